Context: an optimization exercise on an open-source flow, tuned for small area, a short achievable clock period and few clock cycles. The choices shown serve that exercise and are no tape-out recipe.
Function was checked by simulation only, so behaviour that the tests miss may differ from the original.
Runs are listed by start time; runs that overlapped did not see each other's results, and the first one shown may already differ from the original design.
Not every run is shown, and edits may drop behaviour that the tests do not exercise.
Power is estimated from default activity; no workload was simulated.

<file path="design/flow/design.v">
module icf_pwm_calc (
    input  wire        clk,
    input  wire        rst,
    input  wire        start,
    output wire        ready,
    input  wire [31:0] freq,       
    input  wire [31:0] clkbase,    
    input  wire [31:0] duty,       
    input  wire [31:0] phase,      
    input  wire        geom,       
    output reg         done,
    output reg  [31:0] period,
    output reg  [31:0] cmpa,
    output reg  [31:0] phs
);
    localparam [19:0] MILLION = 20'd1000000;
    localparam S_IDLE  = 2'd0;
    localparam S_DIV_P = 2'd1;
    localparam S_DIV_Q = 2'd2;
    localparam S_DIV_H = 2'd3;
    reg [1:0]  state;
    reg [5:0]  count;
    reg        r_geom;
    reg [19:0] r_dutyc;      
    reg [19:0] r_ph;         
    reg [32:0] r_p;          
    reg [31:0] r_q;          
    reg [51:0] quo;
    reg [32:0] rem;
    reg [32:0] divisor;
    assign ready = (state == S_IDLE);
    wire signed [31:0] freq_s  = freq;
    wire signed [31:0] duty_s  = duty;
    wire signed [31:0] phase_s = phase;
    wire [30:0] f_clamped = (freq_s < 32'sd1000) ? 31'd1000 : freq[30:0];
    wire [19:0] d_clamped = (duty_s < 0) ? 20'd0 :
                            (duty_s > 32'sd1000000) ? MILLION : duty[19:0];
    wire [19:0] ph_clamped = (phase_s < 0) ? 20'd0 :
                             (phase_s > 32'sd1000000) ? MILLION : phase[19:0];
    wire [41:0] n_clk = clkbase * 10'd1000;
    wire [32:0] d_clk = geom ? {2'b00, f_clamped} : {1'b0, f_clamped, 1'b0};
    wire [33:0] rem_shift = {rem, quo[51]};
    wire        rem_ge    = (rem_shift >= {1'b0, divisor});
    wire [33:0] rem_sub   = rem_shift - {1'b0, divisor};
    wire [32:0] rem_next  = rem_ge ? rem_sub[32:0] : rem_shift[32:0];
    wire [51:0] quo_next  = {quo[50:0], rem_ge};
    wire        div_last  = (count == 6'd51);
    wire [32:0] pq      = {1'b0, quo_next[31:0]};
    wire [32:0] p_val   = r_geom ? (pq - 33'd1) : pq;
    wire [51:0] x_val   = pq * r_dutyc;
    wire [51:0] y_val   = r_p[31:0] * r_ph;
    wire [32:0] qd      = {1'b0, quo_next[31:0]};
    wire [32:0] q_val   = !r_geom ? qd :
                          (quo_next == 52'd0 && rem_next == 33'd0) ? 33'h1_FFFF_FFFF :
                          (qd == 33'd0) ? 33'd0 : (qd - 33'd1);
    always @(posedge clk) begin
        if (rst) begin
            state  <= S_IDLE;
            count  <= 6'd0;
            done   <= 1'b0;
            period <= 32'd0;
            cmpa   <= 32'd0;
            phs    <= 32'd0;
        end else begin
            done <= 1'b0;
            case (state)
                S_IDLE: begin
                    if (start) begin
                        r_geom  <= geom;
                        r_dutyc <= MILLION - d_clamped;
                        r_ph    <= ph_clamped;
                        quo     <= {10'd0, n_clk};
                        rem     <= 33'd0;
                        divisor <= d_clk;
                        count   <= 6'd0;
                        state   <= S_DIV_P;
                    end
                end
                S_DIV_P: begin
                    quo   <= quo_next;
                    rem   <= rem_next;
                    count <= count + 6'd1;
                    if (div_last) begin
                        r_p     <= p_val;
                        quo     <= x_val;
                        rem     <= 33'd0;
                        divisor <= {13'd0, MILLION};
                        count   <= 6'd0;
                        state   <= S_DIV_Q;
                    end
                end
                S_DIV_Q: begin
                    quo   <= quo_next;
                    rem   <= rem_next;
                    count <= count + 6'd1;
                    if (div_last) begin
                        r_q     <= q_val[31:0];
                        quo     <= y_val;
                        rem     <= 33'd0;
                        count   <= 6'd0;
                        state   <= S_DIV_H;
                    end
                end
                S_DIV_H: begin
                    quo   <= quo_next;
                    rem   <= rem_next;
                    count <= count + 6'd1;
                    if (div_last) begin
                        period <= r_p[31:0];
                        cmpa   <= r_q;
                        if (r_p[32])
                            phs <= (r_ph == MILLION) ? 32'hFFFF_FFFF : 32'd0;
                        else
                            phs <= quo_next[31:0];
                        done  <= 1'b1;
                        state <= S_IDLE;
                    end
                end
            endcase
        end
    end
endmodule
</file>
<file path="design/flow/run.sh">
#!/bin/bash
# synth_recipe.tcl (not shown) runs the flow's synth.tcl, then flattens the netlist and writes it again
# the make line also repeats each setting of config.mk as NAME=value (left out here)
make -C /OpenROAD-flow-scripts/flow DESIGN_CONFIG=/design/flow/config.mk WORK_HOME=/design/flow/orfs CLKGATE_MAP_FILE= SYNTH_SCRIPT=/design/flow/synth_recipe.tcl finish
</file>
<file path="design/flow/config.mk">
export PLATFORM = sky130hd
export DESIGN_NAME = icf_pwm_calc
export DESIGN_NICKNAME = icf_pwm_calc
export VERILOG_FILES = /design/flow/design.v
export SDC_FILE = /design/flow/constraint.sdc
export NUM_CORES = 4
export LEC_CHECK = 0
export CAP_MARGIN = 20
export CORE_MARGIN = 2
export CORE_UTILIZATION = 40
export SLEW_MARGIN = 20
</file>
<file path="design/flow/constraint.sdc">
create_clock -name core_clock -period 15.0 [get_ports {clk}]
set_input_delay 3.0000 -clock core_clock [delete_from_list [all_inputs] [get_ports {clk}]]
set_output_delay 3.0000 -clock core_clock [all_outputs]
set_load 0.01 [all_outputs]
</file>
==> results of run 1 <==
[tightest hold or removal path: cells and delay by family, from the launching register on]
family / cells / cell delay [ns]
AOI/OAI and AO/OA: 1 / 0.05
DFF: 1 / 0.30
and+or+nand+nor: 1 / 0.05
[area by class of cell]
type / count / area (sq um) / area share [%]
tap: 2072 / 2590 / 3.75
inverter: 1307 / 4910 / 7.10
multi-input combinational: 5073 / 48100 / 69.6
clock buffer: 60 / 1290 / 1.87
timing repair buffer: 339 / 3130 / 4.53
clock inverter: 26 / 245 / 0.355
antenna: 4 / 10.0 / 0.0145
sequential: 328 / 8800 / 12.7
[cells in the mapped netlist (28+ instances only)]
master	count	share of area (%)
xnor2_1	94	1.3
nand2_1	1273	7.5
fa_1	1191	38
nor4_1	42	0.41
nand4_1	38	0.38
and2_1	407	4.0
dfxtp_1	105	3.3
xor2_1	72	1.0
a21o_1	113	1.3
a21oi_1	304	2.4
nor2_1	228	1.4
nand2b_1	59	0.58
inv_1	1306	7.7
clkbuf_1	386	2.3
a31oi_1	30	0.30
ha_1	449	8.9
a211oi_1	59	0.70
edfxtp_1	223	11
o21bai_1	28	0.33
nor3_1	48	0.38
mux2i_1	41	0.65
o21ai_0	147	1.2
nand3_1	61	0.48
[per-stage QoR]
| step | instance area, sq um | hold WS, ns | worst slack, ns | util, % | cells |
|---|---|---|---|---|---|
| 2_1_floorplan | 63300 | 0.467 | 5.68 | - | 7126 |
| 3_3_place_gp | 67500 | 0.443 | 5.00 | 42.8 | 9116 |
| 3_5_place_dp | 67500 | 0.446 | 4.85 | 42.8 | 9116 |
| 6_report | 69100 | 0.451 | 4.78 | 43.8 | 9209 |
| 4_1_cts | 69000 | 0.454 | 4.84 | 43.7 | 9202 |
| 5_1_grt | 69100 | 0.463 | 4.38 | 43.8 | 9206 |
[sequential cells by signal, summed over array words and instances, names as in the netlist, 32 cells and up]
signal and count:
period 32, r_p 33, phs 32, quo 52
cmpa 32, rem 33, r_q 32, divisor 32
[metal layers]
layer	vias up	track usage (%)	part of all wire (%)
li1	22200	-	-
met1	25600	33.4	42
met2	1777	41.1	47
met3	286	4.31	7.8
met4	4	7.34	2.9
met5	-	0	0.012
[layout by cell type, fill, tap and decap left out, drive strengths merged, types with 30 or more instances in the layout]
cell / n
nand3: 61
o21ai: 147
nand4: 38
fa: 1191
a21oi: 304
edfxtp: 223
mux2i: 41
nor3: 48
nor4: 43
xor2: 72
dfxtp: 105
clkbuf: 60
buf: 112
a31oi: 30
xnor2: 94
nand2b: 59
a211oi: 59
and2: 407
nor2: 228
nand2: 1273
a21o: 113
inv: 1320
ha: 449
clkdlybuf4s50: 227
[kinds of logic (layout without fill, tap and decap cells)]
group,after synthesis,after routing
simple gates,2298,2298
buf+inv,1725,1732
fa+ha+maj,1640,1640
compound gates,922,922
flops,328,328
xor+xnor,166,166
mux,47,47
other cells,0,4
[worst paths after layout]
path | slack [ns] | start | to
max | 4.78 | quo[51] | quo[37]
max reg2reg | 4.78 | quo[51] | quo[37]
min | 0.45 | period[15] | period[15]
min reg2reg | 0.45 | period[15] | period[15]
==> results.json, run 1 <==
{
  "tightestPinTransition_ns": 1.19,
  "vias": 49900,
  "setup_viol": 0,
  "hold_viol_final": 0,
  "vias_per_cell": 5.42,
  "hold_path.class": "reg2reg",
  "syn_to_final_growth_pct": 9.08,
  "start_util_pct": 40.1,
  "crit_family": "adder cells",
  "post_cts_resized": 0,
  "io_pins": 230,
  "core_sq_mm": 0.158,
  "period_needed_ns": 10.22,
  "synth_ff_type": "edfxtp_1",
  "netlist_area_sq_mm": 0.0633,
  "clockBufferDepth": 3,
  "post_cts_buffers": 0,
  "start_kind": "register",
  "synth_enable_flop_cells": 223,
  "numCtsBuffers": 46,
  "rr_worst_depth": 34,
  "synth_cell_type_count": 88,
  "cp-end-kind": "register",
  "cts_htree_levels": 2,
  "ys_warn_count": 1,
  "die_h_microns": 402,
  "place_congestion": 0.925,
  "final.period_utilization_pct": 68.2,
  "crit_buf_inv": 8,
  "synthSimpleGateAreaFrac_pct": 16.8,
  "synthAdderAreaFrac_pct": 46.5,
  "fin_nets": 8867,
  "overflow": 0,
  "clock_latency_ns": 0.64,
  "grt_pass1_wl_microns": 312000,
  "dp_hpwl_microns": 152000,
  "wl_per_cell_microns": 21.5,
  "cp_slowest_cell": "o41a_1",
  "final_antenna_net_count": 0,
  "arrival_ns": 10.62,
  "outcome": "no timing/DRC/antenna violations",
  "avgSynthCellArea_sq_um": 8.88,
  "drt_wl_total_microns": 198000,
  "post-route-drc-count": 0,
  "synth_comb_area_leader": "adder cells",
  "synth_xor_area_share_pct": 2.30,
  "cp_max_fo": 49,
  "synth.yosys.seq_area_share_pct": 13.9,
  "max_freq_ghz": 0.0978,
  "cp_common_cell": "inv_1",
  "dieArea_sq_mm": 0.161,
  "antenna_found_initial": 5,
  "synth-compound-area-share_pct": 9.49,
  "critPathRequiredTime_ns": 15.40,
  "async_flop_share_pct": 0,
  "rows": 146,
  "grt_max_degree": 86,
  "timing.final.max_slew_violations": 0,
  "finalSetupTns_ns": 0,
  "grt_util_all_layers_pct": 24.8,
  "cts_tree": "done",
  "slowest_delay_ns": 0.68,
  "numPortBuffers": 229,
  "cp_num_cells": 34,
  "synth_seq_cells": 328,
  "finClkSkew_ns": 0.0273,
  "holdPathStages": 2,
  "numClockSinks": 328,
  "rsz0062_at_grt": "no",
  "synthCells": 7126,
  "worstSetupPathType": "reg2reg",
  "cap_violations": 0,
  "dr.pass1.iters": 7,
  "hold_buffers": 0,
  "drt-initial-drc-count": 3859,
  "synthMuxAreaShare_pct": 0.761,
  "fill_cells": 15600,
  "clkTransAtPathRegs_ns": 0.07,
  "die_x_microns": 402,
  "layout-drive-gt1-share_pct": 3.29,
  "cts-root-buf": "clkbuf_16",
  "synth_nets": 8898,
  "grt_pass1_vias": 52800,
  "max_slew_margin_pct": 20.7
}
Testbench counts, summed over its fixed seeds: cycles 188,400.
Power of run 1 is not shown: default switching activity piles up to over one toggle a cycle in this logic, so the estimate is an artifact.
==> run 2, diff against run 1 <==
==> design/flow/design.v (replaced) <==
module icf_pwm_calc (
    input  wire        clk,
    input  wire        rst,
    input  wire        start,
    output reg         ready,
    input  wire [31:0] freq,       
    input  wire [31:0] clkbase,    
    input  wire [31:0] duty,       
    input  wire [31:0] phase,      
    input  wire        geom,       
    output reg         done,
    output wire [31:0] period,
    output wire [31:0] cmpa,
    output wire [31:0] phs
);
    localparam [19:0] MILLION = 20'd1000000;
    reg        s_p1, s_p2, s_div, s_last;
    reg [4:0]  cnt;              
    reg [31:0] rf;               
    reg [31:0] rd;               
    reg [31:0] rp;               
    reg        rg;               
    reg [63:0] x;                
    reg [19:0] r_q, r_h;         
    reg [31:0] g_q, g_h;         
    assign period = x[31:0];
    assign cmpa   = g_q;
    assign phs    = g_h;
    wire acc = start & ready;
    wire [31:0] cb     = x[63:32];
    wire        f_low  = rf[31] | (rf[30:10] == 21'd0 && rf[9:0] < 10'd1000);
    wire [30:0] f_cl   = f_low ? 31'd1000 : rf[30:0];
    wire [31:0] d_new  = rg ? {1'b0, f_cl} : {f_cl, 1'b0};
    wire [38:0] cb125  = {cb, 7'd0} - {6'd0, cb, 1'b0} - {7'd0, cb};
    wire [41:0] n_new  = {cb125, 3'd0};
    function [4:0] msb32(input [31:0] v);
        integer i;
        begin
            msb32 = 5'd0;
            for (i = 0; i < 32; i = i + 1)
                if (v[i]) msb32 = i[4:0];
        end
    endfunction
    wire [4:0] m_cb  = msb32(cb);
    wire [4:0] m_rf  = msb32({1'b0, rf[30:0]});
    wire [4:0] m_f   = (rf[31] || m_rf < 5'd9) ? 5'd9 : m_rf;
    wire [6:0] j_raw = {2'd0, m_cb} + 7'd10 - {2'd0, m_f} - {6'd0, ~rg};
    wire [4:0] j_new = (cb == 32'd0 || j_raw[6]) ? 5'd0 :
                       (j_raw[5]) ? 5'd31 : j_raw[4:0];
    wire        d_neg  = rd[31];
    wire        d_big  = (rd[30:20] != 11'd0) || (rd[19:0] > MILLION);
    wire [19:0] dc_new = d_neg ? MILLION : d_big ? 20'd0 : (MILLION - rd[19:0]);
    wire        p_neg  = rp[31];
    wire        p_big  = (rp[30:20] != 11'd0) || (rp[19:0] > MILLION);
    wire [19:0] ph_new = p_neg ? 20'd0 : p_big ? MILLION : rp[19:0];
    wire [63:0] x_al = {22'd0, x[41:0]} << (~cnt);
    wire [33:0] dv_diff = {1'b0, x[63:31]} - {2'b0, rf};
    wire        dv_ge   = ~dv_diff[33];
    wire [31:0] dv_rem  = dv_ge ? dv_diff[31:0] : x[62:31];
    wire [63:0] x_step  = {dv_rem, x[30:0], dv_ge};
    wire [31:0] p_out = rg ? (x[31:0] - 32'd1) : x[31:0];
    wire a       = x[0];
    wire asym_l  = s_last & rg;
    wire [19:0] dcq = rd[19:0];
    wire [19:0] phh = rp[19:0];
    wire [21:0] sq   = {1'b0, r_q, 1'b0} + (a ? {2'd0, dcq} : 22'd0);
    wire        q_ge1 = sq >= 22'd1000000;
    wire        q_ge2 = sq >= 22'd2000000;
    wire [21:0] sq_m1 = sq - 22'd1000000;
    wire [21:0] sq_m2 = sq - 22'd2000000;
    wire [19:0] rq_n  = q_ge2 ? sq_m2[19:0] : q_ge1 ? sq_m1[19:0] : sq[19:0];
    wire [31:0] gq_p1 = g_q + 32'd1;
    wire [31:0] gq_m1 = g_q - 32'd1;
    wire        gq_z  = (g_q == 32'd0);
    wire        q_dm1 = asym_l & ~q_ge1;
    wire        q_d2  = ~asym_l & q_ge2;
    wire        q_lsb = asym_l ? ~(q_ge1 & ~q_ge2) : (q_ge1 & ~q_ge2);
    wire        q_zero = q_dm1 & gq_z & ~((r_q == 20'd0) & (~a | (dcq == 20'd0)));
    wire [31:0] gq_n  = q_zero ? 32'd0 :
                        q_dm1 ? {gq_m1[30:0], 1'b1} :
                        q_d2  ? {gq_p1[30:0], 1'b0} :
                                {g_q[30:0], q_lsb};
    wire        h_neg = asym_l & ~a;
    wire [22:0] sh    = {2'b0, r_h, 1'b0} +
                        (h_neg ? ({3'b111, ~phh} + 23'd1) : ((a & ~asym_l) ? {3'd0, phh} : 23'd0));
    wire        h_lt0 = sh[22];
    wire        h_ge1 = ~h_lt0 & (sh[21:0] >= 22'd1000000);
    wire        h_ge2 = ~h_lt0 & (sh[21:0] >= 22'd2000000);
    wire [22:0] sh_m1 = sh - 23'd1000000;
    wire [22:0] sh_m2 = sh - 23'd2000000;
    wire [19:0] rh_n  = h_ge2 ? sh_m2[19:0] : h_ge1 ? sh_m1[19:0] : sh[19:0];
    wire [31:0] gh_p1 = g_h + 32'd1;
    wire [31:0] gh_m1 = g_h - 32'd1;
    wire        gh_z  = (g_h == 32'd0);
    wire        h_zero = h_lt0 & gh_z & ~((r_h == 20'd0) & (phh == MILLION));
    wire [31:0] gh_n  = h_zero ? 32'd0 :
                        h_lt0 ? {gh_m1[30:0], 1'b1} :
                        h_ge2 ? {gh_p1[30:0], 1'b0} :
                                {g_h[30:0], h_ge1};
    always @(posedge clk) begin
        if (rst) begin
            ready  <= 1'b1;
            s_p1   <= 1'b0;
            s_p2   <= 1'b0;
            s_div  <= 1'b0;
            s_last <= 1'b0;
            done   <= 1'b0;
        end else begin
            s_p1   <= acc;
            s_p2   <= s_p1;
            s_div  <= s_p2 | (s_div & (cnt != 5'd0));
            s_last <= s_div & (cnt == 5'd0);
            ready  <= (s_div & (cnt == 5'd0)) | (ready & ~start);
            done   <= s_last;
        end
    end
    always @(posedge clk) begin
        if (ready) begin
            rf <= freq;
            rd <= duty;
            rp <= phase;
            rg <= geom;
        end else if (s_p1) begin
            rf <= d_new;
            rd[19:0] <= dc_new;
            rp[19:0] <= ph_new;
        end
        if (ready)
            x <= {clkbase, p_out};
        else if (s_p1)
            x <= {22'd0, n_new};
        else if (s_p2)
            x <= x_al;
        else
            x <= x_step;
        if (s_p1)
            cnt <= j_new;
        else if (s_div)
            cnt <= cnt - 5'd1;
        if (s_p2) begin
            r_q <= 20'd0;
            g_q <= 32'd0;
            r_h <= 20'd0;
            g_h <= 32'd0;
        end else begin
            r_q <= rq_n;
            g_q <= gq_n;
            r_h <= rh_n;
            g_h <= gh_n;
        end
    end
endmodule
==> results.json, run 2 <==
{
  "p_int_uw": 2980,
  "drt-initial-drc-count": 2340,
  "synthMuxAreaShare_pct": 7.30,
  "synth_ff_type": "dfxtp_1",
  "worstReg2RegEnd": "g_h[27]",
  "synth_comb_area_leader": "compound AO/OA/AOI/OAI gates",
  "synth_xor_area_share_pct": 6.88,
  "cts_htree_levels": 2,
  "tightestPinTransition_ns": 1.02,
  "finalSetupTns_ns": 0,
  "grt_util_all_layers_pct": 26.1,
  "outcome": "no timing/DRC/antenna violations",
  "critPathRequiredTime_ns": 15.51,
  "syn_to_final_growth_pct": 16.2,
  "power.density_mw_per_mm2": 190,
  "setup_viol": 0,
  "holdPathStages": 2,
  "hp-start": "g_q[28]",
  "leakage_uw": 0.0118,
  "avgSynthCellArea_sq_um": 8.30,
  "netlist_area_sq_mm": 0.0259,
  "r2r_slack_ns": 8.91,
  "synthCells": 3127,
  "seqPwrFrac_pct": 22.6,
  "max_slew_margin_pct": 31.9,
  "numCtsBuffers": 38,
  "comb_power_share_pct": 61.8,
  "timing.final.max_slew_violations": 0,
  "synth_nets": 3446,
  "synth_cell_type_count": 106,
  "drt_wl_total_microns": 89700,
  "post-route-drc-count": 0,
  "ys_warn_count": 1,
  "cap_violations": 0,
  "synth.area.top_cells": "edfxtp_1 16%, dfxtp_1 11%, ha_1 7.5%, nor2_1 4.4%, xnor2_1 4.4%",
  "overflow": 0,
  "r2r-start": "rg",
  "period_needed_ns": 6.09,
  "dr.pass1.iters": 5,
  "rows": 93,
  "arrival_ns": 6.59,
  "vias": 25200,
  "die_x_microns": 259,
  "hold_buffers": 0,
  "yosysTopAreaCell": "edfxtp_1",
  "final.period_utilization_pct": 40.6,
  "hold_viol_final": 0,
  "rr_worst_depth": 19,
  "finClkSkew_ns": 0.0206,
  "start_util_pct": 40.4,
  "synth_enable_flop_cells": 134,
  "synth_top_area_share_pct": 15.5,
  "fin_area_sq_mm": 0.0301,
  "fin_nets": 3581,
  "synth-compound-area-share_pct": 23.7,
  "antenna_found_initial": 4,
  "clockBufferDepth": 3,
  "switching_power_uw": 2740,
  "grt_pass1_wl_microns": 139000,
  "grt_pass1_vias": 24100,
  "antenna_cells": 0,
  "fill_cells": 6230,
  "cts-root-buf": "clkbuf_16",
  "wl_per_cell_microns": 21.6,
  "synth_commonest_cells": "304 x nor2_1, 254 x nand2_1, 191 x a21oi_1",
  "cp_max_fo": 43,
  "synthSimpleGateAreaFrac_pct": 21.0,
  "fin_total_pwr_uw": 5730,
  "swShare_pct": 47.9,
  "post_cts_buffers": 0,
  "synth.yosys.seq_area_share_pct": 26.5,
  "synth_seq_cells": 276,
  "dpl-instance-area_sq_mm": 0.0289,
  "yosysMostFrequentCell": "nor2_1",
  "dp_hpwl_microns": 68300,
  "io_pins": 230,
  "regMostFlops": "x",
  "numPortBuffers": 229,
  "async_flop_share_pct": 0,
  "numClockSinks": 276,
  "synthAdderAreaFrac_pct": 9.95,
  "clkTransAtPathRegs_ns": 0.06,
  "hold_path.class": "reg2reg",
  "clkPwrFrac_pct": 15.6,
  "final_antenna_net_count": 0,
  "start_kind": "register",
  "vias_per_cell": 6.09,
  "die_h_microns": 259,
  "worstSetupPathType": "reg2reg",
  "min_to": "g_q[29]",
  "cp-end-kind": "register",
  "max-vdd-ir-drop_mv": 0.105,
  "clock_latency_ns": 0.58,
  "layout-drive-gt1-share_pct": 6.53,
  "max_freq_ghz": 0.164,
  "largest_reg_flops": 64,
  "cts_tree": "done",
  "post_cts_resized": 0,
  "core_sq_mm": 0.0642,
  "final_common_cell": "nor2_1",
  "dieArea_sq_mm": 0.0669,
  "layout_common_cells": "303 x nor2_1, 252 x nand2_1, 229 x clkdlybuf4s50_1",
  "place_congestion": 0.970,
  "rsz0062_at_grt": "no",
  "grt_max_degree": 195
}
run 2: area by class of cell:
cell class	instances	area, sq um	area share [%]
clock inverters	20	199	0.660
inverters	159	597	1.98
flip-flops and latches	276	6880	22.8
well taps	855	1070	3.55
multi-input cells	2533	17900	59.3
clock buffers	48	1020	3.38
repair buffers	254	2490	8.27
run 2: per-layer routing:
layer / GRT usage [%] / vias to the layer above / share of wire (%)
met4: 8.32 / 8 / 3.2
met5: 0 / - / 0.098
met3: 4.16 / 186 / 6.8
li1: - / 11900 / -
met1: 33.4 / 12100 / 42
met2: 44.8 / 1014 / 48
run 2: cells by family after synthesis:
| family | after synthesis |
|---|---|
| AO/OA/AOI/OAI | 894 |
| multiplexers | 151 |
| adder cells (fa/ha/maj) | 187 |
| AND/OR/NAND/NOR | 1101 |
| buffers and inverters | 318 |
| XOR/XNOR | 200 |
| flip-flops | 276 |
run 2: through the flow:
stage               instances  setup WS (ns)  hold slack [ns]  utilization [%]
floorplan                3127          10.19            0.470                -
global placement         4077           8.83            0.499             45.0
detailed placement       4077           8.78            0.489             45.0
CTS                      4145           8.71            0.513             46.9
global route             4145           8.39            0.547             46.9
finish                   4145           8.91            0.510             46.9
run 2: worst max-delay path by stage:
| stage | start | to | slack [ns] | cells after the start |
|---|---|---|---|---|
| 2_1_floorplan | rg | r_h[16] | 10.19 | 22 |
| 6_report | rg | g_h[27] | 8.91 | 19 |
| 3_3_place_gp | rg | g_h[27] | 8.83 | 19 |
| 5_1_grt | rg | g_h[27] | 8.39 | 19 |
| 3_5_place_dp | rg | g_h[27] | 8.78 | 19 |
| 4_1_cts | rg | g_h[27] | 8.71 | 19 |
run 2: power by group through the flow:
| stage | registers, uW | clock network (uW) | logic (uW) |
|---|---|---|---|
| global route | 1320 | 942 | 3880 |
| floorplan | 1210 | 0 | 2560 |
| global placement | 1300 | 0 | 3420 |
| CTS | 1290 | 917 | 3500 |
| detailed placement | 1300 | 0 | 3480 |
| finish | 1290 | 894 | 3540 |
run 2: worst max-delay path, cell delays in order (launching register included):
cell	delay [ns]
edfxtp_1	0.32
buf_4	0.48
and2_1	0.49
nand2_1	0.43
o21ai_0	0.48
ha_1	0.32
a211oi_2	0.33
o21bai_1	0.14
a21oi_1	0.19
xnor2_1	0.17
inv_1	0.14
ha_1	0.16
o21ai_0	0.08
nor4bb_1	0.41
o41a_1	0.25
o211ai_2	0.20
a21boi_2	0.65
a31oi_1	0.26
or3_1	0.35
a21oi_1	0.15
Testbench counts for the RTL of run 2, summed over its fixed seeds: cycles 16,731.
==> run 3, diff against run 2 <==
--- a/design/flow/design.v
+++ b/design/flow/design.v
@@ -17,8 +17,10 @@
     reg        s_p1, s_p2, s_div, s_last;
     reg [4:0]  cnt;              
     reg [31:0] rf;               
-    reg [31:0] rd;               
-    reg [31:0] rp;               
+    reg [21:0] rd;               
+    reg [21:0] rp;               
+    reg        qa;               
+    reg        lq;               
     reg        rg;               
     reg [63:0] x;                
     reg [19:0] r_q, r_h;         
@@ -47,11 +49,11 @@
     wire [6:0] j_raw = {2'd0, m_cb} + 7'd10 - {2'd0, m_f} - {6'd0, ~rg};
     wire [4:0] j_new = (cb == 32'd0 || j_raw[6]) ? 5'd0 :
                        (j_raw[5]) ? 5'd31 : j_raw[4:0];
-    wire        d_neg  = rd[31];
-    wire        d_big  = (rd[30:20] != 11'd0) || (rd[19:0] > MILLION);
+    wire        d_neg  = rd[21];
+    wire        d_big  = rd[20] || (rd[19:0] > MILLION);
     wire [19:0] dc_new = d_neg ? MILLION : d_big ? 20'd0 : (MILLION - rd[19:0]);
-    wire        p_neg  = rp[31];
-    wire        p_big  = (rp[30:20] != 11'd0) || (rp[19:0] > MILLION);
+    wire        p_neg  = rp[21];
+    wire        p_big  = rp[20] || (rp[19:0] > MILLION);
     wire [19:0] ph_new = p_neg ? 20'd0 : p_big ? MILLION : rp[19:0];
     wire [63:0] x_al = {22'd0, x[41:0]} << (~cnt);
     wire [33:0] dv_diff = {1'b0, x[63:31]} - {2'b0, rf};
@@ -59,15 +61,19 @@
     wire [31:0] dv_rem  = dv_ge ? dv_diff[31:0] : x[62:31];
     wire [63:0] x_step  = {dv_rem, x[30:0], dv_ge};
     wire [31:0] p_out = rg ? (x[31:0] - 32'd1) : x[31:0];
-    wire a       = x[0];
-    wire asym_l  = s_last & rg;
+    wire a       = qa;
+    wire asym_l  = lq;
     wire [19:0] dcq = rd[19:0];
     wire [19:0] phh = rp[19:0];
-    wire [21:0] sq   = {1'b0, r_q, 1'b0} + (a ? {2'd0, dcq} : 22'd0);
-    wire        q_ge1 = sq >= 22'd1000000;
-    wire        q_ge2 = sq >= 22'd2000000;
-    wire [21:0] sq_m1 = sq - 22'd1000000;
-    wire [21:0] sq_m2 = sq - 22'd2000000;
+    localparam [22:0] NEG1M = 23'h70BDC0;    
+    localparam [22:0] NEG2M = 23'h617B80;    
+    wire [22:0] uq    = {2'b0, r_q, 1'b0};
+    wire [22:0] xq    = a ? {3'd0, dcq} : 23'd0;
+    wire [22:0] sq    = uq + xq;
+    wire [22:0] sq_m1 = uq + xq + NEG1M;
+    wire [22:0] sq_m2 = uq + xq + NEG2M;
+    wire        q_ge1 = ~sq_m1[22];
+    wire        q_ge2 = ~sq_m2[22];
     wire [19:0] rq_n  = q_ge2 ? sq_m2[19:0] : q_ge1 ? sq_m1[19:0] : sq[19:0];
     wire [31:0] gq_p1 = g_q + 32'd1;
     wire [31:0] gq_m1 = g_q - 32'd1;
@@ -80,14 +86,15 @@
                         q_dm1 ? {gq_m1[30:0], 1'b1} :
                         q_d2  ? {gq_p1[30:0], 1'b0} :
                                 {g_q[30:0], q_lsb};
-    wire        h_neg = asym_l & ~a;
-    wire [22:0] sh    = {2'b0, r_h, 1'b0} +
-                        (h_neg ? ({3'b111, ~phh} + 23'd1) : ((a & ~asym_l) ? {3'd0, phh} : 23'd0));
+    wire [22:0] uh    = {2'b0, r_h, 1'b0};
+    wire        hn    = asym_l & ~a;
+    wire [22:0] xh    = hn ? {3'b111, ~phh} : (a & ~asym_l) ? {3'd0, phh} : 23'd0;
+    wire [22:0] sh    = uh + xh + {22'd0, hn};
+    wire [22:0] sh_m1 = uh + xh + (NEG1M + {22'd0, hn});
+    wire [22:0] sh_m2 = uh + xh + (NEG2M + {22'd0, hn});
     wire        h_lt0 = sh[22];
-    wire        h_ge1 = ~h_lt0 & (sh[21:0] >= 22'd1000000);
-    wire        h_ge2 = ~h_lt0 & (sh[21:0] >= 22'd2000000);
-    wire [22:0] sh_m1 = sh - 23'd1000000;
-    wire [22:0] sh_m2 = sh - 23'd2000000;
+    wire        h_ge1 = ~h_lt0 & ~sh_m1[22];
+    wire        h_ge2 = ~h_lt0 & ~sh_m2[22];
     wire [19:0] rh_n  = h_ge2 ? sh_m2[19:0] : h_ge1 ? sh_m1[19:0] : sh[19:0];
     wire [31:0] gh_p1 = g_h + 32'd1;
     wire [31:0] gh_m1 = g_h - 32'd1;
@@ -117,8 +124,8 @@
     always @(posedge clk) begin
         if (ready) begin
             rf <= freq;
-            rd <= duty;
-            rp <= phase;
+            rd <= {duty[31], duty[30:20] != 11'd0, duty[19:0]};
+            rp <= {phase[31], phase[30:20] != 11'd0, phase[19:0]};
             rg <= geom;
         end else if (s_p1) begin
             rf <= d_new;
@@ -133,6 +140,8 @@
             x <= x_al;
         else
             x <= x_step;
+        qa <= s_div & dv_ge;
+        lq <= s_div & (cnt == 5'd0) & rg;
         if (s_p1)
             cnt <= j_new;
         else if (s_div)
==> results.json, run 3 <==
{
  "fill_cells": 6102,
  "numCtsBuffers": 36,
  "synth_ff_type": "dfxtp_1",
  "power.density_mw_per_mm2": 169,
  "grt_util_all_layers_pct": 27.1,
  "min_to": "done",
  "slowest_delay_ns": 0.82,
  "overflow": 0,
  "synth_enable_flop_cells": 114,
  "die_h_microns": 253,
  "synth.area.top_cells": "edfxtp_1 14%, dfxtp_1 12%, ha_1 7.5%, nor2_1 4.3%, xnor2_1 4.3%",
  "cp_common_cell": "nand2b_1",
  "switching_power_uw": 2280,
  "dieArea_sq_mm": 0.0640,
  "leakage_uw": 0.0114,
  "r2r-start": "qa",
  "utilization_pct": 46.9,
  "timing.final.max_slew_violations": 0,
  "drt_wl_total_microns": 88800,
  "numPortBuffers": 229,
  "synth_top_area_share_pct": 13.8,
  "cap_violations": 0,
  "tightestPinTransition_ns": 1.10,
  "layout_common_cells": "284 x nor2_1, 264 x nand2_1, 229 x clkdlybuf4s50_1",
  "yosysMostFrequentCell": "nor2_1",
  "comb_power_share_pct": 57.6,
  "cts_htree_levels": 2,
  "vias_per_cell": 6.15,
  "avgSynthCellArea_sq_um": 8.21,
  "worstReg2RegEnd": "r_h[10]",
  "ys_warn_count": 1,
  "cp_max_fo": 24,
  "regMostFlops": "x",
  "r2r_slack_ns": 8.32,
  "hold_path.class": "reg2reg",
  "hold_buffers": 0,
  "drt-initial-drc-count": 2022,
  "clockBufferDepth": 3,
  "setup_viol": 0,
  "wl_per_cell_microns": 22.4,
  "synth.yosys.seq_area_share_pct": 25.4,
  "netlist_area_sq_mm": 0.0248,
  "dp_hpwl_microns": 67500,
  "start_kind": "register",
  "final_antenna_net_count": 0,
  "antenna_cells": 0,
  "seqPwrFrac_pct": 24.6,
  "path_cells": "nand2b_1 > o21ai_0 > ha_1 > inv_1 > fa_1 > and2b_1 > o221a_4 > o2111ai_1 > o211ai_1 > xor2_1 > nand4_1 > or2_2 > nor4_4 > nand2b_1 > mux2_2 > or3_1 > a21oi_1",
  "arrival_ns": 7.17,
  "cp-end-kind": "register",
  "grt_max_degree": 159,
  "core_sq_mm": 0.0615,
  "numClockSinks": 258,
  "post_cts_resized": 0,
  "cts-root-buf": "clkbuf_16",
  "rsz0062_at_grt": "no",
  "synth_nets": 3337,
  "post-route-drc-count": 0,
  "worstSetupPathType": "reg2reg",
  "p_int_uw": 2590,
  "grt_pass1_vias": 23300,
  "rows": 91,
  "finClkSkew_ns": 0.0202,
  "synth_commonest_cells": "287 x nor2_1, 264 x nand2_1, 200 x a21oi_1",
  "die_x_microns": 253,
  "synth_cell_type_count": 103,
  "yosysTopAreaCell": "edfxtp_1",
  "post_cts_buffers": 0,
  "layout-drive-gt1-share_pct": 6.47,
  "period_needed_ns": 6.68,
  "swShare_pct": 46.8,
  "fin_total_pwr_uw": 4870,
  "clkPwrFrac_pct": 17.9,
  "cp_slowest_cell": "nor4_4",
  "final_common_cell": "nor2_1",
  "critPathRequiredTime_ns": 15.49,
  "final.period_utilization_pct": 44.6,
  "synthCells": 3024,
  "async_flop_share_pct": 0,
  "grt_pass1_wl_microns": 136000,
  "clkTransAtPathRegs_ns": 0.06,
  "syn_to_final_growth_pct": 16.3,
  "fin_nets": 3468,
  "max_freq_ghz": 0.150,
  "hold_viol_final": 0,
  "antenna_found_initial": 0,
  "finalSetupTns_ns": 0,
  "max_slew_margin_pct": 26.5,
  "largest_reg_flops": 64,
  "clock_latency_ns": 0.56,
  "max-vdd-ir-drop_mv": 0.108,
  "synth_seq_cells": 258,
  "holdPathStages": 1,
  "io_pins": 230,
  "start_util_pct": 40.4,
  "rr_worst_depth": 17,
  "cts_tree": "done",
  "dr.pass1.iters": 6,
  "hp-start": "s_last",
  "place_congestion": 0.977,
  "vias": 24400,
  "outcome": "no timing/DRC/antenna violations"
}
## run 3: per-layer routing
metal | global-route usage, % | vias to the layer above | wire length [microns]
li1 | - | 11500 | -
met4 | 9.28 | 0 | 3070
met5 | 0 | - | 0
met3 | 3.80 | 160 | 5990
met1 | 35.9 | 11800 | 38400
met2 | 45.0 | 973 | 41400
## run 3: cell type report
type	count	area (sq um)	area share, %
Sequential cell	258	6310	21.9
Multi-Input combinational cell	2456	17300	60.1
Clock inverter	14	108	0.373
Tap cell	790	988	3.42
Clock buffer	51	1060	3.68
Inverter	148	556	1.92
Timing Repair Buffer	255	2500	8.66
## run 3: logic make-up after synthesis
| group | after synthesis | share of synthesized area (%) |
|---|---|---|
| AO/OA/AOI/OAI | 881 | 24.0 |
| XOR/XNOR | 204 | 7.23 |
| adder cells (fa/ha/maj) | 181 | 10.1 |
| buffers and inverters | 310 | 4.88 |
| flip-flops | 258 | 25.4 |
| multiplexers | 149 | 7.89 |
| AND/OR/NAND/NOR | 1041 | 20.5 |
## run 3: power groups by stage
stage	logic [uW]	registers [uW]	clock network, uW
final	2800	1200	871
after global routing	3070	1220	907
after CTS	2760	1190	883
after detailed placement	2740	1200	0
after global placement	2710	1200	0
after floorplan	1950	1110	0
## run 3: metrics by stage
step	setup slack [ns]	instance area [sq um]	std cells	hold WS, ns
5_1_grt	7.80	28900	3972	0.464
4_1_cts	8.39	28900	3972	0.443
3_5_place_dp	8.44	27700	3907	0.442
2_1_floorplan	10.27	24800	3024	0.414
6_report	8.32	28900	3972	0.443
3_3_place_gp	8.52	27700	3907	0.428
## run 3: critical path: cells and delay by family (launching register included)
family / cells / cell delay, ns
flip-flops: 1 / 0.51
buffers and inverters: 1 / 0.06
XOR/XNOR: 1 / 0.29
AND/OR/NAND/NOR: 7 / 3.33
adder cells (fa/ha/maj): 2 / 0.64
multiplexers: 1 / 0.42
AO/OA/AOI/OAI: 5 / 1.33
## run 3: worst max-delay path by stage
stage	startpoint	end	slack [ns]	depth (start not counted)
floorplan	lq	r_h[10]	10.27	20
global placement	qa	r_h[10]	8.52	17
detailed placement	qa	r_h[10]	8.44	17
CTS	qa	r_h[10]	8.39	17
global route	qa	r_h[10]	7.80	17
finish	qa	r_h[10]	8.32	17
Testbench counts for the RTL of run 3, summed over its fixed seeds: cycles 16,731.
==> run 4, diff against run 3 <==
==> design/flow/flow/run.sh (new file) <==
#!/bin/bash
# Standard ORFS layout (standard.sh, standard synthesis unchanged), with
# timing repair asked to leave a setup slack margin, so that repair_timing works
# on the paths that set the achieved clock period. The SDC is not changed.
set -euo pipefail
export SETUP_SLACK_MARGIN=10
bash standard.sh > orfs_flow.log 2>&1
==> design/flow/standard.sh (new file) <==
#!/bin/bash
# synth_recipe.tcl (not shown) runs the flow's synth.tcl, then flattens the netlist and writes it again
# the make line also repeats each setting of config.mk as NAME=value (left out here)
make -C /OpenROAD-flow-scripts/flow DESIGN_CONFIG=/design/flow/config.mk WORK_HOME=/design/flow/orfs CLKGATE_MAP_FILE= SYNTH_SCRIPT=/design/flow/synth_recipe.tcl "${@:-finish}"
removed: design/flow/run.sh
==> results.json, run 4 <==
{
  "grt_pass1_vias": 23400,
  "numClockSinks": 258,
  "timing.final.max_slew_violations": 0,
  "dr.pass1.iters": 7,
  "synth_ff_type": "dfxtp_1",
  "seqPwrFrac_pct": 24.1,
  "holdPathStages": 1,
  "rsz0062_at_grt": "yes",
  "dp_hpwl_microns": 67500,
  "vias": 24700,
  "final_common_cell": "nor2_1",
  "synth_commonest_cells": "287 x nor2_1, 264 x nand2_1, 200 x a21oi_1",
  "drt-initial-drc-count": 1975,
  "finClkSkew_ns": 0.0268,
  "clock_latency_ns": 0.57,
  "place_inst": 3907,
  "synth_cell_type_count": 103,
  "worstReg2RegEnd": "cnt[4]",
  "utilization_pct": 48.1,
  "ys_warn_count": 1,
  "clockBufferDepth": 3,
  "wl_per_cell_microns": 22.5,
  "max-vdd-ir-drop_mv": 0.109,
  "max_slew_margin_pct": 31.3,
  "cp_num_cells": 1,
  "yosysMostFrequentCell": "nor2_1",
  "use_met2_pct": 45.5,
  "switching_power_uw": 2330,
  "dieArea_sq_mm": 0.0640,
  "final_cells": 4015,
  "tightestPinTransition_ns": 1.03,
  "rr_worst_depth": 18,
  "start_kind": "register",
  "slowest_delay_ns": 0.63,
  "cap_violations": 0,
  "layout_common_cells": "284 x nor2_1, 264 x nand2_1, 229 x clkdlybuf4s50_1",
  "synth_top_area_share_pct": 13.8,
  "path_cells": "clkdlybuf4s50_1",
  "hold_viol_final": 0,
  "core_sq_mm": 0.0615,
  "arrival_ns": 1.86,
  "async_flop_share_pct": 0,
  "setup_viol": 0,
  "largest_reg_flops": 64,
  "min_to": "done",
  "outcome": "no timing/DRC/antenna violations",
  "power.density_mw_per_mm2": 168,
  "numPortBuffers": 229,
  "cts-root-buf": "clkbuf_16",
  "finalSetupTns_ns": 0,
  "final.period_utilization_pct": 32.4,
  "grt_use_met1_pct": 36.3,
  "p_int_uw": 2640,
  "post-route-drc-count": 0,
  "die_x_microns": 253,
  "cts_tree": "done",
  "worst_slack_ns": 10.14,
  "r2r_slack_ns": 10.16,
  "period_needed_ns": 4.86,
  "vias_per_cell": 6.16,
  "overflow": 0,
  "synthCells": 3024,
  "numCtsBuffers": 36,
  "crit_buf_inv": 1,
  "max_freq_ghz": 0.206,
  "regMostFlops": "x",
  "crit_family": "flip-flops",
  "yosysTopAreaCell": "edfxtp_1",
  "antenna_found_initial": 0,
  "clkPwrFrac_pct": 17.6,
  "grt_max_degree": 159,
  "start_util_pct": 40.4,
  "busiest_layer": "met2",
  "r2r-start": "x[35]",
  "drt_wl_total_microns": 90200,
  "layout-drive-gt1-share_pct": 9.24,
  "die_h_microns": 253,
  "cp-end-kind": "output port",
  "rows": 91,
  "grt_use_met3_pct": 3.61,
  "fin_total_pwr_uw": 4970,
  "cp_max_fo": 34,
  "syn_to_final_growth_pct": 19.2,
  "critPathRequiredTime_ns": 12.00,
  "clkTransAtPathRegs_ns": 0.06,
  "synth.yosys.seq_area_share_pct": 25.4,
  "grt_util_all_layers_pct": 27.3,
  "leakage_uw": 0.0117,
  "fin_nets": 3511,
  "antenna_cells": 0,
  "dp_slack_ns": 8.44,
  "worstSetupPathType": "reg2out",
  "hold_path.class": "reg2reg",
  "hp-start": "s_last",
  "synth_seq_cells": 258,
  "io_pins": 230,
  "crit_start": "ready",
  "avgSynthCellArea_sq_um": 8.21,
  "netlist_area_sq_mm": 0.0248,
  "swShare_pct": 46.9,
  "synth_enable_flop_cells": 114,
  "cp_slowest_cell": "dfxtp_4",
  "synth.area.top_cells": "edfxtp_1 14%, dfxtp_1 12%, ha_1 7.5%, nor2_1 4.3%, xnor2_1 4.3%",
  "comb_power_share_pct": 58.4,
  "place_congestion": 0.977,
  "cts_htree_levels": 2,
  "final_antenna_net_count": 0,
  "grt_pass1_wl_microns": 138000,
  "hold_buffers": 0,
  "synth_nets": 3337
}
-- run 4: metrics by stage --
stage | hold WS (ns) | instance area [sq um]
floorplan | 0.414 | 24800
global placement | 0.428 | 27700
detailed placement | 0.442 | 27700
CTS | 0.443 | 29100
global route | 0.464 | 29600
finish | 0.438 | 29600
-- run 4: how the worst max path moves through the flow --
stage | endpoint | slack (ns)
2_1_floorplan | r_h[10] | 10.27
5_1_grt | r_h[13] | 9.94
3_3_place_gp | r_h[10] | 8.52
6_report | ready | 10.14
3_5_place_dp | r_h[10] | 8.44
4_1_cts | r_h[10] | 9.97
-- run 4: kinds of logic after synthesis --
| family | Yosys count | share of synthesized area (%) |
|---|---|---|
| simple gates | 1041 | 20.5 |
| compound gates | 881 | 24.0 |
| buf+inv | 310 | 4.88 |
| flops | 258 | 25.4 |
| xor+xnor | 204 | 7.23 |
| fa+ha+maj | 181 | 10.1 |
| mux | 149 | 7.89 |
-- run 4: timing repair --
action | 4_1_cts | 5_1_grt
pin swaps | 10 | 14
hold endpoints to repair | 0 | 0
endpoints found under the setup margin | 94 | 108
gates cloned | 1 | 1
gates resized for setup | 26 | 54
setup buffers | 15 | 26
-- run 4: layout make-up --
type | count | area, sq um
Multi-Input combinational cell | 2457 | 17700
Timing Repair Buffer | 297 | 2860
Sequential cell | 258 | 6320
Clock inverter | 14 | 108
Clock buffer | 51 | 1060
Tap cell | 790 | 988
Fill cell | 6051 | 31900
Inverter | 148 | 556
-- run 4: routing by layer --
metal  vias to the layer above  routed length [microns]
li1                      11600                        -
met1                     11900                    38700
met2                      1062                    42300
met3                       171                     6180
met4                         0                     3030
met5                         -                        0
-- run 4: power by group through the flow --
stage          registers, uW  logic [uW]  clock network, uW
3_5_place_dp            1200        2740                  0
4_1_cts                 1190        2790                883
3_3_place_gp            1200        2710                  0
5_1_grt                 1220        3160                907
2_1_floorplan           1110        1950                  0
6_report                1200        2900                873
==> run 5, diff against run 4 <==
==> design/flow/design.v (replaced) <==
module icf_pwm_calc (
    input  wire        clk,
    input  wire        rst,
    input  wire        start,
    output reg         ready,
    input  wire [31:0] freq,       
    input  wire [31:0] clkbase,    
    input  wire [31:0] duty,       
    input  wire [31:0] phase,      
    input  wire        geom,       
    output reg         done,
    output wire [31:0] period,
    output wire [31:0] cmpa,
    output wire [31:0] phs
);
    localparam [19:0] MILLION = 20'd1000000;
    localparam [22:0] NEG1M   = 23'h70BDC0;    
    localparam [22:0] NEG2M   = 23'h617B80;    
    reg        s_p1, s_p2, s_div, s_last, s_fin;
    reg [4:0]  cnt;              
    reg [31:0] rf;               
    reg [21:0] rd;               
    reg [21:0] rp;               
    reg        rg;               
    reg [63:0] x;                
    reg        qa;               
    reg        lq;               
    reg [19:0] r_q, r_h;         
    reg [31:0] g_q, g_h;         
    reg        q_m1, q_two, q_lsb, q_zc;
    reg        h_m1, h_two, h_lsb, h_zc;
    assign period = x[31:0];
    assign cmpa   = g_q;
    assign phs    = g_h;
    wire acc = start & ready;
    wire [31:0] cb     = x[63:32];
    wire        f_low  = rf[31] | (rf[30:10] == 21'd0 && rf[9:0] < 10'd1000);
    wire [30:0] f_cl   = f_low ? 31'd1000 : rf[30:0];
    wire [31:0] d_new  = rg ? {1'b0, f_cl} : {f_cl, 1'b0};
    wire [38:0] m_a  = {cb, 7'd0};
    wire [38:0] m_b  = {7'd0, cb};
    wire [38:0] m_c  = ~{5'd0, cb, 2'd0};
    wire [38:0] m_s  = m_a ^ m_b ^ m_c;
    wire [38:0] m_k  = {(m_a[37:0] & m_b[37:0]) | (m_a[37:0] & m_c[37:0]) | (m_b[37:0] & m_c[37:0]), 1'b0};
    wire [38:0] cb125;
    wire        m_co;
    pfx_add #(39) u_mul (.a(m_s), .b(m_k), .ci(1'b1), .s(cb125), .co(m_co));
    function [4:0] msb32(input [31:0] v);
        reg [15:0] v4;
        reg [7:0]  v3;
        reg [3:0]  v2;
        reg [1:0]  v1;
        begin
            msb32[4] = |v[31:16];
            v4 = msb32[4] ? v[31:16] : v[15:0];
            msb32[3] = |v4[15:8];
            v3 = msb32[3] ? v4[15:8] : v4[7:0];
            msb32[2] = |v3[7:4];
            v2 = msb32[2] ? v3[7:4] : v3[3:0];
            msb32[1] = |v2[3:2];
            v1 = msb32[1] ? v2[3:2] : v2[1:0];
            msb32[0] = v1[1];
        end
    endfunction
    wire [4:0] m_cb  = msb32(cb);
    wire [4:0] m_rf  = msb32({1'b0, rf[30:0]});
    wire       f_sm  = rf[31] | (rf[30:9] == 22'd0);       
    wire [4:0] m_f   = f_sm ? 5'd9 : m_rf;
    wire [6:0] j_raw = {2'd0, m_cb} + {6'd0, rg} + 7'd9 - {2'd0, m_f};
    wire [4:0] j_new = (cb == 32'd0 || j_raw[6]) ? 5'd0 :
                       (j_raw[5]) ? 5'd31 : j_raw[4:0];
    wire        d_neg  = rd[21];
    wire        d_big  = rd[20] || (rd[19:0] > MILLION);
    wire [19:0] dc_new = d_neg ? MILLION : d_big ? 20'd0 : (MILLION - rd[19:0]);
    wire        p_neg  = rp[21];
    wire        p_big  = rp[20] || (rp[19:0] > MILLION);
    wire [19:0] ph_new = p_neg ? 20'd0 : p_big ? MILLION : rp[19:0];
    wire [63:0] x_al = {22'd0, r_q[18:0], r_h, 3'd0} << (~cnt);
    wire [33:0] dv_diff;
    wire        dv_co;
    pfx_add #(34) u_div (.a({1'b0, x[63:31]}), .b(~{2'b0, rf}), .ci(1'b1), .s(dv_diff), .co(dv_co));
    wire        dv_ge   = ~dv_diff[33];
    wire [31:0] dv_rem  = dv_ge ? dv_diff[31:0] : x[62:31];
    wire [63:0] x_step  = {dv_rem, x[30:0], dv_ge};
    wire [31:0] p_out = rg ? (x[31:0] - 32'd1) : x[31:0];
    wire        a   = qa;
    wire [19:0] dcq = rd[19:0];
    wire [19:0] phh = rp[19:0];
    wire [22:0] uq    = {2'b0, r_q, 1'b0};
    wire [22:0] xq    = a ? {3'd0, dcq} : 23'd0;
    wire [22:0] sq    = uq + xq;
    wire [22:0] sq_m1 = uq + xq + NEG1M;
    wire [22:0] sq_m2 = uq + xq + NEG2M;
    wire        q_ge1 = ~sq_m1[22];
    wire        q_ge2 = ~sq_m2[22];
    wire [19:0] rq_n  = q_ge2 ? sq_m2[19:0] : q_ge1 ? sq_m1[19:0] : sq[19:0];
    wire        q_dm1 = lq & ~q_ge1;
    wire        q_zc_n = q_dm1 & ~((r_q == 20'd0) & (~a | (dcq == 20'd0)));
    wire [22:0] uh    = {2'b0, r_h, 1'b0};
    wire        hn    = lq & ~a;
    wire [22:0] xh    = hn ? {3'b111, ~phh} : (a & ~lq) ? {3'd0, phh} : 23'd0;
    wire [22:0] sh    = uh + xh + {22'd0, hn};
    wire [22:0] sh_m1 = uh + xh + (NEG1M + {22'd0, hn});
    wire [22:0] sh_m2 = uh + xh + (NEG2M + {22'd0, hn});
    wire        h_lt0 = sh[22];
    wire        h_ge1 = ~h_lt0 & ~sh_m1[22];
    wire        h_ge2 = ~h_lt0 & ~sh_m2[22];
    wire [19:0] rh_n  = h_ge2 ? sh_m2[19:0] : h_ge1 ? sh_m1[19:0] : sh[19:0];
    wire        h_zc_n = h_lt0 & ~((r_h == 20'd0) & (phh == MILLION));
    wire [31:0] gq_p1 = g_q + 32'd1;
    wire [31:0] gq_m1 = g_q - 32'd1;
    wire [31:0] gq_n  = (q_zc & (g_q == 32'd0)) ? 32'd0 :
                        q_m1  ? {gq_m1[30:0], 1'b1} :
                        q_two ? {gq_p1[30:0], 1'b0} :
                                {g_q[30:0], q_lsb};
    wire [31:0] gh_p1 = g_h + 32'd1;
    wire [31:0] gh_m1 = g_h - 32'd1;
    wire [31:0] gh_n  = (h_zc & (g_h == 32'd0)) ? 32'd0 :
                        h_m1  ? {gh_m1[30:0], 1'b1} :
                        h_two ? {gh_p1[30:0], 1'b0} :
                                {g_h[30:0], h_lsb};
    always @(posedge clk) begin
        if (rst) begin
            ready  <= 1'b1;
            s_p1   <= 1'b0;
            s_p2   <= 1'b0;
            s_div  <= 1'b0;
            s_last <= 1'b0;
            s_fin  <= 1'b0;
            done   <= 1'b0;
        end else begin
            s_p1   <= acc;
            s_p2   <= s_p1;
            s_div  <= s_p2 | (s_div & (cnt != 5'd0));
            s_last <= s_div & (cnt == 5'd0);
            s_fin  <= s_last;
            ready  <= (s_div & (cnt == 5'd0)) | (ready & ~start);
            done   <= s_fin;
        end
    end
    always @(posedge clk) begin
        if (ready) begin
            rf <= freq;
            rd <= {duty[31], duty[30:20] != 11'd0, duty[19:0]};
            rp <= {phase[31], phase[30:20] != 11'd0, phase[19:0]};
            rg <= geom;
        end else if (s_p1) begin
            rf <= d_new;
            rd[19:0] <= dc_new;
            rp[19:0] <= ph_new;
        end
        if (ready)
            x[63:32] <= clkbase;
        else if (s_p2)
            x[63:32] <= x_al[63:32];
        else if (!s_p1)
            x[63:32] <= x_step[63:32];
        if (s_last)
            x[31:0] <= p_out;
        else if (s_p2)
            x[31:0] <= x_al[31:0];
        else if (s_div)
            x[31:0] <= x_step[31:0];
        qa <= s_div & dv_ge;
        lq <= s_div & (cnt == 5'd0) & rg;
        if (s_p1)
            cnt <= j_new;
        else if (s_div)
            cnt <= cnt - 5'd1;
        if (s_p1) begin
            r_q <= {1'b0, cb125[38:20]};
            r_h <= cb125[19:0];
        end else if (s_p2) begin
            r_q <= 20'd0;
            r_h <= 20'd0;
        end else begin
            r_q <= rq_n;
            r_h <= rh_n;
        end
        if (s_p2) begin
            {q_m1, q_two, q_lsb, q_zc} <= 4'd0;
            {h_m1, h_two, h_lsb, h_zc} <= 4'd0;
            g_q <= 32'd0;
            g_h <= 32'd0;
        end else begin
            q_m1  <= q_dm1;
            q_two <= ~lq & q_ge2;
            q_lsb <= lq ? ~(q_ge1 & ~q_ge2) : (q_ge1 & ~q_ge2);
            q_zc  <= q_zc_n;
            h_m1  <= h_lt0;
            h_two <= h_ge2;
            h_lsb <= h_ge1 & ~h_ge2;
            h_zc  <= h_zc_n;
            g_q   <= gq_n;
            g_h   <= gh_n;
        end
    end
endmodule
module pfx_add #(parameter W = 8) (
    input  wire [W-1:0] a,
    input  wire [W-1:0] b,
    input  wire         ci,
    output wire [W-1:0] s,
    output wire         co
);
    reg [W-1:0] g, p, gn, pn;
    integer l, i, j;
    always @* begin
        g = a & b;
        p = a ^ b;
        g[0] = g[0] | (p[0] & ci);
        for (l = 0; (1 << l) < W; l = l + 1) begin
            gn = g;
            pn = p;
            for (i = 0; i < W; i = i + 1)
                if ((i >> l) & 1) begin
                    j = ((i >> l) << l) - 1;
                    gn[i] = g[i] | (p[i] & g[j]);
                    pn[i] = p[i] & p[j];
                end
            g = gn;
            p = pn;
        end
    end
    assign s  = a ^ b ^ {g[W-2:0], ci};
    assign co = g[W-1];
endmodule
==> results.json, run 5 <==
{
  "max_slew_margin_pct": 26.5,
  "critPathRequiredTime_ns": 15.29,
  "ys_warn_count": 3,
  "grt_util_all_layers_pct": 26.0,
  "cts_htree_levels": 2,
  "wl_per_cell_microns": 21.6,
  "finalSetupTns_ns": 0,
  "yosysTopAreaCell": "edfxtp_1",
  "fin_area_sq_mm": 0.0292,
  "start_util_pct": 40.5,
  "synth_commonest_cells": "264 x nor2_1, 247 x nand2_1, 196 x a21oi_1",
  "hold_buffers": 0,
  "crit_buf_inv": 4,
  "max-vdd-ir-drop_mv": 0.107,
  "numPortBuffers": 229,
  "timing.final.max_slew_violations": 0,
  "vias": 23500,
  "syn_to_final_growth_pct": 19.6,
  "period_needed_ns": 4.83,
  "setup_viol": 0,
  "antenna_found_initial": 2,
  "start_kind": "register",
  "worstSetupPathType": "reg2reg",
  "synth_seq_cells": 267,
  "power.density_mw_per_mm2": 169,
  "synth_cell_type_count": 108,
  "arrival_ns": 5.12,
  "regMostFlops": "x",
  "core_sq_mm": 0.0604,
  "fin_nets": 3434,
  "finClkSkew_ns": 0.0258,
  "synth.area.top_cells": "edfxtp_1 18%, dfxtp_1 9.9%, ha_1 7.2%, xnor2_1 4.2%, nor2_1 4.1%",
  "async_flop_share_pct": 0,
  "synth.yosys.seq_area_share_pct": 27.9,
  "fin_total_pwr_uw": 4920,
  "dpl-instance-area_sq_mm": 0.0273,
  "io_pins": 230,
  "switching_power_uw": 2240,
  "clkTransAtPathRegs_ns": 0.06,
  "cts-root-buf": "clkbuf_16",
  "largest_reg_flops": 64,
  "cap_violations": 0,
  "synth_nets": 3240,
  "slowest_delay_ns": 0.43,
  "tightestPinTransition_ns": 1.10,
  "hold_path.class": "reg2reg",
  "drt_wl_total_microns": 84900,
  "rows": 90,
  "outcome": "no timing/DRC/antenna violations",
  "hold_ws_ns": 0.454,
  "dp_slack_ns": 9.11,
  "r2r_slack_ns": 10.17,
  "numCtsBuffers": 36,
  "avgSynthCellArea_sq_um": 8.34,
  "hold_viol_final": 0,
  "synth_top_area_share_pct": 18.0,
  "grt_pass1_wl_microns": 130000,
  "dieArea_sq_mm": 0.0630,
  "layout-drive-gt1-share_pct": 8.93,
  "grt_pass1_vias": 22100,
  "worst_slack_ns": 10.17,
  "p_int_uw": 2690,
  "swShare_pct": 45.4,
  "dr.pass1.iters": 6,
  "synthCells": 2928,
  "cp_slowest_cell": "edfxtp_1",
  "die_x_microns": 251,
  "final_common_cell": "nor2_1",
  "synth_enable_flop_cells": 146,
  "cts_tree": "done",
  "overflow": 0,
  "clkPwrFrac_pct": 18.2,
  "clock_latency_ns": 0.56,
  "place_congestion": 0.974,
  "clockBufferDepth": 3,
  "die_h_microns": 251,
  "numClockSinks": 267,
  "rsz0062_at_grt": "yes",
  "leakage_uw": 0.0117,
  "synth_ff_type": "edfxtp_1",
  "drt-initial-drc-count": 1859,
  "grt_max_degree": 65,
  "yosysMostFrequentCell": "nor2_1",
  "vias_per_cell": 5.98,
  "final.period_utilization_pct": 32.2,
  "layout_common_cells": "261 x nor2_1, 246 x nand2_1, 229 x clkdlybuf4s50_1",
  "seqPwrFrac_pct": 25.8,
  "max_freq_ghz": 0.207,
  "final_antenna_net_count": 0,
  "dp_hpwl_microns": 65700,
  "cp_max_fo": 6,
  "post-route-drc-count": 0,
  "cp-end-kind": "register",
  "comb_power_share_pct": 56.0,
  "crit_family": "simple AND/OR/NAND/NOR gates",
  "netlist_area_sq_mm": 0.0244
}
-- run 5: metal layers --
metal / wire, microns / up-vias / global-route usage (%)
li1: - / 11100 / -
met2: 40200 / 887 / 43.8
met5: 0 / - / 0
met3: 5440 / 138 / 3.39
met1: 37100 / 11300 / 35.3
met4: 2100 / 0 / 6.77
-- run 5: power by group through the flow --
| stage | sequential (uW) | clock [uW] | combinational [uW] |
|---|---|---|---|
| 3_3_place_gp | 1280 | 0 | 2580 |
| 6_report | 1270 | 895 | 2750 |
| 5_1_grt | 1290 | 942 | 3020 |
| 2_1_floorplan | 1130 | 0 | 1920 |
| 3_5_place_dp | 1290 | 0 | 2610 |
| 4_1_cts | 1270 | 916 | 2650 |
-- run 5: cells by family after synthesis --
kind of cell               count (synthesis)  synth area share (%)
and+or+nand+nor                          981                  19.8
AOI/OAI and AO/OA                        837                  22.9
buffers and inverters                    336                  5.47
DFF                                      267                  27.9
xor gates and xnor gates                 217                  7.81
adders and majority gates                180                  10.4
muxes                                    110                  5.80
-- run 5: layout make-up --
type                            instances  area [sq um]
Inverter                              193           724
Clock buffer                           51          1070
Antenna cell                            1          2.50
Timing Repair Buffer                  297          2830
Multi-Input combinational cell       2327         16600
Tap cell                              782           978
Sequential cell                       267          6820
Fill cell                            5850         31200
Clock inverter                         12           154
-- run 5: per-stage QoR --
| stage | std cells | utilization (%) |
|---|---|---|
| after global routing | 3929 | 48.4 |
| after floorplan | 2928 | - |
| after global placement | 3818 | 45.2 |
| after detailed placement | 3818 | 45.2 |
| final | 3930 | 48.4 |
| after CTS | 3890 | 47.6 |
-- run 5: path summary, 6_finish.rpt --
| kind | from | to | depth (start not counted) |
|---|---|---|---|
| worst max-delay path | x[63] | cnt[3] | 25 |
| worst min-delay path | s_fin | done | 1 |
| worst max register to register | x[63] | cnt[3] | 25 |
| worst min register to register | s_fin | done | 1 |
-- run 5: repair_timing --
item,4_1_cts,5_1_grt
cloned,0,2
resized for setup,24,36
setup buffers,9,36
pin swaps,4,18
endpoints found under the setup margin,35,39
Testbench counts for the RTL of run 5, summed over its fixed seeds: cycles 16,739.
==> run 6, diff against run 5 <==
==> design/flow/flow/run.sh (replaced) <==
#!/bin/bash
# Standard ORFS layout (standard.sh, standard synthesis unchanged), with
# timing repair asked to leave a setup slack margin, so that repair_timing works
# on the paths that set the achieved clock period. The SDC is not changed.
set -euo pipefail
export SETUP_SLACK_MARGIN=10.4
bash standard.sh > orfs_flow.log 2>&1
==> results.json, run 6 <==
{
  "layout-drive-gt1-share_pct": 15.3,
  "async_flop_share_pct": 0,
  "cap_violations": 0,
  "die_h_microns": 251,
  "place_inst": 3820,
  "numCtsBuffers": 37,
  "drt-initial-drc-count": 1882,
  "finalSetupTns_ns": 0,
  "dp_hpwl_microns": 65800,
  "p_int_uw": 2780,
  "cp-end-kind": "register",
  "critPathRequiredTime_ns": 15.31,
  "hold_path.class": "reg2reg",
  "place_congestion": 0.920,
  "clkTransAtPathRegs_ns": 0.06,
  "tightestPinTransition_ns": 1.06,
  "synth.area.top_cells": "edfxtp_1 18%, dfxtp_1 9.9%, ha_1 7.2%, xnor2_1 4.2%, nor2_1 4.1%",
  "grt_util_all_layers_pct": 26.9,
  "cts_tree": "done",
  "syn_to_final_growth_pct": 25.0,
  "numClockSinks": 267,
  "dr.pass1.iters": 6,
  "period_needed_ns": 4.64,
  "cp_common_cell": "inv_2",
  "rsz0062_at_grt": "yes",
  "hold_buffers": 0,
  "synth_top_area_share_pct": 18.0,
  "synthSimpleGateAreaFrac_pct": 19.8,
  "worstSetupPathType": "reg2reg",
  "yosysMostFrequentCell": "nor2_1",
  "max-vdd-ir-drop_mv": 0.0863,
  "clockBufferDepth": 3,
  "layout_common_cells": "252 x nor2_1, 247 x nand2_1, 226 x clkdlybuf4s50_1",
  "yosysTopAreaCell": "edfxtp_1",
  "grt_pass1_vias": 22800,
  "rows": 90,
  "synth_seq_cells": 267,
  "hold_viol_final": 0,
  "seqPwrFrac_pct": 25.2,
  "power.density_mw_per_mm2": 168,
  "post-route-drc-count": 0,
  "final_common_cell": "nor2_1",
  "timing.final.max_slew_violations": 0,
  "comb_power_share_pct": 57.2,
  "switching_power_uw": 2350,
  "wl_per_cell_microns": 21.9,
  "synth_ff_type": "edfxtp_1",
  "regMostFlops": "x",
  "clock_latency_ns": 0.58,
  "leakage_uw": 0.0122,
  "max_slew_margin_pct": 29.3,
  "largest_reg_flops": 64,
  "synthMuxAreaShare_pct": 5.80,
  "fin_nets": 3523,
  "antenna_found_initial": 1,
  "netlist_area_sq_mm": 0.0244,
  "setup_viol": 0,
  "drt_wl_total_microns": 88100,
  "cts_htree_levels": 2,
  "final.period_utilization_pct": 30.9,
  "synthAdderAreaFrac_pct": 10.4,
  "finClkSkew_ns": 0.0324,
  "synth_comb_area_leader": "compound AO/OA/AOI/OAI gates",
  "antenna_cells": 0,
  "cp_slowest_cell": "edfxtp_1",
  "vias_per_cell": 5.90,
  "ys_warn_count": 3,
  "die_x_microns": 251,
  "grt_max_degree": 57,
  "synth_nets": 3240,
  "cts-root-buf": "clkbuf_16",
  "slowest_delay_ns": 0.44,
  "grt_pass1_wl_microns": 133000,
  "synth_xor_area_share_pct": 7.81,
  "synth_commonest_cells": "264 x nor2_1, 247 x nand2_1, 196 x a21oi_1",
  "avgSynthCellArea_sq_um": 8.34,
  "synth_enable_flop_cells": 146,
  "start_kind": "register",
  "fill_cells": 5799,
  "final_antenna_net_count": 0,
  "synth_cell_type_count": 108,
  "overflow": 0,
  "max_freq_ghz": 0.216,
  "core_sq_mm": 0.0604,
  "outcome": "no timing/DRC/antenna violations",
  "arrival_ns": 4.95,
  "start_util_pct": 40.5,
  "cp_max_fo": 6,
  "numPortBuffers": 229,
  "synth-compound-area-share_pct": 22.9,
  "vias": 23700,
  "swShare_pct": 45.8,
  "io_pins": 230,
  "final_cells": 4022,
  "seq_area_sq_mm": 0.00689,
  "synthCells": 2928,
  "multiInputGateArea_sq_mm": 0.0172,
  "dieArea_sq_mm": 0.0630,
  "synth.yosys.seq_area_share_pct": 27.9,
  "clkPwrFrac_pct": 17.6
}
run 6: cell count changes in the layout (fill, tap and decap cells not counted), moves of 6 or more:
cell | before | now
dfxtp_2 | 1 | 42
dfxtp_1 | 118 | 71
a21oi_1 | 192 | 180
ha_2 | 1 | 10
ha_1 | 140 | 126
buf_4 | 65 | 144
a21oi_2 | 5 | 13
nor2_1 | 261 | 252
nor2_2 | 2 | 9
dfxtp_4 | 2 | 8
o21ai_0 | 179 | 166
run 6: kinds of logic (layout without fill, tap and decap cells):
logic type | after synthesis | after routing
muxes | 110 | 110
and+or+nand+nor | 981 | 982
adders and majority gates | 180 | 180
DFF | 267 | 267
buffers and inverters | 336 | 644
xor gates and xnor gates | 217 | 217
AOI/OAI and AO/OA | 837 | 840
run 6: repair_timing:
item                       in CTS  in global routing
setup endpoints to repair     121                 57
resized for setup             106                141
cloned                          2                  4
setup buffers                  67                 59
pin swaps                      17                 45
run 6: area by class of cell:
type / instances / area share (%)
sequential: 267 / 22.6
inverter: 193 / 2.37
clock buffer: 48 / 3.34
multi-input combinational: 2329 / 56.3
timing repair buffer: 383 / 11.5
clock inverter: 20 / 0.643
tap: 782 / 3.21
run 6: through the flow:
stage          power, uW  area (sq um)  util, %  setup WS, ns  hold WS (ns)
5_1_grt             5430         30500     50.6         10.15         0.474
3_3_place_gp        3880         27300     45.3          9.33         0.418
4_1_cts             4940         29400     48.7         10.40         0.445
3_5_place_dp        3910         27300     45.3          9.19         0.432
6_report            5130         30500     50.6         10.36         0.454
2_1_floorplan       3050         24400        -         10.44         0.414
run 6: critical path, delay by kind of cell, from the launching register on:
family,cells,cell delay (ns)
adder cells (fa/ha/maj),4,0.96
XOR/XNOR,1,0.17
AO/OA/AOI/OAI,8,1.05
buffers and inverters,6,0.47
flip-flops,1,0.44
AND/OR/NAND/NOR,7,1.27
run 6: worst paths after layout:
path / startpoint / slack (ns) / endpoint / depth (start not counted)
setup reg to reg: x[61] / 10.36 / cnt[1] / 26
hold / removal: s_fin / 0.45 / done / 1
hold reg to reg: s_fin / 0.45 / done / 1
setup / recovery: x[61] / 10.36 / cnt[1] / 26
run 6: per-layer routing:
| metal | up-vias | routed length [microns] | GRT usage (%) |
|---|---|---|---|
| met4 | 0 | 3370 | 9.10 |
| met3 | 179 | 5840 | 3.66 |
| met5 | - | 0 | 0 |
| met1 | 11400 | 38300 | 36.2 |
| li1 | 11300 | - | - |
| met2 | 858 | 40600 | 44.2 |
run 6: power by group through the flow:
stage	Clock (uW)	Combinational (uW)	Sequential (uW)
finish	905	2930	1290
global route	945	3190	1300
CTS	919	2740	1290
detailed placement	0	2610	1310
global placement	0	2570	1300
floorplan	0	1920	1130
==> run 7, diff against run 6 <==
--- a/design/flow/design.v
+++ b/design/flow/design.v
@@ -66,7 +66,14 @@
     wire [4:0] m_rf  = msb32({1'b0, rf[30:0]});
     wire       f_sm  = rf[31] | (rf[30:9] == 22'd0);       
     wire [4:0] m_f   = f_sm ? 5'd9 : m_rf;
-    wire [6:0] j_raw = {2'd0, m_cb} + {6'd0, rg} + 7'd9 - {2'd0, m_f};
+    wire [6:0] j_a   = {2'd0, m_cb};
+    wire [6:0] j_b   = {2'b11, ~m_f};
+    wire [6:0] j_c   = {5'b00010, rg, ~rg};
+    wire [6:0] j_s   = j_a ^ j_b ^ j_c;
+    wire [6:0] j_k   = {(j_a[5:0] & j_b[5:0]) | (j_a[5:0] & j_c[5:0]) | (j_b[5:0] & j_c[5:0]), 1'b0};
+    wire [6:0] j_raw;
+    wire       j_co;
+    pfx_add #(7) u_j (.a(j_s), .b(j_k), .ci(1'b1), .s(j_raw), .co(j_co));
     wire [4:0] j_new = (cb == 32'd0 || j_raw[6]) ? 5'd0 :
                        (j_raw[5]) ? 5'd31 : j_raw[4:0];
     wire        d_neg  = rd[21];
@@ -107,18 +114,23 @@
     wire        h_ge2 = ~h_lt0 & ~sh_m2[22];
     wire [19:0] rh_n  = h_ge2 ? sh_m2[19:0] : h_ge1 ? sh_m1[19:0] : sh[19:0];
     wire        h_zc_n = h_lt0 & ~((r_h == 20'd0) & (phh == MILLION));
-    wire [31:0] gq_p1 = g_q + 32'd1;
-    wire [31:0] gq_m1 = g_q - 32'd1;
-    wire [31:0] gq_n  = (q_zc & (g_q == 32'd0)) ? 32'd0 :
-                        q_m1  ? {gq_m1[30:0], 1'b1} :
-                        q_two ? {gq_p1[30:0], 1'b0} :
-                                {g_q[30:0], q_lsb};
-    wire [31:0] gh_p1 = g_h + 32'd1;
-    wire [31:0] gh_m1 = g_h - 32'd1;
-    wire [31:0] gh_n  = (h_zc & (g_h == 32'd0)) ? 32'd0 :
-                        h_m1  ? {gh_m1[30:0], 1'b1} :
-                        h_two ? {gh_p1[30:0], 1'b0} :
-                                {g_h[30:0], h_lsb};
+    function [31:0] incdec(input [31:0] g, input up, input dn);
+        reg [31:0] t;
+        reg        c;
+        integer i;
+        begin
+            t = dn ? ~g : g;
+            c = up | dn;
+            for (i = 0; i < 32; i = i + 1) begin
+                incdec[i] = g[i] ^ c;
+                c = c & t[i];
+            end
+        end
+    endfunction
+    wire [31:0] gq_a  = incdec(g_q, q_two, q_m1);
+    wire [31:0] gq_n  = (q_zc & (g_q == 32'd0)) ? 32'd0 : {gq_a[30:0], q_lsb | q_m1};
+    wire [31:0] gh_a  = incdec(g_h, h_two, h_m1);
+    wire [31:0] gh_n  = (h_zc & (g_h == 32'd0)) ? 32'd0 : {gh_a[30:0], h_lsb | h_m1};
     always @(posedge clk) begin
         if (rst) begin
             ready  <= 1'b1;
==> results.json, run 7 <==
{
  "outcome": "no timing/DRC/antenna violations",
  "clockBufferDepth": 3,
  "vias_per_cell": 5.93,
  "r2r-start": "x[48]",
  "overflow": 0,
  "avgSynthCellArea_sq_um": 8.31,
  "final.period_utilization_pct": 33.5,
  "antenna_found_initial": 2,
  "numCtsBuffers": 37,
  "worstReg2RegEnd": "cnt[2]",
  "hp-start": "s_fin",
  "layout_common_cells": "296 x nand2_1, 222 x clkdlybuf4s50_1, 208 x nor2_1",
  "syn_to_final_growth_pct": 26.1,
  "cp_max_fo": 5,
  "cap_violations": 0,
  "dr.pass1.iters": 8,
  "period_needed_ns": 5.03,
  "ys_warn_count": 4,
  "synth_seq_cells": 267,
  "hold_path.class": "reg2reg",
  "synth.yosys.seq_area_share_pct": 28.3,
  "cts-root-buf": "clkbuf_16",
  "cp_slowest_cell": "fa_1",
  "synth_cell_type_count": 111,
  "crit_family": "simple AND/OR/NAND/NOR gates",
  "r2r_slack_ns": 9.97,
  "drt-initial-drc-count": 1812,
  "hold_viol_final": 0,
  "rr_worst_depth": 24,
  "max_freq_ghz": 0.199,
  "cp-end-kind": "register",
  "synth_commonest_cells": "302 x nand2_1, 216 x nor2_1, 212 x o21ai_0",
  "cp_common_cell": "o21ai_1",
  "netlist_area_sq_mm": 0.0241,
  "cp_num_cells": 24,
  "crit_buf_inv": 2,
  "timing.final.max_slew_violations": 0,
  "dp_hpwl_microns": 63200,
  "drt_wl_total_microns": 85500,
  "antenna_cells": 0,
  "async_flop_share_pct": 0,
  "regMostFlops": "x",
  "numPortBuffers": 229,
  "cts_htree_levels": 2,
  "tightestPinTransition_ns": 1.04,
  "numClockSinks": 267,
  "place_inst": 3782,
  "layout-drive-gt1-share_pct": 15.2,
  "max_slew_margin_pct": 30.4,
  "setup_viol": 0,
  "final_cells": 3984,
  "synth_nets": 3205,
  "grt_pass1_vias": 22700,
  "synthCells": 2899,
  "vias": 23600,
  "finalSetupTns_ns": 0,
  "io_pins": 230,
  "leakage_uw": 0.0121,
  "worstSetupPathType": "reg2reg",
  "synth.area.top_cells": "edfxtp_1 18%, dfxtp_1 10%, ha_1 6.9%, nand2_1 4.7%, o21ai_0 4.4%",
  "largest_reg_flops": 64,
  "start_kind": "register",
  "cts_tree": "done",
  "core_sq_mm": 0.0592,
  "min_to": "done",
  "rsz0062_at_grt": "yes",
  "path_cells": "nor4_2 > and3_1 > nand3_4 > inv_4 > nand2_4 > and3_4 > a21oi_2 > nor2_1 > a221oi_2 > and3_4 > a21oi_2 > a21oi_1 > o21ai_1 > fa_1 > inv_2 > fa_2 > nor2b_1 > o21ai_1 > nand2b_1 > fa_2 > xor2_4 > nand2_1 > nand3_1 > o21ai_1",
  "max-vdd-ir-drop_mv": 0.101,
  "synth_enable_flop_cells": 146,
  "yosysTopAreaCell": "edfxtp_1",
  "fin_nets": 3489,
  "clkTransAtPathRegs_ns": 0.06,
  "start_util_pct": 40.7,
  "critPathRequiredTime_ns": 15.28,
  "grt_util_all_layers_pct": 26.5,
  "place_congestion": 0.964,
  "clock_latency_ns": 0.56,
  "power.density_mw_per_mm2": 163,
  "grt_max_degree": 82,
  "final_antenna_net_count": 0,
  "holdPathStages": 1,
  "final_common_cell": "nand2_1",
  "synth_ff_type": "edfxtp_1",
  "yosysMostFrequentCell": "nand2_1",
  "wl_per_cell_microns": 21.5,
  "finClkSkew_ns": 0.0210,
  "die_x_microns": 249,
  "dieArea_sq_mm": 0.0622,
  "grt_pass1_wl_microns": 131000,
  "arrival_ns": 5.31,
  "rows": 89,
  "synth_top_area_share_pct": 18.2,
  "post-route-drc-count": 0,
  "slowest_delay_ns": 0.59,
  "die_h_microns": 249
}
run 7: cell count changes after synthesis, moves of 10 or more:
cell and change:
a31oi_1 -14, mux2_2 -11, nor2_1 -48, buf_2 -10, or3_1 +14, o21ai_0 +32, a21o_1 -19, nand4_1 -12
clkbuf_1 +13, nand3_1 -17, o22ai_1 -16, nand2_1 +55
run 7: area by class of cell:
cell class | count | area (sq um)
Timing Repair Buffer | 388 | 3530
Fill cell | 5605 | 28900
Inverter | 187 | 717
Tap cell | 773 | 967
Clock inverter | 13 | 119
Multi-Input combinational cell | 2302 | 17000
Clock buffer | 54 | 1110
Sequential cell | 267 | 6870
run 7: worst register-to-register path: cells and delay by family (launching register included):
family | cells | cell delay [ns]
xor+xnor | 1 | 0.26
buf+inv | 2 | 0.15
compound gates | 7 | 0.83
flops | 1 | 0.50
simple gates | 11 | 1.79
fa+ha+maj | 3 | 1.22
run 7: logic make-up after synthesis:
family                     count (synthesis)  synth area share (%)
AOI/OAI and AO/OA                        859                  23.7
buffers and inverters                    333                  5.37
DFF                                      267                  28.3
and+or+nand+nor                          957                  19.4
muxes                                    101                  5.40
xor gates and xnor gates                 208                  7.59
adders and majority gates                174                  10.3
run 7: report_power, final:
group / total (uW) / internal [uW] / switching (uW)
Combinational: 2820 / 1230 / 1580
Clock: 903 / 551 / 353
Sequential: 1230 / 936 / 292
run 7: how the worst max path moves through the flow:
stage           start     end  slack [ns]
4_1_cts        rf[16]  cnt[2]       10.31
2_1_floorplan   x[55]  cnt[4]       10.41
3_5_place_dp       qa  r_h[8]        9.01
3_3_place_gp       qa  r_h[8]        9.18
6_report        x[48]  cnt[2]        9.97
5_1_grt         x[48]  cnt[3]        9.80
run 7: through the flow:
stage / setup WS (ns) / power [uW] / hold slack [ns] / cell area, sq um / utilization [%]
2_1_floorplan: 10.41 / 2960 / 0.414 / 24100 / -
3_3_place_gp: 9.18 / 3700 / 0.422 / 27100 / 45.7
3_5_place_dp: 9.01 / 3730 / 0.439 / 27100 / 45.7
4_1_cts: 10.31 / 4790 / 0.453 / 29500 / 49.7
5_1_grt: 9.80 / 5280 / 0.462 / 30400 / 51.3
6_report: 9.97 / 4950 / 0.446 / 30400 / 51.3
run 7: per-layer routing:
| metal | part of all wire [%] | global-route usage (%) | vias up | routed length [microns] |
|---|---|---|---|---|
| met5 | 0.015 | 0 | - | 13 |
| met4 | 3.6 | 8.88 | 2 | 3050 |
| met3 | 6.1 | 3.68 | 156 | 5200 |
| met2 | 47 | 44.3 | 767 | 40200 |
| met1 | 43 | 35.2 | 11500 | 37100 |
| li1 | - | - | 11200 | - |
run 7: repair_timing:
| item | 4_1_cts | 5_1_grt |
|---|---|---|
| hold buffers | 0 | 0 |
| pin swaps | 35 | 57 |
| cloned | 4 | 0 |
| endpoints found under the setup margin | 89 | 71 |
| endpoints found under the hold margin | 0 | 0 |
| setup buffers | 91 | 40 |
| resized for setup | 124 | 133 |
Testbench counts for the RTL of run 7, summed over its fixed seeds: cycles 16,739.
==> run 8, diff against run 7 <==
--- a/design/flow/design.v
+++ b/design/flow/design.v
@@ -22,6 +22,7 @@
     reg [21:0] rd;               
     reg [21:0] rp;               
     reg        rg;               
+    reg        cb_hi, rf_hi;     
     reg [63:0] x;                
     reg        qa;               
     reg        lq;               
@@ -45,13 +46,13 @@
     wire [38:0] cb125;
     wire        m_co;
     pfx_add #(39) u_mul (.a(m_s), .b(m_k), .ci(1'b1), .s(cb125), .co(m_co));
-    function [4:0] msb32(input [31:0] v);
+    function [4:0] msb32(input [31:0] v, input hi);
         reg [15:0] v4;
         reg [7:0]  v3;
         reg [3:0]  v2;
         reg [1:0]  v1;
         begin
-            msb32[4] = |v[31:16];
+            msb32[4] = hi;               
             v4 = msb32[4] ? v[31:16] : v[15:0];
             msb32[3] = |v4[15:8];
             v3 = msb32[3] ? v4[15:8] : v4[7:0];
@@ -62,19 +63,12 @@
             msb32[0] = v1[1];
         end
     endfunction
-    wire [4:0] m_cb  = msb32(cb);
-    wire [4:0] m_rf  = msb32({1'b0, rf[30:0]});
-    wire       f_sm  = rf[31] | (rf[30:9] == 22'd0);       
+    wire [4:0] m_cb  = msb32(cb, cb_hi);
+    wire [4:0] m_rf  = msb32({1'b0, rf[30:0]}, rf_hi);
+    wire       f_sm  = rf[31] | (~rf_hi && rf[15:9] == 7'd0);       
     wire [4:0] m_f   = f_sm ? 5'd9 : m_rf;
-    wire [6:0] j_a   = {2'd0, m_cb};
-    wire [6:0] j_b   = {2'b11, ~m_f};
-    wire [6:0] j_c   = {5'b00010, rg, ~rg};
-    wire [6:0] j_s   = j_a ^ j_b ^ j_c;
-    wire [6:0] j_k   = {(j_a[5:0] & j_b[5:0]) | (j_a[5:0] & j_c[5:0]) | (j_b[5:0] & j_c[5:0]), 1'b0};
-    wire [6:0] j_raw;
-    wire       j_co;
-    pfx_add #(7) u_j (.a(j_s), .b(j_k), .ci(1'b1), .s(j_raw), .co(j_co));
-    wire [4:0] j_new = (cb == 32'd0 || j_raw[6]) ? 5'd0 :
+    wire [6:0] j_raw = {2'd0, m_cb} + {6'd0, rg} + 7'd9 - {2'd0, m_f};
+    wire [4:0] j_new = ((~cb_hi & (cb[15:0] == 16'd0)) || j_raw[6]) ? 5'd0 :
                        (j_raw[5]) ? 5'd31 : j_raw[4:0];
     wire        d_neg  = rd[21];
     wire        d_big  = rd[20] || (rd[19:0] > MILLION);
@@ -156,6 +150,8 @@
             rd <= {duty[31], duty[30:20] != 11'd0, duty[19:0]};
             rp <= {phase[31], phase[30:20] != 11'd0, phase[19:0]};
             rg <= geom;
+            cb_hi <= clkbase[31:16] != 16'd0;
+            rf_hi <= freq[30:16] != 15'd0;
         end else if (s_p1) begin
             rf <= d_new;
             rd[19:0] <= dc_new;
==> results.json, run 8 <==
{
  "met1_length_microns": 40500,
  "clkTransAtPathRegs_ns": 0.07,
  "largest_reg_flops": 64,
  "place_congestion": 0.965,
  "synthSimpleGateAreaFrac_pct": 19.9,
  "dp_hpwl_microns": 68400,
  "route.met3.wl_microns": 6400,
  "grt_util_all_layers_pct": 28.1,
  "hold_viol_final": 0,
  "critPathRequiredTime_ns": 15.49,
  "max_freq_ghz": 0.218,
  "async_flop_share_pct": 0,
  "synth_cell_type_count": 89,
  "layout_common_cells": "310 x nand2_1, 225 x nor2_1, 215 x clkdlybuf4s50_1",
  "final.period_utilization_pct": 30.6,
  "hold_path.class": "reg2reg",
  "die_x_microns": 250,
  "synth_comb_area_leader": "compound AO/OA/AOI/OAI gates",
  "finalSetupTns_ns": 0,
  "outcome": "no timing/DRC/antenna violations",
  "yosysMostFrequentCell": "nand2_1",
  "yosysTopAreaCell": "edfxtp_1",
  "fin_nets": 3561,
  "leakage_uw": 0.0124,
  "max_slew_margin_pct": 32.1,
  "arrival_ns": 5.07,
  "numCtsBuffers": 36,
  "synth.yosys.seq_area_share_pct": 28.3,
  "tightestPinTransition_ns": 1.02,
  "finClkSkew_ns": 0.0227,
  "timing.final.max_slew_violations": 0,
  "vias_per_cell": 6.06,
  "power.density_mw_per_mm2": 162,
  "ys_warn_count": 3,
  "synth_seq_cells": 269,
  "synth_top_area_share_pct": 18.3,
  "dr.pass1.iters": 6,
  "vias": 24700,
  "die_h_microns": 250,
  "cts_htree_levels": 2,
  "clock_latency_ns": 0.57,
  "post-route-drc-count": 0,
  "met2WireLength_microns": 42600,
  "cp_common_cell": "buf_6",
  "synth_nets": 3247,
  "grt_max_degree": 69,
  "synth-compound-area-share_pct": 23.7,
  "drt_wl_total_microns": 92400,
  "synthAdderAreaFrac_pct": 10.1,
  "fin_total_pwr_uw": 4990,
  "path_cells": "nor2b_4 > buf_6 > buf_6 > nand2_1 > o21ai_2 > ha_2 > o21a_4 > a2111o_1 > a2111o_1 > nand3_4 > nand3_4 > or4_4 > o41ai_4 > buf_6 > buf_6 > or2_4 > o22ai_2 > or4_1 > o221ai_1",
  "cts-root-buf": "clkbuf_16",
  "synth_xor_area_share_pct": 7.00,
  "cp_slowest_cell": "or4_4",
  "start_util_pct": 40.4,
  "fill_cells": 5758,
  "top_layer": "met4",
  "synth_ff_type": "edfxtp_1",
  "numPortBuffers": 229,
  "period_needed_ns": 4.58,
  "numClockSinks": 269,
  "antenna_found_initial": 0,
  "synth_enable_flop_cells": 148,
  "start_kind": "register",
  "final_cells": 4067,
  "setup_viol": 0,
  "drt-initial-drc-count": 2000,
  "overflow": 0,
  "rsz0062_at_grt": "yes",
  "cp-end-kind": "register",
  "dp_slack_ns": 8.74,
  "final_common_cell": "nand2_1",
  "slowest_delay_ns": 0.58,
  "dieArea_sq_mm": 0.0627,
  "io_pins": 230,
  "final_antenna_net_count": 0,
  "dpl-instance-area_sq_mm": 0.0273,
  "cp_max_fo": 6,
  "hold_buffers": 0,
  "cap_violations": 0,
  "rows": 90,
  "grt_pass1_vias": 23000,
  "layout-drive-gt1-share_pct": 15.7,
  "cts_tree": "done",
  "synthCells": 2943,
  "avgSynthCellArea_sq_um": 8.25,
  "synth.area.top_cells": "edfxtp_1 18%, dfxtp_1 10%, ha_1 6.9%, nand2_1 4.9%, a21oi_1 4.3%",
  "fin_area_sq_mm": 0.0308,
  "core_sq_mm": 0.0601,
  "antenna_cells": 0,
  "grt_pass1_wl_microns": 138000,
  "worstSetupPathType": "reg2reg",
  "worst_slack_ns": 10.42,
  "synth_commonest_cells": "316 x nand2_1, 235 x nor2_1, 207 x a21oi_1",
  "netlist_area_sq_mm": 0.0243,
  "regMostFlops": "x",
  "clockBufferDepth": 3,
  "max-vdd-ir-drop_mv": 0.0970,
  "synthMuxAreaShare_pct": 5.69,
  "wl_per_cell_microns": 22.7,
  "syn_to_final_growth_pct": 26.9,
  "place_inst": 3831
}
run 8: worst paths after layout:
kind	depth (start not counted)	from	slack, ns	end
max reg2reg	19	qa	10.42	r_h[9]
min	2	q_lsb	0.44	g_q[0]
min reg2reg	2	q_lsb	0.44	g_q[0]
max	19	qa	10.42	r_h[9]
run 8: cells by family after synthesis:
family / Yosys count
AO/OA/AOI/OAI: 862
XOR/XNOR: 194
adder cells (fa/ha/maj): 172
buffers and inverters: 338
flip-flops: 269
multiplexers: 108
AND/OR/NAND/NOR: 1000
run 8: per-layer routing:
layer | GRT usage [%] | up-vias
met1 | 38.9 | 12000
li1 | - | 11500
met3 | 3.84 | 145
met5 | 0 | -
met2 | 45.5 | 1006
met4 | 8.85 | 0
run 8: through the flow:
step	util, %	hold WS, ns
after floorplan	-	0.414
after global placement	45.3	0.427
after detailed placement	45.4	0.429
after CTS	49.2	0.444
after global routing	51.2	0.465
final	51.2	0.442
run 8: cell type report:
class / count / area [sq um] / area share, %
repair buffers: 425 / 3840 / 12.5
multi-input cells: 2338 / 17100 / 55.5
clock inverters: 22 / 248 / 0.804
well taps: 782 / 978 / 3.18
inverters: 187 / 708 / 2.30
clock buffers: 44 / 1000 / 3.25
flip-flops and latches: 269 / 6920 / 22.5
run 8: power by group:
part           internal, uW  total (uW)  switching [uW]  leakage [uW]
Clock                   551         925             374      0.000609
Combinational          1190        2830            1650       0.00926
Sequential              937        1230             295       0.00250
run 8: repair_timing:
action                                  in CTS  in global routing
gates resized for setup                    115                138
setup buffers                               83                 81
endpoints found under the setup margin      88                 82
cloned                                       4                  1
pin swaps                                   32                 68
run 8: worst max-delay path: cells and delay by family, from the launching register on:
family	cells	cell delay [ns]
and+or+nand+nor	7	1.71
DFF	1	0.36
buffers and inverters	4	0.52
AOI/OAI and AO/OA	7	1.60
adders and majority gates	1	0.32
Testbench counts for the RTL of run 8, summed over its fixed seeds: cycles 16,739.
==> run 9, diff against run 8 <==
==> design/flow/flow/run.sh (replaced) <==
#!/bin/bash
# Standard ORFS layout (standard.sh, standard synthesis unchanged), with
# timing repair asked to leave a setup slack margin, so that repair_timing works
# on the paths that set the achieved clock period. The SDC is not changed.
set -euo pipefail
export SETUP_SLACK_MARGIN=10.7
bash standard.sh > orfs_flow.log 2>&1
==> results.json, run 9 <==
{
  "wl_per_cell_microns": 22.7,
  "worstSetupPathType": "reg2reg",
  "critPathRequiredTime_ns": 15.41,
  "max-vdd-ir-drop_mv": 0.0851,
  "vias_per_cell": 6.06,
  "leakage_uw": 0.0130,
  "netlist_area_sq_mm": 0.0243,
  "grt_pass1_wl_microns": 139000,
  "largest_reg_flops": 64,
  "start_util_pct": 40.4,
  "final_cells": 4114,
  "synth_top_area_share_pct": 18.3,
  "synthCells": 2943,
  "io_pins": 230,
  "die_x_microns": 250,
  "cts_tree": "done",
  "yosysTopAreaCell": "edfxtp_1",
  "p_int_uw": 2740,
  "place_inst": 3831,
  "async_flop_share_pct": 0,
  "worst_slack_ns": 10.39,
  "power.density_mw_per_mm2": 161,
  "swShare_pct": 46.2,
  "met2WireLength_microns": 42900,
  "dp_slack_ns": 9.47,
  "final_common_cell": "nand2_1",
  "antenna_found_initial": 0,
  "final_antenna_net_count": 0,
  "top_layer": "met4",
  "arrival_ns": 5.01,
  "cts-root-buf": "clkbuf_16",
  "finClkSkew_ns": 0.0236,
  "synth_nets": 3247,
  "grt_pass1_vias": 23400,
  "syn_to_final_growth_pct": 29.8,
  "synth.yosys.seq_area_share_pct": 28.3,
  "hold_viol_final": 0,
  "dp_hpwl_microns": 68400,
  "cap_violations": 0,
  "numPortBuffers": 229,
  "period_needed_ns": 4.61,
  "seqPwrFrac_pct": 24.3,
  "multiInputGateArea_sq_mm": 0.0175,
  "fin_nets": 3612,
  "numCtsBuffers": 36,
  "layout_common_cells": "310 x nand2_1, 230 x buf_4, 226 x nor2_1",
  "grt_max_degree": 70,
  "comb_power_share_pct": 58.2,
  "dr.pass1.iters": 6,
  "hold_buffers": 0,
  "finalSetupTns_ns": 0,
  "synth_commonest_cells": "316 x nand2_1, 235 x nor2_1, 207 x a21oi_1",
  "max_freq_ghz": 0.217,
  "max_slew_margin_pct": 31.7,
  "fin_total_pwr_uw": 5080,
  "clkPwrFrac_pct": 17.6,
  "start_kind": "register",
  "rsz0062_at_grt": "yes",
  "drt-initial-drc-count": 1947,
  "yosysMostFrequentCell": "nand2_1",
  "avgSynthCellArea_sq_um": 8.25,
  "final.period_utilization_pct": 30.7,
  "hold_path.class": "reg2reg",
  "rows": 90,
  "core_sq_mm": 0.0601,
  "met1_length_microns": 39800,
  "timing.final.max_slew_violations": 0,
  "clock_latency_ns": 0.57,
  "synth_seq_cells": 269,
  "tightestPinTransition_ns": 1.03,
  "vias": 24900,
  "synth_ff_type": "edfxtp_1",
  "layout-drive-gt1-share_pct": 18.5,
  "fill_cells": 5658,
  "numClockSinks": 269,
  "overflow": 0,
  "synth_enable_flop_cells": 148,
  "clockBufferDepth": 3,
  "ys_warn_count": 3,
  "post-route-drc-count": 0,
  "antenna_cells": 0,
  "drt_wl_total_microns": 93200,
  "die_h_microns": 250,
  "route.met3.wl_microns": 6840,
  "outcome": "no timing/DRC/antenna violations",
  "seq_area_sq_mm": 0.00695,
  "clkTransAtPathRegs_ns": 0.06,
  "cp-end-kind": "register",
  "switching_power_uw": 2350,
  "dieArea_sq_mm": 0.0627,
  "synth.area.top_cells": "edfxtp_1 18%, dfxtp_1 10%, ha_1 6.9%, nand2_1 4.9%, a21oi_1 4.3%",
  "cp_max_fo": 6,
  "cts_htree_levels": 2,
  "grt_util_all_layers_pct": 28.4,
  "synth_cell_type_count": 89,
  "regMostFlops": "x",
  "place_congestion": 0.983,
  "setup_viol": 0
}
## run 9: cell count changes in the layout (fill, tap and decap cells not counted), sizes merged, moves of 4 or more
cell / before / now
buf: 196 / 248
clkbuf: 44 / 53
clkdlybuf4s15: 0 / 21
clkdlybuf4s50: 215 / 131
dlygate4sd2: 9 / 76
dlymetal6s2s: 5 / 0
inv: 186 / 182
## run 9: final timing paths
kind                from  endpoint  slack, ns  cells after the start
hold / removal     s_fin      done       0.44                      1
setup / recovery  rf[27]    cnt[3]      10.39                     23
setup reg to reg  rf[27]    cnt[3]      10.39                     23
hold reg to reg    s_fin      done       0.44                      1
## run 9: kinds of logic after synthesis
group / Yosys count / synth area share (%)
muxes: 108 / 5.69
AOI/OAI and AO/OA: 862 / 23.7
xor gates and xnor gates: 194 / 7.00
DFF: 269 / 28.3
buffers and inverters: 338 / 5.25
and+or+nand+nor: 1000 / 19.9
adders and majority gates: 172 / 10.1
## run 9: area by class of cell
type | instances | area share (%)
tap | 782 | 3.11
multi-input combinational | 2337 | 55.6
sequential | 269 | 22.0
timing repair buffer | 477 | 13.2
inverter | 187 | 2.24
clock buffer | 52 | 3.47
clock inverter | 10 | 0.334
## run 9: worst max-delay path, cell delays in order, from the launching register on
cell and delay [ns]:
edfxtp_1 0.45, inv_2 0.09, nand4_1 0.14, nor4_4 0.41
nand2_1 0.15, o41ai_4 0.10, buf_4 0.24, buf_4 0.13
a21oi_1 0.07, a21oi_1 0.29, a21oi_2 0.14, nor4_4 0.23
a2111oi_4 0.09, fa_2 0.43, ha_4 0.18, inv_2 0.05
fa_2 0.21, inv_2 0.03, a21o_1 0.19, a21oi_2 0.18
xor2_2 0.29, buf_4 0.18, nor2_2 0.03, o22ai_1 0.12
## run 9: layer usage
layer	GRT usage [%]	vias to the layer above
li1	-	11600
met1	38.3	12100
met2	46.7	1022
met3	3.95	191
met4	9.87	0
met5	0	-
## run 9: stage by stage
| stage | hold slack, ns | util (%) | cell area (sq um) |
|---|---|---|---|
| final | 0.444 | 52.4 | 31500 |
| after global routing | 0.471 | 52.4 | 31500 |
| after CTS | 0.453 | 50.2 | 30200 |
| after detailed placement | 0.439 | 45.4 | 27300 |
| after global placement | 0.424 | 45.4 | 27300 |
| after floorplan | 0.414 | - | 24400 |
## run 9: timing repair
| action | in CTS | in global routing |
|---|---|---|
| pin swaps | 67 | 82 |
| endpoints found under the setup margin | 169 | 65 |
| resized for setup | 278 | 152 |
| gates cloned | 3 | 0 |
| setup buffers | 142 | 75 |
## run 9: power by group through the flow
stage          Clock (uW)  Combinational, uW  Sequential (uW)
6_report              894               2960             1230
5_1_grt               932               3190             1240
2_1_floorplan           0               1790             1090
3_3_place_gp            0               2470             1250
3_5_place_dp            0               2490             1260
4_1_cts               908               2680             1220
==> run 10, diff against run 9 <==
--- a/design/flow/design.v
+++ b/design/flow/design.v
@@ -24,7 +24,7 @@
     reg        rg;               
     reg        cb_hi, rf_hi;     
     reg [63:0] x;                
-    reg        qa;               
+    reg        qa, qaq;          
     reg        lq;               
     reg [19:0] r_q, r_h;         
     reg [31:0] g_q, g_h;         
@@ -88,7 +88,7 @@
     wire [19:0] dcq = rd[19:0];
     wire [19:0] phh = rp[19:0];
     wire [22:0] uq    = {2'b0, r_q, 1'b0};
-    wire [22:0] xq    = a ? {3'd0, dcq} : 23'd0;
+    wire [22:0] xq    = qaq ? {3'd0, dcq} : 23'd0;
     wire [22:0] sq    = uq + xq;
     wire [22:0] sq_m1 = uq + xq + NEG1M;
     wire [22:0] sq_m2 = uq + xq + NEG2M;
@@ -96,7 +96,7 @@
     wire        q_ge2 = ~sq_m2[22];
     wire [19:0] rq_n  = q_ge2 ? sq_m2[19:0] : q_ge1 ? sq_m1[19:0] : sq[19:0];
     wire        q_dm1 = lq & ~q_ge1;
-    wire        q_zc_n = q_dm1 & ~((r_q == 20'd0) & (~a | (dcq == 20'd0)));
+    wire        q_zc_n = q_dm1 & ~((r_q == 20'd0) & (~qaq | (dcq == 20'd0)));
     wire [22:0] uh    = {2'b0, r_h, 1'b0};
     wire        hn    = lq & ~a;
     wire [22:0] xh    = hn ? {3'b111, ~phh} : (a & ~lq) ? {3'd0, phh} : 23'd0;
@@ -169,7 +169,8 @@
             x[31:0] <= x_al[31:0];
         else if (s_div)
             x[31:0] <= x_step[31:0];
-        qa <= s_div & dv_ge;
+        qa  <= s_div & dv_ge;
+        qaq <= dv_ge & ~s_p2;
         lq <= s_div & (cnt == 5'd0) & rg;
         if (s_p1)
             cnt <= j_new;
==> design/flow/flow/run.sh (replaced) <==
#!/bin/bash
# Standard ORFS layout (standard.sh, standard synthesis unchanged), with
# timing repair asked to leave a setup slack margin, so that repair_timing works
# on the paths that set the achieved clock period. The SDC is not changed.
set -euo pipefail
export SETUP_SLACK_MARGIN=10.4
bash standard.sh > orfs_flow.log 2>&1
==> results.json, run 10 <==
{
  "clock_latency_ns": 0.56,
  "numPortBuffers": 229,
  "grt_pass1_wl_microns": 131000,
  "yosysTopAreaCell": "edfxtp_1",
  "tightestPinTransition_ns": 1.10,
  "synth_ff_type": "edfxtp_1",
  "fin_nets": 3484,
  "rsz0062_at_grt": "yes",
  "r2r_slack_ns": 10.51,
  "setup_viol": 0,
  "vias": 23700,
  "grt_max_degree": 71,
  "crit_family": "buffers and inverters",
  "cp_max_fo": 4,
  "outcome": "no timing/DRC/antenna violations",
  "vias_per_cell": 5.94,
  "path_cells": "clkdlybuf4s50_1",
  "finalSetupTns_ns": 0,
  "dr.pass1.iters": 6,
  "clkTransAtPathRegs_ns": 0.06,
  "cp-end-kind": "output port",
  "synth_comb_area_leader": "compound AO/OA/AOI/OAI gates",
  "met2WireLength_microns": 40200,
  "netlist_area_sq_mm": 0.0242,
  "overflow": 0,
  "synth_seq_cells": 270,
  "top_layer": "met5",
  "post-route-drc-count": 0,
  "largest_reg_flops": 64,
  "drt_wl_total_microns": 87000,
  "dp_hpwl_microns": 64800,
  "core_sq_mm": 0.0601,
  "leakage_uw": 0.0120,
  "start_kind": "register",
  "dieArea_sq_mm": 0.0626,
  "drt-initial-drc-count": 2159,
  "final_common_cell": "nand2_1",
  "synth_top_area_share_pct": 18.3,
  "hold_viol_final": 0,
  "route.met3.wl_microns": 6340,
  "synth.area.top_cells": "edfxtp_1 18%, dfxtp_1 10%, ha_1 6.9%, nand2_1 4.7%, a21oi_1 4.6%",
  "async_flop_share_pct": 0,
  "grt_util_all_layers_pct": 26.5,
  "final_antenna_net_count": 0,
  "ys_warn_count": 3,
  "yosysMostFrequentCell": "nand2_1",
  "grt_pass1_vias": 22300,
  "synthCells": 2911,
  "layout-drive-gt1-share_pct": 13.1,
  "synthSimpleGateAreaFrac_pct": 19.1,
  "antenna_found_initial": 1,
  "final.period_utilization_pct": 30.5,
  "clockBufferDepth": 3,
  "synth.yosys.seq_area_share_pct": 28.4,
  "fin_area_sq_mm": 0.0300,
  "io_pins": 230,
  "critPathRequiredTime_ns": 12.00,
  "power.density_mw_per_mm2": 168,
  "layout_common_cells": "301 x nand2_1, 225 x clkdlybuf4s50_1, 219 x nor2_1",
  "die_x_microns": 250,
  "synth_nets": 3215,
  "regMostFlops": "x",
  "max-vdd-ir-drop_mv": 0.108,
  "synth_xor_area_share_pct": 7.69,
  "synth_commonest_cells": "304 x nand2_1, 224 x a21oi_1, 221 x nor2_1",
  "synthAdderAreaFrac_pct": 10.1,
  "period_needed_ns": 4.57,
  "cp_slowest_cell": "clkdlybuf4s50_1",
  "timing.final.max_slew_violations": 0,
  "place_congestion": 0.959,
  "cts_htree_levels": 2,
  "cts_tree": "done",
  "syn_to_final_growth_pct": 23.8,
  "place_inst": 3801,
  "synth_cell_type_count": 110,
  "max_freq_ghz": 0.219,
  "start_util_pct": 40.3,
  "synth-compound-area-share_pct": 23.6,
  "max_slew_margin_pct": 26.3,
  "synthMuxAreaShare_pct": 5.72,
  "crit_buf_inv": 1,
  "finClkSkew_ns": 0.0247,
  "arrival_ns": 1.57,
  "synth_enable_flop_cells": 148,
  "cap_violations": 0,
  "slowest_delay_ns": 0.58,
  "rows": 90,
  "hold_path.class": "reg2reg",
  "die_h_microns": 250,
  "worstSetupPathType": "reg2out",
  "hold_ws_ns": 0.439,
  "numClockSinks": 270,
  "cts-root-buf": "clkbuf_16",
  "dpl-instance-area_sq_mm": 0.0272,
  "numCtsBuffers": 35,
  "wl_per_cell_microns": 21.8,
  "avgSynthCellArea_sq_um": 8.33,
  "met1_length_microns": 38000,
  "final_cells": 3988
}
==> run 10: cell types whose count changed after synthesis, moves of 14 or more <==
| cell | before | now |
|---|---|---|
| a21oi_1 | 207 | 224 |
| clkbuf_1 | 129 | 107 |
| nor2_1 | 235 | 221 |
| o21ai_0 | 166 | 182 |
| o22ai_1 | 42 | 28 |
| xor2_1 | 85 | 102 |
==> run 10: kinds of logic after synthesis <==
logic type / Yosys count
buffers and inverters: 333
XOR/XNOR: 213
AO/OA/AOI/OAI: 862
multiplexers: 110
AND/OR/NAND/NOR: 951
flip-flops: 270
adder cells (fa/ha/maj): 172
==> run 10: final cells by class <==
cell class | instances | area [sq um]
multi-input combinational | 2309 | 16700
inverter | 185 | 698
antenna | 1 | 2.50
tap | 782 | 978
clock buffer | 39 | 901
fill | 5753 | 30100
timing repair buffer | 379 | 3530
clock inverter | 23 | 278
sequential | 270 | 6940
==> run 10: worst reg2reg max path: cells and delay by family, from the launching register on <==
kind	cells	cell delay [ns]
AO/OA/AOI/OAI	8	1.57
XOR/XNOR	1	0.20
adder cells (fa/ha/maj)	1	0.48
buffers and inverters	3	0.53
flip-flops	1	0.32
AND/OR/NAND/NOR	6	1.27
==> run 10: report_power, final <==
group,total (uW),internal (uW),switching [uW]
combinational,2900,1260,1630
sequential,1240,947,297
clock,898,537,361
==> run 10: timing repair <==
action                     4_1_cts  5_1_grt
pin swaps                        3       44
setup buffers                   28       91
cloned                           2        2
setup endpoints to repair       72       87
hold buffers                     0        0
resized for setup               58      109
==> run 10: metal layers <==
metal  vias up  global-route usage [%]
met5         -                       0
met4         2                    7.46
met3       141                    3.95
met2       853                    43.3
met1     11500                    36.2
li1      11200                       -
==> run 10: final timing paths <==
| check | cells after the start | start | end |
|---|---|---|---|
| setup / recovery | 1 | x[23] | period[23] |
| hold / removal | 2 | q_lsb | g_q[0] |
| setup reg to reg | 19 | qa | r_h[8] |
| hold reg to reg | 2 | q_lsb | g_q[0] |
==> run 10: through the flow <==
| stage | util, % | setup slack, ns | total power [uW] |
|---|---|---|---|
| 4_1_cts | 47.9 | 10.33 | 4860 |
| 3_3_place_gp | 45.2 | 9.69 | 3840 |
| 2_1_floorplan | - | 10.70 | 3080 |
| 3_5_place_dp | 45.2 | 9.51 | 3890 |
| 5_1_grt | 49.9 | 10.29 | 5360 |
| 6_report | 49.9 | 10.43 | 5040 |
Testbench counts for the RTL of run 10, summed over its fixed seeds: cycles 16,739.
==> run 11, diff against run 10 <==
==> design/flow/flow/run.sh (replaced) <==
#!/bin/bash
# Standard ORFS layout (standard.sh, standard synthesis unchanged), with
# timing repair asked to leave a setup slack margin, so that repair_timing works
# on the paths that set the achieved clock period, and plain buf_2 cells for the
# port buffers (every port is still buffered). The SDC is not changed.
set -euo pipefail
export SETUP_SLACK_MARGIN=10.4
export BUFFER_PORTS_ARGS="-buffer_cell sky130_fd_sc_hd__buf_2"
bash standard.sh > orfs_flow.log 2>&1
==> results.json, run 11 <==
{
  "switching_power_uw": 2270,
  "synthCells": 2911,
  "cts_tree": "done",
  "arrival_ns": 4.79,
  "holdPathStages": 2,
  "fin_area_sq_mm": 0.0285,
  "rr_worst_depth": 20,
  "layout-drive-gt1-share_pct": 18.5,
  "place_inst": 3804,
  "cts-root-buf": "clkbuf_16",
  "drt_wl_total_microns": 84500,
  "swShare_pct": 46.2,
  "final_common_cell": "nand2_1",
  "clock_latency_ns": 0.57,
  "final_antenna_net_count": 0,
  "wl_per_cell_microns": 21.3,
  "hold_viol_final": 0,
  "vias": 23700,
  "dr.pass1.iters": 7,
  "min_to": "g_h[0]",
  "hold_buffers": 0,
  "ys_warn_count": 3,
  "hp-start": "h_lsb",
  "cp_max_fo": 15,
  "core_sq_mm": 0.0601,
  "finalSetupTns_ns": 0,
  "setup_viol": 0,
  "post-route-drc-count": 0,
  "die_h_microns": 250,
  "synth.area.top_cells": "edfxtp_1 18%, dfxtp_1 10%, ha_1 6.9%, nand2_1 4.7%, a21oi_1 4.6%",
  "p_int_uw": 2640,
  "avgSynthCellArea_sq_um": 8.33,
  "synth_nets": 3215,
  "synth.yosys.seq_area_share_pct": 28.4,
  "worstReg2RegEnd": "cnt[4]",
  "place_congestion": 0.942,
  "final_cells": 3964,
  "fin_nets": 3459,
  "start_kind": "register",
  "yosysTopAreaCell": "edfxtp_1",
  "cp-end-kind": "register",
  "synth_cell_type_count": 110,
  "synth_top_area_share_pct": 18.3,
  "outcome": "no timing/DRC/antenna violations",
  "netlist_area_sq_mm": 0.0242,
  "tightestPinTransition_ns": 1.09,
  "vias_per_cell": 5.98,
  "synth_seq_cells": 270,
  "leakage_uw": 0.0119,
  "syn_to_final_growth_pct": 17.6,
  "hold_ws_ns": 0.439,
  "hold_path.class": "reg2reg",
  "synth_commonest_cells": "304 x nand2_1, 224 x a21oi_1, 221 x nor2_1",
  "synth_ff_type": "edfxtp_1",
  "comb_power_share_pct": 57.6,
  "async_flop_share_pct": 0,
  "io_pins": 230,
  "cap_violations": 0,
  "rows": 90,
  "fin_total_pwr_uw": 4910,
  "numCtsBuffers": 36,
  "finClkSkew_ns": 0.0291,
  "overflow": 0,
  "largest_reg_flops": 64,
  "seqPwrFrac_pct": 25.0,
  "final.period_utilization_pct": 30.0,
  "max-vdd-ir-drop_mv": 0.0991,
  "yosysMostFrequentCell": "nand2_1",
  "grt_util_all_layers_pct": 25.7,
  "regMostFlops": "x",
  "cts_htree_levels": 2,
  "antenna_found_initial": 1,
  "layout_common_cells": "302 x nand2_1, 230 x buf_2, 221 x nor2_1",
  "die_x_microns": 250,
  "r2r-start": "x[42]",
  "worstSetupPathType": "reg2reg",
  "r2r_slack_ns": 10.50,
  "period_needed_ns": 4.50,
  "clkTransAtPathRegs_ns": 0.06,
  "grt_pass1_wl_microns": 128000,
  "critPathRequiredTime_ns": 15.30,
  "timing.final.max_slew_violations": 0,
  "synth_enable_flop_cells": 148,
  "dpl-instance-area_sq_mm": 0.0260,
  "power.density_mw_per_mm2": 172,
  "clockBufferDepth": 3,
  "dieArea_sq_mm": 0.0626,
  "numPortBuffers": 229,
  "grt_pass1_vias": 22100,
  "max_freq_ghz": 0.222,
  "rsz0062_at_grt": "yes",
  "max_slew_margin_pct": 27.1,
  "dp_hpwl_microns": 63500,
  "drt-initial-drc-count": 2382,
  "start_util_pct": 40.3,
  "grt_max_degree": 58,
  "numClockSinks": 270,
  "clkPwrFrac_pct": 17.4
}
## run 11: changes by cell type in the layout (fill, tap and decap cells not counted), moves of 5 or more
cell and delta:
buf_2 +230, clkdlybuf4s50_1 -225, dfxtp_1 +30, dfxtp_2 -30, buf_4 -24, clkbuf_1 +7
bufinv_16 -5, clkinvlp_4 -5
## run 11: stage by stage
step | setup slack (ns) | util (%)
floorplan | 10.70 | -
global placement | 9.78 | 43.3
detailed placement | 9.64 | 43.3
CTS | 10.39 | 45.6
global route | 10.32 | 47.4
finish | 10.50 | 47.4
## run 11: what timing repair did
action,4_1_cts,5_1_grt
resized for setup,33,93
cloned,2,4
pin swaps,2,47
setup buffers,10,78
endpoints found under the hold margin,0,0
endpoints found under the setup margin,39,47
## run 11: cell type report
class / count / area, sq um
repair buffers: 352 / 2140
diodes: 1 / 2.50
fillers: 5821 / 31600
inverters: 185 / 694
clock buffers: 51 / 1020
well taps: 782 / 978
multi-input cells: 2310 / 16700
clock inverters: 13 / 114
flip-flops and latches: 270 / 6900
## run 11: logic make-up (layout without fill, tap and decap cells)
group,after synthesis,after routing,share of synthesized area [%]
buffers and inverters,333,601,5.41
DFF,270,270,28.4
AOI/OAI and AO/OA,862,862,23.6
other,0,1,0
adders and majority gates,172,172,10.1
muxes,110,110,5.72
xor gates and xnor gates,213,213,7.69
and+or+nand+nor,951,953,19.1
## run 11: critical path, cell delays in order (launching register included)
cell	delay (ns)
edfxtp_1	0.53
nor4_1	0.31
nand4_1	0.23
o41ai_2	0.10
buf_4	0.26
a21oi_1	0.10
a21oi_1	0.29
nor4_2	0.11
a21o_1	0.22
a211oi_1	0.41
ha_1	0.31
inv_1	0.06
ha_1	0.16
inv_1	0.06
fa_2	0.35
inv_1	0.06
a21o_1	0.13
a21oi_2	0.07
xor2_2	0.21
nor2_1	0.16
o22ai_1	0.10
## run 11: worst max-delay path by stage
stage,from,slack [ns],cells past startpoint,end
6_report,x[42],10.50,20,cnt[4]
4_1_cts,lq,10.39,18,r_h[8]
3_3_place_gp,lq,9.78,18,r_h[8]
5_1_grt,rf[27],10.32,21,cnt[2]
2_1_floorplan,lq,10.70,20,r_h[14]
3_5_place_dp,lq,9.64,18,r_h[8]
## run 11: power groups by stage
stage	Sequential [uW]	Combinational, uW	Clock, uW
finish	1230	2830	857
CTS	1230	2630	873
global route	1240	3110	898
global placement	1240	2540	0
floorplan	1100	1980	0
detailed placement	1240	2580	0
## run 11: routing by layer
metal / wire, microns / GRT usage [%] / vias up
li1: - / - / 11200
met1: 36800 / 35.3 / 11400
met2: 38400 / 41.6 / 983
met3: 6770 / 4.35 / 143
met4: 2560 / 7.24 / 0
met5: 0 / 0 / -
==> run 12, diff against run 11 <==
--- a/design/flow/flow/run.sh
+++ b/design/flow/flow/run.sh
@@ -4,6 +4,6 @@
 # on the paths that set the achieved clock period, and plain buf_2 cells for the
 # port buffers (every port is still buffered). The SDC is not changed.
 set -euo pipefail
-export SETUP_SLACK_MARGIN=10.4
+export SETUP_SLACK_MARGIN=10.8
 export BUFFER_PORTS_ARGS="-buffer_cell sky130_fd_sc_hd__buf_2"
 bash standard.sh > orfs_flow.log 2>&1
==> results.json, run 12 <==
{
  "worstReg2RegEnd": "r_h[17]",
  "yosysTopAreaCell": "edfxtp_1",
  "regMostFlops": "x",
  "r2r-start": "lq",
  "final.period_utilization_pct": 29.9,
  "synth_top_area_share_pct": 18.3,
  "utilization_pct": 49.7,
  "die_h_microns": 250,
  "synth_nets": 3215,
  "cp_max_fo": 7,
  "final_common_cell": "nand2_1",
  "crit_buf_inv": 4,
  "hold_path.class": "reg2reg",
  "dp_hpwl_microns": 63800,
  "post-route-drc-count": 0,
  "max-vdd-ir-drop_mv": 0.116,
  "io_pins": 230,
  "synth_commonest_cells": "304 x nand2_1, 224 x a21oi_1, 221 x nor2_1",
  "syn_to_final_growth_pct": 23.2,
  "grt_max_degree": 58,
  "antenna_cells": 0,
  "vias": 24300,
  "drt_wl_total_microns": 87500,
  "min_to": "done",
  "leakage_uw": 0.0125,
  "wl_per_cell_microns": 21.6,
  "clockBufferDepth": 3,
  "rows": 90,
  "worstSetupPathType": "reg2reg",
  "setup_viol": 0,
  "avgSynthCellArea_sq_um": 8.33,
  "rr_worst_depth": 21,
  "place_congestion": 0.972,
  "arrival_ns": 4.95,
  "cts_tree": "done",
  "slowest_delay_ns": 0.46,
  "rsz0062_at_grt": "yes",
  "yosysMostFrequentCell": "nand2_1",
  "layout-drive-gt1-share_pct": 23.9,
  "grt_pass1_vias": 22900,
  "synth_cell_type_count": 110,
  "power.density_mw_per_mm2": 175,
  "max_slew_margin_pct": 25.1,
  "synthCells": 2911,
  "overflow": 0,
  "numCtsBuffers": 36,
  "start_util_pct": 40.3,
  "async_flop_share_pct": 0,
  "path_cells": "nor2b_4 > buf_8 > nand2_4 > o21ai_2 > ha_2 > inv_2 > fa_2 > and2b_4 > o2111ai_4 > and2_4 > a211o_1 > o31ai_4 > a31oi_2 > o211a_1 > or3_4 > buf_4 > buf_6 > nand3_4 > a21oi_4 > o311a_1 > o211ai_1",
  "synth.area.top_cells": "edfxtp_1 18%, dfxtp_1 10%, ha_1 6.9%, nand2_1 4.7%, a21oi_1 4.6%",
  "hp-start": "s_fin",
  "ys_warn_count": 3,
  "dieArea_sq_mm": 0.0626,
  "synth.yosys.seq_area_share_pct": 28.4,
  "tightestPinTransition_ns": 1.12,
  "grt_util_all_layers_pct": 26.5,
  "r2r_slack_ns": 10.52,
  "cap_violations": 0,
  "crit_start": "lq",
  "synth_enable_flop_cells": 148,
  "finClkSkew_ns": 0.0239,
  "finalSetupTns_ns": 0,
  "synth_seq_cells": 270,
  "vias_per_cell": 5.99,
  "layout_common_cells": "298 x nand2_1, 229 x buf_2, 215 x nor2_1",
  "clock_latency_ns": 0.57,
  "synth_ff_type": "edfxtp_1",
  "largest_reg_flops": 64,
  "crit_family": "compound AO/OA/AOI/OAI gates",
  "final_antenna_net_count": 0,
  "numPortBuffers": 229,
  "antenna_found_initial": 1,
  "start_kind": "register",
  "fin_total_pwr_uw": 5210,
  "timing.final.max_slew_violations": 0,
  "die_x_microns": 250,
  "period_needed_ns": 4.48,
  "cts-root-buf": "clkbuf_16",
  "hold_viol_final": 0,
  "clkTransAtPathRegs_ns": 0.07,
  "holdPathStages": 1,
  "netlist_area_sq_mm": 0.0242,
  "drt-initial-drc-count": 2105,
  "critPathRequiredTime_ns": 15.47,
  "max_freq_ghz": 0.223,
  "core_sq_mm": 0.0601,
  "outcome": "no timing/DRC/antenna violations",
  "numClockSinks": 270,
  "cts_htree_levels": 2,
  "cp_slowest_cell": "or3_4",
  "fin_nets": 3548,
  "dr.pass1.iters": 6,
  "grt_pass1_wl_microns": 131000,
  "cp-end-kind": "register"
}
## run 12: kinds of logic (layout without fill, tap and decap cells)
kind of cell    Yosys count  in the layout  share of synthesized area [%]
compound gates          862            862                           23.6
xor+xnor                213            213                           7.69
fa+ha+maj               172            172                           10.1
mux                     110            110                           5.72
simple gates            951            951                           19.1
flops                   270            270                           28.4
buf+inv                 333            690                           5.41
## run 12: how the worst max path moves through the flow
stage,endpoint,slack (ns),depth (start not counted)
floorplan,r_h[14],10.76,19
global placement,r_h[8],9.79,18
detailed placement,r_h[8],9.69,18
CTS,r_h[8],10.56,18
global route,r_h[11],10.37,20
finish,r_h[17],10.52,21
## run 12: worst register-to-register path: cells and delay by family, from the launching register on
family / cells / cell delay (ns)
compound gates: 9 / 1.67
fa+ha+maj: 2 / 0.55
buf+inv: 4 / 0.49
flops: 1 / 0.37
simple gates: 6 / 1.30
## run 12: final cells by class
class | instances | area, sq um
clock buffers | 46 | 938
clock inverters | 16 | 208
fillers | 5745 | 30300
inverters | 185 | 703
multi-input cells | 2308 | 17200
flip-flops and latches | 270 | 6930
well taps | 782 | 978
repair buffers | 443 | 2930
## run 12: metal layers
metal	wire length, microns	vias up	share of wire [%]	GRT usage [%]
met3	6700	183	7.7	4.61
met2	40000	1030	46	42.5
met4	3250	2	3.7	9.87
li1	-	11300	-	-
met5	18	-	0.021	0
met1	37500	11700	43	35.6
## run 12: where the power goes
part	switching [uW]	total, uW	internal [uW]	leakage (uW)
logic	1790	3130	1350	0.00942
registers	267	1210	947	0.00250
clock network	352	865	513	0.000547
## run 12: through the flow
stage | hold WS, ns | instance area [sq um] | setup WS (ns) | std cells
after floorplan | 0.414 | 24300 | 10.76 | 2911
after global placement | 0.422 | 26000 | 9.79 | 3803
after detailed placement | 0.429 | 26000 | 9.69 | 3803
after CTS | 0.442 | 28700 | 10.56 | 3978
after global routing | 0.464 | 29900 | 10.37 | 4050
final | 0.438 | 29900 | 10.52 | 4050
## run 12: repair_timing
action,in CTS,in global routing
hold buffers,0,0
pin swaps,47,71
setup buffers,110,71
setup endpoints to repair,118,81
resized for setup,149,139
cloned,3,1
==> run 13, diff against run 12 <==
--- a/design/flow/flow/run.sh
+++ b/design/flow/flow/run.sh
@@ -4,6 +4,6 @@
 # on the paths that set the achieved clock period, and plain buf_2 cells for the
 # port buffers (every port is still buffered). The SDC is not changed.
 set -euo pipefail
-export SETUP_SLACK_MARGIN=10.8
+export SETUP_SLACK_MARGIN=10.4
 export BUFFER_PORTS_ARGS="-buffer_cell sky130_fd_sc_hd__buf_2"
 bash standard.sh > orfs_flow.log 2>&1
--- a/design/flow/config.mk
+++ b/design/flow/config.mk
@@ -7,5 +7,5 @@
 export LEC_CHECK = 0
 export CAP_MARGIN = 20
 export CORE_MARGIN = 2
-export CORE_UTILIZATION = 40
+export CORE_UTILIZATION = 55
 export SLEW_MARGIN = 20
==> results.json, run 13 <==
{
  "vias_per_cell": 6.36,
  "cts-root-buf": "clkbuf_16",
  "r2r_slack_ns": 10.53,
  "crit_buf_inv": 2,
  "setup_viol": 0,
  "cts_tree": "done",
  "worstSetupPathType": "reg2reg",
  "synth_nets": 3215,
  "vias": 23800,
  "fin_total_pwr_uw": 4940,
  "crit_start": "qa",
  "cts_htree_levels": 1,
  "start_kind": "register",
  "critPathRequiredTime_ns": 15.47,
  "yosysTopAreaCell": "edfxtp_1",
  "antenna_found_initial": 4,
  "synth_seq_cells": 270,
  "synth_top_area_share_pct": 18.3,
  "dp_hpwl_microns": 60300,
  "start_util_pct": 56.0,
  "rows": 76,
  "clock_latency_ns": 0.59,
  "die_h_microns": 214,
  "numCtsBuffers": 31,
  "multiInputGateArea_sq_mm": 0.0167,
  "path_cells": "nor2b_4 > buf_4 > clkbuf_16 > nand2_1 > o21ai_0 > ha_2 > o21ai_1 > o21ai_2 > nand3_1 > o211ai_1 > a31oi_2 > o211a_1 > or3_4 > nand3_1 > o21ai_1 > or3_1 > a32o_1",
  "hold_viol_final": 0,
  "layout-drive-gt1-share_pct": 18.0,
  "layout_common_cells": "304 x nand2_1, 230 x buf_2, 218 x nor2_1",
  "cap_violations": 0,
  "max_slew_margin_pct": 28.3,
  "cp-end-kind": "register",
  "outcome": "no timing/DRC/antenna violations",
  "cp_slowest_cell": "o211ai_1",
  "numClockSinks": 270,
  "clockBufferDepth": 3,
  "numPortBuffers": 229,
  "place_inst": 3604,
  "core_sq_mm": 0.0433,
  "tightestPinTransition_ns": 1.07,
  "grt_pass1_vias": 22000,
  "seq_area_sq_mm": 0.00690,
  "final_cells": 3745,
  "slowest_delay_ns": 0.55,
  "dr.pass1.iters": 6,
  "r2r-start": "qa",
  "die_x_microns": 214,
  "rr_worst_depth": 17,
  "finClkSkew_ns": 0.0146,
  "arrival_ns": 4.95,
  "max-vdd-ir-drop_mv": 0.110,
  "overflow": 0,
  "dieArea_sq_mm": 0.0458,
  "final.period_utilization_pct": 29.8,
  "cp_max_fo": 7,
  "hold_path.class": "reg2reg",
  "synth.yosys.seq_area_share_pct": 28.4,
  "holdPathStages": 1,
  "synth_enable_flop_cells": 148,
  "grt_pass1_wl_microns": 123000,
  "wl_per_cell_microns": 21.4,
  "yosysMostFrequentCell": "nand2_1",
  "finalSetupTns_ns": 0,
  "post-route-drc-count": 0,
  "synth.area.top_cells": "edfxtp_1 18%, dfxtp_1 10%, ha_1 6.9%, nand2_1 4.7%, a21oi_1 4.6%",
  "synthCells": 2911,
  "ys_warn_count": 3,
  "period_needed_ns": 4.47,
  "io_pins": 230,
  "syn_to_final_growth_pct": 16.3,
  "avgSynthCellArea_sq_um": 8.33,
  "final_common_cell": "nand2_1",
  "drt_wl_total_microns": 80300,
  "synth_commonest_cells": "304 x nand2_1, 224 x a21oi_1, 221 x nor2_1",
  "power.density_mw_per_mm2": 175,
  "min_to": "done",
  "grt_max_degree": 75,
  "fill_cells": 3739,
  "async_flop_share_pct": 0,
  "fin_nets": 3439,
  "crit_family": "compound AO/OA/AOI/OAI gates",
  "drt-initial-drc-count": 2509,
  "place_congestion": 0.931,
  "grt_util_all_layers_pct": 33.2,
  "netlist_area_sq_mm": 0.0242,
  "hold_buffers": 0,
  "rsz0062_at_grt": "no",
  "regMostFlops": "x",
  "worstReg2RegEnd": "r_h[8]",
  "synth_ff_type": "edfxtp_1",
  "largest_reg_flops": 64,
  "clkTransAtPathRegs_ns": 0.06,
  "cp_num_cells": 17,
  "synth_cell_type_count": 110,
  "final_antenna_net_count": 0,
  "timing.final.max_slew_violations": 0,
  "leakage_uw": 0.0119,
  "max_freq_ghz": 0.224,
  "hp-start": "s_fin"
}
==> run 13: final cells by class <==
class	count	area share, %
diodes	2	0.0178
clock buffers	36	3.08
clock inverters	20	0.879
inverters	185	2.48
multi-input cells	2311	59.3
flip-flops and latches	270	24.5
well taps	585	2.60
repair buffers	336	7.16
==> run 13: worst register-to-register path: cells and delay by family, from the launching register on <==
kind                     cells  cell delay [ns]
AO/OA/AOI/OAI                8             1.89
AND/OR/NAND/NOR              6             1.33
adder cells (fa/ha/maj)      1             0.48
flip-flops                   1             0.36
buffers and inverters        2             0.30
==> run 13: timing repair <==
item                       CTS  global route
setup buffers                2            74
pin swaps                    3            38
cloned                       2             4
setup endpoints to repair   34            42
resized for setup           32            99
==> run 13: worst max-delay path by stage <==
stage	endpoint
final	r_h[8]
after global routing	r_h[8]
after CTS	r_h[8]
after detailed placement	r_h[8]
after global placement	r_h[8]
after floorplan	r_h[14]
==> run 13: power by group <==
| part | total [uW] | internal [uW] | switching (uW) |
|---|---|---|---|
| Clock | 838 | 513 | 325 |
| Sequential | 1200 | 944 | 258 |
| Combinational | 2900 | 1190 | 1710 |
==> run 13: layer usage <==
metal,global-route usage (%),routed length (microns),vias up
met5,0,32,-
met4,11.4,3140,4
met3,6.06,7070,196
met2,53.5,36400,1127
met1,45.0,33600,11400
li1,-,-,11100
==> run 13: cells by family after synthesis <==
kind of cell / Yosys count / synth area share [%]
compound gates: 862 / 23.6
simple gates: 951 / 19.1
xor+xnor: 213 / 7.69
buf+inv: 333 / 5.41
mux: 110 / 5.72
flops: 270 / 28.4
fa+ha+maj: 172 / 10.1
==> run 13: metrics by stage <==
step	utilization [%]	instance area [sq um]	hold slack, ns	worst slack, ns
after floorplan	-	24200	0.414	10.70
after global placement	59.6	25800	0.418	9.86
after detailed placement	59.6	25800	0.422	9.72
after CTS	62.5	27100	0.437	10.36
after global routing	65.1	28200	0.454	10.30
final	65.1	28200	0.441	10.53
==> run 14, diff against run 13 <==
--- a/design/flow/design.v
+++ b/design/flow/design.v
@@ -22,7 +22,7 @@
     reg [21:0] rd;               
     reg [21:0] rp;               
     reg        rg;               
-    reg        cb_hi, rf_hi;     
+    reg [3:0]  cb_g, rf_g;       
     reg [63:0] x;                
     reg        qa, qaq;          
     reg        lq;               
@@ -46,16 +46,19 @@
     wire [38:0] cb125;
     wire        m_co;
     pfx_add #(39) u_mul (.a(m_s), .b(m_k), .ci(1'b1), .s(cb125), .co(m_co));
-    function [4:0] msb32(input [31:0] v, input hi);
-        reg [15:0] v4;
+    function [4:0] msb32(input [31:0] v, input [3:0] g);
         reg [7:0]  v3;
         reg [3:0]  v2;
         reg [1:0]  v1;
         begin
-            msb32[4] = hi;               
-            v4 = msb32[4] ? v[31:16] : v[15:0];
-            msb32[3] = |v4[15:8];
-            v3 = msb32[3] ? v4[15:8] : v4[7:0];
+            msb32[4] = g[3] | g[2];
+            msb32[3] = msb32[4] ? g[3] : g[1];
+            case (msb32[4:3])
+                2'd3: v3 = v[31:24];
+                2'd2: v3 = v[23:16];
+                2'd1: v3 = v[15:8];
+                default: v3 = v[7:0];
+            endcase
             msb32[2] = |v3[7:4];
             v2 = msb32[2] ? v3[7:4] : v3[3:0];
             msb32[1] = |v2[3:2];
@@ -63,12 +66,12 @@
             msb32[0] = v1[1];
         end
     endfunction
-    wire [4:0] m_cb  = msb32(cb, cb_hi);
-    wire [4:0] m_rf  = msb32({1'b0, rf[30:0]}, rf_hi);
-    wire       f_sm  = rf[31] | (~rf_hi && rf[15:9] == 7'd0);       
+    wire [4:0] m_cb  = msb32(cb, cb_g);
+    wire [4:0] m_rf  = msb32({1'b0, rf[30:0]}, rf_g);
+    wire       f_sm  = rf[31] | (~rf_g[3] && ~rf_g[2] && rf[15:9] == 7'd0);       
     wire [4:0] m_f   = f_sm ? 5'd9 : m_rf;
     wire [6:0] j_raw = {2'd0, m_cb} + {6'd0, rg} + 7'd9 - {2'd0, m_f};
-    wire [4:0] j_new = ((~cb_hi & (cb[15:0] == 16'd0)) || j_raw[6]) ? 5'd0 :
+    wire [4:0] j_new = ((cb_g == 4'd0) || j_raw[6]) ? 5'd0 :
                        (j_raw[5]) ? 5'd31 : j_raw[4:0];
     wire        d_neg  = rd[21];
     wire        d_big  = rd[20] || (rd[19:0] > MILLION);
@@ -150,8 +153,8 @@
             rd <= {duty[31], duty[30:20] != 11'd0, duty[19:0]};
             rp <= {phase[31], phase[30:20] != 11'd0, phase[19:0]};
             rg <= geom;
-            cb_hi <= clkbase[31:16] != 16'd0;
-            rf_hi <= freq[30:16] != 15'd0;
+            cb_g <= {|clkbase[31:24], |clkbase[23:16], |clkbase[15:8], |clkbase[7:0]};
+            rf_g <= {|freq[30:24], |freq[23:16], |freq[15:8], |freq[7:0]};
         end else if (s_p1) begin
             rf <= d_new;
             rd[19:0] <= dc_new;
--- a/design/flow/config.mk
+++ b/design/flow/config.mk
@@ -7,5 +7,5 @@
 export LEC_CHECK = 0
 export CAP_MARGIN = 20
 export CORE_MARGIN = 2
-export CORE_UTILIZATION = 55
+export CORE_UTILIZATION = 40
 export SLEW_MARGIN = 20
==> results.json, run 14 <==
{
  "outcome": "no timing/DRC/antenna violations",
  "clockBufferDepth": 3,
  "wl_per_cell_microns": 21.0,
  "p_int_uw": 2770,
  "io_pins": 230,
  "worstSetupPathType": "reg2reg",
  "comb_power_share_pct": 58.6,
  "fin_area_sq_mm": 0.0283,
  "cp_slowest_cell": "or4_4",
  "cts-root-buf": "clkbuf_16",
  "hold_viol_final": 0,
  "seq_area_sq_mm": 0.00705,
  "fill_cells": 5904,
  "switching_power_uw": 2450,
  "synth_cell_type_count": 99,
  "setup_viol": 0,
  "synth_nets": 3202,
  "antenna_cells": 0,
  "fin_total_pwr_uw": 5220,
  "max-vdd-ir-drop_mv": 0.0981,
  "drt-initial-drc-count": 1851,
  "synth_enable_flop_cells": 153,
  "synth.yosys.seq_area_share_pct": 29.1,
  "place_congestion": 0.938,
  "grt_pass1_vias": 22000,
  "cts_tree": "done",
  "async_flop_share_pct": 0,
  "largest_reg_flops": 64,
  "synth_seq_cells": 275,
  "numClockSinks": 275,
  "numPortBuffers": 229,
  "syn_to_final_growth_pct": 17.0,
  "start_util_pct": 40.3,
  "grt_max_degree": 59,
  "clkTransAtPathRegs_ns": 0.06,
  "final.period_utilization_pct": 30.4,
  "multiInputGateArea_sq_mm": 0.0166,
  "clock_latency_ns": 0.57,
  "cap_violations": 0,
  "start_kind": "register",
  "rsz0062_at_grt": "yes",
  "seqPwrFrac_pct": 24.4,
  "yosysMostFrequentCell": "nand2_1",
  "numCtsBuffers": 37,
  "tightestPinTransition_ns": 1.19,
  "timing.final.max_slew_violations": 0,
  "cts_htree_levels": 2,
  "max_freq_ghz": 0.219,
  "max_slew_margin_pct": 19.8,
  "drt_wl_total_microns": 82200,
  "grt_util_all_layers_pct": 25.3,
  "synthCells": 2900,
  "final_antenna_net_count": 0,
  "critPathRequiredTime_ns": 15.41,
  "vias": 23200,
  "avgSynthCellArea_sq_um": 8.35,
  "layout_common_cells": "288 x nand2_1, 241 x nor2_1, 231 x buf_2",
  "crit_buf_inv": 2,
  "antenna_found_initial": 2,
  "finalSetupTns_ns": 0,
  "core_sq_mm": 0.0601,
  "ys_warn_count": 3,
  "clkPwrFrac_pct": 17.0,
  "cp_max_fo": 5,
  "post-route-drc-count": 0,
  "hold_path.class": "reg2reg",
  "synth_top_area_share_pct": 19.0,
  "power.density_mw_per_mm2": 184,
  "path_cells": "nor2b_4 > buf_6 > nand2_1 > o21ai_1 > ha_2 > inv_2 > fa_2 > and2b_2 > o21ai_4 > a21o_4 > a2111oi_4 > or3_4 > nand3_4 > or4_4 > o211a_4 > or4_1 > o221a_2 > xnor2_2 > o32ai_1",
  "synth_ff_type": "edfxtp_1",
  "finClkSkew_ns": 0.0210,
  "rows": 90,
  "layout-drive-gt1-share_pct": 17.3,
  "period_needed_ns": 4.56,
  "utilization_pct": 47.1,
  "slowest_delay_ns": 0.59,
  "synth.area.top_cells": "edfxtp_1 19%, dfxtp_1 10%, ha_1 6.7%, nand2_1 4.5%, o21ai_0 4.3%",
  "regMostFlops": "x",
  "cp-end-kind": "register",
  "netlist_area_sq_mm": 0.0242,
  "vias_per_cell": 5.93,
  "yosysTopAreaCell": "edfxtp_1",
  "overflow": 0,
  "synth_commonest_cells": "290 x nand2_1, 242 x nor2_1, 206 x o21ai_0",
  "dpl-instance-area_sq_mm": 0.0260,
  "crit_family": "simple AND/OR/NAND/NOR gates",
  "dieArea_sq_mm": 0.0625,
  "dr.pass1.iters": 5,
  "leakage_uw": 0.0119,
  "arrival_ns": 4.97,
  "final_common_cell": "nand2_1",
  "fin_nets": 3408,
  "dp_hpwl_microns": 62500,
  "grt_pass1_wl_microns": 126000,
  "die_h_microns": 250,
  "die_x_microns": 250,
  "swShare_pct": 46.9
}
[run 14: area by class of cell]
type                    instances  share of cell area [%]
multi-input cells            2294                    58.4
flip-flops and latches        275                    24.9
repair buffers                318                    6.57
clock buffers                  51                    3.79
well taps                     782                    3.45
inverters                     180                    2.40
clock inverters                17                   0.464
[run 14: per-layer routing]
metal  GRT usage (%)  wire length [microns]  vias to the layer above
met5               0                     13                        -
li1                -                      -                    11000
met4            7.13                   2230                        2
met2            41.9                  38200                      866
met3            4.14                   5930                      138
met1            34.0                  35800                    11200
[run 14: kinds of logic (layout without fill, tap and decap cells)]
| group | after synthesis | after routing | synth area share, % |
|---|---|---|---|
| multiplexers | 111 | 111 | 5.79 |
| XOR/XNOR | 215 | 215 | 7.81 |
| AO/OA/AOI/OAI | 829 | 830 | 22.5 |
| adder cells (fa/ha/maj) | 170 | 170 | 10.0 |
| buffers and inverters | 332 | 566 | 5.25 |
| flip-flops | 275 | 275 | 29.1 |
| AND/OR/NAND/NOR | 968 | 968 | 19.5 |
[run 14: path summary, 6_finish.rpt]
check / start / to / slack, ns / depth (start not counted)
setup / recovery: lq / r_h[10] / 10.44 / 19
setup reg to reg: lq / r_h[10] / 10.44 / 19
hold reg to reg: q_lsb / g_q[0] / 0.44 / 2
hold / removal: q_lsb / g_q[0] / 0.44 / 2
[run 14: power by group through the flow]
stage	sequential, uW	combinational, uW	clock, uW
final	1270	3060	887
after global placement	1280	2770	0
after CTS	1270	2870	905
after detailed placement	1280	2800	0
after global routing	1290	3360	933
after floorplan	1150	2100	0
[run 14: metrics by stage]
step / hold WS, ns / setup WS, ns / instances
global route: 0.458 / 10.19 / 3917
floorplan: 0.414 / 10.41 / 2900
finish: 0.439 / 10.44 / 3917
global placement: 0.420 / 9.86 / 3784
CTS: 0.439 / 10.35 / 3871
detailed placement: 0.425 / 9.73 / 3784
[run 14: worst min-delay path, delay by kind of cell (launching register included)]
family | cells | cell delay (ns)
flip-flops | 1 | 0.30
AND/OR/NAND/NOR | 2 | 0.10
[run 14: timing repair]
item	in CTS	in global routing
pin swaps	13	40
endpoints found under the hold margin	0	0
setup buffers	16	46
setup endpoints to repair	27	67
hold buffers	0	0
cloned	3	0
resized for setup	36	86
Testbench counts for the RTL of run 14, summed over its fixed seeds: cycles 16,739.
==> run 15, diff against run 14 <==
==> design/flow/design.v: back to that of run 10 <==
--- a/design/flow/flow/run.sh
+++ b/design/flow/flow/run.sh
@@ -4,6 +4,6 @@
 # on the paths that set the achieved clock period, and plain buf_2 cells for the
 # port buffers (every port is still buffered). The SDC is not changed.
 set -euo pipefail
-export SETUP_SLACK_MARGIN=10.4
+export SETUP_SLACK_MARGIN=10.55
 export BUFFER_PORTS_ARGS="-buffer_cell sky130_fd_sc_hd__buf_2"
 bash standard.sh > orfs_flow.log 2>&1
--- a/design/flow/config.mk
+++ b/design/flow/config.mk
@@ -7,5 +7,5 @@
 export LEC_CHECK = 0
 export CAP_MARGIN = 20
 export CORE_MARGIN = 2
-export CORE_UTILIZATION = 40
+export CORE_UTILIZATION = 55
 export SLEW_MARGIN = 20
==> results.json, run 15 <==
{
  "outcome": "no timing/DRC/antenna violations",
  "synth.area.top_cells": "edfxtp_1 18%, dfxtp_1 10%, ha_1 6.9%, nand2_1 4.7%, a21oi_1 4.6%",
  "vias": 24000,
  "post-route-drc-count": 0,
  "synth_seq_cells": 270,
  "numPortBuffers": 229,
  "wl_per_cell_microns": 21.5,
  "comb_power_share_pct": 59.4,
  "overflow": 0,
  "die_h_microns": 214,
  "p_int_uw": 2690,
  "synth_commonest_cells": "304 x nand2_1, 224 x a21oi_1, 221 x nor2_1",
  "drt-initial-drc-count": 2471,
  "yosysMostFrequentCell": "nand2_1",
  "r2r_slack_ns": 10.56,
  "final_cells": 3769,
  "clock_latency_ns": 0.60,
  "grt_pass1_wl_microns": 124000,
  "async_flop_share_pct": 0,
  "clkPwrFrac_pct": 16.7,
  "power.density_mw_per_mm2": 176,
  "rows": 76,
  "cp-end-kind": "register",
  "clockBufferDepth": 3,
  "hold_path.class": "reg2reg",
  "synth_enable_flop_cells": 148,
  "path_cells": "nor2b_4 > buf_8 > nand2_4 > o21ai_2 > ha_2 > inv_2 > fa_2 > and2b_2 > o2111ai_4 > and2_4 > a211o_4 > o31ai_4 > a31oi_2 > o211a_1 > or3_4 > and2_4 > o21ai_1 > o21ai_0 > a32o_1",
  "fin_nets": 3462,
  "synth_ff_type": "edfxtp_1",
  "arrival_ns": 4.92,
  "finalSetupTns_ns": 0,
  "grt_use_met1_pct": 45.1,
  "yosysTopAreaCell": "edfxtp_1",
  "place_inst": 3604,
  "hold_viol_final": 0,
  "tightestPinTransition_ns": 1.07,
  "cp_slowest_cell": "or3_4",
  "ys_warn_count": 3,
  "cp_num_cells": 19,
  "start_util_pct": 56.0,
  "final_antenna_net_count": 0,
  "switching_power_uw": 2330,
  "dieArea_sq_mm": 0.0458,
  "cts-root-buf": "clkbuf_16",
  "synth_top_area_share_pct": 18.3,
  "synth_cell_type_count": 110,
  "grt_max_degree": 75,
  "cp_max_fo": 8,
  "grt_use_met3_pct": 6.36,
  "place_congestion": 0.931,
  "cts_tree": "done",
  "dr.pass1.iters": 6,
  "clkTransAtPathRegs_ns": 0.06,
  "io_pins": 230,
  "dp_hpwl_microns": 60300,
  "netlist_area_sq_mm": 0.0242,
  "period_needed_ns": 4.44,
  "worstSetupPathType": "reg2reg",
  "leakage_uw": 0.0120,
  "cap_violations": 0,
  "fin_total_pwr_uw": 5020,
  "synth_nets": 3215,
  "synthCells": 2911,
  "grt_util_all_layers_pct": 33.5,
  "antenna_found_initial": 6,
  "crit_family": "compound AO/OA/AOI/OAI gates",
  "crit_buf_inv": 2,
  "syn_to_final_growth_pct": 17.6,
  "grt_pass1_vias": 22300,
  "seqPwrFrac_pct": 23.9,
  "swShare_pct": 46.5,
  "synth.yosys.seq_area_share_pct": 28.4,
  "regMostFlops": "x",
  "use_met2_pct": 53.9,
  "setup_viol": 0,
  "busiest_layer": "met2",
  "numCtsBuffers": 31,
  "max_freq_ghz": 0.225,
  "layout-drive-gt1-share_pct": 19.7,
  "slowest_delay_ns": 0.42,
  "rsz0062_at_grt": "yes",
  "max-vdd-ir-drop_mv": 0.113,
  "rr_worst_depth": 19,
  "final.period_utilization_pct": 29.6,
  "numClockSinks": 270,
  "finClkSkew_ns": 0.0157,
  "die_x_microns": 214,
  "critPathRequiredTime_ns": 15.48,
  "cp_common_cell": "and2_4",
  "largest_reg_flops": 64,
  "avgSynthCellArea_sq_um": 8.33,
  "holdPathStages": 1,
  "start_kind": "register",
  "timing.final.max_slew_violations": 0,
  "layout_common_cells": "302 x nand2_1, 229 x buf_2, 217 x nor2_1",
  "vias_per_cell": 6.36,
  "max_slew_margin_pct": 28.8,
  "drt_wl_total_microns": 81000,
  "cts_htree_levels": 1,
  "fill_cells": 3709,
  "core_sq_mm": 0.0433,
  "final_common_cell": "nand2_1"
}
## run 15: cell types whose count changed in the layout (fill, tap and decap cells not counted), moves of 10 or more
cell | before | now
o211ai_1 | 16 | 29
o21ai_0 | 194 | 175
nand2_1 | 288 | 302
nor3b_1 | 23 | 11
buf_4 | 78 | 124
nand3_1 | 36 | 54
a21oi_1 | 186 | 208
a21oi_2 | 5 | 16
o22ai_1 | 39 | 26
nor2_1 | 241 | 217
a211oi_2 | 4 | 14
## run 15: path summary, 6_finish.rpt
path / startpoint / to
setup / recovery: qa / r_h[8]
hold / removal: s_fin / done
setup reg to reg: qa / r_h[8]
hold reg to reg: s_fin / done
## run 15: cell type report
type	count	area (sq um)	area share, %
flip-flops and latches	270	6900	24.2
clock inverters	20	248	0.869
inverters	185	699	2.45
diodes	3	7.51	0.0263
well taps	585	732	2.57
multi-input cells	2311	16900	59.2
clock buffers	36	868	3.04
repair buffers	359	2160	7.59
## run 15: worst reg2reg max path: cells and delay by family, from the launching register on
kind            cells  cell delay (ns)
compound gates      9             1.88
simple gates        6             1.35
fa+ha+maj           2             0.54
flops               1             0.36
buf+inv             2             0.20
## run 15: repair_timing
item	in CTS	in global routing
hold endpoints to repair	0	0
hold buffers	0	0
resized for setup	57	118
cloned	3	3
pin swaps	14	49
setup endpoints to repair	46	37
setup buffers	17	82
## run 15: power groups by stage
stage / registers (uW) / clock network [uW] / logic [uW]
after floorplan: 1100 / 0 / 1980
final: 1200 / 840 / 2980
after detailed placement: 1220 / 0 / 2660
after global placement: 1210 / 0 / 2620
after global routing: 1210 / 873 / 3230
after CTS: 1200 / 846 / 2730
## run 15: logic make-up (layout without fill, tap and decap cells)
family / Yosys count / after routing / share of synthesized area [%]
AND/OR/NAND/NOR: 951 / 953 / 19.1
AO/OA/AOI/OAI: 862 / 863 / 23.6
buffers and inverters: 333 / 600 / 5.41
flip-flops: 270 / 270 / 28.4
XOR/XNOR: 213 / 213 / 7.69
adder cells (fa/ha/maj): 172 / 172 / 10.1
multiplexers: 110 / 110 / 5.72
other: 0 / 3 / 0
## run 15: per-stage QoR
step                utilization, %  area [sq um]  hold slack (ns)  worst slack [ns]
floorplan                        -         24200            0.414             10.70
global placement              59.6         25800            0.418              9.86
detailed placement            59.6         25800            0.422              9.72
CTS                           63.1         27300            0.437             10.52
global route                  65.9         28500            0.454             10.41
finish                        65.9         28500            0.441             10.56
## run 15: layer usage
layer / share of wire, % / vias to the layer above
met1: 42 / 11500
met2: 46 / 1105
met4: 3.6 / 6
li1: - / 11200
met5: 0.057 / -
met3: 8.4 / 182
Testbench counts for the RTL of run 15, summed over its fixed seeds: cycles 16,739.
==> run 16, diff against run 15 <==
--- a/design/flow/flow/run.sh
+++ b/design/flow/flow/run.sh
@@ -4,6 +4,6 @@
 # on the paths that set the achieved clock period, and plain buf_2 cells for the
 # port buffers (every port is still buffered). The SDC is not changed.
 set -euo pipefail
-export SETUP_SLACK_MARGIN=10.55
+export SETUP_SLACK_MARGIN=10.4
 export BUFFER_PORTS_ARGS="-buffer_cell sky130_fd_sc_hd__buf_2"
 bash standard.sh > orfs_flow.log 2>&1
--- a/design/flow/config.mk
+++ b/design/flow/config.mk
@@ -7,5 +7,5 @@
 export LEC_CHECK = 0
 export CAP_MARGIN = 20
 export CORE_MARGIN = 2
-export CORE_UTILIZATION = 55
+export CORE_UTILIZATION = 65
 export SLEW_MARGIN = 20
==> results.json, run 16 <==
{
  "synth_nets": 3215,
  "final_antenna_net_count": 0,
  "synth.area.top_cells": "edfxtp_1 18%, dfxtp_1 10%, ha_1 6.9%, nand2_1 4.7%, a21oi_1 4.6%",
  "hold_ws_ns": 0.438,
  "max_slew_margin_pct": 29.1,
  "r2r-start": "rf[15]",
  "holdPathStages": 2,
  "tightestPinTransition_ns": 1.06,
  "max-vdd-ir-drop_mv": 0.150,
  "power.density_mw_per_mm2": 177,
  "numCtsBuffers": 31,
  "leakage_uw": 0.0117,
  "fin_nets": 3433,
  "cts_htree_levels": 1,
  "vias": 24600,
  "synth_commonest_cells": "304 x nand2_1, 224 x a21oi_1, 221 x nor2_1",
  "outcome": "no timing/DRC/antenna violations",
  "regMostFlops": "x",
  "io_pins": 230,
  "largest_reg_flops": 64,
  "synth_enable_flop_cells": 148,
  "cp_max_fo": 6,
  "grt_use_met3_pct": 7.92,
  "dp_hpwl_microns": 60200,
  "synth_comb_area_leader": "compound AO/OA/AOI/OAI gates",
  "slowest_delay_ns": 0.47,
  "synth_cell_type_count": 110,
  "cp_common_cell": "inv_1",
  "critPathRequiredTime_ns": 15.32,
  "worstReg2RegEnd": "cnt[4]",
  "avgSynthCellArea_sq_um": 8.33,
  "yosysMostFrequentCell": "nand2_1",
  "ys_warn_count": 3,
  "synthSimpleGateAreaFrac_pct": 19.1,
  "final.period_utilization_pct": 30.5,
  "start_kind": "register",
  "hold_path.class": "reg2reg",
  "wl_per_cell_microns": 22.7,
  "numClockSinks": 270,
  "setup_viol": 0,
  "place_congestion": 1.01,
  "timing.final.max_slew_violations": 0,
  "final_common_cell": "nand2_1",
  "synth_seq_cells": 270,
  "yosysTopAreaCell": "edfxtp_1",
  "dieArea_sq_mm": 0.0389,
  "grt_max_degree": 84,
  "dr.pass1.iters": 7,
  "clock_latency_ns": 0.58,
  "clockBufferDepth": 3,
  "layout-drive-gt1-share_pct": 17.2,
  "arrival_ns": 4.89,
  "grt_util_all_layers_pct": 40.1,
  "clkTransAtPathRegs_ns": 0.06,
  "hp-start": "h_lsb",
  "cap_violations": 0,
  "cp-end-kind": "register",
  "crit_buf_inv": 3,
  "grt_use_met1_pct": 53.6,
  "synth_ff_type": "edfxtp_1",
  "cp_slowest_cell": "edfxtp_1",
  "rows": 70,
  "synth_top_area_share_pct": 18.3,
  "synth-compound-area-share_pct": 23.6,
  "die_x_microns": 197,
  "drt_wl_total_microns": 82300,
  "rr_worst_depth": 20,
  "cts-root-buf": "clkbuf_16",
  "synth.yosys.seq_area_share_pct": 28.4,
  "fin_total_pwr_uw": 4890,
  "finClkSkew_ns": 0.0129,
  "cts_tree": "done",
  "async_flop_share_pct": 0,
  "worstSetupPathType": "reg2reg",
  "finalSetupTns_ns": 0,
  "min_to": "g_h[0]",
  "synthAdderAreaFrac_pct": 10.1,
  "max_freq_ghz": 0.219,
  "period_needed_ns": 4.57,
  "vias_per_cell": 6.78,
  "grt_pass1_wl_microns": 123000,
  "synthMuxAreaShare_pct": 5.72,
  "drt-initial-drc-count": 2942,
  "numPortBuffers": 229,
  "r2r_slack_ns": 10.43,
  "syn_to_final_growth_pct": 14.0,
  "path_cells": "inv_1 > nand4_1 > nor3_2 > nand2_1 > o21ai_4 > a21oi_1 > o21ai_1 > nor4_2 > and2_1 > o311a_1 > fa_1 > ha_1 > inv_1 > fa_1 > inv_1 > a21o_1 > a21oi_2 > xor2_2 > nor2_1 > o22ai_1",
  "grt_pass1_vias": 22500,
  "rsz0062_at_grt": "yes",
  "layout_common_cells": "303 x nand2_1, 230 x buf_2, 220 x nor2_1",
  "die_h_microns": 197,
  "synthCells": 2911,
  "core_sq_mm": 0.0367,
  "antenna_found_initial": 2,
  "start_util_pct": 66.1,
  "crit_family": "compound AO/OA/AOI/OAI gates",
  "netlist_area_sq_mm": 0.0242,
  "busiest_layer": "met2",
  "utilization_pct": 75.3,
  "overflow": 0,
  "synth_xor_area_share_pct": 7.69,
  "hold_viol_final": 0,
  "use_met2_pct": 63.1,
  "post-route-drc-count": 0
}
==> run 16: cell types whose count changed in the layout (fill, tap and decap cells not counted), sizes merged <==
cell      previous run  this run
buf                359       330
clkinvlp             2         0
nand2b              24        23
diode                3         1
clkinv              15        11
bufinv               6         0
clkbuf              36        50
==> run 16: worst max path at each step <==
stage / end / cells past startpoint / from
after floorplan: r_h[14] / 20 / lq
after global placement: cnt[2] / 20 / rf[14]
after detailed placement: cnt[4] / 20 / rf[12]
after CTS: r_h[19] / 19 / lq
after global routing: cnt[0] / 20 / rf[15]
final: cnt[4] / 20 / rf[15]
==> run 16: cells by family after synthesis <==
| kind of cell | count (synthesis) |
|---|---|
| xor+xnor | 213 |
| flops | 270 |
| compound gates | 862 |
| fa+ha+maj | 172 |
| buf+inv | 333 |
| mux | 110 |
| simple gates | 951 |
==> run 16: timing repair <==
item | 4_1_cts | 5_1_grt
pin swaps | 5 | 29
resized for setup | 29 | 67
hold buffers | 0 | 0
gates cloned | 2 | 2
endpoints found under the setup margin | 29 | 52
setup buffers | 9 | 62
==> run 16: layout make-up <==
type	instances	area (sq um)
antenna	1	2.50
clock buffer	49	926
clock inverter	8	45.0
fill	2694	9050
inverter	185	696
multi-input combinational	2310	16500
sequential	270	6900
tap	468	586
timing repair buffer	331	1950
==> run 16: through the flow <==
| step | std cells | area [sq um] | setup WS [ns] |
|---|---|---|---|
| final | 3622 | 27600 | 10.43 |
| after global routing | 3622 | 27600 | 10.27 |
| after CTS | 3557 | 26800 | 10.37 |
| after detailed placement | 3489 | 25600 | 9.82 |
| after global placement | 3487 | 25600 | 10.11 |
| after floorplan | 2911 | 24200 | 10.70 |
==> run 16: worst reg2reg max path: stages (launching register included) <==
cell and delay (ns):
edfxtp_1 0.47, inv_1 0.12, nand4_1 0.20, nor3_2 0.34, nand2_1 0.18, o21ai_4 0.27, a21oi_1 0.14, o21ai_1 0.26
nor4_2 0.11, and2_1 0.16, o311a_1 0.36, fa_1 0.45, ha_1 0.21, inv_1 0.07, fa_1 0.20, inv_1 0.06
a21o_1 0.17, a21oi_2 0.18, xor2_2 0.13, nor2_1 0.14, o22ai_1 0.09
==> run 16: routing by layer <==
| layer | routed length [microns] | up-vias |
|---|---|---|
| met4 | 4620 | 0 |
| met5 | 0 | - |
| met2 | 36100 | 1681 |
| li1 | - | 11100 |
| met1 | 31900 | 11400 |
| met3 | 9710 | 334 |
==> run 16: report_power, final <==
part | total, uW | internal (uW) | switching (uW)
clock | 739 | 421 | 319
sequential | 1210 | 944 | 266
combinational | 2940 | 1180 | 1760

## port drivers added, routing unchanged
Ports are ideal in the flow. The routed layouts listed here were re-timed in OpenROAD.
Step 1 (the two cells are an assumption about what drives the block):
set clk [get_ports {clk}]
set_driving_cell -lib_cell sky130_fd_sc_hd__clkbuf_16 $clk
set_driving_cell -lib_cell sky130_fd_sc_hd__buf_2 [delete_from_list [all_inputs] $clk]
Step 2 moves the port delays by t, midway between the first and last clock arrival at a register: inputs arrive t later, outputs are due t later. That takes back most of the time a late clock gives input paths.
Three values: ideal, step 1, step 2; two values: the first two.
| run | shift t [ns] | setup WS [ns] | worst hold slack (ns) | worst register clock-pin slew, ns | cell pins on the clock port's net |
|---|---|---|---|---|---|
| run 1 | 0.716 | 4.776 / 4.776 / 4.776 | 0.451 / 0.451 / 0.451 | 0.07 / 0.07 | 1 |
| run 2 | 0.633 | 8.915 / 8.915 / 8.915 | 0.510 / 0.510 / 0.510 | 0.06 / 0.06 | 1 |
| run 3 | 0.617 | 8.317 / 8.317 / 8.317 | 0.443 / 0.443 / 0.443 | 0.06 / 0.06 | 1 |
| run 4 | 0.624 | 10.140 / 10.075 / 10.158 | 0.438 / 0.438 / 0.438 | 0.06 / 0.06 | 1 |
| run 5 | 0.615 | 10.172 / 10.132 / 10.172 | 0.454 / 0.454 / 0.454 | 0.06 / 0.06 | 1 |
| run 6 | 0.635 | 10.365 / 10.365 / 10.365 | 0.454 / 0.454 / 0.454 | 0.07 / 0.07 | 1 |
| run 7 | 0.619 | 9.975 / 9.975 / 9.975 | 0.446 / 0.446 / 0.446 | 0.06 / 0.06 | 1 |
| run 8 | 0.618 | 10.415 / 10.367 / 10.415 | 0.442 / 0.442 / 0.442 | 0.07 / 0.07 | 1 |
| run 9 | 0.619 | 10.394 / 10.394 / 10.394 | 0.444 / 0.444 / 0.444 | 0.06 / 0.06 | 1 |
| run 10 | 0.611 | 10.426 / 10.360 / 10.512 | 0.439 / 0.439 / 0.439 | 0.07 / 0.07 | 1 |
| run 11 | 0.616 | 10.505 / 10.505 / 10.505 | 0.439 / 0.439 / 0.439 | 0.07 / 0.07 | 1 |
| run 12 | 0.623 | 10.520 / 10.520 / 10.520 | 0.438 / 0.438 / 0.438 | 0.07 / 0.07 | 1 |
| run 13 | 0.647 | 10.526 / 10.526 / 10.526 | 0.441 / 0.441 / 0.441 | 0.07 / 0.07 | 1 |
| run 14 | 0.625 | 10.438 / 10.438 / 10.438 | 0.439 / 0.439 / 0.439 | 0.06 / 0.06 | 1 |
| run 15 | 0.651 | 10.556 / 10.556 / 10.556 | 0.441 / 0.441 / 0.441 | 0.07 / 0.07 | 1 |
| run 16 | 0.633 | 10.430 / 10.430 / 10.430 | 0.438 / 0.438 / 0.438 | 0.07 / 0.07 | 1 |
After both steps every run listed still meets setup and hold.
